What follows belongs to an exercise in optimizing a design on an open flow for small area; a production flow would make more cautious choices. At most, simulation tests tie the RTL to the original design; equivalence was not proved. Runs are listed by start time; runs that overlapped did not see each other's results, and the first one shown may already differ from the original design. Not every run is shown, and edits may drop behaviour that the tests do not exercise. No functional check of the RTL was part of runs 3 and 4. Power and IR drop assume default switching activity.

==> design.v <==
module ftservo_tx_framer (
    input  wire       clk,
    input  wire       rst,
    input  wire       tx_start,
    input  wire [7:0] tx_id,
    input  wire [7:0] tx_instr,
    input  wire [7:0] tx_k,
    output wire       tx_busy,
    input  wire       tx_pvalid,
    input  wire [7:0] tx_pdata,
    output wire       tx_pready,
    output reg        tx_ovalid,
    output reg  [7:0] tx_odata,
    input  wire       tx_oready,
    output reg        tx_done,
    output reg        tx_err
);
    localparam [7:0] MAX_PARAMS = 8'd244;
    localparam [2:0] S_IDLE  = 3'd0,
                     S_HDR0  = 3'd1,
                     S_HDR1  = 3'd2,
                     S_ID    = 3'd3,
                     S_LEN   = 3'd4,
                     S_INSTR = 3'd5,
                     S_PARAM = 3'd6,
                     S_CSUM  = 3'd7;
    reg [2:0] state;
    reg [7:0] id_q;
    reg [7:0] instr_q;
    reg [7:0] k_q;
    reg [7:0] cnt;       
    reg [7:0] sum;       
    wire [7:0] len = k_q + 8'd2;
    assign tx_busy   = (state != S_IDLE);
    assign tx_pready = (state == S_PARAM) && tx_oready;
    always @(*) begin
        tx_ovalid = 1'b0;
        tx_odata  = 8'h00;
        case (state)
            S_HDR0:  begin tx_ovalid = 1'b1;      tx_odata = 8'hFF;    end
            S_HDR1:  begin tx_ovalid = 1'b1;      tx_odata = 8'hFF;    end
            S_ID:    begin tx_ovalid = 1'b1;      tx_odata = id_q;     end
            S_LEN:   begin tx_ovalid = 1'b1;      tx_odata = len;      end
            S_INSTR: begin tx_ovalid = 1'b1;      tx_odata = instr_q;  end
            S_PARAM: begin tx_ovalid = tx_pvalid; tx_odata = tx_pdata; end
            S_CSUM:  begin tx_ovalid = 1'b1;      tx_odata = ~sum;     end
            default: begin tx_ovalid = 1'b0;      tx_odata = 8'h00;    end
        endcase
    end
    wire fire = tx_ovalid && tx_oready;
    always @(posedge clk) begin
        if (rst) begin
            state   <= S_IDLE;
            id_q    <= 8'h00;
            instr_q <= 8'h00;
            k_q     <= 8'h00;
            cnt     <= 8'h00;
            sum     <= 8'h00;
            tx_done <= 1'b0;
            tx_err  <= 1'b0;
        end else begin
            tx_done <= 1'b0;
            case (state)
                S_IDLE: begin
                    if (tx_start) begin
                        if (tx_k > MAX_PARAMS) begin
                            tx_done <= 1'b1;
                            tx_err  <= 1'b1;
                        end else begin
                            id_q    <= tx_id;
                            instr_q <= tx_instr;
                            k_q     <= tx_k;
                            cnt     <= 8'h00;
                            sum     <= 8'h00;
                            state   <= S_HDR0;
                        end
                    end
                end
                S_HDR0: if (fire) state <= S_HDR1;
                S_HDR1: if (fire) state <= S_ID;
                S_ID: if (fire) begin
                    sum   <= sum + tx_odata;
                    state <= S_LEN;
                end
                S_LEN: if (fire) begin
                    sum   <= sum + tx_odata;
                    state <= S_INSTR;
                end
                S_INSTR: if (fire) begin
                    sum   <= sum + tx_odata;
                    state <= (k_q == 8'h00) ? S_CSUM : S_PARAM;
                end
                S_PARAM: if (fire) begin
                    sum <= sum + tx_odata;
                    cnt <= cnt + 8'd1;
                    if (cnt + 8'd1 == k_q)
                        state <= S_CSUM;
                end
                S_CSUM: if (fire) begin
                    state   <= S_IDLE;
                    tx_done <= 1'b1;
                    tx_err  <= 1'b0;
                end
                default: state <= S_IDLE;
            endcase
        end
    end
endmodule
module ftservo_rx_receiver (
    input  wire       clk,
    input  wire       rst,
    input  wire       rx_start,
    input  wire [7:0] rx_xid,
    input  wire       rx_any,
    input  wire       rx_bvalid,
    input  wire [7:0] rx_bdata,
    input  wire       rx_timeout,
    input  wire       rx_rderr,
    output reg        rx_active,
    output reg        rx_pvalid,
    output reg  [7:0] rx_pdata,
    output reg        rx_done,
    output reg  [3:0] rx_result,
    output reg  [7:0] rx_pkt_id,
    output reg  [7:0] rx_pkt_err,
    output reg  [7:0] rx_pkt_count
);
    localparam [3:0] RES_SUCCESS   = 4'd0,
                     RES_RXFAIL    = 4'd4,
                     RES_RXTIMEOUT = 4'd6,
                     RES_RXCORRUPT = 4'd7;
    localparam [7:0] RX_FRAME_MAX = 8'd250;
    localparam [2:0] SC_EMPTY = 3'd0,    
                     SC_FF1   = 3'd1,    
                     SC_FF2   = 3'd2,    
                     SC_ID    = 3'd3,    
                     SC_BODY  = 3'd4;    
    reg [2:0] sc;
    reg [7:0] x_q;
    reg       any_q;
    reg [7:0] id_q;
    reg [7:0] len_q;
    reg [7:0] err_q;
    reg [7:0] cnt;       
    reg [7:0] sum;       
    wire id_ok   = any_q || (rx_bdata == x_q);
    wire len_bad = (rx_bdata < 8'd2) || ({1'b0, rx_bdata} + 9'd4 > {1'b0, RX_FRAME_MAX});
    always @(posedge clk) begin
        if (rst) begin
            rx_active    <= 1'b0;
            rx_pvalid    <= 1'b0;
            rx_pdata     <= 8'h00;
            rx_done      <= 1'b0;
            rx_result    <= 4'd0;
            rx_pkt_id    <= 8'h00;
            rx_pkt_err   <= 8'h00;
            rx_pkt_count <= 8'h00;
            sc           <= SC_EMPTY;
            x_q          <= 8'h00;
            any_q        <= 1'b0;
            id_q         <= 8'h00;
            len_q        <= 8'h00;
            err_q        <= 8'h00;
            cnt          <= 8'h00;
            sum          <= 8'h00;
        end else begin
            rx_done   <= 1'b0;
            rx_pvalid <= 1'b0;
            if (!rx_active) begin
                if (rx_start) begin
                    rx_active <= 1'b1;
                    x_q       <= rx_xid;
                    any_q     <= rx_any;
                    sc        <= SC_EMPTY;
                end
            end else if (rx_timeout) begin
                rx_active <= 1'b0;
                rx_done   <= 1'b1;
                rx_result <= RES_RXTIMEOUT;
            end else if (rx_rderr) begin
                rx_active <= 1'b0;
                rx_done   <= 1'b1;
                rx_result <= RES_RXFAIL;
            end else if (rx_bvalid) begin
                case (sc)
                    SC_EMPTY: begin
                        if (rx_bdata == 8'hFF)
                            sc <= SC_FF1;
                    end
                    SC_FF1: begin
                        if (rx_bdata == 8'hFF)
                            sc <= SC_FF2;
                        else
                            sc <= SC_EMPTY;
                    end
                    SC_FF2: begin
                        if (id_ok) begin
                            id_q <= rx_bdata;
                            sc   <= SC_ID;
                        end else if (rx_bdata == 8'hFF) begin
                            sc <= SC_FF2;        
                        end else begin
                            sc <= SC_EMPTY;
                        end
                    end
                    SC_ID: begin
                        if (len_bad) begin
                            rx_active <= 1'b0;
                            rx_done   <= 1'b1;
                            rx_result <= RES_RXCORRUPT;
                            sc        <= SC_EMPTY;
                        end else begin
                            len_q <= rx_bdata;
                            sum   <= id_q + rx_bdata;
                            cnt   <= 8'h00;
                            sc    <= SC_BODY;
                        end
                    end
                    SC_BODY: begin
                        cnt <= cnt + 8'd1;
                        if (cnt == len_q - 8'd1) begin
                            rx_active <= 1'b0;
                            rx_done   <= 1'b1;
                            sc        <= SC_EMPTY;
                            if (rx_bdata == ~sum) begin
                                rx_result    <= RES_SUCCESS;
                                rx_pkt_id    <= id_q;
                                rx_pkt_err   <= err_q;
                                rx_pkt_count <= len_q - 8'd2;
                            end else begin
                                rx_result <= RES_RXCORRUPT;
                            end
                        end else begin
                            sum <= sum + rx_bdata;
                            if (cnt == 8'h00) begin
                                err_q <= rx_bdata;
                            end else begin
                                rx_pvalid <= 1'b1;
                                rx_pdata  <= rx_bdata;
                            end
                        end
                    end
                    default: sc <= SC_EMPTY;
                endcase
            end
        end
    end
endmodule
module ftservo_word_unit (
    input  wire        clk,
    input  wire        rst,
    input  wire        w_valid,
    input  wire [2:0]  w_op,
    input  wire [7:0]  w_a,
    input  wire [7:0]  w_b,
    input  wire [7:0]  w_c,
    input  wire [31:0] w_opa,
    output reg         w_done,
    output reg  [31:0] w_result
);
    localparam [2:0] OP_MAKE      = 3'd0,
                     OP_LOBYTE    = 3'd1,
                     OP_HIBYTE    = 3'd2,
                     OP_TO_HOST   = 3'd3,
                     OP_TO_DEVICE = 3'd4;
    wire        e = w_c[0];
    wire [3:0]  s = w_b[3:0];
    wire [15:0] v16 = w_opa[15:0];
    wire [31:0] sbit = 32'd1 << s;
    wire [31:0] host_mag = {16'h0000, v16} & ~sbit;
    wire [31:0] to_host  = v16[s] ? (32'd0 - host_mag) : {16'h0000, v16};
    wire [31:0] dev_neg   = 32'd0 - w_opa;
    wire [31:0] to_device = w_opa[31] ? (dev_neg | sbit) : w_opa;
    reg [31:0] result_d;
    always @(*) begin
        case (w_op)
            OP_MAKE:      result_d = e ? {16'h0000, w_a, w_b} : {16'h0000, w_b, w_a};
            OP_LOBYTE:    result_d = e ? {24'h000000, v16[15:8]} : {24'h000000, v16[7:0]};
            OP_HIBYTE:    result_d = e ? {24'h000000, v16[7:0]} : {24'h000000, v16[15:8]};
            OP_TO_HOST:   result_d = to_host;
            OP_TO_DEVICE: result_d = to_device;
            default:      result_d = 32'h00000000;
        endcase
    end
    always @(posedge clk) begin
        if (rst) begin
            w_done   <= 1'b0;
            w_result <= 32'h00000000;
        end else begin
            w_done <= w_valid;
            if (w_valid)
                w_result <= result_d;
        end
    end
endmodule
module ftservo_codec (
    input  wire        clk,
    input  wire        rst,
    input  wire        tx_start,
    input  wire [7:0]  tx_id,
    input  wire [7:0]  tx_instr,
    input  wire [7:0]  tx_k,
    output wire        tx_busy,
    input  wire        tx_pvalid,
    input  wire [7:0]  tx_pdata,
    output wire        tx_pready,
    output wire        tx_ovalid,
    output wire [7:0]  tx_odata,
    input  wire        tx_oready,
    output wire        tx_done,
    output wire        tx_err,
    input  wire        rx_start,
    input  wire [7:0]  rx_xid,
    input  wire        rx_any,
    input  wire        rx_bvalid,
    input  wire [7:0]  rx_bdata,
    input  wire        rx_timeout,
    input  wire        rx_rderr,
    output wire        rx_active,
    output wire        rx_pvalid,
    output wire [7:0]  rx_pdata,
    output wire        rx_done,
    output wire [3:0]  rx_result,
    output wire [7:0]  rx_pkt_id,
    output wire [7:0]  rx_pkt_err,
    output wire [7:0]  rx_pkt_count,
    input  wire        w_valid,
    input  wire [2:0]  w_op,
    input  wire [7:0]  w_a,
    input  wire [7:0]  w_b,
    input  wire [7:0]  w_c,
    input  wire [31:0] w_opa,
    output wire        w_done,
    output wire [31:0] w_result
);
    ftservo_tx_framer u_tx (
        .clk(clk), .rst(rst),
        .tx_start(tx_start), .tx_id(tx_id), .tx_instr(tx_instr), .tx_k(tx_k),
        .tx_busy(tx_busy),
        .tx_pvalid(tx_pvalid), .tx_pdata(tx_pdata), .tx_pready(tx_pready),
        .tx_ovalid(tx_ovalid), .tx_odata(tx_odata), .tx_oready(tx_oready),
        .tx_done(tx_done), .tx_err(tx_err)
    );
    ftservo_rx_receiver u_rx (
        .clk(clk), .rst(rst),
        .rx_start(rx_start), .rx_xid(rx_xid), .rx_any(rx_any),
        .rx_bvalid(rx_bvalid), .rx_bdata(rx_bdata),
        .rx_timeout(rx_timeout), .rx_rderr(rx_rderr),
        .rx_active(rx_active), .rx_pvalid(rx_pvalid), .rx_pdata(rx_pdata),
        .rx_done(rx_done), .rx_result(rx_result),
        .rx_pkt_id(rx_pkt_id), .rx_pkt_err(rx_pkt_err), .rx_pkt_count(rx_pkt_count)
    );
    ftservo_word_unit u_word (
        .clk(clk), .rst(rst),
        .w_valid(w_valid), .w_op(w_op), .w_a(w_a), .w_b(w_b), .w_c(w_c), .w_opa(w_opa),
        .w_done(w_done), .w_result(w_result)
    );
endmodule
==> run.sh <==
#!/bin/bash
# synth_recipe.tcl (not shown) runs the flow's synth.tcl, then flattens the netlist and writes it again
# the make line also repeats each setting of config.mk as NAME=value (left out here)
make -C /OpenROAD-flow-scripts/flow DESIGN_CONFIG=/design/flow/config.mk WORK_HOME=/design/flow/orfs CLKGATE_MAP_FILE= SYNTH_SCRIPT=/design/flow/synth_recipe.tcl finish
==> config.mk <==
export PLATFORM = sky130hd
export DESIGN_NAME = ftservo_codec
export DESIGN_NICKNAME = ftservo_codec
export VERILOG_FILES = /design/flow/design.v
export SDC_FILE = /design/flow/constraint.sdc
export NUM_CORES = 4
export LEC_CHECK = 0
export CAP_MARGIN = 20
export CORE_AREA = 10 10 170 170
export DIE_AREA = 0 0 180 180
export SLEW_MARGIN = 20
==> constraint.sdc <==
create_clock -name core_clock -period 10.0 [get_ports {clk}]
set_input_delay 2.0000 -clock core_clock [delete_from_list [all_inputs] [get_ports {clk}]]
set_output_delay 2.0000 -clock core_clock [all_outputs]
set_load 0.01 [all_outputs]
==> results.txt, run 1 <==
status=complete, no violations; final setup violation count=0; vias per cell=5.72; main combinational cell family by area after synthesis=simple AND/OR/NAND/NOR gates; chip width=between 150 and 200 um; Routed Antenna Nets=0; grt total ovfl=0; post-DP HPWL=about 25000 um; Net Count, Synth=1464; DR WL/cell=roughly 19 um; Max H-tree Level=4; synthesized area=10600 sq um; DR iter-0 viols=a little under 800; cell area after layout=around 13000 sq um; fillers=2390; max-slew violations=0; Min-Delay Path Class=reg2reg; achievable frequency=about 180 MHz; sequential-to-total area share from yosys stat=approximately a third; root buffer cell=clkbuf_16; worst-case clock buffer depth=2; post_cts resized=0; ys flop type=dfxtp_1; Post-CTS Setup Bufs=0; Placer Congestion=about 0.90; Syn Area/Cell=between 8 and 9 sq um; WP data required=8.00 ns; final cycle utilization of the critical path=about 56%; # DRC=0; Reg clk slew, reported paths=0.07 ns; post-synthesis adder-cell area fraction=just over 4%; Clock Skews=~0.024 ns; Yosys reg bits=approximately 170; dominant cell type by area after synthesis=dfxtp_1; kind of critical path=in2out; Setup TNS Final=0 ns; fraction of layout cells with a size suffix above 1=under 10%; Sink Count=168; slack of the worst reg-to-reg path=about 6 ns; core area=roughly 25000 sq um; Final min period=about 5.6 ns; largest net degree at the start of global routing=between 80 and 90; CTS tree=done; top cells by area, synth=dfxtp_1 (32%), mux2i_1 (7.7%), nor2_1 (5.2%); Syn. warnings=3; chip height=180 um; diode count=0; Initial Utilization=about 42%; Die ar.=between 30000 and 40000 sq um; latest clock arrival within the worst-skew pair=0.43 ns; number of max-cap violations=0; vias=about 10000; RSZ-0062 raised after global routing=no; Pwr Density=~150 nW/um^2; Area growth, synth to finish=25.2%; final hold vios=0; Post-synth EDFFs=0; first drt pass iteration count=5; number of global-route vias before repair=9877; VDD IR-drop max=about 130 uV; Leak Pwr=slightly below 5 nW; multiplexer share of the synthesized area=under 10%; initial antenna violation count=0; crit path capture type=output pin; Arrival @ worst endpoint=between 3 and 4 ns; Num CTS Buffers=17; first-pass GRT wire length=about 55000 um; # hold bufs at CTS=0; num ports=203; Synth cell types=92; top-area cell type share of the netlist area=a little under a third; Rel. slew slack=between 30% and 40%; Post-Synthesis Cells=between 1000 and 1500; nets=1596; WL final=around 34000 um; Tot GR Track Use=between 20 and 25%; worst slew pin tran=just over 0.9 ns; post-synthesis compound-gate area fraction=21.2%; simple-gate portion of the synthesized area=a little over a fifth; DP Area=12700 sq um; Site Rows=58; synthesized-area fraction occupied by xor and xnor cells=under 10%; Startpoint Class=input pin; post-synthesis async set-or-reset flop share=0%; CP max FO=3; Port Buf Inserts=between 150 and 200
==> path summary, 6_finish.rpt <==
kind | startpoint | endpoint | depth (start not counted)
worst max register to register | u_tx.state[0] | u_tx.sum[7] | 13
worst max-delay path | tx_pdata[1] | tx_odata[1] | 4
worst min register to register | u_tx.id_q[7] | u_tx.id_q[7] | 2
worst min-delay path | u_tx.id_q[7] | u_tx.id_q[7] | 2
==> through the flow <==
stage,worst slack (ns),instances,total power [mW],util (%),hold WS (ns)
floorplan,5.38,1312,1.10,-,0.436
global route,4.34,1787,2.10,52.9,0.475
detailed placement,4.25,1755,1.34,50.5,0.447
CTS,4.36,1787,2.01,52.9,0.458
global placement,4.23,1755,1.33,50.5,0.445
finish,4.39,1787,1.99,52.9,0.455
==> cell type report <==
| class | instances | area (sq um) | share of cell area, % |
|---|---|---|---|
| Multi-Input combinational cell | 1025 | 6820 | 51.1 |
| Timing Repair Buffer | 207 | 2040 | 15.3 |
| Clock inverter | 15 | 183 | 1.37 |
| Sequential cell | 168 | 3360 | 25.2 |
| Tap cell | 330 | 413 | 3.10 |
| Inverter | 25 | 93.8 | 0.704 |
| Clock buffer | 17 | 425 | 3.19 |
==> sequential cells by signal (all words and copies together), names as in the netlist, 8 cells and up <==
name	flops
u_rx.cnt	8
u_rx.err_q	8
u_rx.id_q	8
u_rx.len_q	8
u_rx.rx_pdata	8
u_rx.rx_pkt_count	8
u_rx.rx_pkt_err	8
u_rx.rx_pkt_id	8
u_rx.sum	8
u_rx.x_q	8
u_tx.cnt	8
u_tx.id_q	8
u_tx.instr_q	8
u_tx.k_q	8
u_tx.sum	8
u_word.w_result	32
==> cells in the mapped netlist, types with 7 or more instances <==
| library cell | count |
|---|---|
| nand2_1 | 143 |
| mux2i_1 | 82 |
| or3_1 | 12 |
| a21oi_1 | 100 |
| nor4_1 | 19 |
| o21bai_1 | 9 |
| clkbuf_1 | 72 |
| o21ai_0 | 49 |
| o221ai_1 | 7 |
| nor2_1 | 148 |
| nor2b_1 | 9 |
| o22ai_1 | 12 |
| o31ai_1 | 12 |
| a221oi_1 | 12 |
| xor2_1 | 30 |
| inv_1 | 25 |
| xnor2_1 | 54 |
| ha_1 | 32 |
| nand4_1 | 8 |
| buf_2 | 10 |
| buf_1 | 7 |
| o21a_1 | 7 |
| a211oi_1 | 24 |
| nand3_1 | 29 |
| mux2_2 | 9 |
| nand2b_1 | 20 |
| dfxtp_1 | 168 |
| nor3_1 | 28 |
| a31oi_1 | 14 |
| a221o_1 | 22 |
==> worst max-delay path, cell delays in order <==
cell and delay, ns:
clkdlybuf4s50_1 0.46, a221oi_1 0.07, a21oi_1 0.45, clkdlybuf4s50_1 0.63
==> report_power, final <==
part / switching [mW] / internal, mW / leakage (nW) / total [mW]
logic: 0.345 / 0.252 / 3.22 / 0.598
clock network: 0.329 / 0.340 / 0.291 / 0.669
registers: 0.0282 / 0.698 / 1.36 / 0.726
total: 0.703 / 1.29 / 4.87 / 1.99
==> cells by family (layout without fill, tap and decap cells) <==
group                    after synthesis  after routing
XOR/XNOR                              84             84
multiplexers                          96             96
AO/OA/AOI/OAI                        332            332
other                                  1              1
buffers and inverters                119            264
adder cells (fa/ha/maj)               34             34
AND/OR/NAND/NOR                      478            478
flip-flops                           168            168
==> per-layer routing <==
layer,wire length (um),track usage (%),vias to the layer above
met2,15800,33.0,364
met3,2440,4.92,26
met1,15400,26.3,4798
li1,-,-,5036
met5,0,0,-
met4,374,4.53,0
==> cell usage in the layout, fill, tap and decap left out, types with 5 or more instances in the layout <==
cell and count:
a21o_1 6, o31ai_1 12, a211oi_1 24, nor3_1 28
nor4_1 18, xnor2_1 54, nand2_1 143, nand4_1 8
a221oi_1 12, nor2b_1 9, o21a_1 7, clkbuf_16 17
a21oi_1 100, ha_1 32, or3_1 12, o22ai_1 12
a311oi_1 6, a31oi_1 14, a22oi_1 6, inv_1 25
mux2i_1 82, o221ai_1 7, and2_1 6, nor2_1 148
o21bai_1 9, a221o_1 22, o41ai_1 5, nand2b_1 20
nand3b_1 6, or4b_2 5, o211ai_1 6, clkinv_8 5
xor2_1 30, clkdlybuf4s50_1 193, buf_4 14, dfxtp_1 168
nand3_1 29, mux2_2 9, o21ai_0 49
==> inputs of run 2 (changes only) <==
==> design.v (replaced) <==
module ftservo_tx_framer (
    input  wire       clk,
    input  wire       rst,
    input  wire       tx_start,
    input  wire [7:0] tx_id,
    input  wire [7:0] tx_instr,
    input  wire [7:0] tx_k,
    output wire       tx_busy,
    input  wire       tx_pvalid,
    input  wire [7:0] tx_pdata,
    output wire       tx_pready,
    output reg        tx_ovalid,
    output reg  [7:0] tx_odata,
    input  wire       tx_oready,
    output wire       tx_done,
    output wire       tx_err
);
    localparam [3:0] S_IDLE  = 4'b0000,
                     S_DONE  = 4'b0010,
                     S_DERR  = 4'b0011,
                     S_HDR0  = 4'b1000,
                     S_HDR1  = 4'b1001,
                     S_ID    = 4'b1010,
                     S_LEN   = 4'b1011,
                     S_INSTR = 4'b1100,
                     S_PARAM = 4'b1101,
                     S_CSUM  = 4'b1110;
    reg [3:0] st;
    reg [7:0] acc;       
    reg [7:0] instr_q;
    reg [7:0] rem;       
    assign tx_busy   = st[3];
    assign tx_done   = ~st[3] & st[1];
    assign tx_err    = st[0];
    assign tx_pready = (st == S_PARAM) & tx_oready;
    always @(*) begin
        tx_ovalid = st[3];
        case (st)
            S_ID:    tx_odata = acc;
            S_LEN:   tx_odata = {rem[7:1] + 7'd1, rem[0]};
            S_INSTR: tx_odata = instr_q;
            S_PARAM: begin tx_ovalid = tx_pvalid; tx_odata = tx_pdata; end
            S_CSUM:  tx_odata = ~acc;
            default: tx_odata = 8'hFF;
        endcase
    end
    wire fire = tx_ovalid & tx_oready;
    wire take = ~st[3] & tx_start;
    wire too_long = tx_k > 8'd244;
    always @(posedge clk) begin
        if (take) begin
            acc     <= tx_id;
            instr_q <= tx_instr;
            rem     <= tx_k;
        end else if (fire) begin
            if (st == S_LEN || st == S_INSTR || st == S_PARAM)
                acc <= acc + tx_odata;
            if (st == S_PARAM)
                rem <= rem - 8'd1;
        end
    end
    always @(posedge clk) begin
        if (rst) begin
            st <= S_IDLE;
        end else if (~st[3]) begin
            if (tx_start)
                st <= too_long ? S_DERR : S_HDR0;
            else
                st <= S_IDLE;
        end else if (fire) begin
            case (st)
                S_HDR0:  st <= S_HDR1;
                S_HDR1:  st <= S_ID;
                S_ID:    st <= S_LEN;
                S_LEN:   st <= S_INSTR;
                S_INSTR: st <= (rem == 8'd0) ? S_CSUM : S_PARAM;
                S_PARAM: st <= (rem == 8'd1) ? S_CSUM : S_PARAM;
                default: st <= S_DONE;
            endcase
        end
    end
endmodule
module ftservo_rx_receiver (
    input  wire       clk,
    input  wire       rst,
    input  wire       rx_start,
    input  wire [7:0] rx_xid,
    input  wire       rx_any,
    input  wire       rx_bvalid,
    input  wire [7:0] rx_bdata,
    input  wire       rx_timeout,
    input  wire       rx_rderr,
    output wire       rx_active,
    output reg        rx_pvalid,
    output reg  [7:0] rx_pdata,
    output wire       rx_done,
    output wire [3:0] rx_result,
    output wire [7:0] rx_pkt_id,
    output wire [7:0] rx_pkt_err,
    output wire [7:0] rx_pkt_count
);
    localparam [3:0] SC_IDLE  = 4'b0000,
                     SC_OK    = 4'b0100,
                     SC_FAIL  = 4'b0101,
                     SC_TOUT  = 4'b0110,
                     SC_CORR  = 4'b0111,
                     SC_EMPTY = 4'b1000,    
                     SC_FF1   = 4'b1001,    
                     SC_FF2   = 4'b1010,    
                     SC_ID    = 4'b1011,    
                     SC_ERR   = 4'b1100,    
                     SC_BODY  = 4'b1101;    
    reg [3:0] sc;
    reg [7:0] x_q;       
    reg       any_q;
    reg [7:0] err_q;
    reg [7:0] cnt_q;     
    reg [7:0] rem;       
    reg [7:0] sum;       
    assign rx_active    = sc[3];
    assign rx_done      = ~sc[3] & sc[2];
    assign rx_result    = {1'b0, sc[1] | sc[0], sc[1], sc[1] & sc[0]};
    assign rx_pkt_id    = x_q;
    assign rx_pkt_err   = err_q;
    assign rx_pkt_count = cnt_q;
    wire       is_ff   = (rx_bdata == 8'hFF);
    wire       id_ok   = any_q | (rx_bdata == x_q);
    wire       len_bad = (rx_bdata < 8'd2) | (rx_bdata > 8'd246);
    wire [7:0] sum_b   = sum + rx_bdata;
    wire [7:0] k_b     = rx_bdata - 8'd2;
    wire       take    = ~sc[3] & rx_start;
    wire       byte_in = sc[3] & rx_bvalid & ~rx_timeout & ~rx_rderr;
    always @(posedge clk)
        rx_pdata <= rx_bdata;
    always @(posedge clk) begin
        if (take) begin
            x_q   <= rx_xid;
            any_q <= rx_any;
        end else if (byte_in && sc == SC_FF2 && id_ok) begin
            x_q   <= rx_bdata;
        end
    end
    always @(posedge clk) begin
        if (byte_in) begin
            if (sc == SC_ID) begin
                cnt_q <= k_b;
                rem   <= k_b;
            end else if (sc == SC_BODY) begin
                rem   <= rem - 8'd1;
            end
            if (sc == SC_ERR)
                err_q <= rx_bdata;
            if (sc == SC_EMPTY || sc == SC_FF1 || (sc == SC_FF2 && !id_ok))
                sum <= 8'h00;
            else
                sum <= sum_b;
        end
    end
    always @(posedge clk) begin
        if (rst) begin
            sc        <= SC_IDLE;
            rx_pvalid <= 1'b0;
        end else begin
            rx_pvalid <= byte_in && sc == SC_BODY && rem != 8'd0;
            if (!sc[3]) begin
                sc <= rx_start ? SC_EMPTY : SC_IDLE;
            end else if (rx_timeout) begin
                sc <= SC_TOUT;
            end else if (rx_rderr) begin
                sc <= SC_FAIL;
            end else if (rx_bvalid) begin
                case (sc)
                    SC_EMPTY: sc <= is_ff ? SC_FF1 : SC_EMPTY;
                    SC_FF1:   sc <= is_ff ? SC_FF2 : SC_EMPTY;
                    SC_FF2:   sc <= id_ok ? SC_ID : (is_ff ? SC_FF2 : SC_EMPTY);
                    SC_ID:    sc <= len_bad ? SC_CORR : SC_ERR;
                    SC_ERR:   sc <= SC_BODY;
                    default:  if (rem == 8'd0) sc <= (sum_b == 8'hFF) ? SC_OK : SC_CORR;
                endcase
            end
        end
    end
endmodule
module ftservo_word_unit (
    input  wire        clk,
    input  wire        rst,
    input  wire        w_valid,
    input  wire [2:0]  w_op,
    input  wire [7:0]  w_a,
    input  wire [7:0]  w_b,
    input  wire [7:0]  w_c,
    input  wire [31:0] w_opa,
    output reg         w_done,
    output reg  [31:0] w_result
);
    localparam [2:0] OP_MAKE      = 3'd0,
                     OP_LOBYTE    = 3'd1,
                     OP_HIBYTE    = 3'd2,
                     OP_TO_HOST   = 3'd3,
                     OP_TO_DEVICE = 3'd4;
    wire        e = w_c[0];
    wire [3:0]  s = w_b[3:0];
    wire [15:0] v16 = w_opa[15:0];
    wire [15:0] sbit = 16'd1 << s;
    wire to_host = (w_op == OP_TO_HOST);
    wire to_dev  = (w_op == OP_TO_DEVICE);
    wire neg_h   = to_host & v16[s];
    wire neg_d   = to_dev & w_opa[31];
    wire neg     = neg_h | neg_d;
    reg [31:0] x;
    always @(*) begin
        case (w_op)
            OP_MAKE:      x = e ? {16'h0000, w_a, w_b} : {16'h0000, w_b, w_a};
            OP_LOBYTE:    x = e ? {24'h000000, v16[15:8]} : {24'h000000, v16[7:0]};
            OP_HIBYTE:    x = e ? {24'h000000, v16[7:0]} : {24'h000000, v16[15:8]};
            OP_TO_HOST:   x = {16'h0000, v16 & ~sbit};
            OP_TO_DEVICE: x = w_opa;
            default:      x = 32'h00000000;
        endcase
    end
    wire [31:0] result_d = ((x ^ {32{neg}}) + {31'd0, neg}) | {16'h0000, neg_d ? sbit : 16'h0000};
    always @(posedge clk) begin
        if (rst)
            w_done <= 1'b0;
        else
            w_done <= w_valid;
        w_result <= result_d;
    end
endmodule
module ftservo_codec (
    input  wire        clk,
    input  wire        rst,
    input  wire        tx_start,
    input  wire [7:0]  tx_id,
    input  wire [7:0]  tx_instr,
    input  wire [7:0]  tx_k,
    output wire        tx_busy,
    input  wire        tx_pvalid,
    input  wire [7:0]  tx_pdata,
    output wire        tx_pready,
    output wire        tx_ovalid,
    output wire [7:0]  tx_odata,
    input  wire        tx_oready,
    output wire        tx_done,
    output wire        tx_err,
    input  wire        rx_start,
    input  wire [7:0]  rx_xid,
    input  wire        rx_any,
    input  wire        rx_bvalid,
    input  wire [7:0]  rx_bdata,
    input  wire        rx_timeout,
    input  wire        rx_rderr,
    output wire        rx_active,
    output wire        rx_pvalid,
    output wire [7:0]  rx_pdata,
    output wire        rx_done,
    output wire [3:0]  rx_result,
    output wire [7:0]  rx_pkt_id,
    output wire [7:0]  rx_pkt_err,
    output wire [7:0]  rx_pkt_count,
    input  wire        w_valid,
    input  wire [2:0]  w_op,
    input  wire [7:0]  w_a,
    input  wire [7:0]  w_b,
    input  wire [7:0]  w_c,
    input  wire [31:0] w_opa,
    output wire        w_done,
    output wire [31:0] w_result
);
    ftservo_tx_framer u_tx (
        .clk(clk), .rst(rst),
        .tx_start(tx_start), .tx_id(tx_id), .tx_instr(tx_instr), .tx_k(tx_k),
        .tx_busy(tx_busy),
        .tx_pvalid(tx_pvalid), .tx_pdata(tx_pdata), .tx_pready(tx_pready),
        .tx_ovalid(tx_ovalid), .tx_odata(tx_odata), .tx_oready(tx_oready),
        .tx_done(tx_done), .tx_err(tx_err)
    );
    ftservo_rx_receiver u_rx (
        .clk(clk), .rst(rst),
        .rx_start(rx_start), .rx_xid(rx_xid), .rx_any(rx_any),
        .rx_bvalid(rx_bvalid), .rx_bdata(rx_bdata),
        .rx_timeout(rx_timeout), .rx_rderr(rx_rderr),
        .rx_active(rx_active), .rx_pvalid(rx_pvalid), .rx_pdata(rx_pdata),
        .rx_done(rx_done), .rx_result(rx_result),
        .rx_pkt_id(rx_pkt_id), .rx_pkt_err(rx_pkt_err), .rx_pkt_count(rx_pkt_count)
    );
    ftservo_word_unit u_word (
        .clk(clk), .rst(rst),
        .w_valid(w_valid), .w_op(w_op), .w_a(w_a), .w_b(w_b), .w_c(w_c), .w_opa(w_opa),
        .w_done(w_done), .w_result(w_result)
    );
endmodule
==> run 2 against run 1 <==
  * Still clean
  * Register-to-register slack improved by 0.45 ns
  * Sequential cell count fell by 53
  * Worst setup slack worse by 0.47 ns
  * Fmax fell by 7.7%
  * Core utilization decreased by 9.8 points
  * Highest routed layer unchanged
  * Critical path type is now in2reg
==> results.txt, run 2 <==
synthesized area=8130 sq um (-24%); VDD IR-drop max=94.1 uV (-29%); number of max-cap violations=0 (unchanged); Clock Skews=0.00834 ns (-0.0161 ns); Post-synth EDFFs=65 (+65); Startpoint Class=input pin; Port Buf Inserts=194 (unchanged); status=complete, no violations; top-area cell type share of the netlist area=24.0% (-7.6 points); post-synthesis async set-or-reset flop share=0% (unchanged); dominant cell type by area after synthesis=edfxtp_1; simple-gate portion of the synthesized area=20.0% (-1.9 points); post-synthesis compound-gate area fraction=18.6% (-2.6 points); post_cts resized=0 (unchanged); root buffer cell=clkbuf_16; chip width=180 um (unchanged); commonest cells after routing, fill and taps aside=clkdlybuf4s50_1 (194), nand2_1 (94), nor2_1 (66); Min-Delay Path Class=reg2reg; achievable frequency=164 MHz (-7.7%); slack of the worst reg-to-reg path=6.37 ns (+0.45 ns); largest net degree at the start of global routing=44 (-49%); FF-to-FF path depth=15 (+2); WP data required=10.32 ns (+2.32 ns); critical path startpoint=w_c[0]; Placer Congestion=0.886 (-1.8%); fraction of layout cells with a size suffix above 1=7.43% (+1.1 points); Seq pwr share=37.0% (+0.6 points); number of global-route vias before repair=7182 (-27%); Yosys reg bits=115 (-32%); Setup TNS Final=0 ns (unchanged); Pint=1.08 mW (-17%); worst-case clock buffer depth=2 (unchanged); DR WL/cell=18.1 um (-4.7%); cell area after layout=10900 sq um (-19%); main combinational cell family by area after synthesis=simple AND/OR/NAND/NOR gates; fillers=2421 (+1.3%); reg-to-reg endpoint=u_tx.acc[7]; Site Rows=58 (unchanged); Reg clk slew, reported paths=0.06 ns (about the same); Die ar.=32400 sq um (unchanged); final hold vios=0 (unchanged); vias=7362 (-28%); Gate power share=21.7% (-8.3 points); RSZ-0062 raised after global routing=no; # DRC=0 (unchanged); Post-Synthesis Cells=907 (-31%); Pwr Density=139 nW/um^2 (-6.8%); Tot GR Track Use=15.3% (-4.9 points); Routed Antenna Nets=0 (unchanged); latest clock arrival within the worst-skew pair=0.41 ns (-0.02 ns); nets=1207 (-24%); DR iter-0 viols=542 (-30%); area of the multi-input gates=4810 sq um (-29%); worst slew pin tran=1.07 ns (+0.161 ns); final setup violation count=0 (unchanged); sw frac=28.8% (-6.5 points); Post-CTS Setup Bufs=0 (unchanged); commonest cells in the netlist=nand2_1 (94), nor2_1 (67), edfxtp_1 (65); grt total ovfl=0 (unchanged); Sink Count=115 (-32%); Net Count, Synth=1051 (-28%); worst r2r src=u_tx.st[1]; Clk pwr share=41.3% (+7.7 points); first-pass GRT wire length=40900 um (-26%); post-DP HPWL=19400 um (-23%); kind of critical path=in2reg; ys flop type=edfxtp_1; Arrival @ worst endpoint=6.40 ns (+2.79 ns); Final min period=6.08 ns (+0.467 ns); num ports=203 (unchanged); DP Area=10300 sq um (-19%); max-slew violations=0 (unchanged); final cycle utilization of the critical path=60.8% (+4.7 points); most common cell in the synthesized netlist=nand2_1; top cells by area, synth=edfxtp_1 (24%), dfxtp_1 (12%), xnor2_1 (6.8%); Initial Utilization=32.3% (-10 points); first drt pass iteration count=5 (unchanged); CP max FO=22 (+19); register area=2950 sq um (-12%); Leak Pwr=3.94 nW (-19%); # hold bufs at CTS=0 (unchanged); Area growth, synth to finish=33.5%; multiplexer share of the synthesized area=7.49% (-2.3 points); Syn. warnings=3 (unchanged); initial antenna violation count=0 (unchanged); Syn Area/Cell=8.97 sq um (+10%); commonest non-fill, non-tap cell in the layout=clkdlybuf4s50_1; Rel. slew slack=28.2% (-11 points); Critical Path Sink=u_word.w_result[18]; CTS tree=done; vias per cell=5.24 (-8.5%); max reg flops=32 (unchanged); post-synthesis adder-cell area fraction=4.18% (+0.048 points); Max H-tree Level=4 (unchanged); diode count=0 (unchanged); WL final=25500 um (-25%); chip height=180 um (unchanged); Largest Register=u_word.w_result; synthesized-area fraction occupied by xor and xnor cells=8.72% (+1.8 points); core area=25200 sq um (unchanged); sw power=436 uW (-38%); Synth cell types=90 (-2.2%); crit path capture type=register; sequential-to-total area share from yosys stat=36.3% (+4.7 points); Num CTS Buffers=17 (unchanged); hold path cells=2 (unchanged)
run 2: cell type report:
class	count	share of cell area, %
clock inverters	15	1.59
well taps	330	3.80
clock buffers	17	3.92
inverters	28	0.991
flip-flops and latches	115	27.2
repair buffers	199	18.2
multi-input cells	702	44.3
run 2: how the worst min path moves through the flow:
| stage | startpoint | to | slack (ns) |
|---|---|---|---|
| after global routing | u_rx.sc[0] | u_rx.rx_pvalid | 0.57 |
| after global placement | u_rx.sc[2] | u_rx.rx_pvalid | 0.55 |
| after floorplan | u_rx.sc[0] | u_rx.rx_pvalid | 0.47 |
| final | u_rx.sc[0] | u_rx.rx_pvalid | 0.57 |
| after CTS | u_rx.sc[0] | u_rx.rx_pvalid | 0.55 |
| after detailed placement | u_rx.sc[0] | u_rx.rx_pvalid | 0.55 |
run 2: logic make-up after synthesis:
family | count (synthesis)
multiplexers | 56
AO/OA/AOI/OAI | 229
XOR/XNOR | 81
buffers and inverters | 90
flip-flops | 115
adder cells (fa/ha/maj) | 26
other | 1
AND/OR/NAND/NOR | 309
run 2: metal layers:
layer	vias to the layer above	global-route usage, %	routed length, um
li1	3657	-	-
met1	3490	19.1	11400
met2	199	25.6	12300
met3	16	3.82	1400
met4	0	4.00	313
met5	-	0	0
run 2: critical path, stage by stage:
cell and delay, ns:
clkdlybuf4s50_1 1.18, or4b_1 0.27, nand2_2 0.13, a222oi_1 0.91
nand4_1 0.24, mux2i_1 0.42, o2111ai_2 0.40, o31ai_1 0.42
a221oi_1 0.14, o32ai_1 0.28
run 2: per-stage QoR:
stage               hold WS, ns  total power [mW]  setup slack (ns)  util [%]  cells
finish                    0.574              1.51              3.92      43.1   1406
CTS                       0.553              1.53              3.87      43.1   1406
floorplan                 0.472             0.751              4.04         -    907
detailed placement        0.547             0.899              3.42      40.7   1374
global placement          0.546             0.896              3.39      40.7   1374
global route              0.574              1.59              3.54      43.1   1406
run 2: power by group through the flow:
| stage | Clock [mW] | Combinational, mW | Sequential (mW) |
|---|---|---|---|
| after global placement | 0 | 0.328 | 0.568 |
| after global routing | 0.664 | 0.361 | 0.564 |
| after detailed placement | 0 | 0.330 | 0.569 |
| after CTS | 0.640 | 0.332 | 0.560 |
| final | 0.624 | 0.329 | 0.559 |
| after floorplan | 0 | 0.179 | 0.572 |
==> inputs of run 3 (changes only) <==
--- a/design.v
+++ b/design.v
@@ -194,30 +194,32 @@
     output reg  [31:0] w_result
 );
-    localparam [2:0] OP_MAKE      = 3'd0,
-                     OP_LOBYTE    = 3'd1,
-                     OP_HIBYTE    = 3'd2,
-                     OP_TO_HOST   = 3'd3,
-                     OP_TO_DEVICE = 3'd4;
     wire        e = w_c[0];
     wire [3:0]  s = w_b[3:0];
     wire [15:0] v16 = w_opa[15:0];
     wire [15:0] sbit = 16'd1 << s;
-    wire to_host = (w_op == OP_TO_HOST);
-    wire to_dev  = (w_op == OP_TO_DEVICE);
-    wire neg_h   = to_host & v16[s];
+    wire to_host = (w_op == 3'd3);
+    wire to_dev  = (w_op == 3'd4);
+    wire sign_op = to_host | to_dev;
     wire neg_d   = to_dev & w_opa[31];
-    wire neg     = neg_h | neg_d;
-    reg [31:0] x;
+    wire neg     = (to_host & v16[s]) | neg_d;
+    wire [31:0] y = {w_opa[31:16] & {16{to_dev}}, v16 & ~(sbit & {16{to_host}})};
+    reg [31:0] flip;
+    integer i;
+    always @(*) begin
+        flip[0] = 1'b0;
+        for (i = 1; i < 32; i = i + 1)
+            flip[i] = flip[i-1] | (neg & y[i-1]);
+    end
+    wire [31:0] sgn = (y ^ flip) | {16'h0000, sbit & {16{neg_d}}};
+    reg [15:0] byt;
     always @(*) begin
         case (w_op)
-            OP_MAKE:      x = e ? {16'h0000, w_a, w_b} : {16'h0000, w_b, w_a};
-            OP_LOBYTE:    x = e ? {24'h000000, v16[15:8]} : {24'h000000, v16[7:0]};
-            OP_HIBYTE:    x = e ? {24'h000000, v16[7:0]} : {24'h000000, v16[15:8]};
-            OP_TO_HOST:   x = {16'h0000, v16 & ~sbit};
-            OP_TO_DEVICE: x = w_opa;
-            default:      x = 32'h00000000;
+            3'd0: byt = e ? {w_a, w_b} : {w_b, w_a};
+            3'd1: byt = {8'h00, e ? v16[15:8] : v16[7:0]};
+            3'd2: byt = {8'h00, e ? v16[7:0] : v16[15:8]};
+            default: byt = 16'h0000;
         endcase
     end
-    wire [31:0] result_d = ((x ^ {32{neg}}) + {31'd0, neg}) | {16'h0000, neg_d ? sbit : 16'h0000};
+    wire [31:0] result_d = sign_op ? sgn : {16'h0000, byt};
     always @(posedge clk) begin
         if (rst)
==> flow/run.sh (new file) <==
#!/bin/bash
# Own layout flow: the standard layout (standard.sh), with the port
# buffers made from the smallest buffer cell and the clock tree built from
# small clock buffers without dummy loads. Each tool's full output is kept
# in this folder (ORFS's own per-step logs are under orfs/logs).
set -euo pipefail
export BUFFER_PORTS_ARGS="-buffer_cell sky130_fd_sc_hd__buf_1"
export CTS_ARGS="-sink_clustering_enable -repair_clock_nets -dont_use_dummy_load -root_buf sky130_fd_sc_hd__clkbuf_8 -buf_list sky130_fd_sc_hd__clkbuf_4"
bash standard.sh > standard_make.log 2>&1
==> standard.sh (new file) <==
#!/bin/bash
# synth_recipe.tcl (not shown) runs the flow's synth.tcl, then flattens the netlist and writes it again
# the make line also repeats each setting of config.mk as NAME=value (left out here)
make -C /OpenROAD-flow-scripts/flow DESIGN_CONFIG=/design/flow/config.mk WORK_HOME=/design/flow/orfs CLKGATE_MAP_FILE= SYNTH_SCRIPT=/design/flow/synth_recipe.tcl "${@:-finish}"
--- a/config.mk
+++ b/config.mk
@@ -6,6 +6,7 @@
 export NUM_CORES = 4
 export LEC_CHECK = 0
+export ABC_AREA = 1
 export CAP_MARGIN = 20
-export CORE_AREA = 10 10 170 170
-export DIE_AREA = 0 0 180 180
+export CORE_AREA = 5 5 125 125
+export DIE_AREA = 0 0 130 130
 export SLEW_MARGIN = 20
removed: run.sh
==> run 3 against run 2 <==
  * Largest cell class unchanged
  * First-iteration DRC count is 2.4% lower
  * Clock-buffer cell count unchanged
  * Area after synthesis is 12% lower
  * Worst setup slack improved by 1.1 ns
  * Wire length down 23%
  * Fmax up 21%
  * Sequential share of layout area is 9.0 points higher
  * Power is 34% lower
  * Global-route usage is 8.1 points higher
==> results.txt, run 3 <==
ys flop type=edfxtp_1; final cycle utilization of the critical path=50.1% (-11 points); worst slew pin tran=1.11 ns (+0.0402 ns); fillers=1393 (-42%); Post-Synthesis Cells=926 (+2.1%); vias per cell=5.33 (+1.9%); Largest Register=u_word.w_result; Startpoint Class=register; largest net degree at the start of global routing=50 (+14%); Min-Delay Path Class=reg2reg; kind of critical path=reg2out; post-synthesis async set-or-reset flop share=0% (unchanged); Net Count, Synth=1067 (+1.5%); Post-CTS Setup Bufs=0 (unchanged); Yosys reg bits=115 (unchanged); CP max stage cell=nor2_1; Leak Pwr=3.28 nW (-17%); most common cell in the synthesized netlist=nand2_1; DP Worst Slack=4.57 ns (+1.15 ns); Cell Chain, Critical Path=inv_1 -> nor2_1 -> inv_1 -> nor2_1 -> nor3_1 -> o21ai_1 -> nand3_1 -> buf_1; dpl cells=1280 (-6.8%); nets=1260 (+4.4%); fraction of layout cells with a size suffix above 1=5.19% (-2.2 points); CP max FO=11 (-50%); DR WL/cell=15.1 um (-16%); synthesized area=7150 sq um (-12%); Placer Congestion=0.905 (+2.1%); Sink Count=115 (unchanged); RSZ-0062 raised after global routing=no; num ports=203 (unchanged); worst-case clock buffer depth=2 (unchanged); final setup violation count=0 (unchanged); max-slew violations=0 (unchanged); Max H-tree Level=4 (unchanged); Rel. slew slack=25.2% (-3.0 points); top cells by area, synth=edfxtp_1 (27%), dfxtp_1 (14%), nand2_1 (9.7%); chip height=130 um (-28%); dominant cell type by area after synthesis=edfxtp_1; Post-synth EDFFs=65 (unchanged); first-pass GRT wire length=31100 um (-24%); grt total ovfl=0 (unchanged); number of global-route vias before repair=6527 (-9.1%); hold path cells=2 (unchanged); commonest non-fill, non-tap cell in the layout=buf_1; crit path capture type=output pin; Syn. warnings=3 (unchanged); Port Buf Inserts=194 (unchanged); DR iter-0 viols=529 (-2.4%); number of max-cap violations=0 (unchanged); Pwr Density=121 nW/um^2 (-13%); core area=14000 sq um (-44%); Routed Antenna Nets=0 (unchanged); Worst path depth=8 (-2); WP data required=8.00 ns (-2.32 ns); Largest delay share family, worst path=simple AND/OR/NAND/NOR gates; Initial Utilization=51.1% (+19 points); first drt pass iteration count=5 (unchanged); Final min period=5.01 ns (-1.07 ns); CP max stage delay=0.68 ns (-0.50 ns); # DRC=0 (unchanged); final hold vios=0 (unchanged); Reg clk slew, reported paths=0.10 ns (+0.04 ns); Area growth, synth to finish=14.2%; status=complete, no violations; # hold bufs at CTS=0 (unchanged); FF-to-FF path depth=19 (+4); vias=6918 (-6.0%); Clock Skews=0.0293 ns (+0.0209 ns); crit path buf inv count=3 (+2); achievable frequency=200 MHz (+21%); root buffer cell=clkbuf_8; chip width=130 um (-28%); max reg flops=32 (unchanged); sequential-to-total area share from yosys stat=41.3% (+5.0 points); latest clock arrival within the worst-skew pair=0.40 ns (about the same); Setup TNS Final=0 ns (unchanged); top-area cell type share of the netlist area=27.3% (+3.3 points); initial antenna violation count=0 (unchanged); Tot GR Track Use=23.4% (+8.1 points); commonest cells after routing, fill and taps aside=buf_1 (194), nand2_1 (185), inv_1 (121); post-DP HPWL=15200 um (-22%); post_cts resized=0 (unchanged); Syn Area/Cell=7.72 sq um (-14%); commonest cells in the netlist=nand2_1 (185), inv_1 (121), o21ai_0 (92); Site Rows=43 (-26%); Num CTS Buffers=17 (unchanged); Synth cell types=53 (-41%); Arrival @ worst endpoint=3.01 ns (-3.39 ns); CTS tree=done; diode count=0 (unchanged); WL final=19600 um (-23%); fin cells=1297 (-7.8%); Setup WS post-layout=4.99 ns (+1.07 ns); VDD IR-drop max=62.6 uV (-33%); Die ar.=16900 sq um (-48%)
[run 3: changes by cell type after synthesis, moves of 22 or more]
cell	change
nand2_1	+91
o21ai_0	+36
nor2_1	+24
nand3_1	+26
mux2i_1	-35
clkbuf_1	-22
xnor2_1	-44
inv_1	+95
[run 3: worst min-delay path, cell delays in order (launching register included)]
cell and delay [ns]:
dfxtp_1 0.35, nand2_1 0.07, a21oi_1 0.06
[run 3: path summary, 6_finish.rpt]
path,slack [ns],from,endpoint
worst max-delay path,4.99,u_tx.st[0],tx_odata[1]
worst min-delay path,0.52,u_rx.sc[2],u_rx.sc[2]
worst max register to register,5.85,u_tx.st[0],u_tx.acc[7]
worst min register to register,0.52,u_rx.sc[2],u_rx.sc[2]
[run 3: cell type report]
cell class | count | area (sq um) | area share [%]
Inverter | 130 | 489 | 5.99
Tap cell | 180 | 225 | 2.76
Clock buffer | 17 | 134 | 1.64
Timing Repair Buffer | 198 | 758 | 9.28
Sequential cell | 115 | 2950 | 36.2
Multi-Input combinational cell | 657 | 3610 | 44.2
[run 3: cell families (layout without fill, tap and decap cells)]
group,count (synthesis),after routing,synth area share (%)
AO/OA/AOI/OAI,204,204,16.9
adder cells (fa/ha/maj),23,23,4.23
AND/OR/NAND/NOR,389,389,24.2
buffers and inverters,154,345,8.34
multiplexers,3,3,0.420
flip-flops,115,115,41.3
other,1,1,0.0524
XOR/XNOR,37,37,4.53
[run 3: power breakdown]
| part | switching, mW | internal [mW] | leakage [nW] |
|---|---|---|---|
| clock | 0.151 | 0.0833 | 0.0808 |
| sequential | 0.0158 | 0.533 | 1.02 |
| combinational | 0.136 | 0.0731 | 2.19 |
| total | 0.302 | 0.690 | 3.28 |
[run 3: per-stage QoR]
| stage | utilization (%) | power (mW) | instance area (sq um) | hold slack [ns] |
|---|---|---|---|---|
| 2_1_floorplan | - | 0.694 | 7150 | 0.470 |
| 6_report | 58.4 | 0.992 | 8170 | 0.519 |
| 3_5_place_dp | 57.4 | 0.767 | 8030 | 0.507 |
| 4_1_cts | 58.3 | 1.00 | 8160 | 0.521 |
| 5_1_grt | 58.4 | 1.05 | 8170 | 0.563 |
| 3_3_place_gp | 57.4 | 0.767 | 8030 | 0.497 |
[run 3: per-layer routing]
metal | track usage [%] | vias up | routed length (um)
li1 | - | 3511 | -
met1 | 30.6 | 3133 | 8470
met2 | 38.2 | 247 | 9360
met3 | 5.36 | 27 | 1440
met4 | 8.19 | 0 | 359
met5 | 0 | - | 0
==> inputs of run 4 (changes only) <==
--- a/config.mk
+++ b/config.mk
@@ -8,5 +8,5 @@
 export ABC_AREA = 1
 export CAP_MARGIN = 20
-export CORE_AREA = 5 5 125 125
-export DIE_AREA = 0 0 130 130
+export CORE_AREA = 5 5 115 115
+export DIE_AREA = 0 0 120 120
 export SLEW_MARGIN = 20
==> run 4 against run 3 <==
  * Combinational power about the same
  * Die area shrank 15%
  * Non-clock buffer count fell by 1
  * Critical path depth rose by 14
  * Largest power group unchanged
  * Core utilization rose by 9.5 points
  * Sequential power about the same
==> results.txt, run 4 <==
ys flop type=edfxtp_1; Setup TNS Final=0 ns (unchanged); sw power=299 uW (-0.94%); commonest non-fill, non-tap cell in the layout=buf_1; Syn Area/Cell=7.72 sq um (unchanged); final cycle utilization of the critical path=50.8% (+0.74 points); Arrival @ worst endpoint=5.37 ns (+2.36 ns); Pint=689 uW (about the same); Port Buf Inserts=194 (unchanged); nets=1259 (-0.079%); num ports=203 (unchanged); Gate power share=21.0% (about the same); VDD IR-drop max=76.4 uV (+22%); Tot GR Track Use=26.3% (+2.9 points); post-synthesis async set-or-reset flop share=0% (unchanged); fraction of layout cells with a size suffix above 1=5.11% (-0.085 points); DR WL/cell=15.1 um (-0.50%); Site Rows=40 (-7.0%); vias=6972 (+0.78%); Max H-tree Level=4 (unchanged); Pwr Density=122 nW/um^2 (+0.26%); final setup violation count=0 (unchanged); Yosys reg bits=115 (unchanged); sequential-to-total area share from yosys stat=41.3% (unchanged); Area growth, synth to finish=13.5%; Post-CTS Setup Bufs=0 (unchanged); # hold bufs at CTS=0 (unchanged); sw frac=30.3% (-0.18 points); Leak Pwr=3.28 nW (-0.16%); dominant cell type by area after synthesis=edfxtp_1; Clk pwr share=23.4% (-0.2 points); kind of critical path=in2reg; Placer Congestion=0.958 (+5.9%); max-slew violations=0 (unchanged); vias per cell=5.52 (+3.5%); Sink Count=115 (unchanged); worst-case clock buffer depth=2 (unchanged); number of global-route vias before repair=6460 (-1.0%); commonest cells in the netlist=nand2_1 (185), inv_1 (121), o21ai_0 (92); most common cell in the synthesized netlist=nand2_1; first-pass GRT wire length=30200 um (-3.0%); Reg clk slew, reported paths=0.08 ns (-0.02 ns); Initial Utilization=59.8% (+8.7 points); latest clock arrival within the worst-skew pair=0.41 ns (about the same); Num CTS Buffers=17 (unchanged); Post-Synthesis Cells=926 (unchanged); chip width=120 um (-7.7%); diode count=0 (unchanged); Routed Antenna Nets=0 (unchanged); register area=2950 sq um (unchanged); Largest Register=u_word.w_result; Seq pwr share=55.6% (+0.2 points); WP data required=10.29 ns (+2.29 ns); status=complete, no violations; area of the multi-input gates=3610 sq um (unchanged); top-area cell type share of the netlist area=27.3% (unchanged); crit path capture type=register; final core occ=67.9% (+9.5 points); Startpoint Class=input pin; slack of the worst reg-to-reg path=5.97 ns (+0.12 ns); Clock Skews=0.0231 ns (-0.00613 ns); worst slew pin tran=1.09 ns (-0.0239 ns); initial antenna violation count=1 (+1); synthesized area=7150 sq um (unchanged); Syn. warnings=3 (unchanged); top cells by area, synth=edfxtp_1 (27%), dfxtp_1 (14%), nand2_1 (9.7%); RSZ-0062 raised after global routing=no; commonest cells after routing, fill and taps aside=buf_1 (194), nand2_1 (185), inv_1 (121); Min-Delay Path Class=reg2reg; Rel. slew slack=26.8% (+1.6 points); first drt pass iteration count=5 (unchanged); CTS tree=done; fillers=1071 (-23%); core area=12000 sq um (-14%); Post-synth EDFFs=65 (unchanged); number of max-cap violations=0 (unchanged); WL final=19000 um (-3.1%); # DRC=0 (unchanged); post_cts resized=0 (unchanged); Die ar.=14400 sq um (-15%); CP max FO=12 (+1); root buffer cell=clkbuf_8; Synth cell types=53 (unchanged); largest net degree at the start of global routing=50 (unchanged); Net Count, Synth=1067 (unchanged); post-DP HPWL=14600 um (-4.0%); achievable frequency=197 MHz (-1.5%); grt total ovfl=0 (unchanged); final hold vios=0 (unchanged); Final min period=5.08 ns (+0.0739 ns); max reg flops=32 (unchanged); chip height=120 um (-7.7%); DR iter-0 viols=650 (+23%)
## run 4: metal layers
metal | part of all wire, % | GRT usage [%] | vias to the layer above
met1 | 41 | 32.7 | 3151
met5 | 0.068 | 0 | -
li1 | - | - | 3505
met4 | 2.2 | 9.38 | 2
met2 | 49 | 43.6 | 278
met3 | 7.6 | 7.35 | 36
## run 4: final timing paths
kind | cells after the start | startpoint | end
max | 22 | w_op[0] | u_word.w_result[30]
min | 2 | u_rx.sc[2] | u_rx.sc[2]
max reg2reg | 19 | u_tx.st[3] | u_tx.acc[7]
min reg2reg | 2 | u_rx.sc[2] | u_rx.sc[2]
## run 4: area by class of cell
class,count,share of cell area (%)
clock buffers,17,1.65
inverters,130,6.03
multi-input cells,657,44.4
flip-flops and latches,115,36.4
well taps,147,2.27
repair buffers,197,9.25
## run 4: stage by stage
step / hold slack, ns / cells / cell area, sq um / worst slack (ns) / power, mW
2_1_floorplan: 0.470 / 926 / 7150 / 5.48 / 0.694
3_3_place_gp: 0.496 / 1246 / 7980 / 4.67 / 0.763
3_5_place_dp: 0.497 / 1246 / 7980 / 4.55 / 0.765
4_1_cts: 0.510 / 1263 / 8110 / 4.98 / 0.995
5_1_grt: 0.534 / 1263 / 8120 / 4.60 / 1.05
6_report: 0.512 / 1263 / 8120 / 4.92 / 0.989
## run 4: kinds of logic after synthesis
| kind of cell | after synthesis | share of synthesized area [%] |
|---|---|---|
| simple gates | 389 | 24.2 |
| xor+xnor | 37 | 4.53 |
| compound gates | 204 | 16.9 |
| fa+ha+maj | 23 | 4.23 |
| other cells | 1 | 0.0524 |
| buf+inv | 154 | 8.34 |
| mux | 3 | 0.420 |
| flops | 115 | 41.3 |
## run 4: worst max-delay path, cell delays in order
cell and delay, ns:
buf_1 0.19, nand2_1 0.07, nor2_1 0.59, nand3_1 0.15, nand2_1 0.14, nand3_2 0.13, nor2_4 0.14, nand4_2 0.10
nor2_2 0.17, nand4_2 0.12, nor2_2 0.18, nand4_2 0.12, nor2_2 0.16, nand4_2 0.14, nor2_4 0.17, nand4_4 0.12
nor3_4 0.19, nand4_2 0.13, nand2_2 0.13, nand3_1 0.08, nand2_1 0.07, nand2_1 0.06
## run 4: power groups by stage
stage / Clock (mW) / Sequential, mW / Combinational (mW)
2_1_floorplan: 0 / 0.565 / 0.129
3_3_place_gp: 0 / 0.560 / 0.204
3_5_place_dp: 0 / 0.560 / 0.205
4_1_cts: 0.239 / 0.549 / 0.207
5_1_grt: 0.259 / 0.553 / 0.235
6_report: 0.232 / 0.549 / 0.207
==> inputs of run 5 (changes only) <==
--- a/design.v
+++ b/design.v
@@ -29,5 +29,5 @@
     reg [7:0] acc;       
     reg [7:0] instr_q;
-    reg [7:0] rem;       
+    reg [7:0] cnt;       
     assign tx_busy   = st[3];
     assign tx_done   = ~st[3] & st[1];
@@ -38,5 +38,5 @@
         case (st)
             S_ID:    tx_odata = acc;
-            S_LEN:   tx_odata = {rem[7:1] + 7'd1, rem[0]};
+            S_LEN:   tx_odata = cnt;
             S_INSTR: tx_odata = instr_q;
             S_PARAM: begin tx_ovalid = tx_pvalid; tx_odata = tx_pdata; end
@@ -48,14 +48,18 @@
     wire take = ~st[3] & tx_start;
     wire too_long = tx_k > 8'd244;
+    wire       inv = (st == S_LEN);
+    wire [7:0] carry = {&cnt[6:0], &cnt[5:0], &cnt[4:0], &cnt[3:0],
+                        &cnt[2:0], &cnt[1:0], cnt[0], 1'b1};
+    wire [7:0] cnt_step = cnt ^ (carry | {8{inv}});
     always @(posedge clk) begin
         if (take) begin
             acc     <= tx_id;
             instr_q <= tx_instr;
-            rem     <= tx_k;
+            cnt     <= tx_k;
         end else if (fire) begin
             if (st == S_LEN || st == S_INSTR || st == S_PARAM)
                 acc <= acc + tx_odata;
-            if (st == S_PARAM)
-                rem <= rem - 8'd1;
+            if (st == S_HDR0 || st == S_HDR1 || st == S_LEN || st == S_PARAM)
+                cnt <= cnt_step;
         end
     end
@@ -74,6 +78,6 @@
                 S_ID:    st <= S_LEN;
                 S_LEN:   st <= S_INSTR;
-                S_INSTR: st <= (rem == 8'd0) ? S_CSUM : S_PARAM;
-                S_PARAM: st <= (rem == 8'd1) ? S_CSUM : S_PARAM;
+                S_INSTR: st <= (cnt == 8'd253) ? S_CSUM : S_PARAM;
+                S_PARAM: st <= (cnt == 8'd252) ? S_CSUM : S_PARAM;
                 default: st <= S_DONE;
             endcase
@@ -110,5 +114,6 @@
                      SC_ID    = 4'b1011,    
                      SC_ERR   = 4'b1100,    
-                     SC_BODY  = 4'b1101;    
+                     SC_BODY1 = 4'b1101,    
+                     SC_BODY  = 4'b1110;    
     reg [3:0] sc;
     reg [7:0] x_q;       
@@ -128,5 +133,7 @@
     wire       len_bad = (rx_bdata < 8'd2) | (rx_bdata > 8'd246);
     wire [7:0] sum_b   = sum + rx_bdata;
-    wire [7:0] k_b     = rx_bdata - 8'd2;
+    wire [7:0] rem_dec = rem - 8'd1;
+    wire       last    = (rem == 8'd1);
+    wire       body    = (sc == SC_BODY1) | (sc == SC_BODY);
     wire       take    = ~sc[3] & rx_start;
     wire       byte_in = sc[3] & rx_bvalid & ~rx_timeout & ~rx_rderr;
@@ -143,10 +150,10 @@
     always @(posedge clk) begin
         if (byte_in) begin
-            if (sc == SC_ID) begin
-                cnt_q <= k_b;
-                rem   <= k_b;
-            end else if (sc == SC_BODY) begin
-                rem   <= rem - 8'd1;
-            end
+            if (sc == SC_ID)
+                rem <= rx_bdata;
+            else if (sc == SC_ERR || body)
+                rem <= rem_dec;
+            if (sc == SC_BODY1)
+                cnt_q <= rem_dec;
             if (sc == SC_ERR)
                 err_q <= rx_bdata;
@@ -162,5 +169,5 @@
             rx_pvalid <= 1'b0;
         end else begin
-            rx_pvalid <= byte_in && sc == SC_BODY && rem != 8'd0;
+            rx_pvalid <= byte_in && body && !last;
             if (!sc[3]) begin
                 sc <= rx_start ? SC_EMPTY : SC_IDLE;
@@ -175,6 +182,6 @@
                     SC_FF2:   sc <= id_ok ? SC_ID : (is_ff ? SC_FF2 : SC_EMPTY);
                     SC_ID:    sc <= len_bad ? SC_CORR : SC_ERR;
-                    SC_ERR:   sc <= SC_BODY;
-                    default:  if (rem == 8'd0) sc <= (sum_b == 8'hFF) ? SC_OK : SC_CORR;
+                    SC_ERR:   sc <= SC_BODY1;
+                    default:  sc <= !last ? SC_BODY : (sum_b == 8'hFF) ? SC_OK : SC_CORR;
                 endcase
             end
@@ -198,10 +205,13 @@
     wire [15:0] v16 = w_opa[15:0];
     wire [15:0] sbit = 16'd1 << s;
+    wire op_make = (w_op == 3'd0);
+    wire op_lo   = (w_op == 3'd1);
+    wire op_hi   = (w_op == 3'd2);
     wire to_host = (w_op == 3'd3);
     wire to_dev  = (w_op == 3'd4);
     wire sign_op = to_host | to_dev;
     wire neg_d   = to_dev & w_opa[31];
-    wire neg     = (to_host & v16[s]) | neg_d;
-    wire [31:0] y = {w_opa[31:16] & {16{to_dev}}, v16 & ~(sbit & {16{to_host}})};
+    wire neg     = (to_host & |(v16 & sbit)) | neg_d;
+    wire [31:0] y = {w_opa[31:16] & {16{to_dev}}, v16 & {16{sign_op}} & ~(sbit & {16{to_host}})};
     reg [31:0] flip;
     integer i;
@@ -211,15 +221,10 @@
             flip[i] = flip[i-1] | (neg & y[i-1]);
     end
-    wire [31:0] sgn = (y ^ flip) | {16'h0000, sbit & {16{neg_d}}};
-    reg [15:0] byt;
-    always @(*) begin
-        case (w_op)
-            3'd0: byt = e ? {w_a, w_b} : {w_b, w_a};
-            3'd1: byt = {8'h00, e ? v16[15:8] : v16[7:0]};
-            3'd2: byt = {8'h00, e ? v16[7:0] : v16[15:8]};
-            default: byt = 16'h0000;
-        endcase
-    end
-    wire [31:0] result_d = sign_op ? sgn : {16'h0000, byt};
+    wire sel_lo = (op_lo & ~e) | (op_hi & e);
+    wire sel_hi = (op_lo & e) | (op_hi & ~e);
+    wire [7:0] byte0 = ({8{op_make & ~e}} & w_a) | ({8{op_make & e}} & w_b)
+                     | ({8{sel_lo}} & v16[7:0]) | ({8{sel_hi}} & v16[15:8]);
+    wire [7:0] byte1 = ({8{op_make & ~e}} & w_b) | ({8{op_make & e}} & w_a);
+    wire [31:0] result_d = (y ^ flip) | {16'h0000, sbit & {16{neg_d}}} | {16'h0000, byte1, byte0};
     always @(posedge clk) begin
         if (rst)
==> flow/run.sh (replaced) <==
#!/bin/bash
# Own layout flow: the standard layout (standard.sh) with three changes:
#  - synthesis maps the logic with an area-oriented ABC script
#    (flow/abc_area.script, used through ABC_AREA=1 from a copy of the
#    ORFS scripts folder; everything else in synthesis is unchanged);
#  - the port buffers are the smallest buffer cell;
#  - the clock tree is built from small clock buffers without dummy loads.
# Each step's full output is kept in this folder (ORFS's own per-step logs
# are under orfs/logs).
set -euo pipefail
rm -rf synth_scripts
cp -r "$FLOW_HOME/scripts" synth_scripts
cp flow/abc_area.script synth_scripts/abc_area.script
SCRIPTS_DIR="$PWD/synth_scripts" bash standard.sh synth > synth_make.log 2>&1
export BUFFER_PORTS_ARGS="-buffer_cell sky130_fd_sc_hd__buf_1"
export CTS_ARGS="-sink_clustering_enable -repair_clock_nets -dont_use_dummy_load -root_buf sky130_fd_sc_hd__clkbuf_8 -buf_list sky130_fd_sc_hd__clkbuf_4"
export RECOVER_POWER="${RECOVER_POWER:-0}"
bash standard.sh > layout_make.log 2>&1
==> flow/abc_area.script (new file) <==
strash
&get -n
&st
&dch
&nf -R 1000
&put
topo
stime -c
--- a/config.mk
+++ b/config.mk
@@ -8,5 +8,5 @@
 export ABC_AREA = 1
 export CAP_MARGIN = 20
-export CORE_AREA = 5 5 115 115
-export DIE_AREA = 0 0 120 120
+export CORE_AREA = 5 5 125 125
+export DIE_AREA = 0 0 130 130
 export SLEW_MARGIN = 20
==> run 5 against run 4 <==
  * Sequential power up 3%
  * Final area decreased by 9.0%
  * Power up 3.1%
  * Clock power about the same
  * Wire length decreased by 6.8%
  * Clock-buffer cell count is the same
  * Core utilization fell by 15 points
  * Register-to-register slack improved by 0.45 ns
  * Largest power group unchanged
  * Highest routed layer unchanged
==> results.txt, run 5 <==
synthesized area=6230 sq um (-13%); Max H-tree Level=4 (unchanged); multiplexer share of the synthesized area=1.99% (+1.6 points); Pwr Density=138 nW/um^2 (+13%); largest net degree at the start of global routing=25 (-50%); main combinational cell family by area after synthesis=simple AND/OR/NAND/NOR gates; GRT met2 Usage=34.1% (-9.6 points); # hold bufs at CTS=0 (unchanged); DR WL/cell=16.8 um (+11%); DP Worst Slack=1.22 ns (-3.33 ns); Setup WS post-layout=1.55 ns (-3.37 ns); Arrival @ worst endpoint=8.75 ns (+3.38 ns); Largest Register=u_word.w_result; Setup TNS Final=0 ns (unchanged); diode count=0 (unchanged); Die ar.=16900 sq um (+17%); Syn Area/Cell=9.43 sq um (+22%); initial antenna violation count=1 (unchanged); kind of critical path=in2reg; met1 usage=26.8% (-5.9 points); post-DP HPWL=13300 um (-8.7%); num ports=203 (unchanged); vias per cell=5.62 (+1.8%); Min-Delay Path Class=reg2reg; Tot GR Track Use=20.7% (-5.6 points); Num CTS Buffers=17 (unchanged); Routed Antenna Nets=0 (unchanged); worst slew pin tran=0.973 ns (-0.117 ns); final hold vios=0 (unchanged); fraction of layout cells with a size suffix above 1=3.42% (-1.7 points); latest clock arrival within the worst-skew pair=0.43 ns (+0.02 ns); Final min period=8.45 ns (+3.37 ns); DR iter-0 viols=583 (-10%); grt total ovfl=0 (unchanged); nets=1016 (-19%); ys flop type=edfxtp_1; achievable frequency=118 MHz (-40%); top cells by area, synth=edfxtp_1 (31%), dfxtp_1 (16%), nand2_1 (6.6%); sequential-to-total area share from yosys stat=47.4% (+6.1 points); CTS tree=done; vias=5945 (-15%); Initial Utilization=44.5% (-15 points); met3 usage=4.58% (-2.8 points); Startpoint Class=input pin; dominant cell type by area after synthesis=edfxtp_1; chip width=130 um (+8.3%); CP max FO=22 (+10); CP max stage delay=0.58 ns (about the same); Most Frequent Cell on Critical Path=o21ai_0; Synth cell types=47 (-11%); # DRC=0 (unchanged); CP max stage cell=or2_0; Area growth, synth to finish=18.6%; Post-synth EDFFs=65 (unchanged); synthesized-area fraction occupied by xor and xnor cells=7.88% (+3.3 points); first drt pass iteration count=8 (+3); WL final=17700 um (-6.8%); chip height=130 um (+8.3%); commonest non-fill, non-tap cell in the layout=buf_1; Yosys reg bits=115 (unchanged); post-synthesis async set-or-reset flop share=0% (unchanged); crit path buf inv count=2 (+1); max reg flops=32 (unchanged); Fin Hold WS=0.536 ns (+0.0238 ns); Clock Skews=0.0364 ns (+0.0133 ns); final setup violation count=0 (unchanged); final cycle utilization of the critical path=84.5% (+34 points); layer with the highest usage=met2; most common cell in the synthesized netlist=nand2_1; post_cts resized=0 (unchanged); Post-Synthesis Cells=660 (-29%); commonest cells in the netlist=nand2_1 (109), nor2_1 (66), edfxtp_1 (65); number of global-route vias before repair=5581 (-14%); number of max-cap violations=0 (unchanged); core area=14000 sq um (+17%); max-slew violations=0 (unchanged); RSZ-0062 raised after global routing=no; Site Rows=43 (+7.5%); Sink Count=115 (unchanged); Reg clk slew, reported paths=0.08 ns (about the same); WP data required=10.29 ns (about the same); Rel. slew slack=35.1% (+8.3 points); Net Count, Synth=796 (-25%); status=complete, no violations; Largest delay share family, worst path=compound AO/OA/AOI/OAI gates; crit path capture type=register; post-synthesis compound-gate area fraction=17.4% (+0.50 points); Post-CTS Setup Bufs=0 (unchanged); VDD IR-drop max=61.9 uV (-19%); Leak Pwr=2.56 nW (-22%); root buffer cell=clkbuf_8; first-pass GRT wire length=27500 um (-9.0%); Port Buf Inserts=194 (unchanged); Placer Congestion=0.921 (-3.9%); simple-gate portion of the synthesized area=20.1% (-4.1 points); commonest cells after routing, fill and taps aside=buf_1 (194), nand2_1 (109), nor2_1 (66); post-synthesis adder-cell area fraction=3.86% (-0.38 points); Syn. warnings=3 (unchanged); top-area cell type share of the netlist area=31.4% (+4.1 points); final core occ=52.8% (-15 points); worst-case clock buffer depth=2 (unchanged)
-- run 5: layout make-up --
cell class	instances	area, sq um
clock buffer	17	134
fill	1359	6610
inverter	17	63.8
multi-input combinational	526	3210
sequential	115	2950
tap	180	225
timing repair buffer	203	793
-- run 5: power breakdown --
part | leakage [nW] | internal (mW) | total [mW] | switching, mW
registers | 1.02 | 0.542 | 0.565 | 0.0235
logic | 1.46 | 0.0871 | 0.224 | 0.137
clock network | 0.0808 | 0.0831 | 0.230 | 0.147
total | 2.56 | 0.712 | 1.02 | 0.307
-- run 5: routing by layer --
layer,part of all wire (%),vias up
met1,43,2749
met4,1.6,2
met5,0.096,-
li1,-,2899
met3,7.9,24
met2,48,271
-- run 5: worst min-delay path: cells and delay by family, from the launching register on --
kind	cells	cell delay, ns
AOI/OAI and AO/OA	1	0.06
and+or+nand+nor	1	0.08
DFF	1	0.35
-- run 5: final timing paths --
check / start / to / slack, ns / depth (start not counted)
worst max-delay path: w_op[2] / u_word.w_result[31] / 1.55 / 33
worst min-delay path: u_tx.st[2] / u_tx.st[2] / 0.54 / 2
worst max register to register: u_tx.st[3] / u_tx.acc[7] / 6.42 / 13
worst min register to register: u_tx.st[2] / u_tx.st[2] / 0.54 / 2
-- run 5: cells by family after synthesis --
family,count (synthesis)
AOI/OAI and AO/OA,167
xor gates and xnor gates,56
adders and majority gates,18
buffers and inverters,19
DFF,115
muxes,11
other,1
and+or+nand+nor,273
-- run 5: through the flow --
step                      instances  power (mW)  instance area, sq um
after global placement         1040       0.793                  7240
final                          1058        1.02                  7380
after floorplan                 660       0.712                  6230
after detailed placement       1041       0.799                  7250
after CTS                      1058        1.03                  7380
after global routing           1058        1.08                  7380
==> inputs of run 6 (changes only) <==
--- a/flow/run.sh
+++ b/flow/run.sh
@@ -15,4 +15,4 @@
 export BUFFER_PORTS_ARGS="-buffer_cell sky130_fd_sc_hd__buf_1"
 export CTS_ARGS="-sink_clustering_enable -repair_clock_nets -dont_use_dummy_load -root_buf sky130_fd_sc_hd__clkbuf_8 -buf_list sky130_fd_sc_hd__clkbuf_4"
-export RECOVER_POWER="${RECOVER_POWER:-0}"
+export RECOVER_POWER="${RECOVER_POWER:-100}"
 bash standard.sh > layout_make.log 2>&1
==> run 6 against run 5 <==
  * Hold slack gained 0.00065 ns
  * Die area is the same
  * Sequential power is essentially flat
  * Critical path depth is the same
  * Cell count is the same
  * Worst setup slack lost 0.28 ns
  * Combinational power is essentially flat
  * Area after synthesis is the same
  * Wire length shrank 0.46%
  * Critical path type unchanged
  * Critical endpoint unchanged
  * Largest power group unchanged
==> results.txt, run 6 <==
fillers=1367 (+0.59%); cell area after layout=7360 sq um (-0.27%); Area growth, synth to finish=18.3%; # DRC=0 (unchanged); main combinational cell family by area after synthesis=simple AND/OR/NAND/NOR gates; WP data required=10.29 ns (about the same); latest clock arrival within the worst-skew pair=0.42 ns (about the same); Tot GR Track Use=20.7% (unchanged); post-synthesis async set-or-reset flop share=0% (unchanged); Placer Congestion=0.921 (unchanged); kind of critical path=in2reg; Num CTS Buffers=17 (unchanged); nets=1016 (unchanged); Worst Min Path Start=u_tx.st[2]; Max H-tree Level=4 (unchanged); Port Buf Inserts=194 (unchanged); dpl cells=1041 (unchanged); hold path cells=2 (unchanged); crit path buf inv count=2 (unchanged); Setup TNS Final=0 ns (unchanged); CP max FO=22 (unchanged); Min-Delay Path Class=reg2reg; Post-synth EDFFs=65 (unchanged); Reg clk slew, reported paths=0.08 ns (about the same); # hold bufs at CTS=0 (unchanged); sequential-to-total area share from yosys stat=47.4% (unchanged); Pwr Density=138 nW/um^2 (about the same); first-pass GRT wire length=27500 um (unchanged); Synth cell types=47 (unchanged); commonest non-fill, non-tap cell in the layout=buf_1; hold endpoint=u_tx.st[2]; DR WL/cell=16.7 um (-0.46%); worst r2r src=u_tx.st[3]; Rel. slew slack=23.3% (-12 points); Yosys reg bits=115 (unchanged); most common cell in the synthesized netlist=nand2_1; top-area cell type share of the netlist area=31.4% (unchanged); Clock Skews=0.0386 ns (+0.00216 ns); WL final=17700 um (-0.46%); top cells by area, synth=edfxtp_1 (31%), dfxtp_1 (16%), nand2_1 (6.6%); root buffer cell=clkbuf_8; Syn Area/Cell=9.43 sq um (unchanged); GRT met2 Usage=34.1% (unchanged); final core occ=52.6% (-0.14 points); first drt pass iteration count=8 (unchanged); Largest delay share family, worst path=compound AO/OA/AOI/OAI gates; Most Frequent Cell on Critical Path=o21ai_0; Syn. warnings=3 (unchanged); crit path capture type=register; commonest cells in the netlist=nand2_1 (109), nor2_1 (66), edfxtp_1 (65); chip width=130 um (unchanged); CP max stage cell=or2_0; fraction of layout cells with a size suffix above 1=2.73% (-0.68 points); number of global-route vias before repair=5581 (unchanged); layer with the highest usage=met2; final cycle utilization of the critical path=87.3% (+2.8 points); Leak Pwr=2.55 nW (-0.66%); post_cts resized=0 (unchanged); final setup violation count=0 (unchanged); Arrival @ worst endpoint=9.02 ns (+0.27 ns); largest net degree at the start of global routing=25 (unchanged); achievable frequency=115 MHz (-3.2%); post-synthesis adder-cell area fraction=3.86% (unchanged); Startpoint Class=input pin; met1 usage=26.8% (unchanged); DP Area=7250 sq um (unchanged); reg-to-reg endpoint=u_tx.acc[7]; Site Rows=43 (unchanged); Fin Hold WS=0.536 ns (+0.000645 ns); simple-gate portion of the synthesized area=20.1% (unchanged); worst-case clock buffer depth=2 (unchanged); Post-CTS Setup Bufs=0 (unchanged); max reg flops=32 (unchanged); Post-Synthesis Cells=660 (unchanged); Routed Antenna Nets=0 (unchanged); fin cells=1058 (unchanged); synthesized area=6230 sq um (unchanged); Net Count, Synth=796 (unchanged); initial antenna violation count=1 (unchanged); core area=14000 sq um (unchanged); Largest Register=u_word.w_result; Sink Count=115 (unchanged); CP max stage delay=0.58 ns (about the same); commonest cells after routing, fill and taps aside=buf_1 (183), nand2_1 (109), nor2_1 (66); status=complete, no violations; number of max-cap violations=0 (unchanged); RSZ-0062 raised after global routing=no; final hold vios=0 (unchanged); Initial Utilization=44.5% (unchanged); diode count=0 (unchanged); DR iter-0 viols=583 (unchanged); synthesized-area fraction occupied by xor and xnor cells=7.88% (unchanged); met3 usage=4.58% (unchanged); FF-to-FF path depth=13 (unchanged); max-slew violations=0 (unchanged); worst slew pin tran=1.15 ns (+0.174 ns); CTS tree=done; grt total ovfl=0 (unchanged); Final min period=8.73 ns (+0.279 ns); dominant cell type by area after synthesis=edfxtp_1; VDD IR-drop max=61.9 uV (about the same); ys flop type=edfxtp_1; num ports=203 (unchanged); slack of the worst reg-to-reg path=6.41 ns (about the same); post-synthesis compound-gate area fraction=17.4% (unchanged); post-DP HPWL=13300 um (unchanged); multiplexer share of the synthesized area=1.99% (unchanged); Die ar.=16900 sq um (unchanged); vias=5949 (+0.067%); chip height=130 um (unchanged); vias per cell=5.62 (about the same)
## run 6: cell counts after synthesis
Identical to the previous run, type by type.
## run 6: cell type report
cell class,instances,area [sq um],share of cell area [%]
repair buffers,203,781,10.6
inverters,17,63.8,0.867
clock buffers,17,134,1.82
flip-flops and latches,115,2950,40.1
well taps,180,225,3.06
multi-input cells,526,3210,43.6
## run 6: cell families (layout without fill, tap and decap cells)
family / after synthesis / after routing
simple gates: 273 / 273
compound gates: 167 / 167
flops: 115 / 115
xor+xnor: 56 / 56
buf+inv: 19 / 237
fa+ha+maj: 18 / 18
mux: 11 / 11
other cells: 1 / 1
## run 6: worst max path at each step
stage / startpoint / end / slack [ns] / cells after the start
floorplan: w_op[2] / u_word.w_result[31] / 2.29 / 31
global placement: w_op[2] / u_word.w_result[31] / 1.32 / 33
detailed placement: w_op[2] / u_word.w_result[31] / 1.22 / 33
CTS: w_op[2] / u_word.w_result[31] / 1.67 / 33
global route: w_op[1] / u_word.w_result[31] / 0.65 / 33
finish: w_op[2] / u_word.w_result[31] / 1.27 / 33
## run 6: routing by layer
| layer | wire (um) | up-vias |
|---|---|---|
| met5 | 17 | - |
| met4 | 292 | 2 |
| met3 | 1380 | 26 |
| met2 | 8350 | 263 |
| met1 | 7610 | 2756 |
| li1 | - | 2902 |
## run 6: metrics by stage
step | power (mW) | setup WS, ns
after global routing | 1.08 | 0.652
final | 1.02 | 1.27
after CTS | 1.03 | 1.67
after global placement | 0.793 | 1.32
after detailed placement | 0.799 | 1.22
after floorplan | 0.712 | 2.29
## run 6: power by group
group	total (mW)	internal, mW	leakage, nW	switching (mW)
sequential	0.565	0.542	1.02	0.0234
clock	0.229	0.0832	0.0808	0.146
combinational	0.223	0.0864	1.45	0.136
total	1.02	0.711	2.55	0.306
## run 6: worst min-delay path, delay by kind of cell (launching register included)
| family | cells | cell delay [ns] |
|---|---|---|
| AOI/OAI and AO/OA | 1 | 0.06 |
| DFF | 1 | 0.35 |
| and+or+nand+nor | 1 | 0.08 |
==> inputs of run 7 (changes only) <==
--- a/design.v
+++ b/design.v
@@ -22,8 +22,8 @@
                      S_HDR1  = 4'b1001,
                      S_ID    = 4'b1010,
-                     S_LEN   = 4'b1011,
-                     S_INSTR = 4'b1100,
-                     S_PARAM = 4'b1101,
-                     S_CSUM  = 4'b1110;
+                     S_CSUM  = 4'b1011,
+                     S_LEN   = 4'b1100,
+                     S_INSTR = 4'b1101,
+                     S_PARAM = 4'b1110;
     reg [3:0] st;
     reg [7:0] acc;       
@@ -48,19 +48,31 @@
     wire take = ~st[3] & tx_start;
     wire too_long = tx_k > 8'd244;
-    wire       inv = (st == S_LEN);
-    wire [7:0] carry = {&cnt[6:0], &cnt[5:0], &cnt[4:0], &cnt[3:0],
-                        &cnt[2:0], &cnt[1:0], cnt[0], 1'b1};
-    wire [7:0] cnt_step = cnt ^ (carry | {8{inv}});
+    wire       add = fire & (st == S_LEN || st == S_INSTR || st == S_PARAM);
+    wire [7:0] addend = tx_odata & {8{add}};
+    reg  [8:0] acy;
+    reg  [7:0] acc_sum;
+    integer i;
+    always @(*) begin
+        acy[0] = 1'b0;
+        for (i = 0; i < 8; i = i + 1) begin
+            acc_sum[i] = acc[i] ^ addend[i] ^ acy[i];
+            acy[i+1]   = (acc[i] & addend[i]) | (acy[i] & (acc[i] ^ addend[i]));
+        end
+    end
+    wire       inc = fire & (st == S_HDR0 || st == S_HDR1 || st == S_PARAM);
+    wire       inv = fire & (st == S_LEN);
+    reg  [7:0] ccy;
+    integer j;
+    always @(*) begin
+        ccy[0] = inc;
+        for (j = 1; j < 8; j = j + 1)
+            ccy[j] = ccy[j-1] & cnt[j-1];
+    end
+    wire [7:0] cnt_step = cnt ^ (ccy | {8{inv}});
     always @(posedge clk) begin
-        if (take) begin
-            acc     <= tx_id;
+        acc <= take ? tx_id : acc_sum;
+        cnt <= take ? tx_k : cnt_step;
+        if (take)
             instr_q <= tx_instr;
-            cnt     <= tx_k;
-        end else if (fire) begin
-            if (st == S_LEN || st == S_INSTR || st == S_PARAM)
-                acc <= acc + tx_odata;
-            if (st == S_HDR0 || st == S_HDR1 || st == S_LEN || st == S_PARAM)
-                cnt <= cnt_step;
-        end
     end
     always @(posedge clk) begin
@@ -112,8 +124,8 @@
                      SC_FF1   = 4'b1001,    
                      SC_FF2   = 4'b1010,    
-                     SC_ID    = 4'b1011,    
-                     SC_ERR   = 4'b1100,    
-                     SC_BODY1 = 4'b1101,    
-                     SC_BODY  = 4'b1110;    
+                     SC_ID    = 4'b1100,    
+                     SC_ERR   = 4'b1101,    
+                     SC_BODY1 = 4'b1110,    
+                     SC_BODY  = 4'b1111;    
     reg [3:0] sc;
     reg [7:0] x_q;       
@@ -132,12 +144,34 @@
     wire       id_ok   = any_q | (rx_bdata == x_q);
     wire       len_bad = (rx_bdata < 8'd2) | (rx_bdata > 8'd246);
-    wire [7:0] sum_b   = sum + rx_bdata;
-    wire [7:0] rem_dec = rem - 8'd1;
     wire       last    = (rem == 8'd1);
     wire       body    = (sc == SC_BODY1) | (sc == SC_BODY);
     wire       take    = ~sc[3] & rx_start;
     wire       byte_in = sc[3] & rx_bvalid & ~rx_timeout & ~rx_rderr;
-    always @(posedge clk)
+    wire [7:0] addend = rx_bdata & {8{byte_in}};
+    reg  [8:0] scy;
+    reg  [7:0] sum_b;
+    integer i;
+    always @(*) begin
+        scy[0] = 1'b0;
+        for (i = 0; i < 8; i = i + 1) begin
+            sum_b[i] = sum[i] ^ addend[i] ^ scy[i];
+            scy[i+1] = (sum[i] & addend[i]) | (scy[i] & (sum[i] ^ addend[i]));
+        end
+    end
+    wire clr = byte_in & (sc == SC_EMPTY || sc == SC_FF1 || (sc == SC_FF2 && !id_ok));
+    wire       dec = byte_in & (sc == SC_ERR || body);
+    reg  [7:0] rbw;
+    integer j;
+    always @(*) begin
+        rbw[0] = dec;
+        for (j = 1; j < 8; j = j + 1)
+            rbw[j] = rbw[j-1] & ~rem[j-1];
+    end
+    wire [7:0] rem_dec = rem ^ rbw;
+    always @(posedge clk) begin
         rx_pdata <= rx_bdata;
+        sum      <= clr ? 8'h00 : sum_b;
+        rem      <= (byte_in && sc == SC_ID) ? rx_bdata : rem_dec;
+    end
     always @(posedge clk) begin
         if (take) begin
@@ -149,18 +183,8 @@
     end
     always @(posedge clk) begin
-        if (byte_in) begin
-            if (sc == SC_ID)
-                rem <= rx_bdata;
-            else if (sc == SC_ERR || body)
-                rem <= rem_dec;
-            if (sc == SC_BODY1)
-                cnt_q <= rem_dec;
-            if (sc == SC_ERR)
-                err_q <= rx_bdata;
-            if (sc == SC_EMPTY || sc == SC_FF1 || (sc == SC_FF2 && !id_ok))
-                sum <= 8'h00;
-            else
-                sum <= sum_b;
-        end
+        if (byte_in && sc == SC_BODY1)
+            cnt_q <= rem_dec;
+        if (byte_in && sc == SC_ERR)
+            err_q <= rx_bdata;
     end
     always @(posedge clk) begin
@@ -213,5 +237,7 @@
     wire neg_d   = to_dev & w_opa[31];
     wire neg     = (to_host & |(v16 & sbit)) | neg_d;
-    wire [31:0] y = {w_opa[31:16] & {16{to_dev}}, v16 & {16{sign_op}} & ~(sbit & {16{to_host}})};
+    wire sel_lo = (op_lo & ~e) | (op_hi & e);
+    wire sel_hi = (op_lo & e) | (op_hi & ~e);
+    wire [31:0] y = {w_opa[31:16] & {16{to_dev}}, v16[15:8] & {8{sign_op}} & ~(sbit[15:8] & {8{to_host}}), v16[7:0] & {8{sign_op | sel_lo}} & ~(sbit[7:0] & {8{to_host}})};
     reg [31:0] flip;
     integer i;
@@ -221,8 +247,6 @@
             flip[i] = flip[i-1] | (neg & y[i-1]);
     end
-    wire sel_lo = (op_lo & ~e) | (op_hi & e);
-    wire sel_hi = (op_lo & e) | (op_hi & ~e);
     wire [7:0] byte0 = ({8{op_make & ~e}} & w_a) | ({8{op_make & e}} & w_b)
-                     | ({8{sel_lo}} & v16[7:0]) | ({8{sel_hi}} & v16[15:8]);
+                     | ({8{sel_hi}} & v16[15:8]);
     wire [7:0] byte1 = ({8{op_make & ~e}} & w_b) | ({8{op_make & e}} & w_a);
     wire [31:0] result_d = (y ^ flip) | {16'h0000, sbit & {16{neg_d}}} | {16'h0000, byte1, byte0};
==> run 7 against run 6 <==
  * Fmax up 8.2%
  * Power is 2.9% lower
  * Area after synthesis is 5.6% lower
  * Die area unchanged
  * Critical endpoint unchanged
==> results.txt, run 7 <==
critical path startpoint=w_op[2]; sequential-to-total area share from yosys stat=44.8% (-2.7 points); commonest cells after routing, fill and taps aside=buf_1 (183), nand2_1 (112), dfxtp_1 (82); Largest Register=u_word.w_result; Arrival @ worst endpoint=8.37 ns (-0.65 ns); post-synthesis async set-or-reset flop share=0% (unchanged); Tot GR Track Use=20.1% (-0.56 points); top-area cell type share of the netlist area=27.9% (-3.4 points); core area=14000 sq um (unchanged); sw frac=29.7% (-0.36 points); vias=5731 (-3.7%); number of global-route vias before repair=5538 (-0.77%); multiplexer share of the synthesized area=1.92% (-0.074 points); crit path buf inv count=2 (unchanged); post-synthesis compound-gate area fraction=15.6% (-1.8 points); Port Buf Inserts=194 (unchanged); latest clock arrival within the worst-skew pair=0.41 ns (about the same); post-synthesis adder-cell area fraction=6.00% (+2.1 points); DR iter-0 viols=580 (-0.51%); Pint=695 uW (-2.4%); slack of the worst reg-to-reg path=4.56 ns (-1.85 ns); Area growth, synth to finish=19.4%; Leak Pwr=2.45 nW (-3.6%); Clock Skews=0.0288 ns (-0.00980 ns); Max H-tree Level=4 (unchanged); VDD IR-drop max=84.7 uV (+37%); Placer Congestion=0.861 (-6.6%); post-DP HPWL=12800 um (-4.3%); Worst Min Path Start=u_rx.sc[1]; chip width=130 um (unchanged); status=complete, no violations; Setup WS post-layout=1.93 ns (+0.662 ns); achievable frequency=124 MHz (+8.2%); worst r2r src=u_rx.sc[3]; Most Frequent Cell on Critical Path=a21oi_1; grt total ovfl=0 (unchanged); Post-CTS Setup Bufs=0 (unchanged); fraction of layout cells with a size suffix above 1=2.99% (+0.25 points); # hold bufs at CTS=0 (unchanged); initial antenna violation count=0 (-1); Reg clk slew, reported paths=0.07 ns (about the same); Fin Hold WS=0.582 ns (+0.0456 ns); max reg flops=32 (unchanged); synthesized area=5880 sq um (-5.6%); vias per cell=5.45 (-3.0%); Syn Area/Cell=8.99 sq um (-4.7%); CTS tree=done; CP max stage delay=0.57 ns (about the same); first-pass GRT wire length=26900 um (-2.4%); # DRC=0 (unchanged); Pwr Density=141 nW/um^2 (+1.8%); Seq pwr share=56.8% (+1.2 points); root buffer cell=clkbuf_8; simple-gate portion of the synthesized area=23.5% (+3.4 points); dominant cell type by area after synthesis=dfxtp_1; hold endpoint=u_rx.sc[1]; Gate power share=20.3% (-1.6 points); most common cell in the synthesized netlist=nand2_1; Setup TNS Final=0 ns (unchanged); nets=1012 (-0.39%); DR WL/cell=16.0 um (-4.0%); WP data required=10.30 ns (about the same); cell area after layout=7020 sq um (-4.6%); ys flop type=dfxtp_1; commonest cells in the netlist=nand2_1 (112), dfxtp_1 (82), nor2_1 (75); Min-Delay Path Class=reg2reg; Post-Synthesis Cells=654 (-0.91%); Routed Antenna Nets=0 (unchanged); DP Area=6900 sq um (-4.8%); synthesized-area fraction occupied by xor and xnor cells=5.96% (-1.9 points); Post-synth EDFFs=33 (-49%); FF-to-FF path depth=21 (+8); RSZ-0062 raised after global routing=no; Yosys reg bits=115 (unchanged); Net Count, Synth=793 (-0.38%); final hold vios=0 (unchanged); Startpoint Class=input pin; DP Worst Slack=1.92 ns (+0.708 ns); worst-case clock buffer depth=2 (unchanged); commonest non-fill, non-tap cell in the layout=buf_1; largest net degree at the start of global routing=24 (-4.0%); final cycle utilization of the critical path=80.7% (-6.6 points); post_cts resized=0 (unchanged); Sink Count=115 (unchanged); Site Rows=43 (unchanged); CP max FO=23 (+4.5%); Worst path depth=30 (-9.1%); Clk pwr share=22.9% (+0.4 points); diode count=0 (unchanged); reg-to-reg endpoint=u_rx.sc[0]; worst slew pin tran=1.04 ns (-0.106 ns); number of max-cap violations=0 (unchanged); Largest delay share family, worst path=simple AND/OR/NAND/NOR gates; Final min period=8.07 ns (-0.662 ns); sw power=293 uW (-4.1%); final setup violation count=0 (unchanged); CP max stage cell=or2_0; kind of critical path=in2reg; top cells by area, synth=dfxtp_1 (28%), edfxtp_1 (17%), nand2_1 (7.2%); Synth cell types=45 (-4.3%); chip height=130 um (unchanged); crit path capture type=register; Syn. warnings=3 (unchanged); max-slew violations=0 (unchanged); hold path cells=2 (unchanged); WL final=16800 um (-4.6%); num ports=203 (unchanged); first drt pass iteration count=6 (-2); Initial Utilization=42.0% (-2.5 points); Num CTS Buffers=17 (unchanged); Die ar.=16900 sq um (unchanged); Rel. slew slack=30.5% (+7.2 points); main combinational cell family by area after synthesis=simple AND/OR/NAND/NOR gates
-- run 7: kinds of logic after synthesis --
| family | after synthesis |
|---|---|
| and+or+nand+nor | 295 |
| AOI/OAI and AO/OA | 140 |
| DFF | 115 |
| xor gates and xnor gates | 40 |
| buffers and inverters | 32 |
| adders and majority gates | 21 |
| muxes | 10 |
| other | 1 |
-- run 7: cell type report --
type	instances	area, sq um
flip-flops and latches	115	2630
multi-input cells	507	3140
well taps	180	225
repair buffers	202	781
fillers	1402	6970
clock buffers	17	134
inverters	30	113
-- run 7: worst max-delay path by stage --
stage                           to
2_1_floorplan  u_word.w_result[31]
3_3_place_gp   u_word.w_result[31]
3_5_place_dp   u_word.w_result[31]
4_1_cts        u_word.w_result[31]
5_1_grt        u_word.w_result[31]
6_report       u_word.w_result[31]
-- run 7: tightest hold or removal path, cell delays in order (launching register included) --
cell     delay [ns]
dfxtp_1        0.39
nand2_1        0.09
a21oi_1        0.05
-- run 7: through the flow --
step	cells	total power, mW	utilization (%)
after floorplan	654	0.692	-
final	1051	0.988	50.2
after global routing	1051	1.05	50.2
after global placement	1034	0.766	49.3
after CTS	1051	1.00	50.3
after detailed placement	1034	0.772	49.3
-- run 7: metal layers --
layer | global-route usage, % | share of wire (%) | up-vias
li1 | - | - | 2788
met1 | 26.0 | 42 | 2658
met2 | 33.0 | 48 | 256
met3 | 5.03 | 8.6 | 29
met4 | 6.66 | 1.8 | 0
met5 | 0 | 0 | -
-- run 7: power groups by stage --
| stage | clock network (mW) | logic (mW) | registers, mW |
|---|---|---|---|
| after floorplan | 0 | 0.116 | 0.576 |
| after global placement | 0 | 0.195 | 0.570 |
| after detailed placement | 0 | 0.201 | 0.572 |
| after CTS | 0.241 | 0.203 | 0.561 |
| after global routing | 0.259 | 0.227 | 0.568 |
| final | 0.226 | 0.201 | 0.561 |
==> inputs of run 8 (changes only) <==
--- a/flow/run.sh
+++ b/flow/run.sh
@@ -2,5 +2,6 @@
 # Own layout flow: the standard layout (standard.sh) with three changes:
 #  - synthesis maps the logic with an area-oriented ABC script
-#    (flow/abc_area.script, used through ABC_AREA=1 from a copy of the
+#    (flow/abc_area.script: deep AIG resynthesis, then area mapping; used
+#    through ABC_AREA=1 from a copy of the
 #    ORFS scripts folder; everything else in synthesis is unchanged);
 #  - the port buffers are the smallest buffer cell;
@@ -14,5 +15,5 @@
 SCRIPTS_DIR="$PWD/synth_scripts" bash standard.sh synth > synth_make.log 2>&1
 export BUFFER_PORTS_ARGS="-buffer_cell sky130_fd_sc_hd__buf_1"
-export CTS_ARGS="-sink_clustering_enable -repair_clock_nets -dont_use_dummy_load -root_buf sky130_fd_sc_hd__clkbuf_8 -buf_list sky130_fd_sc_hd__clkbuf_4"
+export CTS_ARGS="-sink_clustering_enable -repair_clock_nets -dont_use_dummy_load -root_buf sky130_fd_sc_hd__clkbuf_8 -buf_list sky130_fd_sc_hd__clkbuf_8 -sink_clustering_size 24"
 export RECOVER_POWER="${RECOVER_POWER:-100}"
 bash standard.sh > layout_make.log 2>&1
==> flow/abc_area.script (replaced) <==
strash
&get -n
&deepsyn -J 100 -T 120
&st
&dch
&nf -R 1000
&put
topo
stime -c
==> run 8 against run 7 <==
  * Still clean on timing, DRC and antenna
  * Area after synthesis down 2.6%
  * Sequential share of layout area up 0.41 points
  * Worst setup slack worse by 0.67 ns
  * Final area down 1.1%
  * Power up 8.2%
  * Synthesized cell count down 2.0%
  * Critical path type unchanged
==> results.txt, run 8 <==
root buffer cell=clkbuf_8; most common cell in the synthesized netlist=nand2_1; Startpoint Class=input pin; Min-Delay Path Class=reg2reg; vias=5492 (-4.2%); post_cts resized=0 (unchanged); synthesized area=5720 sq um (-2.6%); chip width=130 um (unchanged); Post-synth EDFFs=33 (unchanged); CP max FO=9 (-61%); worst slew pin tran=1.15 ns (+0.111 ns); nets=997 (-1.5%); max reg flops=32 (unchanged); initial antenna violation count=0 (unchanged); latest clock arrival within the worst-skew pair=0.43 ns (+0.02 ns); Clock Skews=0.0214 ns (-0.00743 ns); status=complete, no violations; kind of critical path=in2reg; final hold vios=0 (unchanged); # hold bufs at CTS=0 (unchanged); dominant cell type by area after synthesis=dfxtp_1; Pwr Density=154 nW/um^2 (+9.4%); sequential-to-total area share from yosys stat=46.0% (+1.2 points); CP max stage delay=0.53 ns (-0.04 ns); number of max-cap violations=0 (unchanged); WL final=16400 um (-2.6%); largest net degree at the start of global routing=31 (+29%); Num CTS Buffers=17 (unchanged); DR WL/cell=15.8 um (-1.2%); chip height=130 um (unchanged); Reg clk slew, reported paths=0.07 ns (about the same); Port Buf Inserts=194 (unchanged); grt total ovfl=0 (unchanged); ys flop type=dfxtp_1; Final min period=8.74 ns (+0.673 ns); Most Frequent Cell on Critical Path=nand2_1; worst-case clock buffer depth=2 (unchanged); Placer Congestion=0.914 (+6.2%); Net Count, Synth=780 (-1.6%); Rel. slew slack=22.3% (-8.2 points); Largest Register=u_word.w_result; VDD IR-drop max=71.6 uV (-16%); final setup violation count=0 (unchanged); Post-CTS Setup Bufs=0 (unchanged); diode count=0 (unchanged); core area=14000 sq um (unchanged); post-synthesis async set-or-reset flop share=0% (unchanged); RSZ-0062 raised after global routing=no; Tot GR Track Use=19.4% (-0.71 points); vias per cell=5.30 (-2.8%); Syn. warnings=3 (unchanged); area of the multi-input gates=2950 sq um (-5.9%); fillers=1393 (-0.64%); DR iter-0 viols=448 (-23%); top-area cell type share of the netlist area=28.7% (+0.76 points); commonest cells after routing, fill and taps aside=buf_1 (185), nand2_1 (118), dfxtp_1 (82); post-DP HPWL=12500 um (-1.7%); WP data required=10.36 ns (+0.06 ns); top cells by area, synth=dfxtp_1 (29%), edfxtp_1 (17%), nand2_1 (7.7%); # DRC=0 (unchanged); number of global-route vias before repair=5370 (-3.0%); Routed Antenna Nets=0 (unchanged); Area growth, synth to finish=21.3%; CTS tree=done; commonest cells in the netlist=nand2_1 (118), dfxtp_1 (82), nor2_1 (71); Site Rows=43 (unchanged); max-slew violations=0 (unchanged); final cycle utilization of the critical path=87.4% (+6.7 points); Arrival @ worst endpoint=9.11 ns (+0.74 ns); Sink Count=115 (unchanged); register area=2630 sq um (unchanged); Setup TNS Final=0 ns (unchanged); Initial Utilization=40.9% (-1.1 points); first drt pass iteration count=7 (+1); Syn Area/Cell=8.93 sq um (-0.66%); fraction of layout cells with a size suffix above 1=2.80% (-0.18 points); Synth cell types=42 (-6.7%); achievable frequency=114 MHz (-7.7%); Leak Pwr=2.49 nW (+1.3%); total power=1.07 mW (+8.2%); num ports=203 (unchanged); Die ar.=16900 sq um (unchanged); CP max stage cell=o21ai_0; Max H-tree Level=4 (unchanged); Yosys reg bits=115 (unchanged); first-pass GRT wire length=25900 um (-3.5%); commonest non-fill, non-tap cell in the layout=buf_1; crit path capture type=register; Post-Synthesis Cells=641 (-2.0%)
-- run 8: path summary, 6_finish.rpt --
check | slack, ns | cells past startpoint | startpoint | end
setup / recovery | 1.26 | 37 | w_op[0] | u_word.w_result[30]
hold / removal | 0.52 | 2 | u_rx.sc[1] | u_rx.sc[1]
setup reg to reg | 4.69 | 18 | u_rx.sc[3] | u_rx.sc[1]
hold reg to reg | 0.52 | 2 | u_rx.sc[1] | u_rx.sc[1]
-- run 8: layer usage --
layer	global-route usage, %	wire length [um]	up-vias
met4	6.78	261	0
li1	-	-	2708
met1	24.3	6800	2526
met3	6.75	1550	20
met5	0	0	-
met2	31.2	7790	238
-- run 8: cell type report --
class	instances	area share (%)
multi-input cells	489	42.5
flip-flops and latches	115	37.9
repair buffers	200	11.1
clock buffers	17	3.37
well taps	180	3.24
inverters	35	1.89
-- run 8: stage by stage --
stage / util, % / cell area, sq um / setup slack, ns / hold WS [ns] / instances
2_1_floorplan: - / 5720 / 2.55 / 0.469 / 641
3_3_place_gp: 48.0 / 6710 / 1.23 / 0.512 / 1019
3_5_place_dp: 48.0 / 6710 / 1.14 / 0.525 / 1019
4_1_cts: 49.7 / 6950 / 1.60 / 0.534 / 1036
5_1_grt: 49.7 / 6950 / 0.612 / 0.575 / 1036
6_report: 49.7 / 6950 / 1.26 / 0.520 / 1036
-- run 8: cells by family after synthesis --
kind of cell               after synthesis  share of synthesized area, %
xor gates and xnor gates                40                          6.12
other                                    1                        0.0655
AOI/OAI and AO/OA                      137                          15.8
buffers and inverters                   37                          2.56
and+or+nand+nor                        284                          22.1
adders and majority gates               21                          6.16
DFF                                    115                          46.0
muxes                                    6                          1.18
-- run 8: critical path, delay by kind of cell --
| kind | cells | cell delay, ns |
|---|---|---|
| buffers and inverters | 2 | 0.53 |
| and+or+nand+nor | 18 | 2.31 |
| xor gates and xnor gates | 1 | 0.15 |
| AOI/OAI and AO/OA | 16 | 4.07 |
-- run 8: power by group --
group	internal (mW)	leakage (nW)	switching [mW]	total [mW]
sequential	0.538	0.989	0.0304	0.568
combinational	0.0773	1.37	0.120	0.197
clock	0.149	0.122	0.154	0.303
==> inputs of run 9 (changes only) <==
--- a/flow/run.sh
+++ b/flow/run.sh
@@ -15,5 +15,5 @@
 SCRIPTS_DIR="$PWD/synth_scripts" bash standard.sh synth > synth_make.log 2>&1
 export BUFFER_PORTS_ARGS="-buffer_cell sky130_fd_sc_hd__buf_1"
-export CTS_ARGS="-sink_clustering_enable -repair_clock_nets -dont_use_dummy_load -root_buf sky130_fd_sc_hd__clkbuf_8 -buf_list sky130_fd_sc_hd__clkbuf_8 -sink_clustering_size 24"
+export CTS_ARGS="-sink_clustering_enable -repair_clock_nets -dont_use_dummy_load -root_buf sky130_fd_sc_hd__clkbuf_8 -buf_list sky130_fd_sc_hd__clkbuf_4"
 export RECOVER_POWER="${RECOVER_POWER:-100}"
 bash standard.sh > layout_make.log 2>&1
==> run 9 against run 8 <==
  * Wire length rose by 0.15%
  * Clock skew rose by 0.012 ns
  * Largest cell class unchanged
  * Critical path type unchanged
  * Sequential power barely moved
  * Core utilization fell by 0.72 points
  * Still clean
  * Sequential cell count did not move
  * Die area did not move
==> results.txt, run 9 <==
Setup TNS Final=0 ns (unchanged); Reg clk slew, reported paths=0.09 ns (+0.02 ns); crit path buf inv count=2 (unchanged); Setup WS post-layout=1.24 ns (-0.0201 ns); Final min period=8.76 ns (+0.0201 ns); dominant cell type by area after synthesis=dfxtp_1; Post-CTS Setup Bufs=0 (unchanged); final setup violation count=0 (unchanged); Die ar.=16900 sq um (unchanged); achievable frequency=114 MHz (-0.23%); met3 usage=5.89% (-0.86 points); layer with the highest usage=met2; commonest non-fill, non-tap cell in the layout=buf_1; Pwr Density=145 nW/um^2 (-5.8%); number of max-cap violations=0 (unchanged); RSZ-0062 raised after global routing=no; final cycle utilization of the critical path=87.6% (+0.20 points); nets=997 (unchanged); number of global-route vias before repair=5377 (+0.13%); root buffer cell=clkbuf_8; Post-Synthesis Cells=641 (unchanged); sequential-to-total area share from yosys stat=46.0% (unchanged); fin cells=1036 (unchanged); max-slew violations=0 (unchanged); chip width=130 um (unchanged); Post-synth EDFFs=33 (unchanged); vias=5540 (+0.87%); Min-Delay Path Class=reg2reg; Net Count, Synth=780 (unchanged); Sink Count=115 (unchanged); vias per cell=5.35 (+0.87%); post-synthesis async set-or-reset flop share=0% (unchanged); Largest delay share family, worst path=compound AO/OA/AOI/OAI gates; latest clock arrival within the worst-skew pair=0.42 ns (about the same); num ports=203 (unchanged); grt total ovfl=0 (unchanged); core area=14000 sq um (unchanged); commonest cells in the netlist=nand2_1 (118), dfxtp_1 (82), nor2_1 (71); Routed Antenna Nets=0 (unchanged); Clock Skews=0.0335 ns (+0.0122 ns); VDD IR-drop max=62.3 uV (-13%); Initial Utilization=40.9% (unchanged); Syn. warnings=3 (unchanged); DR iter-0 viols=430 (-4.0%); ys flop type=dfxtp_1; Site Rows=43 (unchanged); Area growth, synth to finish=19.6%; WL final=16400 um (+0.15%); worst slew pin tran=1.15 ns (-0.00610 ns); Max H-tree Level=4 (unchanged); # hold bufs at CTS=0 (unchanged); synthesized area=5720 sq um (unchanged); met1 usage=24.3% (-0.077 points); Most Frequent Cell on Critical Path=nand2_1; chip height=130 um (unchanged); initial antenna violation count=0 (unchanged); CP max stage delay=0.54 ns (about the same); top cells by area, synth=dfxtp_1 (29%), edfxtp_1 (17%), nand2_1 (7.7%); status=complete, no violations; Port Buf Inserts=194 (unchanged); final hold vios=0 (unchanged); fraction of layout cells with a size suffix above 1=2.80% (unchanged); post_cts resized=0 (unchanged); Rel. slew slack=22.8% (+0.41 points); Yosys reg bits=115 (unchanged); post-DP HPWL=12500 um (unchanged); kind of critical path=in2reg; DR WL/cell=15.9 um (+0.15%); CP max FO=9 (unchanged); Leak Pwr=2.44 nW (-1.7%); Arrival @ worst endpoint=9.10 ns (about the same); worst-case clock buffer depth=2 (unchanged); Synth cell types=42 (unchanged); crit path capture type=register; diode count=0 (unchanged); CP max stage cell=o21ai_0; Largest Register=u_word.w_result; Num CTS Buffers=17 (unchanged); dpl cells=1019 (unchanged); Placer Congestion=0.914 (unchanged); CTS tree=done; most common cell in the synthesized netlist=nand2_1; GRT met2 Usage=31.3% (+0.061 points); max reg flops=32 (unchanged); Syn Area/Cell=8.93 sq um (unchanged); largest net degree at the start of global routing=31 (unchanged); DP Worst Slack=1.14 ns (unchanged); first drt pass iteration count=8 (+1); first-pass GRT wire length=25900 um (about the same); Startpoint Class=input pin; # DRC=0 (unchanged); commonest cells after routing, fill and taps aside=buf_1 (185), nand2_1 (118), dfxtp_1 (82); Tot GR Track Use=19.4% (-0.034 points); WP data required=10.34 ns (-0.02 ns); top-area cell type share of the netlist area=28.7% (unchanged)
==> run 9: worst reg2reg max path: stages (launching register included) <==
cell and delay [ns]:
dfxtp_1 0.45, nand2b_1 0.13, nor2_1 0.21, and2_0 0.51, nand2_1 0.15, fa_1 0.41
fa_1 0.43, fa_1 0.42, fa_1 0.40, clkinv_1 0.07, fa_1 0.16, clkinv_1 0.08
fa_1 0.49, nor4b_1 0.36, nand3_1 0.13, or3_1 0.34, and4b_1 0.20, o21ai_0 0.17
a21oi_1 0.09
==> run 9: final cells by class <==
type | instances | area, sq um
repair buffers | 200 | 769
clock buffers | 17 | 134
multi-input cells | 489 | 2950
fillers | 1410 | 7140
well taps | 180 | 225
inverters | 35 | 131
flip-flops and latches | 115 | 2630
==> run 9: worst paths after layout <==
check | from | to | slack, ns | cells past startpoint
worst max register to register | u_rx.sc[3] | u_rx.sc[1] | 4.66 | 18
worst min register to register | u_rx.sc[1] | u_rx.sc[1] | 0.52 | 2
worst max-delay path | w_op[0] | u_word.w_result[31] | 1.24 | 38
worst min-delay path | u_rx.sc[1] | u_rx.sc[1] | 0.52 | 2
==> run 9: stage by stage <==
stage | cell area, sq um | util (%) | hold slack (ns) | power, mW
2_1_floorplan | 5720 | - | 0.469 | 0.695
3_3_place_gp | 6710 | 48.0 | 0.512 | 0.770
3_5_place_dp | 6710 | 48.0 | 0.525 | 0.776
4_1_cts | 6850 | 49.0 | 0.537 | 1.01
5_1_grt | 6850 | 48.9 | 0.578 | 1.06
6_report | 6850 | 48.9 | 0.525 | 0.992
==> run 9: power by group <==
group          switching (mW)  internal [mW]  leakage (nW)
sequential             0.0302          0.537         0.989
combinational           0.120         0.0773          1.37
clock                   0.144         0.0832        0.0808
total                   0.295          0.697          2.44
==> run 9: layer usage <==
layer / share of wire (%) / vias up
li1: - / 2704
met1: 42 / 2568
met2: 48 / 247
met3: 8.7 / 21
met4: 1.7 / 0
met5: 0 / -
==> run 9: cells by family (layout without fill, tap and decap cells) <==
| group | Yosys count | in the layout | share of synthesized area [%] |
|---|---|---|---|
| AOI/OAI and AO/OA | 137 | 137 | 15.8 |
| xor gates and xnor gates | 40 | 40 | 6.12 |
| other | 1 | 1 | 0.0655 |
| DFF | 115 | 115 | 46.0 |
| adders and majority gates | 21 | 21 | 6.16 |
| and+or+nand+nor | 284 | 284 | 22.1 |
| muxes | 6 | 6 | 1.18 |
| buffers and inverters | 37 | 252 | 2.56 |
==> inputs of run 10 (changes only) <==
--- a/flow/run.sh
+++ b/flow/run.sh
@@ -15,5 +15,5 @@
 SCRIPTS_DIR="$PWD/synth_scripts" bash standard.sh synth > synth_make.log 2>&1
 export BUFFER_PORTS_ARGS="-buffer_cell sky130_fd_sc_hd__buf_1"
-export CTS_ARGS="-sink_clustering_enable -repair_clock_nets -dont_use_dummy_load -root_buf sky130_fd_sc_hd__clkbuf_8 -buf_list sky130_fd_sc_hd__clkbuf_4"
+export CTS_ARGS="-sink_clustering_enable -repair_clock_nets -dont_use_dummy_load -root_buf sky130_fd_sc_hd__clkbuf_8 -buf_list sky130_fd_sc_hd__clkbuf_4 -sink_clustering_size 30 -sink_clustering_max_diameter 100"
 export RECOVER_POWER="${RECOVER_POWER:-100}"
 bash standard.sh > layout_make.log 2>&1
==> run 10 against run 9 <==
  * Highest routed layer unchanged
  * Die area did not move
  * Clock-buffer cell count did not move
  * Via count did not move
  * Critical path depth did not move
  * Cell count did not move
  * Clock skew did not move
  * Critical endpoint unchanged
  * Still clean
  * Fmax did not move
  * Final area did not move
  * Area after synthesis did not move
==> results.txt, run 10 <==
status=complete, no violations; # DRC=0 (unchanged); Initial Utilization=40.9% (unchanged); commonest cells after routing, fill and taps aside=buf_1 (185), nand2_1 (118), dfxtp_1 (82); Net Count, Synth=780 (unchanged); Seq pwr share=57.2% (about the same); worst slew pin tran=1.15 ns (unchanged); Most Frequent Cell on Critical Path=nand2_1; Pwr Density=145 nW/um^2 (unchanged); ys flop type=dfxtp_1; Post-Synthesis Cells=641 (unchanged); WL final=16400 um (unchanged); Area growth, synth to finish=19.6% (unchanged); initial antenna violation count=0 (unchanged); Max H-tree Level=4 (unchanged); Routed Antenna Nets=0 (unchanged); VDD IR-drop max=62.3 uV (unchanged); max-slew violations=0 (unchanged); Largest Register=u_word.w_result; largest net degree at the start of global routing=31 (unchanged); Startpoint Class=input pin; Min-Delay Path Class=reg2reg; number of max-cap violations=0 (unchanged); Clk pwr share=22.9% (about the same); Pint=697 uW (unchanged); post-synthesis async set-or-reset flop share=0% (unchanged); num ports=203 (unchanged); most common cell in the synthesized netlist=nand2_1; hold path cells=2 (unchanged); Syn. warnings=3 (unchanged); Syn Area/Cell=8.93 sq um (unchanged); final setup violation count=0 (unchanged); Gate power share=19.9% (about the same); fin cells=1036 (unchanged); FF-to-FF path depth=18 (unchanged); Site Rows=43 (unchanged); Post-CTS Setup Bufs=0 (unchanged); sw power=295 uW (unchanged); vias=5540 (unchanged); post-DP HPWL=12500 um (unchanged); core area=14000 sq um (unchanged); CP max stage delay=0.54 ns (about the same); CP max FO=9 (unchanged); number of global-route vias before repair=5377 (unchanged); Final min period=8.76 ns (unchanged); vias per cell=5.35 (unchanged); top-area cell type share of the netlist area=28.7% (unchanged); diode count=0 (unchanged); RSZ-0062 raised after global routing=no; Tot GR Track Use=19.4% (unchanged); Worst Min Path Start=u_rx.sc[1]; first-pass GRT wire length=25900 um (unchanged); worst r2r src=u_rx.sc[3]; Die ar.=16900 sq um (unchanged); dpl cells=1019 (unchanged); Reg clk slew, reported paths=0.09 ns (about the same); commonest non-fill, non-tap cell in the layout=buf_1; Post-synth EDFFs=33 (unchanged); Synth cell types=42 (unchanged); chip width=130 um (unchanged); post_cts resized=0 (unchanged); Port Buf Inserts=194 (unchanged); root buffer cell=clkbuf_8; total power=992 uW (unchanged); top cells by area, synth=dfxtp_1 (29%), edfxtp_1 (17%), nand2_1 (7.7%); synthesized area=5720 sq um (unchanged); nets=997 (unchanged); fraction of layout cells with a size suffix above 1=2.80% (unchanged); commonest cells in the netlist=nand2_1 (118), dfxtp_1 (82), nor2_1 (71); sequential-to-total area share from yosys stat=46.0% (unchanged); final hold vios=0 (unchanged); final core occ=48.9% (unchanged); sw frac=29.7% (unchanged); DR WL/cell=15.9 um (unchanged); kind of critical path=in2reg; max reg flops=32 (unchanged); Setup TNS Final=0 ns (unchanged); first drt pass iteration count=8 (unchanged); hold endpoint=u_rx.sc[1]; Leak Pwr=2.44 nW (unchanged); CP max stage cell=o21ai_0; slack of the worst reg-to-reg path=4.66 ns (about the same); # hold bufs at CTS=0 (unchanged); WP data required=10.34 ns (about the same); latest clock arrival within the worst-skew pair=0.42 ns (about the same); Num CTS Buffers=17 (unchanged); Yosys reg bits=115 (unchanged); Arrival @ worst endpoint=9.10 ns (about the same); CTS tree=done; Placer Congestion=0.914 (unchanged); Rel. slew slack=22.8% (unchanged); grt total ovfl=0 (unchanged); crit path capture type=register; chip height=130 um (unchanged); DR iter-0 viols=430 (unchanged); dominant cell type by area after synthesis=dfxtp_1; Sink Count=115 (unchanged); achievable frequency=114 MHz (unchanged); final cycle utilization of the critical path=87.6% (unchanged); fillers=1410 (unchanged); Fin Hold WS=0.525 ns (unchanged); Clock Skews=0.0335 ns (unchanged); worst-case clock buffer depth=2 (unchanged); reg-to-reg endpoint=u_rx.sc[1]
[run 10: cell counts after synthesis]
Identical to the previous run, type by type.
[run 10: logic make-up (layout without fill, tap and decap cells)]
| logic type | count (synthesis) | in the layout | synth area share (%) |
|---|---|---|---|
| AO/OA/AOI/OAI | 137 | 137 | 15.8 |
| XOR/XNOR | 40 | 40 | 6.12 |
| adder cells (fa/ha/maj) | 21 | 21 | 6.16 |
| buffers and inverters | 37 | 252 | 2.56 |
| flip-flops | 115 | 115 | 46.0 |
| multiplexers | 6 | 6 | 1.18 |
| other | 1 | 1 | 0.0655 |
| AND/OR/NAND/NOR | 284 | 284 | 22.1 |
[run 10: worst max-delay path by stage]
stage            start             endpoint  slack, ns  cells past startpoint
2_1_floorplan   w_b[1]  u_word.w_result[30]       2.55                     36
6_report       w_op[0]  u_word.w_result[31]       1.24                     38
5_1_grt        w_op[0]  u_word.w_result[31]       0.59                     38
4_1_cts        w_op[0]  u_word.w_result[31]       1.59                     38
3_3_place_gp   w_op[0]  u_word.w_result[31]       1.23                     38
3_5_place_dp   w_op[0]  u_word.w_result[30]       1.14                     37
[run 10: metrics by stage]
| stage | setup WS [ns] | instance area, sq um |
|---|---|---|
| final | 1.24 | 6850 |
| after global placement | 1.23 | 6710 |
| after global routing | 0.593 | 6850 |
| after detailed placement | 1.14 | 6710 |
| after floorplan | 2.55 | 5720 |
| after CTS | 1.59 | 6850 |
[run 10: final cells by class]
class                   instances  area, sq um  share of cell area [%]
repair buffers                200          769                    11.2
well taps                     180          225                    3.29
multi-input cells             489         2950                    43.1
inverters                      35          131                    1.92
flip-flops and latches        115         2630                    38.5
clock buffers                  17          134                    1.96
[run 10: layer usage]
layer | GRT usage, % | wire (um) | up-vias
met5 | 0 | 0 | -
met4 | 7.89 | 287 | 0
met3 | 5.89 | 1440 | 21
met2 | 31.3 | 7830 | 247
met1 | 24.3 | 6870 | 2568
li1 | - | - | 2704
[run 10: critical path, delay by kind of cell]
kind	cells	cell delay [ns]
AO/OA/AOI/OAI	17	4.15
AND/OR/NAND/NOR	19	2.36
buffers and inverters	2	0.54
[run 10: power groups by stage]
stage	clock network (mW)	registers, mW	logic, mW
floorplan	0	0.582	0.113
global placement	0	0.576	0.194
detailed placement	0	0.578	0.198
CTS	0.240	0.568	0.199
global route	0.260	0.574	0.224
finish	0.227	0.567	0.197
==> inputs of run 11 (changes only) <==
--- a/flow/run.sh
+++ b/flow/run.sh
@@ -15,5 +15,5 @@
 SCRIPTS_DIR="$PWD/synth_scripts" bash standard.sh synth > synth_make.log 2>&1
 export BUFFER_PORTS_ARGS="-buffer_cell sky130_fd_sc_hd__buf_1"
-export CTS_ARGS="-sink_clustering_enable -repair_clock_nets -dont_use_dummy_load -root_buf sky130_fd_sc_hd__clkbuf_8 -buf_list sky130_fd_sc_hd__clkbuf_4 -sink_clustering_size 30 -sink_clustering_max_diameter 100"
+export CTS_ARGS="-sink_clustering_enable -repair_clock_nets -dont_use_dummy_load -root_buf sky130_fd_sc_hd__clkbuf_8 -buf_list sky130_fd_sc_hd__clkbuf_4 -sink_buffer_max_cap_derate 1.0"
 export RECOVER_POWER="${RECOVER_POWER:-100}"
 bash standard.sh > layout_make.log 2>&1
==> run 11 against run 10 <==
  * Final area unchanged
  * Combinational power barely moved
  * Clock skew is the same
  * Sequential cell count is the same
  * First-iteration DRC count stayed put
  * Sequential power about the same
  * Fmax unchanged
  * Clock power is essentially flat
  * Worst setup slack unchanged
  * Critical path type unchanged
==> results.txt, run 11 <==
ys flop type=dfxtp_1; number of global-route vias before repair=5377 (unchanged); top cells by area, synth=dfxtp_1 (29%), edfxtp_1 (17%), nand2_1 (7.7%); Worst Min Path Start=u_rx.sc[1]; CP max stage cell=o21ai_0; dpl cells=1019 (unchanged); final cycle utilization of the critical path=87.6% (unchanged); Clock Skews=0.0335 ns (unchanged); core area=14000 sq um (unchanged); vias=5540 (unchanged); sw power=295 uW (unchanged); nets=997 (unchanged); post-synthesis async set-or-reset flop share=0% (unchanged); CP max stage delay=0.54 ns (about the same); Startpoint Class=input pin; multiplexer share of the synthesized area=1.18% (unchanged); Syn. warnings=3 (unchanged); Rel. slew slack=22.8% (unchanged); grt total ovfl=0 (unchanged); sw frac=29.7% (unchanged); chip width=130 um (unchanged); Area growth, synth to finish=19.6% (unchanged); RSZ-0062 raised after global routing=no; Yosys reg bits=115 (unchanged); synthesized-area fraction occupied by xor and xnor cells=6.12% (unchanged); number of max-cap violations=0 (unchanged); critical path startpoint=w_op[0]; Setup TNS Final=0 ns (unchanged); synthesized area=5720 sq um (unchanged); latest clock arrival within the worst-skew pair=0.42 ns (about the same); Syn Area/Cell=8.93 sq um (unchanged); kind of critical path=in2reg; first drt pass iteration count=8 (unchanged); simple-gate portion of the synthesized area=22.1% (unchanged); commonest cells in the netlist=nand2_1 (118), dfxtp_1 (82), nor2_1 (71); Placer Congestion=0.914 (unchanged); CTS tree=done; Tot GR Track Use=19.4% (unchanged); final hold vios=0 (unchanged); max-slew violations=0 (unchanged); num ports=203 (unchanged); Largest Register=u_word.w_result; Routed Antenna Nets=0 (unchanged); # hold bufs at CTS=0 (unchanged); vias per cell=5.35 (unchanged); WP data required=10.34 ns (about the same); commonest cells after routing, fill and taps aside=buf_1 (185), nand2_1 (118), dfxtp_1 (82); slack of the worst reg-to-reg path=4.66 ns (about the same); Port Buf Inserts=194 (unchanged); diode count=0 (unchanged); fin cells=1036 (unchanged); Most Frequent Cell on Critical Path=nand2_1; Initial Utilization=40.9% (unchanged); Num CTS Buffers=17 (unchanged); crit path capture type=register; DR iter-0 viols=430 (unchanged); sequential-to-total area share from yosys stat=46.0% (unchanged); VDD IR-drop max=62.3 uV (unchanged); Max H-tree Level=4 (unchanged); Site Rows=43 (unchanged); commonest non-fill, non-tap cell in the layout=buf_1; Final min period=8.76 ns (unchanged); worst r2r src=u_rx.sc[3]; largest net degree at the start of global routing=31 (unchanged); # DRC=0 (unchanged); Min-Delay Path Class=reg2reg; dominant cell type by area after synthesis=dfxtp_1; Post-synth EDFFs=33 (unchanged); post-DP HPWL=12500 um (unchanged); max reg flops=32 (unchanged); status=complete, no violations; main combinational cell family by area after synthesis=simple AND/OR/NAND/NOR gates; Synth cell types=42 (unchanged); DR WL/cell=15.9 um (unchanged); post-synthesis adder-cell area fraction=6.16% (unchanged); Gate power share=19.9% (about the same); fillers=1410 (unchanged); chip height=130 um (unchanged); final setup violation count=0 (unchanged); fraction of layout cells with a size suffix above 1=2.80% (unchanged); root buffer cell=clkbuf_8; worst-case clock buffer depth=2 (unchanged); Pwr Density=145 nW/um^2 (unchanged); worst slew pin tran=1.15 ns (unchanged); Seq pwr share=57.2% (about the same); Arrival @ worst endpoint=9.10 ns (about the same); post_cts resized=0 (unchanged); Reg clk slew, reported paths=0.09 ns (about the same); Leak Pwr=2.44 nW (unchanged); initial antenna violation count=0 (unchanged); Net Count, Synth=780 (unchanged); Post-CTS Setup Bufs=0 (unchanged); Pint=697 uW (unchanged); post-synthesis compound-gate area fraction=15.8% (unchanged); Die ar.=16900 sq um (unchanged); WL final=16400 um (unchanged); Sink Count=115 (unchanged); first-pass GRT wire length=25900 um (unchanged); Post-Synthesis Cells=641 (unchanged); CP max FO=9 (unchanged); most common cell in the synthesized netlist=nand2_1; Clk pwr share=22.9% (about the same); top-area cell type share of the netlist area=28.7% (unchanged); achievable frequency=114 MHz (unchanged)
run 11: cell counts after synthesis:
Identical to the previous run, type by type.
run 11: final cells by class:
type	instances	area, sq um	area share (%)
multi-input combinational	489	2950	43.1
sequential	115	2630	38.5
timing repair buffer	200	769	11.2
tap	180	225	3.29
clock buffer	17	134	1.96
inverter	35	131	1.92
run 11: layer usage:
| metal | share of wire [%] | vias up | global-route usage [%] |
|---|---|---|---|
| li1 | - | 2704 | - |
| met1 | 42 | 2568 | 24.3 |
| met2 | 48 | 247 | 31.3 |
| met3 | 8.7 | 21 | 5.89 |
| met4 | 1.7 | 0 | 7.89 |
| met5 | 0 | - | 0 |
run 11: through the flow:
step | power, mW | setup WS (ns) | hold slack (ns) | util (%) | instance area [sq um]
6_report | 0.992 | 1.24 | 0.525 | 48.9 | 6850
5_1_grt | 1.06 | 0.593 | 0.578 | 48.9 | 6850
4_1_cts | 1.01 | 1.59 | 0.537 | 49.0 | 6850
3_5_place_dp | 0.776 | 1.14 | 0.525 | 48.0 | 6710
3_3_place_gp | 0.770 | 1.23 | 0.512 | 48.0 | 6710
2_1_floorplan | 0.695 | 2.55 | 0.469 | - | 5720
run 11: cell families after synthesis:
kind of cell / Yosys count
buffers and inverters: 37
AOI/OAI and AO/OA: 137
other: 1
DFF: 115
and+or+nand+nor: 284
xor gates and xnor gates: 40
muxes: 6
adders and majority gates: 21
run 11: power by group through the flow:
stage | clock, mW | combinational [mW] | sequential, mW
after detailed placement | 0 | 0.198 | 0.578
after global routing | 0.260 | 0.224 | 0.574
after floorplan | 0 | 0.113 | 0.582
after global placement | 0 | 0.194 | 0.576
final | 0.227 | 0.197 | 0.567
after CTS | 0.240 | 0.199 | 0.568
run 11: path summary, 6_finish.rpt:
check,endpoint,cells after the start
setup reg to reg,u_rx.sc[1],18
hold / removal,u_rx.sc[1],2
setup / recovery,u_word.w_result[31],38
hold reg to reg,u_rx.sc[1],2
run 11: critical path: cells and delay by family:
family	cells	cell delay, ns
buffers and inverters	2	0.54
AO/OA/AOI/OAI	17	4.15
AND/OR/NAND/NOR	19	2.36
==> inputs of run 12 (changes only) <==
--- a/flow/run.sh
+++ b/flow/run.sh
@@ -15,5 +15,5 @@
 SCRIPTS_DIR="$PWD/synth_scripts" bash standard.sh synth > synth_make.log 2>&1
 export BUFFER_PORTS_ARGS="-buffer_cell sky130_fd_sc_hd__buf_1"
-export CTS_ARGS="-sink_clustering_enable -repair_clock_nets -dont_use_dummy_load -root_buf sky130_fd_sc_hd__clkbuf_8 -buf_list sky130_fd_sc_hd__clkbuf_4 -sink_buffer_max_cap_derate 1.0"
+export CTS_ARGS="-repair_clock_nets -dont_use_dummy_load -root_buf sky130_fd_sc_hd__clkbuf_8 -buf_list sky130_fd_sc_hd__clkbuf_4"
 export RECOVER_POWER="${RECOVER_POWER:-100}"
 bash standard.sh > layout_make.log 2>&1
==> run 12 against run 11 <==
  * Die area unchanged
  * Power stayed put
  * Worst setup slack is the same
  * Sequential share of layout area stayed put
  * Sequential power about the same
  * Combinational power hardly changed
  * Clock skew is the same
  * Register-to-register slack is essentially flat
  * Core utilization did not move
  * Wire length unchanged
  * First-iteration DRC count stayed put
  * Area after synthesis stayed put
  * Largest power group unchanged
==> results.txt, run 12 <==
grt total ovfl=0 (unchanged); Min-Delay Path Class=reg2reg; Largest delay share family, worst path=compound AO/OA/AOI/OAI gates; Setup TNS Final=0 ns (unchanged); top-area cell type share of the netlist area=28.7% (unchanged); Post-Synthesis Cells=641 (unchanged); Pwr Density=145 nW/um^2 (unchanged); sequential-to-total area share from yosys stat=46.0% (unchanged); Post-CTS Setup Bufs=0 (unchanged); Net Count, Synth=780 (unchanged); number of global-route vias before repair=5377 (unchanged); Clk pwr share=22.9% (about the same); hold endpoint=u_rx.sc[1]; post_cts resized=0 (unchanged); Gate power share=19.9% (about the same); Arrival @ worst endpoint=9.10 ns (about the same); Syn Area/Cell=8.93 sq um (unchanged); cell area after layout=6850 sq um (unchanged); Port Buf Inserts=194 (unchanged); CP max stage delay=0.54 ns (about the same); Sink Count=115 (unchanged); VDD IR-drop max=62.3 uV (unchanged); fillers=1410 (unchanged); Initial Utilization=40.9% (unchanged); num ports=203 (unchanged); RSZ-0062 raised after global routing=no; Num CTS Buffers=17 (unchanged); # hold bufs at CTS=0 (unchanged); reg-to-reg endpoint=u_rx.sc[1]; WP data required=10.34 ns (about the same); final core occ=48.9% (unchanged); status=complete, no violations; chip width=130 um (unchanged); latest clock arrival within the worst-skew pair=0.42 ns (about the same); Syn. warnings=3 (unchanged); first-pass GRT wire length=25900 um (unchanged); worst-case clock buffer depth=2 (unchanged); root buffer cell=clkbuf_8; FF-to-FF path depth=18 (unchanged); Setup WS post-layout=1.24 ns (unchanged); # DRC=0 (unchanged); final hold vios=0 (unchanged); Most Frequent Cell on Critical Path=nand2_1; Area growth, synth to finish=19.6% (unchanged); worst slew pin tran=1.15 ns (unchanged); achievable frequency=114 MHz (unchanged); WL final=16400 um (unchanged); Seq pwr share=57.2% (about the same); DP Worst Slack=1.14 ns (unchanged); slack of the worst reg-to-reg path=4.66 ns (about the same); post-synthesis async set-or-reset flop share=0% (unchanged); Leak Pwr=2.44 nW (unchanged); diode count=0 (unchanged); chip height=130 um (unchanged); Synth cell types=42 (unchanged); largest net degree at the start of global routing=31 (unchanged); number of max-cap violations=0 (unchanged); hold path cells=2 (unchanged); nets=997 (unchanged); vias=5540 (unchanged); kind of critical path=in2reg; Post-synth EDFFs=33 (unchanged); CP max stage cell=o21ai_0; Pint=697 uW (unchanged); sw power=295 uW (unchanged); final setup violation count=0 (unchanged); max-slew violations=0 (unchanged); initial antenna violation count=0 (unchanged); Die ar.=16900 sq um (unchanged); final cycle utilization of the critical path=87.6% (unchanged); top cells by area, synth=dfxtp_1 (29%), edfxtp_1 (17%), nand2_1 (7.7%); ys flop type=dfxtp_1; DR WL/cell=15.9 um (unchanged); post-DP HPWL=12500 um (unchanged); CTS tree=done; synthesized area=5720 sq um (unchanged); CP max FO=9 (unchanged); dominant cell type by area after synthesis=dfxtp_1; crit path capture type=register; worst r2r src=u_rx.sc[3]; commonest cells after routing, fill and taps aside=buf_1 (185), nand2_1 (118), dfxtp_1 (82); Tot GR Track Use=19.4% (unchanged); Largest Register=u_word.w_result; max reg flops=32 (unchanged); Placer Congestion=0.914 (unchanged); fraction of layout cells with a size suffix above 1=2.80% (unchanged); sw frac=29.7% (unchanged); first drt pass iteration count=8 (unchanged); DR iter-0 viols=430 (unchanged); Site Rows=43 (unchanged); Yosys reg bits=115 (unchanged); Worst Min Path Start=u_rx.sc[1]; Final min period=8.76 ns (unchanged); Max H-tree Level=4 (unchanged); commonest cells in the netlist=nand2_1 (118), dfxtp_1 (82), nor2_1 (71); DP Area=6710 sq um (unchanged); Startpoint Class=input pin; core area=14000 sq um (unchanged); Reg clk slew, reported paths=0.09 ns (about the same); crit path buf inv count=2 (unchanged); vias per cell=5.35 (unchanged); commonest non-fill, non-tap cell in the layout=buf_1; Clock Skews=0.0335 ns (unchanged); most common cell in the synthesized netlist=nand2_1; critical path startpoint=w_op[0]; Routed Antenna Nets=0 (unchanged); Rel. slew slack=22.8% (unchanged)
[run 12: routing by layer]
layer / wire (um) / GRT usage (%)
met5: 0 / 0
met4: 287 / 7.89
met3: 1440 / 5.89
met2: 7830 / 31.3
met1: 6870 / 24.3
[run 12: cell families (layout without fill, tap and decap cells)]
family	count (synthesis)	after routing	synth area share, %
AND/OR/NAND/NOR	284	284	22.1
AO/OA/AOI/OAI	137	137	15.8
flip-flops	115	115	46.0
XOR/XNOR	40	40	6.12
buffers and inverters	37	252	2.56
adder cells (fa/ha/maj)	21	21	6.16
multiplexers	6	6	1.18
other	1	1	0.0655
[run 12: final cells by class]
class	instances	area, sq um	area share (%)
flip-flops and latches	115	2630	38.5
multi-input cells	489	2950	43.1
well taps	180	225	3.29
repair buffers	200	769	11.2
inverters	35	131	1.92
clock buffers	17	134	1.96
[run 12: how the worst max path moves through the flow]
stage                                to  slack (ns)  cells after the start
floorplan           u_word.w_result[30]        2.55                     36
global placement    u_word.w_result[31]        1.23                     38
finish              u_word.w_result[31]        1.24                     38
CTS                 u_word.w_result[31]        1.59                     38
global route        u_word.w_result[31]        0.59                     38
detailed placement  u_word.w_result[30]        1.14                     37
[run 12: tightest hold or removal path, stage by stage, from the launching register on]
cell and delay [ns]:
dfxtp_1 0.35, nand2_1 0.07, a21oi_1 0.05
[run 12: per-stage QoR]
stage                     hold slack, ns  std cells  total power [mW]
after CTS                          0.537       1036              1.01
after global placement             0.512       1019             0.770
after global routing               0.578       1036              1.06
final                              0.525       1036             0.992
after detailed placement           0.525       1019             0.776
after floorplan                    0.469        641             0.695
[run 12: power groups by stage]
stage | registers [mW] | clock network [mW] | logic [mW]
4_1_cts | 0.568 | 0.240 | 0.199
5_1_grt | 0.574 | 0.260 | 0.224
2_1_floorplan | 0.582 | 0 | 0.113
3_5_place_dp | 0.578 | 0 | 0.198
6_report | 0.567 | 0.227 | 0.197
3_3_place_gp | 0.576 | 0 | 0.194
==> inputs of run 13 (changes only) <==
--- a/flow/run.sh
+++ b/flow/run.sh
@@ -15,5 +15,5 @@
 SCRIPTS_DIR="$PWD/synth_scripts" bash standard.sh synth > synth_make.log 2>&1
 export BUFFER_PORTS_ARGS="-buffer_cell sky130_fd_sc_hd__buf_1"
-export CTS_ARGS="-repair_clock_nets -dont_use_dummy_load -root_buf sky130_fd_sc_hd__clkbuf_8 -buf_list sky130_fd_sc_hd__clkbuf_4"
+export CTS_ARGS="-sink_clustering_enable -repair_clock_nets -dont_use_dummy_load -root_buf sky130_fd_sc_hd__clkbuf_8 -buf_list sky130_fd_sc_hd__clkbuf_4"
 export RECOVER_POWER="${RECOVER_POWER:-100}"
 bash standard.sh > layout_make.log 2>&1
--- a/config.mk
+++ b/config.mk
@@ -8,5 +8,5 @@
 export ABC_AREA = 1
 export CAP_MARGIN = 20
-export CORE_AREA = 5 5 125 125
-export DIE_AREA = 0 0 130 130
+export CORE_AREA = 5 5 105 105
+export DIE_AREA = 0 0 110 110
 export SLEW_MARGIN = 20
==> run 13 against run 12 <==
  * Clock skew is 0.011 ns lower
  * Synthesized cell count did not move
  * Combinational power is essentially flat
  * Clock power fell by 2%
  * Largest cell class unchanged
  * Cell count shrank 4.4%
==> results.txt, run 13 <==
core area=9770 sq um (-30%); Sink Count=115 (unchanged); Largest Register=u_word.w_result; slack of the worst reg-to-reg path=4.78 ns (+0.12 ns); RSZ-0062 raised after global routing=no; CP max stage cell=o21ai_0; Setup TNS Final=0 ns (unchanged); Area growth, synth to finish=18.6%; CP max stage delay=0.33 ns (-0.21 ns); ys flop type=dfxtp_1; vias=5664 (+2.2%); Post-Synthesis Cells=641 (unchanged); most common cell in the synthesized netlist=nand2_1; Clk pwr share=22.5% (-0.4 points); first-pass GRT wire length=25400 um (-2.2%); worst slew pin tran=0.982 ns (-0.165 ns); Pwr Density=146 nW/um^2 (+0.67%); vias per cell=5.72 (+7.0%); Post-CTS Setup Bufs=0 (unchanged); final core occ=69.5% (+21 points); chip width=110 um (-15%); Largest delay share family, worst path=compound AO/OA/AOI/OAI gates; Site Rows=36 (-16%); dominant cell type by area after synthesis=dfxtp_1; synthesized area=5720 sq um (unchanged); Die ar.=12100 sq um (-28%); Num CTS Buffers=17 (unchanged); Seq pwr share=57.3% (about the same); grt total ovfl=0 (unchanged); worst-case clock buffer depth=2 (unchanged); commonest non-fill, non-tap cell in the layout=buf_1; post_cts resized=0 (unchanged); top-area cell type share of the netlist area=28.7% (unchanged); final hold vios=0 (unchanged); initial antenna violation count=0 (unchanged); fraction of layout cells with a size suffix above 1=2.68% (-0.12 points); met2 WL=7620 um (-2.7%); num ports=203 (unchanged); # hold bufs at CTS=0 (unchanged); Initial Utilization=58.6% (+18 points); sw frac=29.5% (-0.15 points); Leak Pwr=2.44 nW (about the same); sw power=293 uW (-0.64%); Gate power share=20.1% (+0.2 points); post-synthesis async set-or-reset flop share=0% (unchanged); max-slew violations=0 (unchanged); Port Buf Inserts=194 (unchanged); crit path buf inv count=2 (unchanged); M1 wire length=5990 um (-13%); number of global-route vias before repair=5543 (+3.1%); latest clock arrival within the worst-skew pair=0.39 ns (-0.03 ns); first drt pass iteration count=8 (unchanged); number of max-cap violations=0 (unchanged); WL final=15700 um (-4.4%); status=complete, no violations; Min-Delay Path Class=reg2reg; Synth cell types=42 (unchanged); WP data required=10.32 ns (-0.02 ns); # DRC=0 (unchanged); Syn Area/Cell=8.93 sq um (unchanged); Most Frequent Cell on Critical Path=nand2_1; Final min period=8.40 ns (-0.358 ns); Arrival @ worst endpoint=8.72 ns (-0.38 ns); Startpoint Class=input pin; Net Count, Synth=780 (unchanged); DR iter-0 viols=384 (-11%); Reg clk slew, reported paths=0.08 ns (about the same); commonest cells after routing, fill and taps aside=buf_1 (185), nand2_1 (118), dfxtp_1 (82); top cells by area, synth=dfxtp_1 (29%), edfxtp_1 (17%), nand2_1 (7.7%); VDD IR-drop max=78.1 uV (+25%); max reg flops=32 (unchanged); DR top layer=met4; commonest cells in the netlist=nand2_1 (118), dfxtp_1 (82), nor2_1 (71); nets=998 (+0.10%); chip height=110 um (-15%); CTS tree=done; sequential-to-total area share from yosys stat=46.0% (unchanged); final setup violation count=0 (unchanged); root buffer cell=clkbuf_8; crit path capture type=register; Post-synth EDFFs=33 (unchanged); CP max FO=9 (unchanged); Routed Antenna Nets=0 (unchanged); Rel. slew slack=34.4% (+12 points); Yosys reg bits=115 (unchanged); Tot GR Track Use=26.8% (+7.5 points); met3 wire length=1630 um (+13%); Syn. warnings=3 (unchanged); largest net degree at the start of global routing=29 (-6.5%); Placer Congestion=0.920 (+0.62%); post-DP HPWL=12000 um (-4.5%); Clock Skews=0.0229 ns (-0.0106 ns); Pint=698 uW (about the same); kind of critical path=in2reg; achievable frequency=119 MHz (+4.3%); diode count=0 (unchanged); final cycle utilization of the critical path=84.0% (-3.6 points); DR WL/cell=15.9 um (about the same); Max H-tree Level=4 (unchanged)
## run 13: cell counts after synthesis
Identical to the previous run, type by type.
## run 13: cells by family (layout without fill, tap and decap cells)
| family | count (synthesis) | in the layout | share of synthesized area [%] |
|---|---|---|---|
| multiplexers | 6 | 6 | 1.18 |
| flip-flops | 115 | 115 | 46.0 |
| XOR/XNOR | 40 | 40 | 6.12 |
| AO/OA/AOI/OAI | 137 | 137 | 15.8 |
| AND/OR/NAND/NOR | 284 | 284 | 22.1 |
| adder cells (fa/ha/maj) | 21 | 21 | 6.16 |
| buffers and inverters | 37 | 253 | 2.56 |
| other | 1 | 1 | 0.0655 |
## run 13: area by class of cell
class                      instances  area [sq um]
multi-input combinational        489          2960
inverter                          35           131
fill                             847          2980
sequential                       115          2630
timing repair buffer             201           769
clock buffer                      17           134
tap                              133           166
## run 13: tightest hold or removal path: cells and delay by family (launching register included)
family | cells | cell delay [ns]
AOI/OAI and AO/OA | 1 | 0.05
DFF | 1 | 0.35
and+or+nand+nor | 1 | 0.07
## run 13: per-stage QoR
stage	setup slack, ns	hold slack, ns	power [mW]	std cells	instance area [sq um]
after floorplan	2.55	0.469	0.695	641	5720
after global routing	0.956	0.554	1.05	990	6790
after detailed placement	1.36	0.510	0.776	972	6660
after global placement	1.57	0.506	0.766	972	6660
after CTS	1.77	0.520	1.00	989	6790
final	1.60	0.517	0.991	990	6790
## run 13: per-layer routing
layer / global-route usage, % / vias to the layer above
li1: - / 2720
met1: 32.9 / 2593
met2: 43.8 / 306
met3: 7.05 / 45
met4: 13.1 / 0
met5: 0 / -
## run 13: power by group through the flow
stage | Sequential, mW | Combinational [mW] | Clock [mW]
finish | 0.568 | 0.200 | 0.223
global route | 0.574 | 0.225 | 0.255
detailed placement | 0.578 | 0.199 | 0
CTS | 0.568 | 0.200 | 0.233
global placement | 0.575 | 0.191 | 0
floorplan | 0.582 | 0.113 | 0
## run 13: path summary, 6_finish.rpt
kind | startpoint | to | cells after the start
worst max register to register | u_rx.sc[3] | u_rx.sc[1] | 18
worst min-delay path | u_rx.sc[1] | u_rx.sc[1] | 2
worst min register to register | u_rx.sc[1] | u_rx.sc[1] | 2
worst max-delay path | w_op[0] | u_word.w_result[30] | 37
==> inputs of run 14 (changes only) <==
--- a/config.mk
+++ b/config.mk
@@ -8,5 +8,6 @@
 export ABC_AREA = 1
 export CAP_MARGIN = 20
-export CORE_AREA = 5 5 105 105
-export DIE_AREA = 0 0 110 110
+export CORE_AREA = 5 5 125 125
+export DIE_AREA = 0 0 130 130
+export PLACE_DENSITY = 0.75
 export SLEW_MARGIN = 20
==> run 14 against run 13 <==
  * Critical path depth is 1 lower
  * Largest power group unchanged
  * Die area increased by 40%
  * Wire length increased by 0.91%
  * Hold slack improved by 0.052 ns
  * Sequential share of layout area fell by 0.33 points
  * Largest cell class unchanged
  * Still clean
  * Fmax shrank 1.1%
  * Final area grew 0.85%
  * Sequential cell count is the same
==> results.txt, run 14 <==
Post-CTS Setup Bufs=0 (unchanged); Arrival @ worst endpoint=8.83 ns (+0.11 ns); commonest cells in the netlist=nand2_1 (118), dfxtp_1 (82), nor2_1 (71); first drt pass iteration count=7 (-1); nets=997 (-0.10%); Routed Antenna Nets=0 (unchanged); # hold bufs at CTS=0 (unchanged); Post-Synthesis Cells=641 (unchanged); synthesized area=5720 sq um (unchanged); # DRC=0 (unchanged); first-pass GRT wire length=24800 um (-2.0%); CP max FO=9 (unchanged); chip width=130 um (+18%); post-synthesis async set-or-reset flop share=0% (unchanged); post-DP HPWL=12200 um (+2.2%); WP data required=10.33 ns (about the same); largest net degree at the start of global routing=29 (unchanged); num ports=203 (unchanged); core area=14000 sq um (+43%); Max H-tree Level=4 (unchanged); crit path capture type=register; status=complete, no violations; dpl cells=1019 (+4.8%); Largest Register=u_word.w_result; dominant cell type by area after synthesis=dfxtp_1; worst-case clock buffer depth=2 (unchanged); achievable frequency=118 MHz (-1.1%); Net Count, Synth=780 (unchanged); DR iter-0 viols=464 (+21%); grt total ovfl=0 (unchanged); Most Frequent Cell on Critical Path=nand2_1; final hold vios=0 (unchanged); fraction of layout cells with a size suffix above 1=2.80% (+0.12 points); chip height=130 um (+18%); number of max-cap violations=0 (unchanged); Clk pwr share=22.9% (+0.4 points); sequential-to-total area share from yosys stat=46.0% (unchanged); diode count=0 (unchanged); max reg flops=32 (unchanged); VDD IR-drop max=70.4 uV (-9.9%); Syn. warnings=3 (unchanged); max-slew violations=0 (unchanged); commonest cells after routing, fill and taps aside=buf_1 (185), nand2_1 (118), dfxtp_1 (82); Num CTS Buffers=17 (unchanged); Placer Congestion=0.902 (-1.9%); cell area after layout=6850 sq um (+0.85%); Pint=698 uW (about the same); most common cell in the synthesized netlist=nand2_1; Yosys reg bits=115 (unchanged); CP max stage cell=o21ai_0; Pwr Density=145 nW/um^2 (-0.74%); latest clock arrival within the worst-skew pair=0.41 ns (+0.02 ns); sw power=294 uW (+0.34%); Initial Utilization=40.9% (-18 points); Gate power share=19.9% (-0.2 points); final cycle utilization of the critical path=85.0% (+0.92 points); post_cts resized=0 (unchanged); Sink Count=115 (unchanged); Startpoint Class=input pin; DP Area=6710 sq um (+0.81%); initial antenna violation count=0 (unchanged); vias=5541 (-2.2%); Syn Area/Cell=8.93 sq um (unchanged); worst slew pin tran=1.12 ns (+0.139 ns); kind of critical path=in2reg; Die ar.=16900 sq um (+40%); Tot GR Track Use=18.6% (-8.2 points); Leak Pwr=2.45 nW (+0.19%); CTS tree=done; CP max stage delay=0.45 ns (+0.12 ns); RSZ-0062 raised after global routing=no; Post-synth EDFFs=33 (unchanged); top-area cell type share of the netlist area=28.7% (unchanged); root buffer cell=clkbuf_8; Final min period=8.50 ns (+0.0920 ns); Site Rows=43 (+19%); sw frac=29.6% (+0.069 points); number of global-route vias before repair=5202 (-6.2%); Min-Delay Path Class=reg2reg; Seq pwr share=57.2% (about the same); fin cells=1036 (+4.6%); commonest non-fill, non-tap cell in the layout=buf_1; top cells by area, synth=dfxtp_1 (29%), edfxtp_1 (17%), nand2_1 (7.7%); Rel. slew slack=25.1% (-9.3 points); final setup violation count=0 (unchanged); Clock Skews=0.0409 ns (+0.0180 ns); ys flop type=dfxtp_1; Synth cell types=42 (unchanged); WL final=15800 um (+0.91%); Reg clk slew, reported paths=0.08 ns (about the same); vias per cell=5.35 (-6.5%); Port Buf Inserts=194 (unchanged); Setup TNS Final=0 ns (unchanged); DR WL/cell=15.3 um (-3.6%); Area growth, synth to finish=19.6%
run 14: cell counts after synthesis:
No cell type changed its count.
run 14: power groups by stage:
stage	logic [mW]	clock network, mW	registers [mW]
2_1_floorplan	0.113	0	0.582
5_1_grt	0.223	0.260	0.574
6_report	0.198	0.227	0.567
3_5_place_dp	0.197	0	0.577
3_3_place_gp	0.194	0	0.576
4_1_cts	0.199	0.240	0.567
run 14: kinds of logic after synthesis:
| family | after synthesis | synth area share, % |
|---|---|---|
| AOI/OAI and AO/OA | 137 | 15.8 |
| other | 1 | 0.0655 |
| xor gates and xnor gates | 40 | 6.12 |
| adders and majority gates | 21 | 6.16 |
| buffers and inverters | 37 | 2.56 |
| and+or+nand+nor | 284 | 22.1 |
| DFF | 115 | 46.0 |
| muxes | 6 | 1.18 |
run 14: per-layer routing:
layer | GRT usage [%] | part of all wire [%]
met5 | 0 | 0
met2 | 30.6 | 48
met3 | 6.47 | 9.8
met4 | 6.66 | 1.6
met1 | 22.7 | 40
run 14: path summary, 6_finish.rpt:
path	startpoint	to	slack, ns	cells after the start
hold reg to reg	u_rx.sc[1]	u_rx.sc[1]	0.57	2
setup reg to reg	u_rx.sc[3]	u_rx.sc[1]	4.72	18
setup / recovery	w_op[0]	u_word.w_result[30]	1.50	36
hold / removal	u_rx.sc[1]	u_rx.sc[1]	0.57	2
run 14: cell type report:
class	count	area [sq um]
Inverter	35	131
Sequential cell	115	2630
Tap cell	180	225
Multi-Input combinational cell	489	2950
Clock buffer	17	134
Timing Repair Buffer	200	773
Fill cell	1352	7140
run 14: critical path: cells and delay by family:
| kind | cells | cell delay [ns] |
|---|---|---|
| AOI/OAI and AO/OA | 16 | 4.03 |
| xor gates and xnor gates | 1 | 0.15 |
| and+or+nand+nor | 18 | 2.46 |
| buffers and inverters | 1 | 0.17 |
run 14: metrics by stage:
stage	worst slack (ns)	hold slack, ns	utilization (%)	power, mW
2_1_floorplan	2.55	0.469	-	0.695
3_3_place_gp	1.28	0.526	48.0	0.770
3_5_place_dp	1.15	0.556	48.0	0.775
4_1_cts	1.60	0.569	49.0	1.01
5_1_grt	0.832	0.600	49.0	1.06
6_report	1.50	0.568	49.0	0.992
==> inputs of run 15 (changes only) <==
--- a/config.mk
+++ b/config.mk
@@ -7,7 +7,6 @@
 export LEC_CHECK = 0
 export ABC_AREA = 1
-export CAP_MARGIN = 20
+export CAP_MARGIN = 0
 export CORE_AREA = 5 5 125 125
 export DIE_AREA = 0 0 130 130
-export PLACE_DENSITY = 0.75
-export SLEW_MARGIN = 20
+export SLEW_MARGIN = 0
==> run 15 against run 14 <==
  * Still clean on timing, DRC and antenna
  * Core utilization about the same
  * Sequential cell count unchanged
  * Hold slack worse by 0.046 ns
  * Area after synthesis unchanged
  * Sequential share of layout area about the same
  * Critical endpoint is now u_word.w_result[31]
  * Largest cell class unchanged
  * Highest routed layer unchanged
==> results.txt, run 15 <==
status=complete, no violations; WL final=16400 um (+3.6%); FF-to-FF path depth=18 (unchanged); Startpoint Class=input pin; Worst Min Path Start=u_rx.sc[1]; reg-to-reg endpoint=u_rx.sc[1]; critical path startpoint=w_op[0]; number of max-cap violations=0 (unchanged); first-pass GRT wire length=25900 um (+4.4%); top-area cell type share of the netlist area=28.7% (unchanged); Rel. slew slack=22.8% (-2.3 points); Setup TNS Final=0 ns (unchanged); WP data required=10.33 ns (about the same); achievable frequency=114 MHz (-3.5%); root buffer cell=clkbuf_8; # DRC=0 (unchanged); latest clock arrival within the worst-skew pair=0.42 ns (about the same); RSZ-0062 raised after global routing=no; DR WL/cell=15.8 um (+3.6%); number of global-route vias before repair=5377 (+3.4%); commonest cells after routing, fill and taps aside=buf_1 (185), nand2_1 (118), dfxtp_1 (82); grt total ovfl=0 (unchanged); VDD IR-drop max=62.3 uV (-11%); Post-CTS Setup Bufs=0 (unchanged); commonest non-fill, non-tap cell in the layout=buf_1; Max H-tree Level=4 (unchanged); Yosys reg bits=115 (unchanged); Leak Pwr=2.45 nW (-0.17%); CTS tree=done; Most Frequent Cell on Critical Path=nand2_1; CP max stage cell=o21ai_0; max-slew violations=0 (unchanged); Net Count, Synth=780 (unchanged); CP max FO=9 (unchanged); Tot GR Track Use=19.4% (+0.78 points); Sink Count=115 (unchanged); largest net degree at the start of global routing=31 (+6.9%); hold endpoint=u_rx.sc[1]; Arrival @ worst endpoint=9.13 ns (+0.30 ns); post-DP HPWL=12500 um (+2.5%); post_cts resized=0 (unchanged); ys flop type=dfxtp_1; Area growth, synth to finish=19.6% (about the same); hold path cells=2 (unchanged); max reg flops=32 (unchanged); commonest cells in the netlist=nand2_1 (118), dfxtp_1 (82), nor2_1 (71); worst r2r src=u_rx.sc[3]; first drt pass iteration count=8 (+1); # hold bufs at CTS=0 (unchanged); Syn. warnings=3 (unchanged); diode count=0 (unchanged); worst slew pin tran=1.16 ns (+0.0373 ns); post-synthesis async set-or-reset flop share=0% (unchanged); Post-Synthesis Cells=641 (unchanged); Syn Area/Cell=8.93 sq um (unchanged); most common cell in the synthesized netlist=nand2_1; Pwr Density=145 nW/um^2 (about the same); final core occ=48.9% (about the same); Die ar.=16900 sq um (unchanged); synthesized area=5720 sq um (unchanged); crit path capture type=register; Routed Antenna Nets=0 (unchanged); final cycle utilization of the critical path=88.0% (+3.1 points); fraction of layout cells with a size suffix above 1=2.69% (-0.12 points); Largest Register=u_word.w_result; final hold vios=0 (unchanged); Placer Congestion=0.914 (+1.3%); initial antenna violation count=0 (unchanged); core area=14000 sq um (unchanged); chip width=130 um (unchanged); CP max stage delay=0.53 ns (+0.08 ns); Site Rows=43 (unchanged); top cells by area, synth=dfxtp_1 (29%), edfxtp_1 (17%), nand2_1 (7.7%); Clock Skews=0.0352 ns (-0.00575 ns); kind of critical path=in2reg; sequential-to-total area share from yosys stat=46.0% (unchanged); worst-case clock buffer depth=2 (unchanged); dominant cell type by area after synthesis=dfxtp_1; Min-Delay Path Class=reg2reg; Initial Utilization=40.9% (unchanged); Post-synth EDFFs=33 (unchanged); num ports=203 (unchanged); chip height=130 um (unchanged); Num CTS Buffers=17 (unchanged); vias per cell=5.35 (about the same); DR iter-0 viols=441 (-5.0%); Synth cell types=42 (unchanged); slack of the worst reg-to-reg path=4.65 ns (-0.07 ns); vias=5539 (-0.036%); Reg clk slew, reported paths=0.09 ns (about the same); Final min period=8.80 ns (+0.306 ns); nets=997 (unchanged); final setup violation count=0 (unchanged); Port Buf Inserts=194 (unchanged)
[run 15: how the worst max path moves through the flow]
stage                          end  cells after the start
2_1_floorplan  u_word.w_result[30]                     36
3_3_place_gp   u_word.w_result[31]                     38
3_5_place_dp   u_word.w_result[30]                     37
4_1_cts        u_word.w_result[31]                     38
5_1_grt        u_word.w_result[31]                     38
6_report       u_word.w_result[31]                     38
[run 15: cell type report]
class	instances	area, sq um
Multi-Input combinational cell	489	2950
Inverter	35	131
Sequential cell	115	2630
Tap cell	180	225
Fill cell	1409	7140
Clock buffer	17	134
Timing Repair Buffer	200	769
[run 15: per-stage QoR]
step | instances | setup slack [ns] | total power, mW | hold WS (ns) | area, sq um
floorplan | 641 | 2.55 | 0.695 | 0.469 | 5720
global placement | 1019 | 1.23 | 0.770 | 0.512 | 6710
detailed placement | 1019 | 1.14 | 0.776 | 0.525 | 6710
CTS | 1036 | 1.59 | 1.01 | 0.537 | 6850
global route | 1036 | 0.533 | 1.06 | 0.578 | 6840
finish | 1036 | 1.20 | 0.992 | 0.523 | 6840
[run 15: report_power, final]
| part | switching [mW] | leakage, nW | total (mW) | internal, mW |
|---|---|---|---|---|
| logic | 0.120 | 1.37 | 0.197 | 0.0773 |
| clock network | 0.144 | 0.0808 | 0.227 | 0.0833 |
| registers | 0.0303 | 0.989 | 0.567 | 0.537 |
[run 15: logic make-up (layout without fill, tap and decap cells)]
logic type | Yosys count | in the layout | share of synthesized area (%)
compound gates | 137 | 137 | 15.8
xor+xnor | 40 | 40 | 6.12
fa+ha+maj | 21 | 21 | 6.16
buf+inv | 37 | 252 | 2.56
flops | 115 | 115 | 46.0
mux | 6 | 6 | 1.18
other cells | 1 | 1 | 0.0655
simple gates | 284 | 284 | 22.1
[run 15: layer usage]
metal  wire (um)  vias to the layer above  GRT usage, %
met5           0                        -             0
met4         242                        0          7.89
met3        1470                       16          5.89
met2        7870                      262          31.3
met1        6830                     2553          24.3
li1            -                     2708             -
[run 15: worst max-delay path: cells and delay by family]
kind | cells | cell delay [ns]
AO/OA/AOI/OAI | 17 | 4.17
buffers and inverters | 2 | 0.54
AND/OR/NAND/NOR | 19 | 2.42

[re-timing with driven ports]
How much do the figures lean on ideal ports? The routed layouts below were timed once more, with nothing changed but the port constraints. Step 1: set_driving_cell puts a clkbuf_16 on clk and a buf_2 on each other input, an assumption about the parent block. Step 2 adds t to the input delays and takes it off the output delays; t is the mean of the earliest and latest rising clock arrival at the registers after step 1. Input paths then give back, and output paths get back, about the clock's delay inside the block. Slacks: ideal ports / drivers / drivers and shift; pairs: ideal ports / drivers.
| run | shift t [ns] | slack for setup (ns) | worst slew at a driven data input, ns |
|---|---|---|---|
| run 1 | 0.471 | 4.387 / 4.349 / 4.113 | 0.06 |
| run 2 | 0.457 | 3.920 / 3.941 / 3.484 | 0.08 |
| run 3 | 0.425 | 4.993 / 4.954 / 4.595 | 0.06 |
| run 4 | 0.434 | 4.919 / 4.933 / 4.499 | 0.07 |
| run 5 | 0.440 | 1.548 / 1.565 / 1.125 | 0.07 |
| run 6 | 0.436 | 1.269 / 1.284 / 0.847 | 0.07 |
| run 7 | 0.434 | 1.932 / 1.944 / 1.510 | 0.06 |
| run 8 | 0.459 | 1.258 / 1.255 / 0.796 | 0.06 |
| run 9 | 0.433 | 1.238 / 1.235 / 0.801 | 0.06 |
| run 10 | 0.433 | 1.238 / 1.235 / 0.801 | 0.06 |
| run 11 | 0.433 | 1.238 / 1.235 / 0.801 | 0.06 |
| run 12 | 0.433 | 1.238 / 1.235 / 0.801 | 0.06 |
| run 13 | 0.413 | 1.596 / 1.592 / 1.179 | 0.05 |
| run 14 | 0.428 | 1.504 / 1.515 / 1.087 | 0.05 |
| run 15 | 0.431 | 1.198 / 1.195 / 0.764 | 0.06 |
After both steps setup and hold are still met in every run listed. The setup slack of run 8, which loses most, moves by -0.003 ns with the drivers and by -0.462 ns with both steps.
